This design comes from an exercise in tuning for a short achievable clock period and few clock cycles on the open sky130 flow, not from production work. Only simulation tests tie the RTL to the original design; equivalence was not proved. Order is by start time. A run may have started before the one above it ended, and the first run may already hold edits. The series may have gaps, and a smaller design here may also do less where the tests do not look.

[design/flow/design.v]
module stepper_sequencer (
    input  wire        clk,
    input  wire        rst,           
    input  wire        cmd_valid,
    output wire        cmd_ready,
    input  wire [47:0] cmd,
    output wire        rsp_valid,
    output reg  [39:0] rsp,
    output reg         ser_latch,
    output reg         ser_data,
    output reg         ser_clk,
    output wire [7:0]  duty_a1,
    output wire [7:0]  duty_b1,
    output wire [7:0]  duty_a2,
    output wire [7:0]  duty_b2,
    output wire        delay_req,
    output wire [31:0] delay_ms,
    input  wire        delay_ack
);
    localparam [3:0] OP_NEW      = 4'd1;
    localparam [3:0] OP_SETSPEED = 4'd2;
    localparam [3:0] OP_ONESTEP  = 4'd3;
    localparam [3:0] OP_STEP     = 4'd4;
    localparam [3:0] OP_RELEASE  = 4'd5;
    localparam [3:0] OP_LATCHW   = 4'd6;
    localparam [2:0] ST_SINGLE     = 3'd1;
    localparam [2:0] ST_DOUBLE     = 3'd2;
    localparam [2:0] ST_INTERLEAVE = 3'd3;
    localparam [2:0] ST_MICROSTEP  = 3'd4;
    localparam [2:0] DIR_FWD = 3'd1;
    localparam [2:0] DIR_BWD = 3'd2;
    localparam [1:0] S_CONFIG = 2'd1;
    localparam [1:0] S_ARITH  = 2'd2;
    localparam [2:0] C_BAD_ENCODING    = 3'd1;
    localparam [2:0] C_BAD_PORT        = 3'd2;
    localparam [2:0] C_NOT_CONSTRUCTED = 3'd3;
    localparam [2:0] C_BAD_DIRECTION   = 3'd4;
    localparam [2:0] C_BAD_STYLE       = 3'd5;
    localparam [2:0] C_DIV_BY_ZERO     = 3'd1;
    localparam [25:0] SIXTY_MILLION = 26'd60000000;
    localparam [4:0] F_IDLE      = 5'd0;
    localparam [4:0] F_DECODE    = 5'd1;
    localparam [4:0] F_MUL       = 5'd2;
    localparam [4:0] F_DIV       = 5'd3;
    localparam [4:0] F_DIV_START = 5'd4;
    localparam [4:0] F_STEP_INIT = 5'd5;
    localparam [4:0] F_STEP_LOOP = 5'd6;
    localparam [4:0] F_CORE      = 5'd7;
    localparam [4:0] F_TX        = 5'd8;
    localparam [4:0] F_PWM_A     = 5'd9;
    localparam [4:0] F_PWM_B     = 5'd10;
    localparam [4:0] F_PACE      = 5'd11;
    localparam [4:0] F_PACE_X    = 5'd12;
    localparam [4:0] F_RESP      = 5'd13;
    reg [4:0]  state;
    reg [47:0] cmd_r;
    reg [7:0]  latch_word;
    reg        ctx_valid [1:2];
    reg [31:0] ctx_spr   [1:2];
    reg [5:0]  ctx_pos   [1:2];
    reg [25:0] ctx_usps  [1:2];
    reg [10:0] ctx_rem   [1:2];
    reg [7:0]  ctx_ocra  [1:2];
    reg [7:0]  ctx_ocrb  [1:2];
    reg [4:0]  tx_cnt;          
    reg        after_tx_pwm;    
    reg        in_step;         
    reg [7:0]  new_ocra;
    reg [7:0]  new_ocrb;
    reg [35:0] step_n;          
    reg [25:0] step_us;         
    reg [63:0] prod;            
    reg [25:0] div_rem;
    reg [25:0] div_quo;
    reg [4:0]  div_bit;
    reg [10:0] pace_rem;        
    wire [3:0]  f_op    = cmd_r[47:44];
    wire [2:0]  f_port  = cmd_r[43:41];
    wire [2:0]  f_dir   = cmd_r[40:38];
    wire [2:0]  f_style = cmd_r[37:35];
    wire [2:0]  f_rsv   = cmd_r[34:32];
    wire [31:0] f_imm   = cmd_r[31:0];
    wire        port_ok  = (f_port == 3'd1) || (f_port == 3'd2);
    wire        port_sel = (f_port == 3'd2);      
    wire [1:0]  pidx     = port_sel ? 2'd2 : 2'd1;
    wire        dir_ok   = (f_dir == DIR_FWD) || (f_dir == DIR_BWD);
    wire        style_ok = (f_style >= ST_SINGLE) && (f_style <= ST_MICROSTEP);
    reg enc_ok;
    always @(*) begin
        case (f_op)
            OP_NEW, OP_SETSPEED: enc_ok = (f_dir == 3'd0) && (f_style == 3'd0) && (f_rsv == 3'd0);
            OP_ONESTEP:          enc_ok = (f_rsv == 3'd0) && (f_imm == 32'd0);
            OP_STEP:             enc_ok = (f_rsv == 3'd0);
            OP_RELEASE:          enc_ok = (f_dir == 3'd0) && (f_style == 3'd0) && (f_rsv == 3'd0) && (f_imm == 32'd0);
            OP_LATCHW:           enc_ok = (f_port == 3'd0) && (f_dir == 3'd0) && (f_style == 3'd0) && (f_rsv == 3'd0) && (f_imm[31:16] == 16'd0);
            default:             enc_ok = 1'b0;
        endcase
    end
    reg        err;
    reg [1:0]  err_status;
    reg [2:0]  err_cause;
    always @(*) begin
        err        = 1'b1;
        err_status = S_CONFIG;
        err_cause  = 3'd0;
        if (!enc_ok)
            err_cause = C_BAD_ENCODING;
        else if (f_op == OP_LATCHW)
            err = 1'b0;
        else if (!port_ok)
            err_cause = C_BAD_PORT;
        else if (f_op != OP_NEW && !ctx_valid[pidx])
            err_cause = C_NOT_CONSTRUCTED;
        else if ((f_op == OP_ONESTEP || f_op == OP_STEP) && !dir_ok)
            err_cause = C_BAD_DIRECTION;
        else if ((f_op == OP_ONESTEP || f_op == OP_STEP) && !style_ok)
            err_cause = C_BAD_STYLE;
        else
            err = 1'b0;
    end
    function [7:0] curve;
        input [4:0] i;
        begin
            case (i)
                5'd0:  curve = 8'd0;
                5'd1:  curve = 8'd25;
                5'd2:  curve = 8'd50;
                5'd3:  curve = 8'd74;
                5'd4:  curve = 8'd98;
                5'd5:  curve = 8'd120;
                5'd6:  curve = 8'd141;
                5'd7:  curve = 8'd162;
                5'd8:  curve = 8'd180;
                5'd9:  curve = 8'd197;
                5'd10: curve = 8'd212;
                5'd11: curve = 8'd225;
                5'd12: curve = 8'd236;
                5'd13: curve = 8'd244;
                5'd14: curve = 8'd250;
                5'd15: curve = 8'd253;
                default: curve = 8'd255;
            endcase
        end
    endfunction
    function [3:0] phase8;
        input [2:0] k;
        begin
            case (k)
                3'd0: phase8 = 4'b0001;   
                3'd1: phase8 = 4'b0011;   
                3'd2: phase8 = 4'b0010;   
                3'd3: phase8 = 4'b0110;   
                3'd4: phase8 = 4'b0100;   
                3'd5: phase8 = 4'b1100;   
                3'd6: phase8 = 4'b1000;   
                default: phase8 = 4'b1001;   
            endcase
        end
    endfunction
    function [7:0] enbits;
        input       p2;
        input [3:0] s;
        begin
            if (!p2)
                enbits = {3'b000, s[3], s[2], s[0], s[1], 1'b0};         
            else
                enbits = {s[2], s[3], s[0], 4'b0000, s[1]};              
        end
    endfunction
    wire [7:0] pmask = port_sel ? 8'hE1 : 8'h1E;
    wire [5:0] cur_pos = ctx_pos[pidx];
    wire       idx_odd = cur_pos[3];
    reg [5:0] delta;
    always @(*) begin
        case (f_style)
            ST_SINGLE:     delta = idx_odd ? 6'd8  : 6'd16;
            ST_DOUBLE:     delta = idx_odd ? 6'd16 : 6'd8;
            ST_INTERLEAVE: delta = 6'd8;
            default:       delta = 6'd1;
        endcase
    end
    wire [5:0] next_pos = (f_dir == DIR_FWD) ? cur_pos + delta : cur_pos - delta;
    wire [1:0] nq   = next_pos[5:4];
    wire [3:0] noff = next_pos[3:0];
    wire [7:0] duty_lo = curve({1'b0, noff});
    wire [7:0] duty_hi = curve(5'd16 - {1'b0, noff});
    wire [7:0] next_ocra = nq[0] ? duty_lo : duty_hi;
    wire [7:0] next_ocrb = nq[0] ? duty_hi : duty_lo;
    wire [3:0] next_set = (f_style == ST_MICROSTEP) ? phase8({nq, 1'b1}) : phase8(next_pos[5:3]);
    wire [7:0] next_latch = (latch_word & ~pmask) | enbits(port_sel, next_set);
    wire [25:0] us_ms   = step_us / 26'd1000;
    wire [25:0] us_mod  = step_us % 26'd1000;
    wire [9:0]  us_frac = us_mod[9:0];
    wire tail_more = (f_style == ST_MICROSTEP) && (cur_pos != 6'd0) && (cur_pos != 6'd16);
    wire [25:0] div_shift = {div_rem[24:0], SIXTY_MILLION[div_bit]};
    wire        div_ge    = {38'd0, div_shift} >= prod;
    assign cmd_ready = (state == F_IDLE);
    assign rsp_valid = (state == F_RESP);
    assign delay_req = (state == F_PACE) || (state == F_PACE_X);
    assign delay_ms  = (state == F_PACE_X) ? 32'd1 : {6'd0, us_ms};
    assign duty_a1 = ctx_ocra[1];
    assign duty_b1 = ctx_ocrb[1];
    assign duty_a2 = ctx_ocra[2];
    assign duty_b2 = ctx_ocrb[2];
    integer i;
    always @(posedge clk) begin
        if (rst) begin
            state        <= F_IDLE;
            cmd_r        <= 48'd0;
            latch_word   <= 8'd0;
            for (i = 1; i <= 2; i = i + 1) begin
                ctx_valid[i] <= 1'b0;
                ctx_spr[i]   <= 32'd0;
                ctx_pos[i]   <= 6'd0;
                ctx_usps[i]  <= 26'd0;
                ctx_rem[i]   <= 11'd0;
                ctx_ocra[i]  <= 8'd0;
                ctx_ocrb[i]  <= 8'd0;
            end
            tx_cnt       <= 5'd0;
            after_tx_pwm <= 1'b0;
            in_step      <= 1'b0;
            new_ocra     <= 8'd0;
            new_ocrb     <= 8'd0;
            step_n       <= 36'd0;
            step_us      <= 26'd0;
            prod         <= 64'd0;
            div_rem      <= 26'd0;
            div_quo      <= 26'd0;
            div_bit      <= 5'd0;
            pace_rem     <= 11'd0;
            ser_latch    <= 1'b0;
            ser_data     <= 1'b0;
            ser_clk      <= 1'b0;
            rsp          <= 40'd0;
        end else begin
            case (state)
                F_IDLE: begin
                    if (cmd_valid) begin
                        cmd_r <= cmd;
                        state <= F_DECODE;
                    end
                end
                F_DECODE: begin
                    rsp <= 40'd0;
                    if (err) begin
                        rsp   <= {err_status, err_cause, 35'd0};
                        state <= F_RESP;
                    end else begin
                        case (f_op)
                            OP_NEW: begin
                                ctx_valid[pidx] <= 1'b1;
                                ctx_spr[pidx]   <= f_imm;
                                ctx_pos[pidx]   <= 6'd0;
                                ctx_usps[pidx]  <= 26'd0;
                                ctx_rem[pidx]   <= 11'd0;
                                state           <= F_RESP;
                            end
                            OP_SETSPEED: begin
                                state <= F_MUL;
                            end
                            OP_ONESTEP: begin
                                in_step <= 1'b0;
                                state   <= F_CORE;
                            end
                            OP_STEP: begin
                                in_step <= 1'b1;
                                state   <= F_STEP_INIT;
                            end
                            OP_RELEASE: begin
                                latch_word   <= latch_word & ~pmask;
                                new_ocra     <= 8'd0;
                                new_ocrb     <= 8'd0;
                                after_tx_pwm <= 1'b1;
                                in_step      <= 1'b0;
                                tx_cnt       <= 5'd0;
                                state        <= F_TX;
                            end
                            default: begin   
                                latch_word   <= (latch_word & ~f_imm[15:8]) | (f_imm[7:0] & f_imm[15:8]);
                                after_tx_pwm <= 1'b0;
                                in_step      <= 1'b0;
                                tx_cnt       <= 5'd0;
                                state        <= F_TX;
                            end
                        endcase
                    end
                end
                F_MUL: begin
                    prod <= ctx_spr[pidx] * f_imm;
                    state <= F_DIV_START;
                end
                F_DIV_START: begin
                    if (prod == 64'd0) begin
                        rsp   <= {S_ARITH, C_DIV_BY_ZERO, 35'd0};
                        state <= F_RESP;
                    end else begin
                        div_rem <= 26'd0;
                        div_quo <= 26'd0;
                        div_bit <= 5'd25;
                        state   <= F_DIV;
                    end
                end
                F_DIV: begin
                    if (div_ge) begin
                        div_rem <= div_shift - prod[25:0];
                        div_quo[div_bit] <= 1'b1;
                    end else begin
                        div_rem <= div_shift;
                    end
                    if (div_bit == 5'd0) begin
                        ctx_usps[pidx] <= {div_quo[25:1], div_ge};
                        ctx_rem[pidx]  <= 11'd0;
                        state          <= F_RESP;
                    end else begin
                        div_bit <= div_bit - 5'd1;
                    end
                end
                F_STEP_INIT: begin
                    case (f_style)
                        ST_INTERLEAVE: begin
                            step_us <= ctx_usps[pidx] >> 1;
                            step_n  <= {4'd0, f_imm};
                        end
                        ST_MICROSTEP: begin
                            step_us <= ctx_usps[pidx] >> 4;
                            step_n  <= {f_imm, 4'd0};
                        end
                        default: begin
                            step_us <= ctx_usps[pidx];
                            step_n  <= {4'd0, f_imm};
                        end
                    endcase
                    state <= F_STEP_LOOP;
                end
                F_STEP_LOOP: begin
                    if (step_n != 36'd0) begin
                        step_n <= step_n - 36'd1;
                        state  <= F_CORE;
                    end else if (tail_more) begin
                        state  <= F_CORE;
                    end else begin
                        state  <= F_RESP;
                    end
                end
                F_CORE: begin
                    ctx_pos[pidx] <= next_pos;
                    latch_word    <= next_latch;
                    new_ocra      <= next_ocra;
                    new_ocrb      <= next_ocrb;
                    after_tx_pwm  <= 1'b1;
                    tx_cnt        <= 5'd0;
                    if (!in_step)
                        rsp <= {34'd0, next_pos};
                    state         <= F_TX;
                end
                F_TX: begin
                    if (tx_cnt == 5'd0) begin
                        ser_latch <= 1'b0;
                    end else if (tx_cnt == 5'd1) begin
                        ser_data <= 1'b0;
                    end else if (tx_cnt == 5'd26) begin
                        ser_latch <= 1'b1;
                    end else begin
                        case ((tx_cnt - 5'd2) % 3)
                            0: ser_clk  <= 1'b0;
                            1: ser_data <= latch_word[7 - ((tx_cnt - 5'd2) / 3)];
                            default: ser_clk <= 1'b1;
                        endcase
                    end
                    if (tx_cnt == 5'd26) begin
                        if (after_tx_pwm)
                            state <= F_PWM_A;
                        else
                            state <= F_RESP;
                    end else begin
                        tx_cnt <= tx_cnt + 5'd1;
                    end
                end
                F_PWM_A: begin
                    ctx_ocra[pidx] <= new_ocra;
                    state          <= F_PWM_B;
                end
                F_PWM_B: begin
                    ctx_ocrb[pidx] <= new_ocrb;
                    if (in_step) begin
                        pace_rem <= ctx_rem[pidx] + {1'b0, us_frac};
                        state    <= F_PACE;
                    end else begin
                        state    <= F_RESP;
                    end
                end
                F_PACE: begin
                    if (delay_ack) begin
                        if (pace_rem > 11'd1000) begin
                            state <= F_PACE_X;
                        end else begin
                            ctx_rem[pidx] <= pace_rem;
                            state         <= F_STEP_LOOP;
                        end
                    end
                end
                F_PACE_X: begin
                    if (delay_ack) begin
                        ctx_rem[pidx] <= pace_rem - 11'd1000;
                        state         <= F_STEP_LOOP;
                    end
                end
                F_RESP: begin
                    state <= F_IDLE;
                end
                default: state <= F_IDLE;
            endcase
        end
    end
endmodule
[design/flow/config.mk]
export PLATFORM = sky130hd
export DESIGN_NAME = stepper_sequencer
export DESIGN_NICKNAME = stepper_sequencer
export VERILOG_FILES = /design/flow/design.v
export SDC_FILE = /design/flow/constraint.sdc
export NUM_CORES = 4
export LEC_CHECK = 0
export CAP_MARGIN = 20
export CORE_MARGIN = 2
export CORE_UTILIZATION = 40
export SLEW_MARGIN = 20
[design/flow/run.sh]
#!/bin/bash
# synth_recipe.tcl (not shown) runs the flow's synth.tcl, then flattens the netlist and writes it again
# the make line also repeats each setting of config.mk as NAME=value (left out here)
make -C /OpenROAD-flow-scripts/flow DESIGN_CONFIG=/design/flow/config.mk WORK_HOME=/design/flow/orfs CLKGATE_MAP_FILE= SYNTH_SCRIPT=/design/flow/synth_recipe.tcl finish
[design/flow/constraint.sdc]
create_clock -name core_clock -period 20.0 [get_ports {clk}]
set_input_delay 4.0000 -clock core_clock [delete_from_list [all_inputs] [get_ports {clk}]]
set_output_delay 4.0000 -clock core_clock [all_outputs]
set_load 0.01 [all_outputs]
==> results of run 1 <==
worst max-delay path: cells and delay by family, from the launching register on:
family / cells / cell delay, ns
and+or+nand+nor: 10 / 2.88
DFF: 1 / 0.87
muxes: 4 / 1.66
buffers and inverters: 2 / 0.99
adders and majority gates: 1 / 0.34
AOI/OAI and AO/OA: 22 / 7.30
flip-flops by register name, summed over array words and instances (netlist names), 12 cells and up, named ones only:
register,cells
cmd_r,48
ctx_ocra,16
ctx_ocrb,16
ctx_pos,12
ctx_rem,22
ctx_spr,64
ctx_usps,52
div_quo,25
div_rem,25
prod,64
step_n,36
step_us,26
area by class of cell:
cell class	instances	area [um^2]
inverter	1066	4001
sequential	473	10410
tap	2016	2522
fill	14960	84780
clock inverter	29	436.7
timing repair buffer	222	1977
clock buffer	76	1674
multi-input combinational	5349	44340
antenna	1	2.502
how the worst max path moves through the flow:
stage | end | cells past startpoint | slack, ns
global placement | delay_ms[0] | 39 | 1.98
CTS | delay_ms[0] | 39 | 1.25
detailed placement | delay_ms[0] | 39 | 2.03
global route | delay_ms[0] | 39 | 0.04
floorplan | delay_ms[0] | 43 | 5.32
finish | delay_ms[0] | 39 | 1.23
cells in the final DEF, fill, tap and decap left out, types with 11 or more instances in the layout:
cell type                         instances
sky130_fd_sc_hd__o21bai_1                35
sky130_fd_sc_hd__conb_1                  44
sky130_fd_sc_hd__fa_1                   899
sky130_fd_sc_hd__buf_4                  104
sky130_fd_sc_hd__or3_1                   37
sky130_fd_sc_hd__o21ai_0                176
sky130_fd_sc_hd__nand4_1                 22
sky130_fd_sc_hd__and3_1                  23
sky130_fd_sc_hd__nor3_1                 100
sky130_fd_sc_hd__or2_2                   14
sky130_fd_sc_hd__nand2b_1                35
sky130_fd_sc_hd__and2_1                 315
sky130_fd_sc_hd__nand3_1                 82
sky130_fd_sc_hd__a22oi_1                 80
sky130_fd_sc_hd__o22ai_1                 34
sky130_fd_sc_hd__clkbuf_16               62
sky130_fd_sc_hd__a32oi_1                 13
sky130_fd_sc_hd__a211oi_1                40
sky130_fd_sc_hd__o211ai_1                22
sky130_fd_sc_hd__xnor2_1                 98
sky130_fd_sc_hd__a221oi_1                15
sky130_fd_sc_hd__o31ai_1                 11
sky130_fd_sc_hd__nand2_1               1509
sky130_fd_sc_hd__dfxtp_2                 12
sky130_fd_sc_hd__mux2i_1                 65
sky130_fd_sc_hd__inv_1                 1063
sky130_fd_sc_hd__o21a_1                  28
sky130_fd_sc_hd__clkdlybuf4s50_1        116
sky130_fd_sc_hd__a31oi_1                 40
sky130_fd_sc_hd__edfxtp_1                92
sky130_fd_sc_hd__a21oi_1                410
sky130_fd_sc_hd__o2111ai_1               13
sky130_fd_sc_hd__dfxtp_1                369
sky130_fd_sc_hd__nor4_1                  41
sky130_fd_sc_hd__ha_1                   332
sky130_fd_sc_hd__a21o_1                  69
sky130_fd_sc_hd__nor2_1                 390
sky130_fd_sc_hd__nor2b_1                 26
sky130_fd_sc_hd__xor2_1                  41
stage by stage:
step	setup WS, ns	hold slack (ns)
floorplan	5.317	0.4268
global placement	1.979	0.4394
detailed placement	2.026	0.4434
CTS	1.251	0.4507
global route	0.03808	0.4686
finish	1.229	0.4495
layer usage:
layer,up-vias,wire (um),part of all wire (%)
met1,24540,73260,44
met5,-,13,0.0078
met2,1216,80610,48
met3,219,8812,5.3
li1,22930,-,-
met4,2,4102,2.5
logic make-up after synthesis:
group                    Yosys count
adder cells (fa/ha/maj)         1236
AND/OR/NAND/NOR                 2680
XOR/XNOR                         147
multiplexers                      78
flip-flops                       473
AO/OA/AOI/OAI                   1164
other                              1
buffers and inverters           1558
==> report_table.html, run 1 <==
<table>
<tr><th>Metric</th><th>Value</th></tr>
<tr><th colspan="2">Status</th></tr>
<tr><td>Status</td><td>finished clean</td></tr>
<tr><th colspan="2">Routing</th></tr>
<tr><td>Wirelength per Cell</td><td>18.07 um</td></tr>
<tr><td>Detailed Route WL</td><td>166800 um</td></tr>
<tr><td>Vias</td><td>48910</td></tr>
<tr><td>Detail Route Antenna Nets</td><td>0</td></tr>
<tr><td>Number of design-rule violations left by the first detailed-router iteration</td><td>3174</td></tr>
<tr><td>Detailed-route vias per instance</td><td>5.298</td></tr>
<tr><td>Residual DRC count</td><td>0</td></tr>
<tr><td>Detailed-routing iteration count for the pre-antenna-repair pass</td><td>6</td></tr>
<tr><th colspan="2">Timing</th></tr>
<tr><td>Hold Vio Cnt, Final</td><td>0</td></tr>
<tr><td>Highest clock rate</td><td>0.05327 GHz</td></tr>
<tr><td>Clock period minus final worst setup slack</td><td>18.77 ns</td></tr>
<tr><td>Measured slew at the worst slew-check pin</td><td>1.106 ns</td></tr>
<tr><td>Number of max-slew violations in the final report</td><td>0</td></tr>
<tr><td>Part of the cycle the worst path needs</td><td>93.85%</td></tr>
<tr><td>Unrepaired setup endpoints after global routing</td><td>no</td></tr>
<tr><td>Tightest slew margin relative to the limit</td><td>26.30%</td></tr>
<tr><td>Total Negative Setup Slacks</td><td>0 ns</td></tr>
<tr><td>Worst Clk Skew</td><td>0.02182 ns</td></tr>
<tr><td>Final setup violation count</td><td>0</td></tr>
<tr><th colspan="2">GRT</th></tr>
<tr><td>Met3 Resource Use GR</td><td>2.783%</td></tr>
<tr><td>Largest net degree at the start of global routing</td><td>188</td></tr>
<tr><td>Initial antenna violation count</td><td>2</td></tr>
<tr><td>Overall track demand over capacity in global routing</td><td>22.19%</td></tr>
<tr><td>Global-route wire length before repair</td><td>276100 um</td></tr>
<tr><td>Most heavily used metal layer in global routing</td><td>met2</td></tr>
<tr><td>GRT Residual Overflow</td><td>0</td></tr>
<tr><td>Number of global-route vias before repair</td><td>50540</td></tr>
<tr><td>Met1 Track Usage GR</td><td>30.04%</td></tr>
<tr><td>Met2 Use GR</td><td>37.54%</td></tr>
<tr><th colspan="2">Hold path</th></tr>
<tr><td>Cell depth of the worst hold path</td><td>2</td></tr>
<tr><td>Type of the most critical hold path</td><td>flop to flop</td></tr>
<tr><td>Startpoint of the lowest-slack hold path</td><td>prod[54]</td></tr>
<tr><td>End point of the most critical hold path</td><td>prod[54]</td></tr>
<tr><th colspan="2">Die</th></tr>
<tr><td>Io pins</td><td>162</td></tr>
<tr><td>Chip width</td><td>393.0 um</td></tr>
<tr><td>Standard-cell row count</td><td>142</td></tr>
<tr><td>Total Die Area</td><td>154500 um^2</td></tr>
<tr><td>Height of the chip</td><td>393.0 um</td></tr>
<tr><td>Core outline area</td><td>150100 um^2</td></tr>
<tr><td>Starting density of the core</td><td>40.32%</td></tr>
<tr><th colspan="2">Critical path</th></tr>
<tr><td>Slowest Stage Delay on Critical Path</td><td>0.87 ns</td></tr>
<tr><td>Setup crit start kind</td><td>flop</td></tr>
<tr><td>Worst r2r path cells</td><td>50</td></tr>
<tr><td>Maximum fanout encountered on the critical timing path</td><td>27</td></tr>
<tr><td>Launching instance or port of the critical path</td><td>step_us[25]</td></tr>
<tr><td>Capture instance of the worst register-to-register path</td><td>pace_rem[10]</td></tr>
<tr><td>CP endpoint kind</td><td>output pin</td></tr>
<tr><td>Worst EP required</td><td>16.00 ns</td></tr>
<tr><td>Category of the critical setup timing path</td><td>flop to output pin</td></tr>
<tr><td>Crit-path slowest cell</td><td>sky130_fd_sc_hd__dfxtp_1</td></tr>
<tr><td>Register-to-register setup slack</td><td>4.38 ns</td></tr>
<tr><td>Critical path data arrival time</td><td>14.77 ns</td></tr>
<tr><td>Reg-to-Reg Start</td><td>step_us[25]</td></tr>
<tr><th colspan="2">Clock network</th></tr>
<tr><td>Total number of clock tree sinks</td><td>473</td></tr>
<tr><td>Clock tree from TritonCTS</td><td>built</td></tr>
<tr><td>Cts-stage hold buffer count</td><td>0</td></tr>
<tr><td>Clock-pin slew reported for the worst setup and hold paths after clock tree synthesis</td><td>0.06 ns</td></tr>
<tr><td>Gates resized, CTS repair</td><td>0</td></tr>
<tr><td>Post-CTS setup-driven buffer insertion count</td><td>0</td></tr>
<tr><td>CTS Buf Count</td><td>56</td></tr>
<tr><td>Root buffer cell</td><td>sky130_fd_sc_hd__clkbuf_16</td></tr>
<tr><td>CTS H-Tree Depth</td><td>2</td></tr>
<tr><td>Maximum clock path buffer count</td><td>3</td></tr>
<tr><td>Latest clock arrival within the worst-skew pair</td><td>0.68 ns</td></tr>
<tr><th colspan="2">Synth</th></tr>
<tr><td>Proportion of synthesized flip-flops having asynchronous set or reset</td><td>0%</td></tr>
<tr><td>Cell type with the highest aggregate area in the netlist</td><td>sky130_fd_sc_hd__fa_1</td></tr>
<tr><td>Library cells used by synthesis</td><td>133</td></tr>
<tr><td>Post-synthesis share of cell area spent on xor and xnor gates</td><td>2.232%</td></tr>
<tr><td>Main combinational cell family by area after synthesis</td><td>adder cells</td></tr>
<tr><td>Netlist area before placement</td><td>60530 um^2</td></tr>
<tr><td>Post-synthesis compound-gate area fraction</td><td>12.78%</td></tr>
<tr><td>Number of instances in the synthesized netlist</td><td>7337</td></tr>
<tr><td>Proportion of synthesized area in mux cells</td><td>1.364%</td></tr>
<tr><td>Most frequently used flop master after synthesis</td><td>sky130_fd_sc_hd__dfxtp_1</td></tr>
<tr><td>Share of synthesized cell area in and, or, nand and nor gates</td><td>19.73%</td></tr>
<tr><td>Largest cells by area after synthesis</td><td>sky130_fd_sc_hd__fa_1 30%, sky130_fd_sc_hd__dfxtp_1 13%, sky130_fd_sc_hd__nand2_1 9.4%</td></tr>
<tr><td>Area share of the leading cell type in the synthesized netlist</td><td>29.73%</td></tr>
<tr><td>Synthesized flop and latch total</td><td>473</td></tr>
<tr><td>Adder-cell area share of the yosys netlist</td><td>36.68%</td></tr>
<tr><td>Most common cell in the netlist</td><td>sky130_fd_sc_hd__nand2_1</td></tr>
<tr><td>Syn Area/Cell</td><td>8.250 um^2</td></tr>
<tr><td>Ranking of synthesized cells by instance count</td><td>1518 x sky130_fd_sc_hd__nand2_1, 1063 x sky130_fd_sc_hd__inv_1, 899 x sky130_fd_sc_hd__fa_1, 410 x sky130_fd_sc_hd__a21oi_1, 408 x sky130_fd_sc_hd__clkbuf_1</td></tr>
<tr><td>Number of flops mapped to enable cells by yosys</td><td>92</td></tr>
<tr><td>Seq/Total Area, Yosys</td><td>17.16%</td></tr>
<tr><td>Yosys warnings</td><td>1</td></tr>
<tr><th colspan="2">Place</th></tr>
<tr><td>Placed cell count</td><td>9126</td></tr>
<tr><td>Input/output buffers</td><td>117</td></tr>
<tr><td>Placed wire-length estimate</td><td>121000 um</td></tr>
<tr><td>Routability congestion estimate from global placement</td><td>0.8482</td></tr>
<tr><td>Cell area reported after detailed placement</td><td>63240 um^2</td></tr>
<tr><th colspan="2">Layout</th></tr>
<tr><td>Final instance count without filler cells</td><td>9232</td></tr>
<tr><td>Utilization after layout</td><td>43.53%</td></tr>
<tr><td>Synthesis-to-layout area growth</td><td>7.971%</td></tr>
<tr><td>Design area</td><td>65360 um^2</td></tr>
<tr><td>Share of cells above drive strength 1</td><td>4.796%</td></tr>
<tr><td>Number of nets at the end of the flow</td><td>8451</td></tr>
<tr><th colspan="2">Run</th></tr>
<tr><td>Max cap viols</td><td>0</td></tr>
</table>
Testbench counts, summed over its fixed seeds: cycles 258,907.
Power of run 1 is not shown: the default activity estimate is doubtful for this run.
==> inputs of run 2 (changes only) <==
==> design/flow/design.v (replaced) <==
module stepper_sequencer (
    input  wire        clk,
    input  wire        rst,           
    input  wire        cmd_valid,
    output reg         cmd_ready,
    input  wire [47:0] cmd,
    output reg         rsp_valid,
    output reg  [39:0] rsp,
    output reg         ser_latch,
    output reg         ser_data,
    output reg         ser_clk,
    output wire [7:0]  duty_a1,
    output wire [7:0]  duty_b1,
    output wire [7:0]  duty_a2,
    output wire [7:0]  duty_b2,
    output reg         delay_req,
    output reg  [31:0] delay_ms,
    input  wire        delay_ack
);
    localparam [3:0] OP_NEW      = 4'd1;
    localparam [3:0] OP_SETSPEED = 4'd2;
    localparam [3:0] OP_ONESTEP  = 4'd3;
    localparam [3:0] OP_STEP     = 4'd4;
    localparam [3:0] OP_RELEASE  = 4'd5;
    localparam [3:0] OP_LATCHW   = 4'd6;
    localparam [2:0] ST_SINGLE     = 3'd1;
    localparam [2:0] ST_DOUBLE     = 3'd2;
    localparam [2:0] ST_INTERLEAVE = 3'd3;
    localparam [2:0] ST_MICROSTEP  = 3'd4;
    localparam [2:0] DIR_FWD = 3'd1;
    localparam [2:0] DIR_BWD = 3'd2;
    localparam [1:0] S_CONFIG = 2'd1;
    localparam [1:0] S_ARITH  = 2'd2;
    localparam [2:0] C_BAD_ENCODING    = 3'd1;
    localparam [2:0] C_BAD_PORT        = 3'd2;
    localparam [2:0] C_NOT_CONSTRUCTED = 3'd3;
    localparam [2:0] C_BAD_DIRECTION   = 3'd4;
    localparam [2:0] C_BAD_STYLE       = 3'd5;
    localparam [2:0] C_DIV_BY_ZERO     = 3'd1;
    localparam [25:0] SIXTY_MILLION = 26'd60000000;
    localparam [2:0] F_IDLE = 3'd0;
    localparam [2:0] F_DEC  = 3'd1;    
    localparam [2:0] F_TX   = 3'd2;    
    localparam [2:0] F_DA   = 3'd3;    
    localparam [2:0] F_DB   = 3'd4;    
    localparam [2:0] F_PW   = 3'd5;    
    localparam [2:0] F_DL   = 3'd6;    
    localparam [2:0] F_RSP  = 3'd7;    
    localparam [1:0] T_D0 = 2'd0;      
    localparam [1:0] T_C0 = 2'd1;      
    localparam [1:0] T_L1 = 2'd3;      
    reg [2:0]  state;
    reg [47:0] cmd_r;
    reg [7:0]  latch_word;
    reg        ctx_valid [1:2];
    reg [31:0] ctx_spr   [1:2];
    reg [5:0]  ctx_pos   [1:2];
    reg [25:0] ctx_usps  [1:2];
    reg [10:0] ctx_rem   [1:2];
    reg [7:0]  ctx_ocra  [1:2];
    reg [7:0]  ctx_ocrb  [1:2];
    reg [1:0]  tx_ph;
    reg [2:0]  tx_i;
    reg [7:0]  new_ocra;
    reg [7:0]  new_ocrb;
    reg [35:0] step_n;          
    reg        more;            
    reg        extra;           
    reg        b_pend;          
    reg        b_busy;
    reg        b_done;
    reg [1:0]  b_cnt;
    reg [25:0] b_num;           
    reg [9:0]  b_rem;
    reg [15:0] b_quo;
    reg        a_busy;
    reg        a_div;           
    reg        a_port;          
    reg [27:0] a_mc;            
    reg        a_mc_big;        
    reg [31:0] a_mp;            
    reg [27:0] a_acc;           
    reg        a_ovf;           
    reg [26:0] a_rem;
    reg [25:0] a_quo;
    reg [4:0]  a_cnt;
    wire [3:0]  f_op    = cmd_r[47:44];
    wire [2:0]  f_port  = cmd_r[43:41];
    wire [2:0]  f_dir   = cmd_r[40:38];
    wire [2:0]  f_style = cmd_r[37:35];
    wire [2:0]  f_rsv   = cmd_r[34:32];
    wire [31:0] f_imm   = cmd_r[31:0];
    wire        port_ok  = (f_port == 3'd1) || (f_port == 3'd2);
    wire        port_sel = f_port[1];             
    wire [1:0]  pidx     = port_sel ? 2'd2 : 2'd1;
    wire        dir_ok   = (f_dir == DIR_FWD) || (f_dir == DIR_BWD);
    wire        style_ok = (f_style >= ST_SINGLE) && (f_style <= ST_MICROSTEP);
    wire        micro    = (f_style == ST_MICROSTEP);
    reg enc_ok;
    always @(*) begin
        case (f_op)
            OP_NEW, OP_SETSPEED: enc_ok = (f_dir == 3'd0) && (f_style == 3'd0) && (f_rsv == 3'd0);
            OP_ONESTEP:          enc_ok = (f_rsv == 3'd0) && (f_imm == 32'd0);
            OP_STEP:             enc_ok = (f_rsv == 3'd0);
            OP_RELEASE:          enc_ok = (f_dir == 3'd0) && (f_style == 3'd0) && (f_rsv == 3'd0) && (f_imm == 32'd0);
            OP_LATCHW:           enc_ok = (f_port == 3'd0) && (f_dir == 3'd0) && (f_style == 3'd0) && (f_rsv == 3'd0) && (f_imm[31:16] == 16'd0);
            default:             enc_ok = 1'b0;
        endcase
    end
    reg        err;
    reg [1:0]  err_status;
    reg [2:0]  err_cause;
    always @(*) begin
        err        = 1'b1;
        err_status = S_CONFIG;
        err_cause  = 3'd0;
        if (!enc_ok)
            err_cause = C_BAD_ENCODING;
        else if (f_op == OP_LATCHW)
            err = 1'b0;
        else if (!port_ok)
            err_cause = C_BAD_PORT;
        else if (f_op != OP_NEW && !ctx_valid[pidx])
            err_cause = C_NOT_CONSTRUCTED;
        else if ((f_op == OP_ONESTEP || f_op == OP_STEP) && !dir_ok)
            err_cause = C_BAD_DIRECTION;
        else if ((f_op == OP_ONESTEP || f_op == OP_STEP) && !style_ok)
            err_cause = C_BAD_STYLE;
        else
            err = 1'b0;
    end
    function [7:0] curve;
        input [4:0] i;
        begin
            case (i)
                5'd0:  curve = 8'd0;
                5'd1:  curve = 8'd25;
                5'd2:  curve = 8'd50;
                5'd3:  curve = 8'd74;
                5'd4:  curve = 8'd98;
                5'd5:  curve = 8'd120;
                5'd6:  curve = 8'd141;
                5'd7:  curve = 8'd162;
                5'd8:  curve = 8'd180;
                5'd9:  curve = 8'd197;
                5'd10: curve = 8'd212;
                5'd11: curve = 8'd225;
                5'd12: curve = 8'd236;
                5'd13: curve = 8'd244;
                5'd14: curve = 8'd250;
                5'd15: curve = 8'd253;
                default: curve = 8'd255;
            endcase
        end
    endfunction
    function [3:0] phase8;
        input [2:0] k;
        begin
            case (k)
                3'd0: phase8 = 4'b0001;   
                3'd1: phase8 = 4'b0011;   
                3'd2: phase8 = 4'b0010;   
                3'd3: phase8 = 4'b0110;   
                3'd4: phase8 = 4'b0100;   
                3'd5: phase8 = 4'b1100;   
                3'd6: phase8 = 4'b1000;   
                default: phase8 = 4'b1001;   
            endcase
        end
    endfunction
    function [7:0] enbits;
        input       p2;
        input [3:0] s;
        begin
            if (!p2)
                enbits = {3'b000, s[3], s[2], s[0], s[1], 1'b0};         
            else
                enbits = {s[2], s[3], s[0], 4'b0000, s[1]};              
        end
    endfunction
    wire [7:0] pmask = port_sel ? 8'hE1 : 8'h1E;
    wire [5:0] cur_pos = ctx_pos[pidx];
    wire       idx_odd = cur_pos[3];
    reg [5:0] delta;
    always @(*) begin
        case (f_style)
            ST_SINGLE:     delta = idx_odd ? 6'd8  : 6'd16;
            ST_DOUBLE:     delta = idx_odd ? 6'd16 : 6'd8;
            ST_INTERLEAVE: delta = 6'd8;
            default:       delta = 6'd1;
        endcase
    end
    wire [5:0] next_pos = (f_dir == DIR_FWD) ? cur_pos + delta : cur_pos - delta;
    wire [1:0] nq   = next_pos[5:4];
    wire [3:0] noff = next_pos[3:0];
    wire [7:0] duty_lo = curve({1'b0, noff});
    wire [7:0] duty_hi = curve(5'd16 - {1'b0, noff});
    wire [7:0] next_ocra = nq[0] ? duty_lo : duty_hi;
    wire [7:0] next_ocrb = nq[0] ? duty_hi : duty_lo;
    wire [3:0] next_set = micro ? phase8({nq, 1'b1}) : phase8(next_pos[5:3]);
    wire [7:0] next_latch = (latch_word & ~pmask) | enbits(port_sel, next_set);
    wire tail_more = micro && (cur_pos != 6'd0) && (cur_pos != 6'd16);
    wire ch_a = (new_ocra != ctx_ocra[pidx]);
    wire ch_b = (new_ocrb != ctx_ocrb[pidx]);
    wire [25:0] usps_p = ctx_usps[pidx];
    wire [25:0] b_us   = micro ? (usps_p >> 4) :
                         (f_style == ST_INTERLEAVE) ? (usps_p >> 1) : usps_p;
    wire [13:0] b_pr = {b_rem, b_num[25:22]};
    reg  [3:0]  b_dig;
    reg  [13:0] b_sub;
    integer k;
    always @(*) begin
        b_dig = 4'd0;
        b_sub = 14'd0;
        for (k = 1; k < 16; k = k + 1) begin
            if (b_pr >= k * 1000) begin
                b_dig = k;
                b_sub = k * 1000;
            end
        end
    end
    wire [13:0] b_nrem = b_pr - b_sub;
    wire [15:0] pace_ms   = b_quo;
    wire [9:0]  pace_frac = b_rem;
    wire [28:0] a_sum    = {1'b0, a_acc} + {1'b0, a_mc};
    wire [27:0] a_addend = a_mp[0] ? a_mc : 28'd0;
    wire [28:0] a_nacc   = {1'b0, a_acc} + {1'b0, a_addend};
    wire        a_nbig   = a_mc_big | a_mc[27];           
    wire [31:0] a_nmp    = {1'b0, a_mp[31:1]};
    wire        a_novf   = a_ovf | (a_mp[0] & (a_mc_big | a_nacc[28] | a_nacc[27])) |
                           (a_nbig & (a_nmp != 32'd0));
    wire [26:0] a_shift  = {a_rem[25:0], SIXTY_MILLION[a_cnt]};
    wire        a_ge     = a_shift >= {1'b0, a_acc[25:0]};
    wire [26:0] a_nrem   = a_ge ? a_shift - {1'b0, a_acc[25:0]} : a_shift;
    wire a_hit = a_busy && (a_port == port_sel);
    assign duty_a1 = ctx_ocra[1];
    assign duty_b1 = ctx_ocrb[1];
    assign duty_a2 = ctx_ocra[2];
    assign duty_b2 = ctx_ocrb[2];
    integer i;
    wire do_last = (state == F_TX && tx_ph == T_L1 && (f_op == OP_LATCHW || (!ch_a && !ch_b))) ||
                   (state == F_DA && !ch_b) || (state == F_DB) || (state == F_PW);
    wire b_ready = b_done;
    always @(posedge clk) begin
        if (rst) begin
            state        <= F_IDLE;
            cmd_ready    <= 1'b0;
            cmd_r        <= 48'd0;
            latch_word   <= 8'd0;
            for (i = 1; i <= 2; i = i + 1) begin
                ctx_valid[i] <= 1'b0;
                ctx_spr[i]   <= 32'd0;
                ctx_pos[i]   <= 6'd0;
                ctx_usps[i]  <= 26'd0;
                ctx_rem[i]   <= 11'd0;
                ctx_ocra[i]  <= 8'd0;
                ctx_ocrb[i]  <= 8'd0;
            end
            tx_ph        <= T_D0;
            tx_i         <= 3'd0;
            new_ocra     <= 8'd0;
            new_ocrb     <= 8'd0;
            step_n       <= 36'd0;
            more         <= 1'b0;
            extra        <= 1'b0;
            b_pend       <= 1'b0;
            b_busy       <= 1'b0;
            b_done       <= 1'b0;
            b_cnt        <= 2'd0;
            b_num        <= 26'd0;
            b_rem        <= 10'd0;
            b_quo        <= 16'd0;
            a_busy       <= 1'b0;
            a_div        <= 1'b0;
            a_port       <= 1'b0;
            a_mc         <= 28'd0;
            a_mc_big     <= 1'b0;
            a_mp         <= 32'd0;
            a_acc        <= 28'd0;
            a_ovf        <= 1'b0;
            a_rem        <= 27'd0;
            a_quo        <= 26'd0;
            a_cnt        <= 5'd0;
            ser_latch    <= 1'b0;
            ser_data     <= 1'b0;
            ser_clk      <= 1'b0;
            delay_req    <= 1'b0;
            delay_ms     <= 32'd0;
            rsp_valid    <= 1'b0;
            rsp          <= 40'd0;
        end else begin
            if (a_busy) begin
                if (!a_div) begin
                    a_mp     <= a_nmp;
                    a_mc     <= {a_mc[26:0], 1'b0};
                    a_mc_big <= a_nbig;
                    a_ovf    <= a_novf;
                    if (a_mp[0])
                        a_acc <= a_nacc[27:0];
                    if (a_novf || a_nmp == 32'd0) begin
                        a_div <= 1'b1;
                        a_rem <= 27'd0;
                        a_cnt <= 5'd25;
                    end
                end else begin
                    if (a_ovf || a_acc > {2'b0, SIXTY_MILLION}) begin
                        ctx_usps[a_port ? 2 : 1] <= 26'd0;
                        a_busy <= 1'b0;
                    end else begin
                        a_rem <= a_nrem;
                        a_quo <= {a_quo[24:0], a_ge};
                        a_cnt <= a_cnt - 5'd1;
                        if (a_cnt == 5'd0) begin
                            ctx_usps[a_port ? 2 : 1] <= {a_quo[24:0], a_ge};
                            a_busy <= 1'b0;
                        end
                    end
                end
            end
            if (b_pend && !a_hit) begin
                b_pend <= 1'b0;
                b_busy <= 1'b1;
                b_num  <= {b_us[15:0], 10'd0};
                b_rem  <= b_us[25:16];
                b_quo  <= 16'd0;
                b_cnt  <= 2'd0;
            end else if (b_busy) begin
                b_num <= {b_num[21:0], 4'd0};
                b_rem <= b_nrem[9:0];
                b_quo <= {b_quo[11:0], b_dig};
                b_cnt <= b_cnt + 2'd1;
                if (b_cnt == 2'd3) begin
                    b_busy <= 1'b0;
                    b_done <= 1'b1;
                end
            end
            rsp_valid <= 1'b0;
            case (state)
                F_IDLE: begin
                    cmd_ready <= 1'b1;
                    if (cmd_ready)
                        cmd_r <= cmd;
                    if (cmd_ready && cmd_valid) begin
                        cmd_ready <= 1'b0;
                        state     <= F_DEC;
                    end
                end
                F_DEC: begin
                    rsp   <= 40'd0;
                    tx_ph <= T_D0;
                    tx_i  <= 3'd0;
                    if (err) begin
                        rsp       <= {err_status, err_cause, 35'd0};
                        rsp_valid <= 1'b1;
                        state     <= F_RSP;
                    end else begin
                        case (f_op)
                            OP_NEW: begin
                                if (!a_hit) begin
                                    ctx_valid[pidx] <= 1'b1;
                                    ctx_spr[pidx]   <= f_imm;
                                    ctx_pos[pidx]   <= 6'd0;
                                    ctx_usps[pidx]  <= 26'd0;
                                    ctx_rem[pidx]   <= 11'd0;
                                    rsp_valid       <= 1'b1;
                                    state           <= F_RSP;
                                end
                            end
                            OP_SETSPEED: begin
                                if (ctx_spr[pidx] == 32'd0 || f_imm == 32'd0) begin
                                    rsp       <= {S_ARITH, C_DIV_BY_ZERO, 35'd0};
                                    rsp_valid <= 1'b1;
                                    state     <= F_RSP;
                                end else if (!a_busy) begin
                                    ctx_rem[pidx] <= 11'd0;
                                    a_busy   <= 1'b1;
                                    a_div    <= 1'b0;
                                    a_port   <= port_sel;
                                    a_acc    <= 28'd0;
                                    a_ovf    <= 1'b0;
                                    if (ctx_spr[pidx] > f_imm) begin
                                        a_mc     <= ctx_spr[pidx][27:0];
                                        a_mc_big <= |ctx_spr[pidx][31:28];
                                        a_mp     <= f_imm;
                                    end else begin
                                        a_mc     <= f_imm[27:0];
                                        a_mc_big <= |f_imm[31:28];
                                        a_mp     <= ctx_spr[pidx];
                                    end
                                    rsp_valid <= 1'b1;
                                    state     <= F_RSP;
                                end
                            end
                            OP_ONESTEP, OP_STEP: begin
                                if (f_op == OP_STEP && f_imm == 32'd0 && !tail_more) begin
                                    rsp_valid <= 1'b1;
                                    state     <= F_RSP;
                                end else begin
                                    ctx_pos[pidx] <= next_pos;
                                    latch_word    <= next_latch;
                                    new_ocra      <= next_ocra;
                                    new_ocrb      <= next_ocrb;
                                    if (f_op == OP_ONESTEP)
                                        rsp <= {34'd0, next_pos};
                                    step_n <= micro ? {f_imm, 4'd0} - {35'd0, f_imm != 32'd0}
                                                    : {4'd0, f_imm} - {35'd0, f_imm != 32'd0};
                                    b_pend <= (f_op == OP_STEP);
                                    b_done <= 1'b0;
                                    if (ser_latch) ser_latch <= 1'b0;
                                    state <= F_TX;
                                end
                            end
                            OP_RELEASE: begin
                                latch_word <= latch_word & ~pmask;
                                new_ocra   <= 8'd0;
                                new_ocrb   <= 8'd0;
                                if (ser_latch) ser_latch <= 1'b0;
                                state      <= F_TX;
                            end
                            default: begin   
                                latch_word <= (latch_word & ~f_imm[15:8]) | (f_imm[7:0] & f_imm[15:8]);
                                if (ser_latch) ser_latch <= 1'b0;
                                state      <= F_TX;
                            end
                        endcase
                    end
                end
                F_TX: begin
                    if (tx_ph == T_L1) begin
                        ser_latch <= 1'b1;
                        if (f_op != OP_LATCHW && ch_a)
                            state <= F_DA;
                        else if (f_op != OP_LATCHW && ch_b)
                            state <= F_DB;
                    end else if (tx_ph == T_D0 && ser_data) begin
                        ser_data <= 1'b0;
                        tx_ph    <= T_C0;
                    end else if (ser_clk) begin
                        ser_clk <= 1'b0;
                        tx_ph   <= T_C0;
                    end else if (ser_data != latch_word[~tx_i]) begin
                        ser_data <= latch_word[~tx_i];
                        tx_ph    <= T_C0;
                    end else begin
                        ser_clk <= 1'b1;
                        tx_i    <= tx_i + 3'd1;
                        tx_ph   <= (tx_i == 3'd7) ? T_L1 : T_C0;
                    end
                end
                F_DA: begin
                    ctx_ocra[pidx] <= new_ocra;
                    if (ch_b)
                        state <= F_DB;
                end
                F_DB: begin
                    ctx_ocrb[pidx] <= new_ocrb;
                end
                F_DL: begin
                    if (delay_ack) begin
                        if (extra) begin
                            extra    <= 1'b0;
                            delay_ms <= 32'd1;
                        end else begin
                            delay_req <= 1'b0;
                            if (more) begin
                                ser_latch <= 1'b0;
                                tx_ph     <= T_D0;
                                tx_i      <= 3'd0;
                                state     <= F_TX;
                            end else begin
                                rsp_valid <= 1'b1;
                                state     <= F_RSP;
                            end
                        end
                    end
                end
                F_RSP: begin
                    cmd_ready <= 1'b1;
                    state     <= F_IDLE;
                end
                default: state <= F_IDLE;
            endcase
            if (do_last) begin
                if (f_op != OP_STEP) begin
                    rsp_valid <= 1'b1;
                    state     <= F_RSP;
                end else if (!b_ready) begin
                    state <= F_PW;
                end else begin
                    delay_req <= 1'b1;
                    delay_ms  <= {16'd0, pace_ms};
                    if (ctx_rem[pidx] + {1'b0, pace_frac} > 11'd1000) begin
                        extra          <= 1'b1;
                        ctx_rem[pidx]  <= ctx_rem[pidx] + {1'b0, pace_frac} - 11'd1000;
                    end else begin
                        extra          <= 1'b0;
                        ctx_rem[pidx]  <= ctx_rem[pidx] + {1'b0, pace_frac};
                    end
                    more <= (step_n != 36'd0) || tail_more;
                    if ((step_n != 36'd0) || tail_more) begin
                        ctx_pos[pidx] <= next_pos;
                        latch_word    <= next_latch;
                        new_ocra      <= next_ocra;
                        new_ocrb      <= next_ocrb;
                        if (step_n != 36'd0)
                            step_n <= step_n - 36'd1;
                    end
                    state <= F_DL;
                end
            end
        end
    end
endmodule
==> run 2 against run 1 <==
Effect of this change: critical path depth fell by 35; synthesized area shrank 46%; largest cell class unchanged; clock skew rose by 0.022 ns; synthesized cell count down 48%; final cell count shrank 47%; non-clock buffer count shrank 35; worst hold slack improved by 0.0055 ns; die area decreased by 46%; register-to-register slack gained 9.9 ns; routed wire length fell by 43%; critical path type is now input port to flop.
==> report_table.html, run 2 <==
<table>
<tr><th>Metric</th><th>Value</th></tr>
<tr><th colspan="2">Status</th></tr>
<tr><td>Status</td><td>finished clean</td></tr>
<tr><th colspan="2">Die</th></tr>
<tr><td>Core outline area</td><td>80550 um^2 (-46%)</td></tr>
<tr><td>Height of the chip</td><td>289.3 um (-26%)</td></tr>
<tr><td>Io pins</td><td>162 (unchanged)</td></tr>
<tr><td>Starting density of the core</td><td>40.41% (+0.091 points)</td></tr>
<tr><td>Total Die Area</td><td>83670 um^2 (-46%)</td></tr>
<tr><td>Chip width</td><td>289.3 um (-26%)</td></tr>
<tr><td>Standard-cell row count</td><td>104 (-27%)</td></tr>
<tr><th colspan="2">Synth</th></tr>
<tr><td>Ranking of synthesized cells by instance count</td><td>481 x sky130_fd_sc_hd__dfxtp_1, 456 x sky130_fd_sc_hd__nand2_1, 355 x sky130_fd_sc_hd__a21oi_1, 317 x sky130_fd_sc_hd__nor2_1, 223 x sky130_fd_sc_hd__mux2i_1</td></tr>
<tr><td>Most common cell in the netlist</td><td>sky130_fd_sc_hd__dfxtp_1</td></tr>
<tr><td>Library cells used by synthesis</td><td>91 (-32%)</td></tr>
<tr><td>Yosys warnings</td><td>1 (unchanged)</td></tr>
<tr><td>Area share of the leading cell type in the synthesized netlist</td><td>29.58% (-0.15 points)</td></tr>
<tr><td>Proportion of synthesized flip-flops having asynchronous set or reset</td><td>0% (unchanged)</td></tr>
<tr><td>Syn Area/Cell</td><td>8.498 um^2 (+3.0%)</td></tr>
<tr><td>Number of instances in the synthesized netlist</td><td>3830 (-48%)</td></tr>
<tr><td>Cell type with the highest aggregate area in the netlist</td><td>sky130_fd_sc_hd__dfxtp_1</td></tr>
<tr><td>Seq/Total Area, Yosys</td><td>35.67% (+19 points)</td></tr>
<tr><td>Most frequently used flop master after synthesis</td><td>sky130_fd_sc_hd__dfxtp_1</td></tr>
<tr><td>Netlist area before placement</td><td>32550 um^2 (-46%)</td></tr>
<tr><td>Number of flops mapped to enable cells by yosys</td><td>66 (-28%)</td></tr>
<tr><td>Largest cells by area after synthesis</td><td>sky130_fd_sc_hd__dfxtp_1 30%, sky130_fd_sc_hd__mux2i_1 6.9%, sky130_fd_sc_hd__edfxtp_1 6.1%</td></tr>
<tr><td>Synthesized flop and latch total</td><td>547 (+16%)</td></tr>
<tr><th colspan="2">Timing</th></tr>
<tr><td>Unrepaired setup endpoints after global routing</td><td>no</td></tr>
<tr><td>Hold Vio Cnt, Final</td><td>0 (unchanged)</td></tr>
<tr><td>Final setup violation count</td><td>0 (unchanged)</td></tr>
<tr><td>Clock period minus final worst setup slack</td><td>6.112 ns (-12.66 ns)</td></tr>
<tr><td>Measured slew at the worst slew-check pin</td><td>1.038 ns (-0.06746 ns)</td></tr>
<tr><td>Tightest slew margin relative to the limit</td><td>30.79% (+4.5 points)</td></tr>
<tr><td>Number of max-slew violations in the final report</td><td>0 (unchanged)</td></tr>
<tr><td>Worst Clk Skew</td><td>0.04383 ns (+0.02201 ns)</td></tr>
<tr><td>Part of the cycle the worst path needs</td><td>30.56% (-63 points)</td></tr>
<tr><td>Highest clock rate</td><td>0.1636 GHz (+210%)</td></tr>
<tr><td>Total Negative Setup Slacks</td><td>0 ns (unchanged)</td></tr>
<tr><th colspan="2">Routing</th></tr>
<tr><td>Number of design-rule violations left by the first detailed-router iteration</td><td>2029 (-36%)</td></tr>
<tr><td>Routed met1 length</td><td>44630 um (-39%)</td></tr>
<tr><td>Wirelength per Cell</td><td>19.29 um (+6.7%)</td></tr>
<tr><td>Vias</td><td>28350 (-42%)</td></tr>
<tr><td>Detail Route Antenna Nets</td><td>0 (unchanged)</td></tr>
<tr><td>Routed wl met3</td><td>5475 um (-38%)</td></tr>
<tr><td>Detailed-routing iteration count for the pre-antenna-repair pass</td><td>6 (unchanged)</td></tr>
<tr><td>Detailed Route WL</td><td>95100 um (-43%)</td></tr>
<tr><td>Length of routed met2 wiring</td><td>42980 um (-47%)</td></tr>
<tr><td>Detailed-route vias per instance</td><td>5.749 (+8.5%)</td></tr>
<tr><td>Top layer in use</td><td>met5</td></tr>
<tr><td>Residual DRC count</td><td>0 (unchanged)</td></tr>
<tr><th colspan="2">Layout</th></tr>
<tr><td>Number of nets at the end of the flow</td><td>4005 (-53%)</td></tr>
<tr><td>Largest register by flop count</td><td>ctx_spr</td></tr>
<tr><td>Share of cells above drive strength 1</td><td>9.121% (+4.3 points)</td></tr>
<tr><td>Commonest non-fill, non-tap cell in the layout</td><td>sky130_fd_sc_hd__dfxtp_1</td></tr>
<tr><td>Top Registers</td><td>ctx_spr (64), ctx_usps (52), cmd_r (48)</td></tr>
<tr><td>Commonest cells after routing, fill and taps aside</td><td>479 x sky130_fd_sc_hd__dfxtp_1, 454 x sky130_fd_sc_hd__nand2_1, 354 x sky130_fd_sc_hd__a21oi_1</td></tr>
<tr><td>Final instance count without filler cells</td><td>4931 (-47%)</td></tr>
<tr><td>Design area</td><td>36720 um^2 (-44%)</td></tr>
<tr><td>Number of flip-flops in the largest register</td><td>64</td></tr>
<tr><td>Synthesis-to-layout area growth</td><td>12.80%</td></tr>
<tr><td>Fill cell total of the finished layout</td><td>7890 (-47%)</td></tr>
<tr><th colspan="2">Critical path</th></tr>
<tr><td>Worst EP required</td><td>20.34 ns (+4.34 ns)</td></tr>
<tr><td>Maximum fanout encountered on the critical timing path</td><td>98 (+260%)</td></tr>
<tr><td>Category of the critical setup timing path</td><td>input port to flop</td></tr>
<tr><td>Critical path data arrival time</td><td>6.45 ns (-8.32 ns)</td></tr>
<tr><td>CP endpoint kind</td><td>flop</td></tr>
<tr><td>Register-to-register setup slack</td><td>14.31 ns (+9.93 ns)</td></tr>
<tr><td>Setup crit start kind</td><td>input port</td></tr>
<tr><th colspan="2">Clock network</th></tr>
<tr><td>Total number of clock tree sinks</td><td>547 (+16%)</td></tr>
<tr><td>Post-CTS setup-driven buffer insertion count</td><td>0 (unchanged)</td></tr>
<tr><td>Gates resized, CTS repair</td><td>0 (unchanged)</td></tr>
<tr><td>Clock tree from TritonCTS</td><td>built</td></tr>
<tr><td>Latest clock arrival within the worst-skew pair</td><td>0.63 ns (-0.05 ns)</td></tr>
<tr><td>Cts-stage hold buffer count</td><td>0 (unchanged)</td></tr>
<tr><td>CTS H-Tree Depth</td><td>3 (+1)</td></tr>
<tr><td>Root buffer cell</td><td>sky130_fd_sc_hd__clkbuf_16</td></tr>
<tr><td>CTS Buf Count</td><td>66 (+18%)</td></tr>
<tr><td>Clock-pin slew reported for the worst setup and hold paths after clock tree synthesis</td><td>0.06 ns (about the same)</td></tr>
<tr><td>Maximum clock path buffer count</td><td>3 (unchanged)</td></tr>
<tr><th colspan="2">Place</th></tr>
<tr><td>Placed wire-length estimate</td><td>66650 um (-45%)</td></tr>
<tr><td>Placed cell count</td><td>4809 (-47%)</td></tr>
<tr><td>Routability congestion estimate from global placement</td><td>0.9054 (+6.7%)</td></tr>
<tr><td>Cell area reported after detailed placement</td><td>34460 um^2 (-46%)</td></tr>
<tr><td>Input/output buffers</td><td>132 (+13%)</td></tr>
<tr><th colspan="2">Hold path</th></tr>
<tr><td>Type of the most critical hold path</td><td>flop to flop</td></tr>
<tr><th colspan="2">GRT</th></tr>
<tr><td>Largest net degree at the start of global routing</td><td>99 (-47%)</td></tr>
<tr><td>GRT Residual Overflow</td><td>0 (unchanged)</td></tr>
<tr><td>Overall track demand over capacity in global routing</td><td>22.22% (+0.030 points)</td></tr>
<tr><td>Global-route wire length before repair</td><td>150400 um (-46%)</td></tr>
<tr><td>Initial antenna violation count</td><td>1 (-1)</td></tr>
<tr><td>Number of global-route vias before repair</td><td>26420 (-48%)</td></tr>
<tr><th colspan="2">Run</th></tr>
<tr><td>Max cap viols</td><td>0 (unchanged)</td></tr>
</table>
## run 2: cell count changes in the layout (fill, tap and decap cells not counted), sizes merged, moves of 50 or more
| cell | before | now |
|---|---|---|
| a21oi | 415 | 355 |
| and2 | 316 | 76 |
| buf | 106 | 56 |
| dfxtp | 381 | 481 |
| fa | 899 | 5 |
| ha | 332 | 130 |
| inv | 1070 | 115 |
| mux2i | 66 | 223 |
| nand2 | 1519 | 457 |
| nor2 | 396 | 317 |
| o21ai | 191 | 118 |
## run 2: worst paths after layout
kind | cells after the start | to | start
hold / removal | 2 | ctx_spr[2][19] | ctx_spr[2][19]
setup / recovery | 4 | ctx_spr[1][20] | rst
setup reg to reg | 15 | latch_word[7] | cmd_r[42]
hold reg to reg | 2 | ctx_spr[2][19] | ctx_spr[2][19]
## run 2: final cells by class
class / count / area [um^2] / area share (%)
multi-input cells: 2902 / 19360 / 52.72
repair buffers: 187 / 1759 / 4.791
flip-flops and latches: 547 / 11620 / 31.64
inverters: 114 / 427.9 / 1.165
clock inverters: 25 / 292.8 / 0.7974
clock buffers: 95 / 1933 / 5.265
diodes: 1 / 2.502 / 0.006816
well taps: 1060 / 1326 / 3.612
## run 2: metrics by stage
| stage | worst slack [ns] | utilization (%) | hold slack (ns) |
|---|---|---|---|
| finish | 13.89 | 45.58 | 0.4550 |
| detailed placement | 13.31 | 42.78 | 0.4435 |
| floorplan | 13.99 | - | 0.4269 |
| global route | 13.74 | 45.58 | 0.4654 |
| CTS | 13.98 | 45.54 | 0.4526 |
| global placement | 13.34 | 42.78 | 0.4378 |
## run 2: metal layers
metal  vias to the layer above  GRT usage (%)
met4                         2          5.528
met1                     13520          31.45
met3                       140          3.268
met5                         -              0
li1                      13870              -
met2                       821          35.39
## run 2: worst max-delay path, cell delays in order
cell                     delay [ns]
sky130_fd_sc_hd__buf_8         0.44
sky130_fd_sc_hd__buf_4         0.79
sky130_fd_sc_hd__buf_4         0.87
sky130_fd_sc_hd__nor4_1        0.13
## run 2: cells by family after synthesis
logic type / Yosys count / share of synthesized area, %
fa+ha+maj: 135 / 5.305
buf+inv: 409 / 5.455
mux: 289 / 9.556
compound gates: 1020 / 21.41
flops: 547 / 35.67
other cells: 1 / 0.01152
xor+xnor: 125 / 3.364
simple gates: 1304 / 19.22
Testbench counts for the RTL of run 2, summed over its fixed seeds: cycles 192,919.
Power of run 2 is not shown: the default activity estimate is doubtful for this run.
==> inputs of run 3 (changes only) <==
--- a/design/flow/design.v
+++ b/design/flow/design.v
@@ -14,7 +14,7 @@
     output wire [7:0]  duty_a2,
     output wire [7:0]  duty_b2,
     output reg         delay_req,
-    output reg  [31:0] delay_ms,
+    output wire [31:0] delay_ms,
     input  wire        delay_ack
 );
     localparam [3:0] OP_NEW      = 4'd1;
@@ -66,24 +66,18 @@
     reg [35:0] step_n;          
     reg        more;            
     reg        extra;           
+    reg [15:0] dly_ms;          
+    assign delay_ms = {16'd0, dly_ms};
     reg        b_pend;          
     reg        b_busy;
     reg        b_done;
     reg [1:0]  b_cnt;
-    reg [25:0] b_num;           
+    reg [15:0] b_num;           
     reg [9:0]  b_rem;
     reg [15:0] b_quo;
-    reg        a_busy;
-    reg        a_div;           
-    reg        a_port;          
-    reg [27:0] a_mc;            
-    reg        a_mc_big;        
-    reg [31:0] a_mp;            
-    reg [27:0] a_acc;           
-    reg        a_ovf;           
-    reg [26:0] a_rem;
-    reg [25:0] a_quo;
-    reg [4:0]  a_cnt;
+    wire        a_busy, a_wr;
+    wire [25:0] a_q;
+    reg         a_port;          
     wire [3:0]  f_op    = cmd_r[47:44];
     wire [2:0]  f_port  = cmd_r[43:41];
     wire [2:0]  f_dir   = cmd_r[40:38];
@@ -129,6 +123,62 @@
         else
             err = 1'b0;
     end
+    wire [3:0]  i_op    = cmd[47:44];
+    wire [2:0]  i_port  = cmd[43:41];
+    wire [2:0]  i_dir   = cmd[40:38];
+    wire [2:0]  i_style = cmd[37:35];
+    wire [2:0]  i_rsv   = cmd[34:32];
+    wire [31:0] i_imm   = cmd[31:0];
+    wire        i_p2     = i_port[1];
+    wire        i_imm0   = (i_imm == 32'd0);
+    wire        i_port_ok  = (i_port == 3'd1) || (i_port == 3'd2);
+    wire        i_dir_ok   = (i_dir == DIR_FWD) || (i_dir == DIR_BWD);
+    wire        i_style_ok = (i_style >= ST_SINGLE) && (i_style <= ST_MICROSTEP);
+    wire        i_valid    = i_p2 ? ctx_valid[2] : ctx_valid[1];
+    wire        i_spr0     = i_p2 ? (ctx_spr[2] == 32'd0) : (ctx_spr[1] == 32'd0);
+    wire [5:0]  i_pos      = i_p2 ? ctx_pos[2] : ctx_pos[1];
+    wire        i_tail     = (i_style == ST_MICROSTEP) && (i_pos != 6'd0) && (i_pos != 6'd16);
+    reg i_enc_ok;
+    always @(*) begin
+        case (i_op)
+            OP_NEW, OP_SETSPEED: i_enc_ok = (i_dir == 3'd0) && (i_style == 3'd0) && (i_rsv == 3'd0);
+            OP_ONESTEP:          i_enc_ok = (i_rsv == 3'd0) && i_imm0;
+            OP_STEP:             i_enc_ok = (i_rsv == 3'd0);
+            OP_RELEASE:          i_enc_ok = (i_dir == 3'd0) && (i_style == 3'd0) && (i_rsv == 3'd0) && i_imm0;
+            OP_LATCHW:           i_enc_ok = (i_port == 3'd0) && (i_dir == 3'd0) && (i_style == 3'd0) && (i_rsv == 3'd0) && (i_imm[31:16] == 16'd0);
+            default:             i_enc_ok = 1'b0;
+        endcase
+    end
+    reg        i_err;       
+    reg [4:0]  i_code;      
+    reg        i_ronly;     
+    always @(*) begin
+        i_err   = 1'b1;
+        i_code  = {S_CONFIG, 3'd0};
+        if (!i_enc_ok)
+            i_code = {S_CONFIG, C_BAD_ENCODING};
+        else if (i_op == OP_LATCHW) begin
+            i_err  = 1'b0;
+            i_code = 5'd0;
+        end
+        else if (!i_port_ok)
+            i_code = {S_CONFIG, C_BAD_PORT};
+        else if (i_op != OP_NEW && !i_valid)
+            i_code = {S_CONFIG, C_NOT_CONSTRUCTED};
+        else if ((i_op == OP_ONESTEP || i_op == OP_STEP) && !i_dir_ok)
+            i_code = {S_CONFIG, C_BAD_DIRECTION};
+        else if ((i_op == OP_ONESTEP || i_op == OP_STEP) && !i_style_ok)
+            i_code = {S_CONFIG, C_BAD_STYLE};
+        else if (i_op == OP_SETSPEED && (i_spr0 || i_imm0))
+            i_code = {S_ARITH, C_DIV_BY_ZERO};
+        else begin
+            i_err  = 1'b0;
+            i_code = 5'd0;
+        end
+        i_ronly = i_err || (i_op == OP_NEW) || (i_op == OP_SETSPEED) ||
+                  (i_op == OP_STEP && i_imm0 && !i_tail);
+    end
+    reg dec_ronly;    
     function [7:0] curve;
         input [4:0] i;
         begin
@@ -205,7 +255,7 @@
     wire [25:0] usps_p = ctx_usps[pidx];
     wire [25:0] b_us   = micro ? (usps_p >> 4) :
                          (f_style == ST_INTERLEAVE) ? (usps_p >> 1) : usps_p;
-    wire [13:0] b_pr = {b_rem, b_num[25:22]};
+    wire [13:0] b_pr = {b_rem, b_num[15:12]};
     reg  [3:0]  b_dig;
     reg  [13:0] b_sub;
     integer k;
@@ -222,17 +272,17 @@
     wire [13:0] b_nrem = b_pr - b_sub;
     wire [15:0] pace_ms   = b_quo;
     wire [9:0]  pace_frac = b_rem;
-    wire [28:0] a_sum    = {1'b0, a_acc} + {1'b0, a_mc};
-    wire [27:0] a_addend = a_mp[0] ? a_mc : 28'd0;
-    wire [28:0] a_nacc   = {1'b0, a_acc} + {1'b0, a_addend};
-    wire        a_nbig   = a_mc_big | a_mc[27];           
-    wire [31:0] a_nmp    = {1'b0, a_mp[31:1]};
-    wire        a_novf   = a_ovf | (a_mp[0] & (a_mc_big | a_nacc[28] | a_nacc[27])) |
-                           (a_nbig & (a_nmp != 32'd0));
-    wire [26:0] a_shift  = {a_rem[25:0], SIXTY_MILLION[a_cnt]};
-    wire        a_ge     = a_shift >= {1'b0, a_acc[25:0]};
-    wire [26:0] a_nrem   = a_ge ? a_shift - {1'b0, a_acc[25:0]} : a_shift;
-    wire a_hit = a_busy && (a_port == port_sel);
+    wire dec_ok     = (state == F_DEC) && dec_ronly && !err;
+    wire set_start  = dec_ok && (f_op == OP_SETSPEED) && (ctx_spr[pidx] != 32'd0) && (f_imm != 32'd0);
+    wire new_cancel = dec_ok && (f_op == OP_NEW);
+    wire a_other = a_busy && (a_port != port_sel);
+    stepper_speed_div u_a (
+        .clk(clk), .rst(rst),
+        .start(set_start && !a_other), .cancel(new_cancel && (a_port == port_sel)),
+        .spr(ctx_spr[pidx]), .rpm(f_imm),
+        .busy(a_busy), .wr(a_wr), .usps(a_q)
+    );
+    wire a_hit = (a_busy | a_wr) && (a_port == port_sel);
     assign duty_a1 = ctx_ocra[1];
     assign duty_b1 = ctx_ocrb[1];
     assign duty_a2 = ctx_ocra[2];
@@ -242,90 +292,18 @@
                    (state == F_DA && !ch_b) || (state == F_DB) || (state == F_PW);
     wire b_ready = b_done;
     always @(posedge clk) begin
-        if (rst) begin
-            state        <= F_IDLE;
-            cmd_ready    <= 1'b0;
-            cmd_r        <= 48'd0;
-            latch_word   <= 8'd0;
-            for (i = 1; i <= 2; i = i + 1) begin
-                ctx_valid[i] <= 1'b0;
-                ctx_spr[i]   <= 32'd0;
-                ctx_pos[i]   <= 6'd0;
-                ctx_usps[i]  <= 26'd0;
-                ctx_rem[i]   <= 11'd0;
-                ctx_ocra[i]  <= 8'd0;
-                ctx_ocrb[i]  <= 8'd0;
-            end
-            tx_ph        <= T_D0;
-            tx_i         <= 3'd0;
-            new_ocra     <= 8'd0;
-            new_ocrb     <= 8'd0;
-            step_n       <= 36'd0;
-            more         <= 1'b0;
-            extra        <= 1'b0;
-            b_pend       <= 1'b0;
-            b_busy       <= 1'b0;
-            b_done       <= 1'b0;
-            b_cnt        <= 2'd0;
-            b_num        <= 26'd0;
-            b_rem        <= 10'd0;
-            b_quo        <= 16'd0;
-            a_busy       <= 1'b0;
-            a_div        <= 1'b0;
-            a_port       <= 1'b0;
-            a_mc         <= 28'd0;
-            a_mc_big     <= 1'b0;
-            a_mp         <= 32'd0;
-            a_acc        <= 28'd0;
-            a_ovf        <= 1'b0;
-            a_rem        <= 27'd0;
-            a_quo        <= 26'd0;
-            a_cnt        <= 5'd0;
-            ser_latch    <= 1'b0;
-            ser_data     <= 1'b0;
-            ser_clk      <= 1'b0;
-            delay_req    <= 1'b0;
-            delay_ms     <= 32'd0;
-            rsp_valid    <= 1'b0;
-            rsp          <= 40'd0;
-        end else begin
-            if (a_busy) begin
-                if (!a_div) begin
-                    a_mp     <= a_nmp;
-                    a_mc     <= {a_mc[26:0], 1'b0};
-                    a_mc_big <= a_nbig;
-                    a_ovf    <= a_novf;
-                    if (a_mp[0])
-                        a_acc <= a_nacc[27:0];
-                    if (a_novf || a_nmp == 32'd0) begin
-                        a_div <= 1'b1;
-                        a_rem <= 27'd0;
-                        a_cnt <= 5'd25;
-                    end
-                end else begin
-                    if (a_ovf || a_acc > {2'b0, SIXTY_MILLION}) begin
-                        ctx_usps[a_port ? 2 : 1] <= 26'd0;
-                        a_busy <= 1'b0;
-                    end else begin
-                        a_rem <= a_nrem;
-                        a_quo <= {a_quo[24:0], a_ge};
-                        a_cnt <= a_cnt - 5'd1;
-                        if (a_cnt == 5'd0) begin
-                            ctx_usps[a_port ? 2 : 1] <= {a_quo[24:0], a_ge};
-                            a_busy <= 1'b0;
-                        end
-                    end
-                end
-            end
+        begin
+            if (a_wr) ctx_usps[a_port ? 2 : 1] <= a_q;
+            if (set_start && !a_other) a_port <= port_sel;
             if (b_pend && !a_hit) begin
                 b_pend <= 1'b0;
                 b_busy <= 1'b1;
-                b_num  <= {b_us[15:0], 10'd0};
+                b_num  <= b_us[15:0];
                 b_rem  <= b_us[25:16];
                 b_quo  <= 16'd0;
                 b_cnt  <= 2'd0;
             end else if (b_busy) begin
-                b_num <= {b_num[21:0], 4'd0};
+                b_num <= {b_num[11:0], 4'd0};
                 b_rem <= b_nrem[9:0];
                 b_quo <= {b_quo[11:0], b_dig};
                 b_cnt <= b_cnt + 2'd1;
@@ -342,87 +320,63 @@
                         cmd_r <= cmd;
                     if (cmd_ready && cmd_valid) begin
                         cmd_ready <= 1'b0;
+                        dec_ronly <= i_ronly;
+                        rsp       <= {i_code, 35'd0};
+                        if (i_ronly)
+                            rsp_valid <= 1'b1;
+                        else if (ser_latch)
+                            ser_latch <= 1'b0;
                         state     <= F_DEC;
                     end
                 end
                 F_DEC: begin
-                    rsp   <= 40'd0;
                     tx_ph <= T_D0;
                     tx_i  <= 3'd0;
-                    if (err) begin
-                        rsp       <= {err_status, err_cause, 35'd0};
-                        rsp_valid <= 1'b1;
-                        state     <= F_RSP;
+                    if (dec_ronly) begin
+                        if (!err && f_op == OP_NEW) begin
+                            ctx_valid[pidx] <= 1'b1;
+                            ctx_spr[pidx]   <= f_imm;
+                            ctx_pos[pidx]   <= 6'd0;
+                            ctx_usps[pidx]  <= 26'd0;
+                            ctx_rem[pidx]   <= 11'd0;
+                        end
+                        if (set_start)
+                            ctx_rem[pidx]   <= 11'd0;
+                        if (!(set_start && a_other)) begin
+                            cmd_ready <= 1'b1;
+                            state     <= F_IDLE;
+                        end
                     end else begin
                         case (f_op)
-                            OP_NEW: begin
-                                if (!a_hit) begin
-                                    ctx_valid[pidx] <= 1'b1;
-                                    ctx_spr[pidx]   <= f_imm;
-                                    ctx_pos[pidx]   <= 6'd0;
-                                    ctx_usps[pidx]  <= 26'd0;
-                                    ctx_rem[pidx]   <= 11'd0;
-                                    rsp_valid       <= 1'b1;
-                                    state           <= F_RSP;
-                                end
-                            end
-                            OP_SETSPEED: begin
-                                if (ctx_spr[pidx] == 32'd0 || f_imm == 32'd0) begin
-                                    rsp       <= {S_ARITH, C_DIV_BY_ZERO, 35'd0};
-                                    rsp_valid <= 1'b1;
-                                    state     <= F_RSP;
-                                end else if (!a_busy) begin
-                                    ctx_rem[pidx] <= 11'd0;
-                                    a_busy   <= 1'b1;
-                                    a_div    <= 1'b0;
-                                    a_port   <= port_sel;
-                                    a_acc    <= 28'd0;
-                                    a_ovf    <= 1'b0;
-                                    if (ctx_spr[pidx] > f_imm) begin
-                                        a_mc     <= ctx_spr[pidx][27:0];
-                                        a_mc_big <= |ctx_spr[pidx][31:28];
-                                        a_mp     <= f_imm;
-                                    end else begin
-                                        a_mc     <= f_imm[27:0];
-                                        a_mc_big <= |f_imm[31:28];
-                                        a_mp     <= ctx_spr[pidx];
-                                    end
-                                    rsp_valid <= 1'b1;
-                                    state     <= F_RSP;
-                                end
-                            end
                             OP_ONESTEP, OP_STEP: begin
-                                if (f_op == OP_STEP && f_imm == 32'd0 && !tail_more) begin
-                                    rsp_valid <= 1'b1;
-                                    state     <= F_RSP;
-                                end else begin
-                                    ctx_pos[pidx] <= next_pos;
-                                    latch_word    <= next_latch;
-                                    new_ocra      <= next_ocra;
-                                    new_ocrb      <= next_ocrb;
-                                    if (f_op == OP_ONESTEP)
-                                        rsp <= {34'd0, next_pos};
-                                    step_n <= micro ? {f_imm, 4'd0} - {35'd0, f_imm != 32'd0}
-                                                    : {4'd0, f_imm} - {35'd0, f_imm != 32'd0};
-                                    b_pend <= (f_op == OP_STEP);
-                                    b_done <= 1'b0;
-                                    if (ser_latch) ser_latch <= 1'b0;
-                                    state <= F_TX;
-                                end
+                                ctx_pos[pidx] <= next_pos;
+                                latch_word    <= next_latch;
+                                new_ocra      <= next_ocra;
+                                new_ocrb      <= next_ocrb;
+                                if (f_op == OP_ONESTEP)
+                                    rsp <= {34'd0, next_pos};
+                                step_n <= micro ? {f_imm, 4'd0} - {35'd0, f_imm != 32'd0}
+                                                : {4'd0, f_imm} - {35'd0, f_imm != 32'd0};
+                                b_pend <= (f_op == OP_STEP);
+                                b_done <= 1'b0;
                             end
                             OP_RELEASE: begin
                                 latch_word <= latch_word & ~pmask;
                                 new_ocra   <= 8'd0;
                                 new_ocrb   <= 8'd0;
-                                if (ser_latch) ser_latch <= 1'b0;
-                                state      <= F_TX;
                             end
                             default: begin   
                                 latch_word <= (latch_word & ~f_imm[15:8]) | (f_imm[7:0] & f_imm[15:8]);
-                                if (ser_latch) ser_latch <= 1'b0;
-                                state      <= F_TX;
                             end
                         endcase
+                        if (ser_data) begin
+                            ser_data <= 1'b0;
+                            tx_ph    <= T_C0;
+                        end else if (ser_clk) begin
+                            ser_clk  <= 1'b0;
+                            tx_ph    <= T_C0;
+                        end
+                        state <= F_TX;
                     end
                 end
                 F_TX: begin
@@ -459,7 +413,7 @@
                     if (delay_ack) begin
                         if (extra) begin
                             extra    <= 1'b0;
-                            delay_ms <= 32'd1;
+                            dly_ms <= 16'd1;
                         end else begin
                             delay_req <= 1'b0;
                             if (more) begin
@@ -488,7 +442,7 @@
                     state <= F_PW;
                 end else begin
                     delay_req <= 1'b1;
-                    delay_ms  <= {16'd0, pace_ms};
+                    dly_ms    <= pace_ms;
                     if (ctx_rem[pidx] + {1'b0, pace_frac} > 11'd1000) begin
                         extra          <= 1'b1;
                         ctx_rem[pidx]  <= ctx_rem[pidx] + {1'b0, pace_frac} - 11'd1000;
@@ -509,5 +463,140 @@
                 end
             end
         end
+        if (rst) begin
+            state        <= F_IDLE;
+            cmd_ready    <= 1'b1;
+            latch_word   <= 8'd0;
+            for (i = 1; i <= 2; i = i + 1) begin
+                ctx_valid[i] <= 1'b0;
+                ctx_ocra[i]  <= 8'd0;
+                ctx_ocrb[i]  <= 8'd0;
+            end
+            b_pend       <= 1'b0;
+            b_busy       <= 1'b0;
+            ser_latch    <= 1'b0;
+            ser_data     <= 1'b0;
+            ser_clk      <= 1'b0;
+            delay_req    <= 1'b0;
+            rsp_valid    <= 1'b0;
+        end
+    end
+endmodule
+module stepper_speed_div (
+    input  wire        clk,
+    input  wire        rst,
+    input  wire        start,
+    input  wire        cancel,
+    input  wire [31:0] spr,
+    input  wire [31:0] rpm,
+    output reg         busy,
+    output reg         wr,
+    output reg  [25:0] usps
+);
+    localparam [25:0] N = 26'd60000000;
+    localparam [1:0] P_SWAP = 2'd0;
+    localparam [1:0] P_MUL  = 2'd1;
+    localparam [1:0] P_PREP = 2'd2;
+    localparam [1:0] P_DIV  = 2'd3;
+    reg [1:0]  ph;
+    reg [39:0] mc;       
+    reg [39:0] mc3;      
+    reg [12:0] mp;       
+    reg [39:0] acc;
+    reg [26:0] rem;
+    reg [27:0] d3;
+    reg [3:0]  cnt;      
+    reg        ovf;      
+    reg [25:0] nb;       
+    wire        x_big   = spr > rpm;
+    wire [31:0] bgo     = x_big ? spr : rpm;
+    wire [31:0] sml     = x_big ? rpm : spr;
+    wire        pre_ovf = (|sml[31:13]) || (|bgo[31:27]);
+    reg  [39:0] m_add;
+    always @(*) begin
+        case (mp[1:0])
+            2'd0: m_add = 40'd0;
+            2'd1: m_add = mc;
+            2'd2: m_add = {mc[38:0], 1'b0};
+            default: m_add = mc3;
+        endcase
+    end
+    wire [39:0] m_acc = acc + m_add;
+    wire [12:0] m_mp  = {2'b00, mp[12:2]};
+    wire [25:0] d = acc[25:0];
+    reg  [3:0]  j;
+    integer t;
+    always @(*) begin
+        j = 4'd13;
+        for (t = 12; t >= 1; t = t - 1)
+            if ((N >> (2 * t)) < d) j = t;
+    end
+    wire [3:0]  c2   = cnt - 4'd1;
+    wire [27:0] sh   = {rem[25:0], nb[25:24]};
+    wire        ge1  = sh >= {2'b00, d};
+    wire        ge2  = sh >= {1'b0, d, 1'b0};
+    wire        ge3  = sh >= d3;
+    wire [27:0] sub  = ge3 ? d3 : ge2 ? {1'b0, d, 1'b0} : ge1 ? {2'b00, d} : 28'd0;
+    wire [1:0]  dig  = ge3 ? 2'd3 : ge2 ? 2'd2 : ge1 ? 2'd1 : 2'd0;
+    wire [27:0] nrem = sh - sub;
+    always @(posedge clk) begin
+        wr <= 1'b0;
+        if (start) begin
+            busy <= 1'b1;
+            ph   <= P_SWAP;
+            ovf  <= pre_ovf;
+            mc   <= {13'd0, bgo[26:0]};
+            mp   <= sml[12:0];
+            acc  <= 40'd0;
+        end else if (busy) begin
+            case (ph)
+                P_SWAP: begin
+                    if (ovf) begin
+                        usps <= 26'd0;
+                        wr   <= 1'b1;
+                        busy <= 1'b0;
+                    end else begin
+                        mc3 <= mc + {mc[38:0], 1'b0};
+                        ph  <= P_MUL;
+                    end
+                end
+                P_MUL: begin
+                    acc <= m_acc;
+                    mc  <= {mc[37:0], 2'b00};
+                    mc3 <= {mc3[37:0], 2'b00};
+                    mp  <= m_mp;
+                    if (m_mp == 13'd0)
+                        ph <= P_PREP;
+                end
+                P_PREP: begin
+                    if (acc > {14'd0, N}) begin
+                        usps <= 26'd0;
+                        wr   <= 1'b1;
+                        busy <= 1'b0;
+                    end else begin
+                        d3   <= {2'b00, d} + {1'b0, d, 1'b0};
+                        rem  <= {1'b0, N >> (2 * j)};
+                        nb   <= N << (26 - 2 * j);
+                        cnt  <= j;
+                        usps <= 26'd0;
+                        ph   <= P_DIV;
+                    end
+                end
+                default: begin
+                    rem  <= nrem[26:0];
+                    nb   <= {nb[23:0], 2'b00};
+                    usps <= {usps[23:0], dig};
+                    cnt  <= c2;
+                    if (c2 == 4'd0) begin
+                        wr   <= 1'b1;
+                        busy <= 1'b0;
+                    end
+                end
+            endcase
+        end
+        if (rst || cancel) begin
+            busy <= 1'b0;
+            wr   <= 1'b0;
+        end
     end
 endmodule
==> design/flow/flow/run.sh (new file) <==
#!/bin/bash
set -euo pipefail
bash standard.sh SETUP_SLACK_MARGIN=15 finish > standard_flow.log 2>&1
==> design/flow/standard.sh (new file) <==
#!/bin/bash
# synth_recipe.tcl (not shown) runs the flow's synth.tcl, then flattens the netlist and writes it again
# the make line also repeats each setting of config.mk as NAME=value (left out here)
make -C /OpenROAD-flow-scripts/flow DESIGN_CONFIG=/design/flow/config.mk WORK_HOME=/design/flow/orfs CLKGATE_MAP_FILE= SYNTH_SCRIPT=/design/flow/synth_recipe.tcl "${@:-finish}"
--- a/design/flow/config.mk
+++ b/design/flow/config.mk
@@ -5,6 +5,7 @@
 export SDC_FILE = /design/flow/constraint.sdc
 export NUM_CORES = 4
 export LEC_CHECK = 0
+export ABC_CLOCK_PERIOD_IN_PS = 5000
 export CAP_MARGIN = 20
 export CORE_MARGIN = 2
 export CORE_UTILIZATION = 40
removed: design/flow/run.sh
==> run 3 against run 2 <==
Effect of this change: still clean; first-iteration DRC count grew 54%; final cell count rose by 30%; cell area up 36%; non-clock buffer count rose by 108; critical path type unchanged.
==> report_table.html, run 3 <==
<table>
<tr><th>Metric</th><th>Value</th></tr>
<tr><th colspan="2">Status</th></tr>
<tr><td>Status</td><td>finished clean</td></tr>
<tr><th colspan="2">Critical path</th></tr>
<tr><td>Setup crit start kind</td><td>input port</td></tr>
<tr><td>Critical path data arrival time</td><td>5.95 ns (-0.50 ns)</td></tr>
<tr><td>Maximum fanout encountered on the critical timing path</td><td>3 (-97%)</td></tr>
<tr><td>Worst EP required</td><td>20.52 ns (+0.18 ns)</td></tr>
<tr><td>Launching instance or port of the critical path</td><td>cmd[21]</td></tr>
<tr><td>Reg-to-Reg Start</td><td>u_a.rem[13]</td></tr>
<tr><td>Category of the critical setup timing path</td><td>input port to flop</td></tr>
<tr><td>CP endpoint kind</td><td>flop</td></tr>
<tr><th colspan="2">Die</th></tr>
<tr><td>Io pins</td><td>162 (unchanged)</td></tr>
<tr><td>Chip width</td><td>331.3 um (+15%)</td></tr>
<tr><td>Core outline area</td><td>106600 um^2 (+32%)</td></tr>
<tr><td>Starting density of the core</td><td>40.21% (-0.20 points)</td></tr>
<tr><td>Total Die Area</td><td>109800 um^2 (+31%)</td></tr>
<tr><td>Height of the chip</td><td>331.3 um (+15%)</td></tr>
<tr><td>Standard-cell row count</td><td>120 (+15%)</td></tr>
<tr><th colspan="2">Synth</th></tr>
<tr><td>Cell type with the highest aggregate area in the netlist</td><td>sky130_fd_sc_hd__edfxtp_1</td></tr>
<tr><td>Area share of the leading cell type in the synthesized netlist</td><td>26.13% (-3.5 points)</td></tr>
<tr><td>Library cells used by synthesis</td><td>93 (+2.2%)</td></tr>
<tr><td>Yosys warnings</td><td>2 (+1)</td></tr>
<tr><td>Number of instances in the synthesized netlist</td><td>4777 (+25%)</td></tr>
<tr><td>Ranking of synthesized cells by instance count</td><td>589 x sky130_fd_sc_hd__nand2_1, 427 x sky130_fd_sc_hd__a21oi_1, 373 x sky130_fd_sc_hd__edfxtp_1, 350 x sky130_fd_sc_hd__ha_1, 319 x sky130_fd_sc_hd__nor2_1</td></tr>
<tr><td>Synthesized flop and latch total</td><td>623 (+14%)</td></tr>
<tr><td>Proportion of synthesized flip-flops having asynchronous set or reset</td><td>0% (unchanged)</td></tr>
<tr><td>Largest cells by area after synthesis</td><td>sky130_fd_sc_hd__edfxtp_1 26%, sky130_fd_sc_hd__dfxtp_1 12%, sky130_fd_sc_hd__ha_1 10%</td></tr>
<tr><td>Seq/Total Area, Yosys</td><td>37.81% (+2.1 points)</td></tr>
<tr><td>Most common cell in the netlist</td><td>sky130_fd_sc_hd__nand2_1</td></tr>
<tr><td>Netlist area before placement</td><td>42860 um^2 (+32%)</td></tr>
<tr><td>Syn Area/Cell</td><td>8.972 um^2 (+5.6%)</td></tr>
<tr><td>Number of flops mapped to enable cells by yosys</td><td>373 (+470%)</td></tr>
<tr><td>Most frequently used flop master after synthesis</td><td>sky130_fd_sc_hd__edfxtp_1</td></tr>
<tr><th colspan="2">Layout</th></tr>
<tr><td>Commonest non-fill, non-tap cell in the layout</td><td>sky130_fd_sc_hd__nand2_1</td></tr>
<tr><td>Number of flip-flops in the largest register</td><td>64 (unchanged)</td></tr>
<tr><td>Synthesis-to-layout area growth</td><td>16.39%</td></tr>
<tr><td>Share of cells above drive strength 1</td><td>14.84% (+5.7 points)</td></tr>
<tr><td>Number of nets at the end of the flow</td><td>5341 (+33%)</td></tr>
<tr><td>Commonest cells after routing, fill and taps aside</td><td>585 x sky130_fd_sc_hd__nand2_1, 403 x sky130_fd_sc_hd__a21oi_1, 373 x sky130_fd_sc_hd__edfxtp_1</td></tr>
<tr><td>Top Registers</td><td>ctx_spr (64), ctx_usps (52), cmd_r (48)</td></tr>
<tr><td>Largest register by flop count</td><td>ctx_spr</td></tr>
<tr><th colspan="2">Clock network</th></tr>
<tr><td>Root buffer cell</td><td>sky130_fd_sc_hd__clkbuf_16</td></tr>
<tr><td>Clock-pin slew reported for the worst setup and hold paths after clock tree synthesis</td><td>0.06 ns (about the same)</td></tr>
<tr><td>Latest clock arrival within the worst-skew pair</td><td>0.67 ns (+0.04 ns)</td></tr>
<tr><td>CTS Buf Count</td><td>74 (+12%)</td></tr>
<tr><td>Maximum clock path buffer count</td><td>3 (unchanged)</td></tr>
<tr><td>CTS H-Tree Depth</td><td>3 (unchanged)</td></tr>
<tr><td>Cts-stage hold buffer count</td><td>0 (unchanged)</td></tr>
<tr><td>Total number of clock tree sinks</td><td>623 (+14%)</td></tr>
<tr><td>Clock tree from TritonCTS</td><td>built</td></tr>
<tr><th colspan="2">Hold path</th></tr>
<tr><td>Type of the most critical hold path</td><td>flop to flop</td></tr>
<tr><td>Startpoint of the lowest-slack hold path</td><td>ctx_usps[1][19]</td></tr>
<tr><th colspan="2">GRT</th></tr>
<tr><td>Initial antenna violation count</td><td>4 (+3)</td></tr>
<tr><td>Number of global-route vias before repair</td><td>35040 (+33%)</td></tr>
<tr><td>GRT Residual Overflow</td><td>0 (unchanged)</td></tr>
<tr><td>Overall track demand over capacity in global routing</td><td>22.55% (+0.34 points)</td></tr>
<tr><td>Largest net degree at the start of global routing</td><td>75 (-24%)</td></tr>
<tr><td>Global-route wire length before repair</td><td>199500 um (+33%)</td></tr>
<tr><th colspan="2">Routing</th></tr>
<tr><td>Detailed-route vias per instance</td><td>5.769 (+0.35%)</td></tr>
<tr><td>Detailed Route WL</td><td>129200 um (+36%)</td></tr>
<tr><td>Detail Route Antenna Nets</td><td>0 (unchanged)</td></tr>
<tr><td>Wirelength per Cell</td><td>20.20 um (+4.7%)</td></tr>
<tr><td>Number of design-rule violations left by the first detailed-router iteration</td><td>3131 (+54%)</td></tr>
<tr><td>Vias</td><td>36900 (+30%)</td></tr>
<tr><td>Detailed-routing iteration count for the pre-antenna-repair pass</td><td>6 (unchanged)</td></tr>
<tr><td>Residual DRC count</td><td>0 (unchanged)</td></tr>
<tr><th colspan="2">Timing</th></tr>
<tr><td>Unrepaired setup endpoints after global routing</td><td>yes</td></tr>
<tr><td>Total Negative Setup Slacks</td><td>0 ns (unchanged)</td></tr>
<tr><td>Highest clock rate</td><td>0.1842 GHz (+13%)</td></tr>
<tr><td>Hold Vio Cnt, Final</td><td>0 (unchanged)</td></tr>
<tr><td>Clock period minus final worst setup slack</td><td>5.428 ns (-0.6834 ns)</td></tr>
<tr><td>Measured slew at the worst slew-check pin</td><td>1.027 ns (-0.01112 ns)</td></tr>
<tr><td>Part of the cycle the worst path needs</td><td>27.14% (-3.4 points)</td></tr>
<tr><td>Number of max-slew violations in the final report</td><td>0 (unchanged)</td></tr>
<tr><td>Worst Clk Skew</td><td>0.04309 ns (-0.0007379 ns)</td></tr>
<tr><td>Tightest slew margin relative to the limit</td><td>31.22% (+0.43 points)</td></tr>
<tr><td>Final setup violation count</td><td>0 (unchanged)</td></tr>
<tr><th colspan="2">Place</th></tr>
<tr><td>Routability congestion estimate from global placement</td><td>0.9225 (+1.9%)</td></tr>
<tr><td>Placed wire-length estimate</td><td>91350 um (+37%)</td></tr>
<tr><td>Input/output buffers</td><td>116 (-12%)</td></tr>
<tr><th colspan="2">Run</th></tr>
<tr><td>Max cap viols</td><td>0 (unchanged)</td></tr>
</table>
run 3: cell types whose count changed after synthesis, moves of 35 or more:
cell                       delta
sky130_fd_sc_hd__edfxtp_1   +307
sky130_fd_sc_hd__nor3_1      +35
sky130_fd_sc_hd__o21ai_0    +183
sky130_fd_sc_hd__mux2i_1     -87
sky130_fd_sc_hd__a21o_1      +39
sky130_fd_sc_hd__a21oi_1     +72
sky130_fd_sc_hd__dfxtp_1    -231
sky130_fd_sc_hd__a22oi_1     -53
sky130_fd_sc_hd__nand3_1     +37
sky130_fd_sc_hd__ha_1       +220
sky130_fd_sc_hd__nand2_1    +133
sky130_fd_sc_hd__inv_1       +86
sky130_fd_sc_hd__a22o_1      +58
sky130_fd_sc_hd__o22ai_2     -58
run 3: critical path, cell delays in order:
cell	delay, ns
sky130_fd_sc_hd__buf_12	0.12
sky130_fd_sc_hd__nor4_4	0.28
sky130_fd_sc_hd__buf_6	0.19
sky130_fd_sc_hd__nand4_1	0.12
sky130_fd_sc_hd__buf_6	0.17
sky130_fd_sc_hd__o31ai_4	0.24
sky130_fd_sc_hd__a31oi_2	0.07
sky130_fd_sc_hd__nor3_2	0.28
sky130_fd_sc_hd__o21ai_2	0.16
sky130_fd_sc_hd__o211ai_1	0.20
sky130_fd_sc_hd__a31oi_1	0.10
run 3: layout make-up:
type / count / area (um^2)
fillers: 10250 / 56720
multi-input cells: 3733 / 25750
flip-flops and latches: 623 / 16370
repair buffers: 295 / 2650
clock buffers: 94 / 2058
well taps: 1403 / 1755
inverters: 205 / 777.0
clock inverters: 43 / 514.2
diodes: 1 / 2.502
run 3: timing repair:
action	in CTS	in global routing
setup buffers	65	57
cloned	3	0
pin swaps	53	85
resized for setup	581	107
setup endpoints to repair	179	162
run 3: metrics by stage:
| stage | setup slack [ns] | cell area (um^2) | util, % | hold WS, ns | instances |
|---|---|---|---|---|---|
| after floorplan | 14.36 | 43100 | - | 0.4206 | 4821 |
| after global placement | 13.03 | 45270 | 42.46 | 0.4403 | 6132 |
| after detailed placement | 13.04 | 45290 | 42.48 | 0.4453 | 6133 |
| after CTS | 14.71 | 48950 | 45.92 | 0.4544 | 6338 |
| after global routing | 14.48 | 49890 | 46.80 | 0.4659 | 6397 |
| final | 14.57 | 49890 | 46.80 | 0.4514 | 6397 |
run 3: per-layer routing:
metal / wire (um) / up-vias / GRT usage, %
met5: 13 / - / 0
met2: 60060 / 1062 / 36.76
met3: 7310 / 225 / 3.642
met4: 4240 / 2 / 7.704
met1: 57570 / 17740 / 30.35
li1: - / 17870 / -
run 3: logic make-up (layout without fill, tap and decap cells):
| kind of cell | after synthesis | count (layout) | synth area share [%] |
|---|---|---|---|
| adders and majority gates | 357 | 357 | 10.54 |
| AOI/OAI and AO/OA | 1370 | 1370 | 20.35 |
| muxes | 233 | 233 | 6.014 |
| other | 1 | 46 | 0.008749 |
| xor gates and xnor gates | 166 | 166 | 3.459 |
| buffers and inverters | 465 | 637 | 4.554 |
| DFF | 623 | 623 | 37.81 |
| and+or+nand+nor | 1562 | 1562 | 17.26 |
run 3: path summary, 6_finish.rpt:
path,to,slack (ns),cells past startpoint
worst max-delay path,ser_latch,14.57,11
worst min register to register,ctx_usps[1][19],0.45,2
worst min-delay path,ctx_usps[1][19],0.45,2
worst max register to register,u_a.rem[25],14.70,22
Testbench counts for the RTL of run 3, summed over its fixed seeds: cycles 188,959.
Power of run 3 is not shown: the default activity estimate is doubtful for this run.
==> inputs of run 4 (changes only) <==
--- a/design/flow/design.v
+++ b/design/flow/design.v
@@ -5,7 +5,7 @@
     output reg         cmd_ready,
     input  wire [47:0] cmd,
     output reg         rsp_valid,
-    output reg  [39:0] rsp,
+    output wire [39:0] rsp,
     output reg         ser_latch,
     output reg         ser_data,
     output reg         ser_clk,
@@ -68,6 +68,9 @@
     reg        extra;           
     reg [15:0] dly_ms;          
     assign delay_ms = {16'd0, dly_ms};
+    reg [4:0]  rsp_code;
+    reg [5:0]  rsp_pos;
+    assign rsp = {rsp_code, 29'd0, rsp_pos};
     reg        b_pend;          
     reg        b_busy;
     reg        b_done;
@@ -123,62 +126,10 @@
         else
             err = 1'b0;
     end
-    wire [3:0]  i_op    = cmd[47:44];
-    wire [2:0]  i_port  = cmd[43:41];
-    wire [2:0]  i_dir   = cmd[40:38];
-    wire [2:0]  i_style = cmd[37:35];
-    wire [2:0]  i_rsv   = cmd[34:32];
-    wire [31:0] i_imm   = cmd[31:0];
-    wire        i_p2     = i_port[1];
-    wire        i_imm0   = (i_imm == 32'd0);
-    wire        i_port_ok  = (i_port == 3'd1) || (i_port == 3'd2);
-    wire        i_dir_ok   = (i_dir == DIR_FWD) || (i_dir == DIR_BWD);
-    wire        i_style_ok = (i_style >= ST_SINGLE) && (i_style <= ST_MICROSTEP);
-    wire        i_valid    = i_p2 ? ctx_valid[2] : ctx_valid[1];
-    wire        i_spr0     = i_p2 ? (ctx_spr[2] == 32'd0) : (ctx_spr[1] == 32'd0);
-    wire [5:0]  i_pos      = i_p2 ? ctx_pos[2] : ctx_pos[1];
-    wire        i_tail     = (i_style == ST_MICROSTEP) && (i_pos != 6'd0) && (i_pos != 6'd16);
-    reg i_enc_ok;
-    always @(*) begin
-        case (i_op)
-            OP_NEW, OP_SETSPEED: i_enc_ok = (i_dir == 3'd0) && (i_style == 3'd0) && (i_rsv == 3'd0);
-            OP_ONESTEP:          i_enc_ok = (i_rsv == 3'd0) && i_imm0;
-            OP_STEP:             i_enc_ok = (i_rsv == 3'd0);
-            OP_RELEASE:          i_enc_ok = (i_dir == 3'd0) && (i_style == 3'd0) && (i_rsv == 3'd0) && i_imm0;
-            OP_LATCHW:           i_enc_ok = (i_port == 3'd0) && (i_dir == 3'd0) && (i_style == 3'd0) && (i_rsv == 3'd0) && (i_imm[31:16] == 16'd0);
-            default:             i_enc_ok = 1'b0;
-        endcase
-    end
-    reg        i_err;       
-    reg [4:0]  i_code;      
-    reg        i_ronly;     
-    always @(*) begin
-        i_err   = 1'b1;
-        i_code  = {S_CONFIG, 3'd0};
-        if (!i_enc_ok)
-            i_code = {S_CONFIG, C_BAD_ENCODING};
-        else if (i_op == OP_LATCHW) begin
-            i_err  = 1'b0;
-            i_code = 5'd0;
-        end
-        else if (!i_port_ok)
-            i_code = {S_CONFIG, C_BAD_PORT};
-        else if (i_op != OP_NEW && !i_valid)
-            i_code = {S_CONFIG, C_NOT_CONSTRUCTED};
-        else if ((i_op == OP_ONESTEP || i_op == OP_STEP) && !i_dir_ok)
-            i_code = {S_CONFIG, C_BAD_DIRECTION};
-        else if ((i_op == OP_ONESTEP || i_op == OP_STEP) && !i_style_ok)
-            i_code = {S_CONFIG, C_BAD_STYLE};
-        else if (i_op == OP_SETSPEED && (i_spr0 || i_imm0))
-            i_code = {S_ARITH, C_DIV_BY_ZERO};
-        else begin
-            i_err  = 1'b0;
-            i_code = 5'd0;
-        end
-        i_ronly = i_err || (i_op == OP_NEW) || (i_op == OP_SETSPEED) ||
-                  (i_op == OP_STEP && i_imm0 && !i_tail);
-    end
-    reg dec_ronly;    
+    wire        i_tx;        
+    wire [4:0]  i_code;      
+    reg         i_ronly;     
+    always @(*) i_ronly = !i_tx;
     function [7:0] curve;
         input [4:0] i;
         begin
@@ -250,6 +201,8 @@
     wire [3:0] next_set = micro ? phase8({nq, 1'b1}) : phase8(next_pos[5:3]);
     wire [7:0] next_latch = (latch_word & ~pmask) | enbits(port_sel, next_set);
     wire tail_more = micro && (cur_pos != 6'd0) && (cur_pos != 6'd16);
+    wire dec_ronly = err || (f_op == OP_NEW) || (f_op == OP_SETSPEED) ||
+                     (f_op == OP_STEP && f_imm == 32'd0 && !tail_more);
     wire ch_a = (new_ocra != ctx_ocra[pidx]);
     wire ch_b = (new_ocrb != ctx_ocrb[pidx]);
     wire [25:0] usps_p = ctx_usps[pidx];
@@ -257,19 +210,20 @@
                          (f_style == ST_INTERLEAVE) ? (usps_p >> 1) : usps_p;
     wire [13:0] b_pr = {b_rem, b_num[15:12]};
     reg  [3:0]  b_dig;
-    reg  [13:0] b_sub;
+    reg  [13:0] b_nrem;
+    reg  [14:0] b_df;
     integer k;
     always @(*) begin
-        b_dig = 4'd0;
-        b_sub = 14'd0;
+        b_dig  = 4'd0;
+        b_nrem = b_pr;
         for (k = 1; k < 16; k = k + 1) begin
-            if (b_pr >= k * 1000) begin
-                b_dig = k;
-                b_sub = k * 1000;
+            b_df = {1'b0, b_pr} - k * 1000;
+            if (!b_df[14]) begin
+                b_dig  = k;
+                b_nrem = b_df[13:0];
             end
         end
     end
-    wire [13:0] b_nrem = b_pr - b_sub;
     wire [15:0] pace_ms   = b_quo;
     wire [9:0]  pace_frac = b_rem;
     wire dec_ok     = (state == F_DEC) && dec_ronly && !err;
@@ -291,6 +245,26 @@
     wire do_last = (state == F_TX && tx_ph == T_L1 && (f_op == OP_LATCHW || (!ch_a && !ch_b))) ||
                    (state == F_DA && !ch_b) || (state == F_DB) || (state == F_PW);
     wire b_ready = b_done;
+    wire dl_end  = (state == F_DL) && delay_ack && !extra;
+    wire sl_keep = (state == F_TX && tx_ph == T_L1) ? 1'b1 :
+                   (dl_end && more) ? 1'b0 : ser_latch;
+    wire rv_keep = (dl_end && !more) || (do_last && f_op != OP_STEP);
+    wire sl_next, rv_next;
+    stepper_cmd_check u_chk (
+        .cmd(cmd), .cmd_valid(cmd_valid), .rst(rst),
+        .idle(state == F_IDLE && cmd_ready),
+        .valid1(ctx_valid[1]), .valid2(ctx_valid[2]),
+        .off1((ctx_pos[1] != 6'd0) && (ctx_pos[1] != 6'd16)),
+        .off2((ctx_pos[2] != 6'd0) && (ctx_pos[2] != 6'd16)),
+        .sl_keep(sl_keep), .rv_keep(rv_keep),
+        .tx(i_tx), .sl_next(sl_next), .rv_next(rv_next)
+    );
+    stepper_cmd_code u_code (
+        .cmd(cmd),
+        .valid1(ctx_valid[1]), .valid2(ctx_valid[2]),
+        .spr0_1(ctx_spr[1] == 32'd0), .spr0_2(ctx_spr[2] == 32'd0),
+        .code(i_code)
+    );
     always @(posedge clk) begin
         begin
             if (a_wr) ctx_usps[a_port ? 2 : 1] <= a_q;
@@ -312,7 +286,8 @@
                     b_done <= 1'b1;
                 end
             end
-            rsp_valid <= 1'b0;
+            rsp_code <= (state == F_IDLE) ? i_code : 5'd0;
+            rsp_pos  <= (state != F_IDLE && f_op == OP_ONESTEP) ? ctx_pos[pidx] : 6'd0;
             case (state)
                 F_IDLE: begin
                     cmd_ready <= 1'b1;
@@ -320,12 +295,6 @@
                         cmd_r <= cmd;
                     if (cmd_ready && cmd_valid) begin
                         cmd_ready <= 1'b0;
-                        dec_ronly <= i_ronly;
-                        rsp       <= {i_code, 35'd0};
-                        if (i_ronly)
-                            rsp_valid <= 1'b1;
-                        else if (ser_latch)
-                            ser_latch <= 1'b0;
                         state     <= F_DEC;
                     end
                 end
@@ -353,8 +322,6 @@
                                 latch_word    <= next_latch;
                                 new_ocra      <= next_ocra;
                                 new_ocrb      <= next_ocrb;
-                                if (f_op == OP_ONESTEP)
-                                    rsp <= {34'd0, next_pos};
                                 step_n <= micro ? {f_imm, 4'd0} - {35'd0, f_imm != 32'd0}
                                                 : {4'd0, f_imm} - {35'd0, f_imm != 32'd0};
                                 b_pend <= (f_op == OP_STEP);
@@ -381,7 +348,6 @@
                 end
                 F_TX: begin
                     if (tx_ph == T_L1) begin
-                        ser_latch <= 1'b1;
                         if (f_op != OP_LATCHW && ch_a)
                             state <= F_DA;
                         else if (f_op != OP_LATCHW && ch_b)
@@ -417,12 +383,10 @@
                         end else begin
                             delay_req <= 1'b0;
                             if (more) begin
-                                ser_latch <= 1'b0;
                                 tx_ph     <= T_D0;
                                 tx_i      <= 3'd0;
                                 state     <= F_TX;
                             end else begin
-                                rsp_valid <= 1'b1;
                                 state     <= F_RSP;
                             end
                         end
@@ -436,7 +400,6 @@
             endcase
             if (do_last) begin
                 if (f_op != OP_STEP) begin
-                    rsp_valid <= 1'b1;
                     state     <= F_RSP;
                 end else if (!b_ready) begin
                     state <= F_PW;
@@ -463,6 +426,8 @@
                 end
             end
         end
+        ser_latch <= sl_next;
+        rsp_valid <= rv_next;
         if (rst) begin
             state        <= F_IDLE;
             cmd_ready    <= 1'b1;
@@ -474,11 +439,9 @@
             end
             b_pend       <= 1'b0;
             b_busy       <= 1'b0;
-            ser_latch    <= 1'b0;
             ser_data     <= 1'b0;
             ser_clk      <= 1'b0;
             delay_req    <= 1'b0;
-            rsp_valid    <= 1'b0;
         end
     end
 endmodule
@@ -533,12 +496,11 @@
     end
     wire [3:0]  c2   = cnt - 4'd1;
     wire [27:0] sh   = {rem[25:0], nb[25:24]};
-    wire        ge1  = sh >= {2'b00, d};
-    wire        ge2  = sh >= {1'b0, d, 1'b0};
-    wire        ge3  = sh >= d3;
-    wire [27:0] sub  = ge3 ? d3 : ge2 ? {1'b0, d, 1'b0} : ge1 ? {2'b00, d} : 28'd0;
-    wire [1:0]  dig  = ge3 ? 2'd3 : ge2 ? 2'd2 : ge1 ? 2'd1 : 2'd0;
-    wire [27:0] nrem = sh - sub;
+    wire [28:0] df1  = {1'b0, sh} - {3'b000, d};
+    wire [28:0] df2  = {1'b0, sh} - {2'b00, d, 1'b0};
+    wire [28:0] df3  = {1'b0, sh} - {1'b0, d3};
+    wire [1:0]  dig  = !df3[28] ? 2'd3 : !df2[28] ? 2'd2 : !df1[28] ? 2'd1 : 2'd0;
+    wire [27:0] nrem = !df3[28] ? df3[27:0] : !df2[28] ? df2[27:0] : !df1[28] ? df1[27:0] : sh;
     always @(posedge clk) begin
         wr <= 1'b0;
         if (start) begin
@@ -600,3 +562,108 @@
         end
     end
 endmodule
+module stepper_cmd_check (
+    input  wire [47:0] cmd,
+    input  wire        cmd_valid,
+    input  wire        rst,
+    input  wire        idle,
+    input  wire        valid1,
+    input  wire        valid2,
+    input  wire        off1,
+    input  wire        off2,
+    input  wire        sl_keep,
+    input  wire        rv_keep,
+    output wire        tx,
+    output wire        sl_next,
+    output wire        rv_next
+);
+    localparam [3:0] OP_ONESTEP  = 4'd3;
+    localparam [3:0] OP_STEP     = 4'd4;
+    localparam [3:0] OP_RELEASE  = 4'd5;
+    localparam [3:0] OP_LATCHW   = 4'd6;
+    wire [3:0]  op    = cmd[47:44];
+    wire [2:0]  port  = cmd[43:41];
+    wire [2:0]  dir   = cmd[40:38];
+    wire [2:0]  style = cmd[37:35];
+    wire [2:0]  rsv   = cmd[34:32];
+    wire [31:0] imm   = cmd[31:0];
+    wire p2       = port[1];
+    wire hi0      = (imm[31:16] == 16'd0);
+    wire lo0      = (imm[15:0] == 16'd0);
+    wire port_ok  = (port == 3'd1) || (port == 3'd2);
+    wire dir_ok   = (dir == 3'd1) || (dir == 3'd2);
+    wire style_ok = (style >= 3'd1) && (style <= 3'd4);
+    wire valid    = p2 ? valid2 : valid1;
+    wire tail     = (style == 3'd4) && (p2 ? off2 : off1);
+    wire z_dsr    = (dir == 3'd0) && (style == 3'd0) && (rsv == 3'd0);
+    wire pv    = port_ok && valid && (rsv == 3'd0);
+    wire mv    = pv && dir_ok && style_ok;
+    wire lw    = (op == OP_LATCHW) && (port == 3'd0) && z_dsr;
+    wire t_z   = lw || (pv && (op == OP_RELEASE) && z_dsr) ||
+                 (mv && ((op == OP_ONESTEP) || ((op == OP_STEP) && tail)));
+    wire t_lo  = lw || (mv && (op == OP_STEP));
+    wire t_hi  = mv && (op == OP_STEP);
+    assign tx  = hi0 ? (lo0 ? t_z : t_lo) : t_hi;
+    wire acc   = idle && cmd_valid;
+    assign sl_next = !rst && sl_keep && !(acc && tx);
+    assign rv_next = !rst && (rv_keep || (acc && !tx));
+endmodule
+module stepper_cmd_code (
+    input  wire [47:0] cmd,
+    input  wire        valid1,
+    input  wire        valid2,
+    input  wire        spr0_1,
+    input  wire        spr0_2,
+    output reg  [4:0]  code
+);
+    localparam [3:0] OP_NEW      = 4'd1;
+    localparam [3:0] OP_SETSPEED = 4'd2;
+    localparam [3:0] OP_ONESTEP  = 4'd3;
+    localparam [3:0] OP_STEP     = 4'd4;
+    localparam [3:0] OP_RELEASE  = 4'd5;
+    localparam [3:0] OP_LATCHW   = 4'd6;
+    wire [3:0]  op    = cmd[47:44];
+    wire [2:0]  port  = cmd[43:41];
+    wire [2:0]  dir   = cmd[40:38];
+    wire [2:0]  style = cmd[37:35];
+    wire [2:0]  rsv   = cmd[34:32];
+    wire [31:0] imm   = cmd[31:0];
+    wire p2       = port[1];
+    wire hi0      = (imm[31:16] == 16'd0);
+    wire imm0     = hi0 && (imm[15:0] == 16'd0);
+    wire port_ok  = (port == 3'd1) || (port == 3'd2);
+    wire dir_ok   = (dir == 3'd1) || (dir == 3'd2);
+    wire style_ok = (style >= 3'd1) && (style <= 3'd4);
+    wire valid    = p2 ? valid2 : valid1;
+    wire spr0     = p2 ? spr0_2 : spr0_1;
+    wire z_dsr    = (dir == 3'd0) && (style == 3'd0) && (rsv == 3'd0);
+    reg enc_ok;
+    always @(*) begin
+        case (op)
+            OP_NEW, OP_SETSPEED: enc_ok = z_dsr;
+            OP_ONESTEP:          enc_ok = (rsv == 3'd0) && imm0;
+            OP_STEP:             enc_ok = (rsv == 3'd0);
+            OP_RELEASE:          enc_ok = z_dsr && imm0;
+            OP_LATCHW:           enc_ok = (port == 3'd0) && z_dsr && hi0;
+            default:             enc_ok = 1'b0;
+        endcase
+    end
+    always @(*) begin
+        if (!enc_ok)
+            code = {2'd1, 3'd1};
+        else if (op == OP_LATCHW)
+            code = 5'd0;
+        else if (!port_ok)
+            code = {2'd1, 3'd2};
+        else if (op != OP_NEW && !valid)
+            code = {2'd1, 3'd3};
+        else if ((op == OP_ONESTEP || op == OP_STEP) && !dir_ok)
+            code = {2'd1, 3'd4};
+        else if ((op == OP_ONESTEP || op == OP_STEP) && !style_ok)
+            code = {2'd1, 3'd5};
+        else if (op == OP_SETSPEED && (spr0 || imm0))
+            code = {2'd2, 3'd1};
+        else
+            code = 5'd0;
+    end
+endmodule
--- a/design/flow/config.mk
+++ b/design/flow/config.mk
@@ -10,3 +10,5 @@
 export CORE_MARGIN = 2
 export CORE_UTILIZATION = 40
 export SLEW_MARGIN = 20
+export SYNTH_HIERARCHICAL = 1
+export SYNTH_MINIMUM_KEEP_SIZE = 0
==> run 4 against run 3 <==
Effect of this change: global-route usage decreased by 0.31 points; via count increased by 5.4%; maximum frequency increased by 5.6%; clock skew decreased by 0.0014 ns; core utilization decreased by 1.5 points; critical path depth decreased by 10; sequential share of layout area decreased by 1.1 points; synthesized area increased by 6.0%.
==> report_table.html, run 4 <==
<table>
<tr><th>Metric</th><th>Value</th></tr>
<tr><th colspan="2">Layout</th></tr>
<tr><td>Commonest non-fill, non-tap cell in the layout</td><td>sky130_fd_sc_hd__nand2_1</td></tr>
<tr><td>Final instance count without filler cells</td><td>6676 (+4.4%)</td></tr>
<tr><td>Number of flip-flops in the largest register</td><td>64 (unchanged)</td></tr>
<tr><td>Commonest cells after routing, fill and taps aside</td><td>470 x sky130_fd_sc_hd__nand2_1, 397 x sky130_fd_sc_hd__a21oi_1, 386 x sky130_fd_sc_hd__nor2_1</td></tr>
<tr><td>Number of nets at the end of the flow</td><td>5519 (+3.3%)</td></tr>
<tr><td>Top Registers</td><td>ctx_spr (64), ctx_usps (52), cmd_r (48)</td></tr>
<tr><td>Largest register by flop count</td><td>ctx_spr</td></tr>
<tr><td># diodes</td><td>0 (-1)</td></tr>
<tr><td>Synthesis-to-layout area growth</td><td>12.31%</td></tr>
<tr><td>Utilization after layout</td><td>45.30% (-1.5 points)</td></tr>
<tr><td>Share of cells above drive strength 1</td><td>12.17% (-2.7 points)</td></tr>
<tr><th colspan="2">Critical path</th></tr>
<tr><td>Slowest Stage Delay on Critical Path</td><td>0.39 ns (+0.11 ns)</td></tr>
<tr><td>Worst r2r path cells</td><td>12 (-45%)</td></tr>
<tr><td>Maximum fanout encountered on the critical timing path</td><td>2 (-1)</td></tr>
<tr><td>Cells traversed along the worst timing path</td><td>buf_6</td></tr>
<tr><td>CP Buf/Inv Count</td><td>1 (-2)</td></tr>
<tr><td>Worst EP required</td><td>16.00 ns (-4.52 ns)</td></tr>
<tr><td>Reg-to-Reg Start</td><td>cmd_r[21]</td></tr>
<tr><td>Register-to-register setup slack</td><td>15.30 ns (+0.60 ns)</td></tr>
<tr><td>Delay-heaviest family, CP</td><td>flip-flops</td></tr>
<tr><td>Crit-path slowest cell</td><td>sky130_fd_sc_hd__dfxtp_4</td></tr>
<tr><td>Setup crit start kind</td><td>flop</td></tr>
<tr><td>Capture instance of the worst register-to-register path</td><td>u_a.rem[25]</td></tr>
<tr><td>Cell depth of the worst setup path</td><td>1 (-10)</td></tr>
<tr><td>Critical path data arrival time</td><td>1.14 ns (-4.81 ns)</td></tr>
<tr><td>CP endpoint kind</td><td>output pin</td></tr>
<tr><td>Category of the critical setup timing path</td><td>flop to output pin</td></tr>
<tr><th colspan="2">Clock network</th></tr>
<tr><td>Latest clock arrival within the worst-skew pair</td><td>0.66 ns (about the same)</td></tr>
<tr><td>CTS H-Tree Depth</td><td>3 (unchanged)</td></tr>
<tr><td>Cts-stage hold buffer count</td><td>0 (unchanged)</td></tr>
<tr><td>Total number of clock tree sinks</td><td>622 (-0.16%)</td></tr>
<tr><td>CTS Buf Count</td><td>73 (-1.4%)</td></tr>
<tr><td>Clock-pin slew reported for the worst setup and hold paths after clock tree synthesis</td><td>0.06 ns (about the same)</td></tr>
<tr><td>Maximum clock path buffer count</td><td>3 (unchanged)</td></tr>
<tr><td>Root buffer cell</td><td>sky130_fd_sc_hd__clkbuf_16</td></tr>
<tr><td>Clock tree from TritonCTS</td><td>built</td></tr>
<tr><th colspan="2">Run</th></tr>
<tr><td>Max cap viols</td><td>0 (unchanged)</td></tr>
<tr><th colspan="2">Hold path</th></tr>
<tr><td>Cell depth of the worst hold path</td><td>2 (unchanged)</td></tr>
<tr><td>Type of the most critical hold path</td><td>flop to flop</td></tr>
<tr><td>Startpoint of the lowest-slack hold path</td><td>ctx_usps[2][23]</td></tr>
<tr><td>End point of the most critical hold path</td><td>ctx_usps[2][23]</td></tr>
<tr><th colspan="2">Die</th></tr>
<tr><td>Core outline area</td><td>112700 um^2 (+5.7%)</td></tr>
<tr><td>Starting density of the core</td><td>40.34% (+0.13 points)</td></tr>
<tr><td>Total Die Area</td><td>116300 um^2 (+5.9%)</td></tr>
<tr><td>Io pins</td><td>162 (unchanged)</td></tr>
<tr><td>Standard-cell row count</td><td>123 (+2.5%)</td></tr>
<tr><td>Height of the chip</td><td>341.0 um (+2.9%)</td></tr>
<tr><td>Chip width</td><td>341.0 um (+2.9%)</td></tr>
<tr><th colspan="2">Status</th></tr>
<tr><td>Status</td><td>finished clean</td></tr>
<tr><th colspan="2">Synth</th></tr>
<tr><td>Netlist area before placement</td><td>45440 um^2 (+6.0%)</td></tr>
<tr><td>Yosys warnings</td><td>9 (+7)</td></tr>
<tr><td>Syn Area/Cell</td><td>8.994 um^2 (+0.25%)</td></tr>
<tr><td>Number of instances in the synthesized netlist</td><td>5052 (+5.8%)</td></tr>
<tr><th colspan="2">Place</th></tr>
<tr><td>Placed wire-length estimate</td><td>95780 um (+4.9%)</td></tr>
<tr><td>Post-Place Setup Slack</td><td>13.65 ns (+0.6162 ns)</td></tr>
<tr><td>Routability congestion estimate from global placement</td><td>0.9475 (+2.7%)</td></tr>
<tr><td>Placed cell count</td><td>6495 (+5.9%)</td></tr>
<tr><td>Input/output buffers</td><td>116 (unchanged)</td></tr>
<tr><th colspan="2">Timing</th></tr>
<tr><td>Worst Clk Skew</td><td>0.04174 ns (-0.001352 ns)</td></tr>
<tr><td>Total Negative Setup Slacks</td><td>0 ns (unchanged)</td></tr>
<tr><td>Highest clock rate</td><td>0.1944 GHz (+5.6%)</td></tr>
<tr><td>Number of max-slew violations in the final report</td><td>0 (unchanged)</td></tr>
<tr><td>Clock period minus final worst setup slack</td><td>5.143 ns (-0.2856 ns)</td></tr>
<tr><td>Tightest slew margin relative to the limit</td><td>24.05% (-7.2 points)</td></tr>
<tr><td>Measured slew at the worst slew-check pin</td><td>1.129 ns (+0.1018 ns)</td></tr>
<tr><td>Setup slack of the critical path after layout</td><td>14.86 ns (+0.2856 ns)</td></tr>
<tr><td>Unrepaired setup endpoints after global routing</td><td>yes</td></tr>
<tr><td>Hold Vio Cnt, Final</td><td>0 (unchanged)</td></tr>
<tr><td>Final setup violation count</td><td>0 (unchanged)</td></tr>
<tr><td>Part of the cycle the worst path needs</td><td>25.71% (-1.4 points)</td></tr>
<tr><th colspan="2">GRT</th></tr>
<tr><td>GRT Residual Overflow</td><td>0 (unchanged)</td></tr>
<tr><td>Largest net degree at the start of global routing</td><td>84 (+12%)</td></tr>
<tr><td>Initial antenna violation count</td><td>2 (-2)</td></tr>
<tr><td>Overall track demand over capacity in global routing</td><td>22.24% (-0.31 points)</td></tr>
<tr><td>Number of global-route vias before repair</td><td>37550 (+7.2%)</td></tr>
<tr><td>Global-route wire length before repair</td><td>209600 um (+5.1%)</td></tr>
<tr><th colspan="2">Routing</th></tr>
<tr><td>Wirelength per Cell</td><td>19.82 um (-1.9%)</td></tr>
<tr><td>Vias</td><td>38880 (+5.4%)</td></tr>
<tr><td>Detailed-routing iteration count for the pre-antenna-repair pass</td><td>7 (+1)</td></tr>
<tr><td>Residual DRC count</td><td>0 (unchanged)</td></tr>
<tr><td>Detailed-route vias per instance</td><td>5.824 (+0.96%)</td></tr>
<tr><td>Detailed Route WL</td><td>132300 um (+2.4%)</td></tr>
<tr><td>Number of design-rule violations left by the first detailed-router iteration</td><td>2646 (-15%)</td></tr>
<tr><td>Detail Route Antenna Nets</td><td>0 (unchanged)</td></tr>
</table>
-- run 4: area by class of cell --
type / instances / area (um^2)
well taps: 1500 / 1877
flip-flops and latches: 622 / 16170
clock buffers: 100 / 2029
repair buffers: 236 / 2071
inverters: 204 / 767.0
clock inverters: 32 / 325.3
multi-input cells: 3982 / 27800
fillers: 10950 / 61620
-- run 4: how the worst max path moves through the flow --
stage              start        end  slack (ns)
2_1_floorplan    cmd[40]  rsp_valid       14.40
3_3_place_gp     cmd[37]  ser_latch       13.67
3_5_place_dp     cmd[37]  ser_latch       13.65
4_1_cts        ser_latch  ser_latch       14.82
5_1_grt        ser_latch  ser_latch       14.82
6_report       ser_latch  ser_latch       14.86
-- run 4: metal layers --
layer	share of wire (%)	routed length (um)	up-vias	GRT usage (%)
met2	47	62840	1149	37.60
met5	0	0	-	0
met4	3.3	4393	0	7.746
met1	44	58140	18650	29.16
met3	5.3	6954	244	2.891
li1	-	-	18840	-
-- run 4: metrics by stage --
step | hold WS, ns | instance area [um^2]
floorplan | 0.4206 | 45670
global placement | 0.4415 | 47940
detailed placement | 0.4461 | 47950
CTS | 0.4539 | 50820
global route | 0.4697 | 51040
finish | 0.4524 | 51040
-- run 4: what timing repair did --
action / in CTS / in global routing
gates cloned: 0 / 0
gates resized for setup: 513 / 68
setup endpoints to repair: 314 / 220
setup buffers: 36 / 13
pin swaps: 25 / 20
Testbench counts for the RTL of run 4, summed over its fixed seeds: cycles 188,959.
Power of run 4 is not shown: the default activity estimate is doubtful for this run.
==> inputs of run 5 (changes only) <==
--- a/design/flow/config.mk
+++ b/design/flow/config.mk
@@ -8,7 +8,7 @@
 export ABC_CLOCK_PERIOD_IN_PS = 5000
 export CAP_MARGIN = 20
 export CORE_MARGIN = 2
-export CORE_UTILIZATION = 40
+export CORE_UTILIZATION = 65
 export SLEW_MARGIN = 20
 export SYNTH_HIERARCHICAL = 1
 export SYNTH_MINIMUM_KEEP_SIZE = 0
==> run 5 against run 4 <==
Effect of this change: still clean; die area down 38%; via count up 1.9%; critical path type is now input port to flop; synthesized area unchanged; clock skew down 0.016 ns; sequential cell count unchanged; final cell count down 8.9%.
==> report_table.html, run 5 <==
<table>
<tr><th>Metric</th><th>Value</th></tr>
<tr><th colspan="2">Status</th></tr>
<tr><td>Status</td><td>finished clean</td></tr>
<tr><th colspan="2">Die</th></tr>
<tr><td>Height of the chip</td><td>268.4 um (-21%)</td></tr>
<tr><td>Core outline area</td><td>68950 um^2 (-39%)</td></tr>
<tr><td>Total Die Area</td><td>72040 um^2 (-38%)</td></tr>
<tr><td>Io pins</td><td>162 (unchanged)</td></tr>
<tr><td>Standard-cell row count</td><td>96 (-22%)</td></tr>
<tr><td>Chip width</td><td>268.4 um (-21%)</td></tr>
<tr><td>Starting density of the core</td><td>65.91% (+26 points)</td></tr>
<tr><th colspan="2">Routing</th></tr>
<tr><td>Residual DRC count</td><td>0 (unchanged)</td></tr>
<tr><td>Detail Route Antenna Nets</td><td>0 (unchanged)</td></tr>
<tr><td>Detailed Route WL</td><td>126700 um (-4.3%)</td></tr>
<tr><td>Detailed-route vias per instance</td><td>6.513 (+12%)</td></tr>
<tr><td>Vias</td><td>39620 (+1.9%)</td></tr>
<tr><td>Detailed-routing iteration count for the pre-antenna-repair pass</td><td>8 (+1)</td></tr>
<tr><td>Number of design-rule violations left by the first detailed-router iteration</td><td>3927 (+48%)</td></tr>
<tr><td>Wirelength per Cell</td><td>20.83 um (+5.1%)</td></tr>
<tr><th colspan="2">Synth</th></tr>
<tr><td>Number of instances in the synthesized netlist</td><td>5052 (unchanged)</td></tr>
<tr><td>Yosys warnings</td><td>9 (unchanged)</td></tr>
<tr><td>Syn Area/Cell</td><td>8.994 um^2 (unchanged)</td></tr>
<tr><td>Netlist area before placement</td><td>45440 um^2 (unchanged)</td></tr>
<tr><th colspan="2">Critical path</th></tr>
<tr><td>Worst EP required</td><td>20.51 ns (+4.51 ns)</td></tr>
<tr><td>Setup crit start kind</td><td>input port</td></tr>
<tr><td>Cell depth of the worst setup path</td><td>5 (+4)</td></tr>
<tr><td>CP Buf/Inv Count</td><td>1 (unchanged)</td></tr>
<tr><td>Delay-heaviest family, CP</td><td>compound AO/OA/AOI/OAI gates</td></tr>
<tr><td>Crit-path slowest cell</td><td>sky130_fd_sc_hd__clkdlybuf4s50_1</td></tr>
<tr><td>Maximum fanout encountered on the critical timing path</td><td>5 (+3)</td></tr>
<tr><td>CP endpoint kind</td><td>flop</td></tr>
<tr><td>Slowest Stage Delay on Critical Path</td><td>0.57 ns (+0.18 ns)</td></tr>
<tr><td>Category of the critical setup timing path</td><td>input port to flop</td></tr>
<tr><td>Worst r2r path cells</td><td>14 (+2)</td></tr>
<tr><td>Critical path data arrival time</td><td>5.67 ns (+4.53 ns)</td></tr>
<tr><td>Cells traversed along the worst timing path</td><td>clkdlybuf4s50_1 -&gt; nand2_1 -&gt; o32ai_4 -&gt; nor2_1 -&gt; a2111oi_4</td></tr>
<tr><th colspan="2">Timing</th></tr>
<tr><td>Highest clock rate</td><td>0.1940 GHz (-0.21%)</td></tr>
<tr><td>Tightest slew margin relative to the limit</td><td>29.82% (+5.8 points)</td></tr>
<tr><td>Clock period minus final worst setup slack</td><td>5.154 ns (+0.01080 ns)</td></tr>
<tr><td>Final setup violation count</td><td>0 (unchanged)</td></tr>
<tr><td>Number of max-slew violations in the final report</td><td>0 (unchanged)</td></tr>
<tr><td>Part of the cycle the worst path needs</td><td>25.77% (+0.054 points)</td></tr>
<tr><td>Unrepaired setup endpoints after global routing</td><td>yes</td></tr>
<tr><td>Worst Clk Skew</td><td>0.02549 ns (-0.01625 ns)</td></tr>
<tr><td>Total Negative Setup Slacks</td><td>0 ns (unchanged)</td></tr>
<tr><td>Hold Vio Cnt, Final</td><td>0 (unchanged)</td></tr>
<tr><td>Measured slew at the worst slew-check pin</td><td>1.050 ns (-0.07863 ns)</td></tr>
<tr><th colspan="2">Place</th></tr>
<tr><td>Input/output buffers</td><td>116 (unchanged)</td></tr>
<tr><td>Routability congestion estimate from global placement</td><td>0.9673 (+2.1%)</td></tr>
<tr><td>Placed wire-length estimate</td><td>89690 um (-6.4%)</td></tr>
<tr><th colspan="2">Clock network</th></tr>
<tr><td>Clock-pin slew reported for the worst setup and hold paths after clock tree synthesis</td><td>0.06 ns (about the same)</td></tr>
<tr><td>Maximum clock path buffer count</td><td>3 (unchanged)</td></tr>
<tr><td>Latest clock arrival within the worst-skew pair</td><td>0.63 ns (-0.03 ns)</td></tr>
<tr><td>CTS H-Tree Depth</td><td>3 (unchanged)</td></tr>
<tr><td>Clock tree from TritonCTS</td><td>built</td></tr>
<tr><td>Total number of clock tree sinks</td><td>622 (unchanged)</td></tr>
<tr><td>Cts-stage hold buffer count</td><td>0 (unchanged)</td></tr>
<tr><td>Root buffer cell</td><td>sky130_fd_sc_hd__clkbuf_16</td></tr>
<tr><td>CTS Buf Count</td><td>71 (-2.7%)</td></tr>
<tr><th colspan="2">GRT</th></tr>
<tr><td>Overall track demand over capacity in global routing</td><td>34.38% (+12 points)</td></tr>
<tr><td>Largest net degree at the start of global routing</td><td>94 (+12%)</td></tr>
<tr><td>Global-route wire length before repair</td><td>199400 um (-4.9%)</td></tr>
<tr><td>Number of global-route vias before repair</td><td>36990 (-1.5%)</td></tr>
<tr><td>Initial antenna violation count</td><td>1 (-1)</td></tr>
<tr><td>GRT Residual Overflow</td><td>0 (unchanged)</td></tr>
<tr><th colspan="2">Layout</th></tr>
<tr><td>Largest register by flop count</td><td>ctx_spr</td></tr>
<tr><td>Share of cells above drive strength 1</td><td>12.15% (-0.021 points)</td></tr>
<tr><td># diodes</td><td>0 (unchanged)</td></tr>
<tr><td>Commonest non-fill, non-tap cell in the layout</td><td>sky130_fd_sc_hd__nand2_1</td></tr>
<tr><td>Number of flip-flops in the largest register</td><td>64 (unchanged)</td></tr>
<tr><td>Top Registers</td><td>ctx_spr (64), ctx_usps (52), cmd_r (48)</td></tr>
<tr><td>Synthesis-to-layout area growth</td><td>10.45%</td></tr>
<tr><td>Number of nets at the end of the flow</td><td>5494 (-0.45%)</td></tr>
<tr><td>Commonest cells after routing, fill and taps aside</td><td>471 x sky130_fd_sc_hd__nand2_1, 398 x sky130_fd_sc_hd__a21oi_1, 386 x sky130_fd_sc_hd__nor2_1</td></tr>
<tr><th colspan="2">Hold path</th></tr>
<tr><td>Cell depth of the worst hold path</td><td>2 (unchanged)</td></tr>
<tr><td>Type of the most critical hold path</td><td>flop to flop</td></tr>
<tr><th colspan="2">Run</th></tr>
<tr><td>Max cap viols</td><td>0 (unchanged)</td></tr>
</table>
run 5: worst paths after layout:
check,startpoint,end,slack [ns]
max,delay_ack,rsp_valid,14.85
min,ctx_usps[2][9],ctx_usps[2][9],0.45
max reg2reg,u_a.nb[24],u_a.rem[8],15.21
min reg2reg,ctx_usps[2][9],ctx_usps[2][9],0.45
run 5: what timing repair did:
action,CTS,global route
setup buffers,31,5
endpoints found under the setup margin,78,201
pin swaps,28,15
gates resized for setup,544,62
run 5: routing by layer:
| layer | GRT usage (%) | share of wire, % |
|---|---|---|
| met4 | 12.51 | 3.7 |
| met3 | 5.241 | 7.8 |
| met1 | 46.54 | 42 |
| met5 | 0 | 0 |
| met2 | 55.96 | 46 |
run 5: final cells by class:
class,count,area (um^2)
clock buffers,94,1977
clock inverters,37,489.2
fillers,5323,18760
inverters,204,770.7
multi-input cells,3982,27790
flip-flops and latches,622,16160
well taps,931,1165
repair buffers,213,1833
run 5: metrics by stage:
| step | area (um^2) | worst slack, ns | hold slack, ns | instances | utilization, % |
|---|---|---|---|---|---|
| 2_1_floorplan | 45670 | 14.40 | 0.4206 | 5096 | - |
| 3_3_place_gp | 47160 | 13.68 | 0.4389 | 5916 | 68.41 |
| 3_5_place_dp | 47170 | 13.65 | 0.4470 | 5916 | 68.41 |
| 4_1_cts | 50100 | 14.86 | 0.4552 | 6078 | 72.67 |
| 5_1_grt | 50190 | 14.80 | 0.4736 | 6083 | 72.79 |
| 6_report | 50190 | 14.85 | 0.4523 | 6083 | 72.79 |
run 5: tightest hold or removal path: stages (launching register included):
cell and delay [ns]:
sky130_fd_sc_hd__dfxtp_1 0.31, sky130_fd_sc_hd__nand2_1 0.05, sky130_fd_sc_hd__a21oi_1 0.05
Power of run 5 is not shown: the default activity estimate is doubtful for this run.
==> inputs of run 6 (changes only) <==
--- a/design/flow/design.v
+++ b/design/flow/design.v
@@ -78,9 +78,8 @@
     reg [15:0] b_num;           
     reg [9:0]  b_rem;
     reg [15:0] b_quo;
-    wire        a_busy, a_wr;
-    wire [25:0] a_q;
-    reg         a_port;          
+    wire        a_busy1, a_busy2, a_wr1, a_wr2;
+    wire [25:0] a_q1, a_q2;
     wire [3:0]  f_op    = cmd_r[47:44];
     wire [2:0]  f_port  = cmd_r[43:41];
     wire [2:0]  f_dir   = cmd_r[40:38];
@@ -229,14 +228,19 @@
     wire dec_ok     = (state == F_DEC) && dec_ronly && !err;
     wire set_start  = dec_ok && (f_op == OP_SETSPEED) && (ctx_spr[pidx] != 32'd0) && (f_imm != 32'd0);
     wire new_cancel = dec_ok && (f_op == OP_NEW);
-    wire a_other = a_busy && (a_port != port_sel);
-    stepper_speed_div u_a (
+    stepper_speed_div u_a1 (
         .clk(clk), .rst(rst),
-        .start(set_start && !a_other), .cancel(new_cancel && (a_port == port_sel)),
-        .spr(ctx_spr[pidx]), .rpm(f_imm),
-        .busy(a_busy), .wr(a_wr), .usps(a_q)
+        .start(set_start && !port_sel), .cancel(new_cancel && !port_sel),
+        .spr(ctx_spr[1]), .rpm(f_imm),
+        .busy(a_busy1), .wr(a_wr1), .usps(a_q1)
     );
-    wire a_hit = (a_busy | a_wr) && (a_port == port_sel);
+    stepper_speed_div u_a2 (
+        .clk(clk), .rst(rst),
+        .start(set_start && port_sel), .cancel(new_cancel && port_sel),
+        .spr(ctx_spr[2]), .rpm(f_imm),
+        .busy(a_busy2), .wr(a_wr2), .usps(a_q2)
+    );
+    wire a_hit = port_sel ? (a_busy2 | a_wr2) : (a_busy1 | a_wr1);
     assign duty_a1 = ctx_ocra[1];
     assign duty_b1 = ctx_ocrb[1];
     assign duty_a2 = ctx_ocra[2];
@@ -267,8 +271,8 @@
     );
     always @(posedge clk) begin
         begin
-            if (a_wr) ctx_usps[a_port ? 2 : 1] <= a_q;
-            if (set_start && !a_other) a_port <= port_sel;
+            if (a_wr1) ctx_usps[1] <= a_q1;
+            if (a_wr2) ctx_usps[2] <= a_q2;
             if (b_pend && !a_hit) begin
                 b_pend <= 1'b0;
                 b_busy <= 1'b1;
@@ -311,10 +315,8 @@
                         end
                         if (set_start)
                             ctx_rem[pidx]   <= 11'd0;
-                        if (!(set_start && a_other)) begin
-                            cmd_ready <= 1'b1;
-                            state     <= F_IDLE;
-                        end
+                        cmd_ready <= 1'b1;
+                        state     <= F_IDLE;
                     end else begin
                         case (f_op)
                             OP_ONESTEP, OP_STEP: begin
--- a/design/flow/config.mk
+++ b/design/flow/config.mk
@@ -8,7 +8,7 @@
 export ABC_CLOCK_PERIOD_IN_PS = 5000
 export CAP_MARGIN = 20
 export CORE_MARGIN = 2
-export CORE_UTILIZATION = 65
+export CORE_UTILIZATION = 40
 export SLEW_MARGIN = 20
 export SYNTH_HIERARCHICAL = 1
 export SYNTH_MINIMUM_KEEP_SIZE = 0
==> run 6 against run 5 <==
Effect of this change: still clean on timing, DRC and antenna; sequential cell count is 238 higher; non-clock buffer count is 69 higher; synthesized area is 48% higher; worst hold slack better by 0.0084 ns; critical path type is now flop to output pin.
==> report_table.html, run 6 <==
<table>
<tr><th>Metric</th><th>Value</th></tr>
<tr><th colspan="2">Status</th></tr>
<tr><td>Status</td><td>finished clean</td></tr>
<tr><th colspan="2">GRT</th></tr>
<tr><td>Initial antenna violation count</td><td>1 (unchanged)</td></tr>
<tr><td>Largest net degree at the start of global routing</td><td>91 (-3.2%)</td></tr>
<tr><td>Overall track demand over capacity in global routing</td><td>24.38% (-10 points)</td></tr>
<tr><td>Global-route wire length before repair</td><td>329900 um (+65%)</td></tr>
<tr><td>Number of global-route vias before repair</td><td>56110 (+52%)</td></tr>
<tr><td>GRT Residual Overflow</td><td>0 (unchanged)</td></tr>
<tr><th colspan="2">Timing</th></tr>
<tr><td>Unrepaired setup endpoints after global routing</td><td>yes</td></tr>
<tr><td>Hold Vio Cnt, Final</td><td>0 (unchanged)</td></tr>
<tr><td>Part of the cycle the worst path needs</td><td>26.14% (+0.38 points)</td></tr>
<tr><td>Worst Clk Skew</td><td>0.03376 ns (+0.008268 ns)</td></tr>
<tr><td>Tightest slew margin relative to the limit</td><td>27.37% (-2.5 points)</td></tr>
<tr><td>Clock period minus final worst setup slack</td><td>5.229 ns (+0.07530 ns)</td></tr>
<tr><td>Number of max-slew violations in the final report</td><td>0 (unchanged)</td></tr>
<tr><td>Final setup violation count</td><td>0 (unchanged)</td></tr>
<tr><td>Highest clock rate</td><td>0.1912 GHz (-1.4%)</td></tr>
<tr><td>Measured slew at the worst slew-check pin</td><td>1.081 ns (+0.03100 ns)</td></tr>
<tr><td>Total Negative Setup Slacks</td><td>0 ns (unchanged)</td></tr>
<tr><th colspan="2">Hold path</th></tr>
<tr><td>Type of the most critical hold path</td><td>flop to flop</td></tr>
<tr><th colspan="2">Clock network</th></tr>
<tr><td>Root buffer cell</td><td>sky130_fd_sc_hd__clkbuf_16</td></tr>
<tr><td>Latest clock arrival within the worst-skew pair</td><td>0.75 ns (+0.12 ns)</td></tr>
<tr><td>Clock-pin slew reported for the worst setup and hold paths after clock tree synthesis</td><td>0.06 ns (about the same)</td></tr>
<tr><td>CTS H-Tree Depth</td><td>3 (unchanged)</td></tr>
<tr><td>Clock tree from TritonCTS</td><td>built</td></tr>
<tr><td>Total number of clock tree sinks</td><td>860 (+38%)</td></tr>
<tr><td>Maximum clock path buffer count</td><td>3 (unchanged)</td></tr>
<tr><td>Cts-stage hold buffer count</td><td>0 (unchanged)</td></tr>
<tr><td>CTS Buf Count</td><td>103 (+45%)</td></tr>
<tr><th colspan="2">Routing</th></tr>
<tr><td>Wirelength per Cell</td><td>21.87 um (+5.0%)</td></tr>
<tr><td>Number of design-rule violations left by the first detailed-router iteration</td><td>4991 (+27%)</td></tr>
<tr><td>Detailed-route vias per instance</td><td>5.956 (-8.6%)</td></tr>
<tr><td>Detailed Route WL</td><td>215400 um (+70%)</td></tr>
<tr><td>Detailed-routing iteration count for the pre-antenna-repair pass</td><td>6 (-2)</td></tr>
<tr><td>Vias</td><td>58660 (+48%)</td></tr>
<tr><td>Detail Route Antenna Nets</td><td>0 (unchanged)</td></tr>
<tr><td>Residual DRC count</td><td>0 (unchanged)</td></tr>
<tr><th colspan="2">Critical path</th></tr>
<tr><td>Worst EP required</td><td>16.00 ns (-4.51 ns)</td></tr>
<tr><td>CP endpoint kind</td><td>output pin</td></tr>
<tr><td>Maximum fanout encountered on the critical timing path</td><td>2 (-3)</td></tr>
<tr><td>Setup crit start kind</td><td>flop</td></tr>
<tr><td>Crit-path slowest cell</td><td>sky130_fd_sc_hd__dfxtp_4</td></tr>
<tr><td>Critical path data arrival time</td><td>1.23 ns (-4.44 ns)</td></tr>
<tr><td>Delay-heaviest family, CP</td><td>flip-flops</td></tr>
<tr><td>Category of the critical setup timing path</td><td>flop to output pin</td></tr>
<tr><td>Cells traversed along the worst timing path</td><td>buf_6</td></tr>
<tr><td>Slowest Stage Delay on Critical Path</td><td>0.39 ns (-0.18 ns)</td></tr>
<tr><td>CP Buf/Inv Count</td><td>1 (unchanged)</td></tr>
<tr><th colspan="2">Die</th></tr>
<tr><td>Height of the chip</td><td>414.0 um (+54%)</td></tr>
<tr><td>Starting density of the core</td><td>40.25% (-26 points)</td></tr>
<tr><td>Core outline area</td><td>167000 um^2 (+140%)</td></tr>
<tr><td>Chip width</td><td>414.0 um (+54%)</td></tr>
<tr><td>Standard-cell row count</td><td>150 (+56%)</td></tr>
<tr><td>Io pins</td><td>162 (unchanged)</td></tr>
<tr><td>Total Die Area</td><td>171400 um^2 (+140%)</td></tr>
<tr><th colspan="2">Layout</th></tr>
<tr><td>Synthesis-to-layout area growth</td><td>12.09%</td></tr>
<tr><td>Number of flip-flops in the largest register</td><td>64 (unchanged)</td></tr>
<tr><td>Top Registers</td><td>ctx_spr (64), ctx_usps (52), cmd_r (48)</td></tr>
<tr><td>Commonest cells after routing, fill and taps aside</td><td>644 x sky130_fd_sc_hd__nand2_1, 626 x sky130_fd_sc_hd__ha_1, 592 x sky130_fd_sc_hd__nor2_1</td></tr>
<tr><td>Number of nets at the end of the flow</td><td>8250 (+50%)</td></tr>
<tr><td>Commonest non-fill, non-tap cell in the layout</td><td>sky130_fd_sc_hd__nand2_1</td></tr>
<tr><td>Utilization after layout</td><td>45.12% (-28 points)</td></tr>
<tr><td>Largest register by flop count</td><td>ctx_spr</td></tr>
<tr><td>Share of cells above drive strength 1</td><td>10.41% (-1.7 points)</td></tr>
<tr><td>Fill cell total of the finished layout</td><td>16250 (+210%)</td></tr>
<tr><th colspan="2">Synth</th></tr>
<tr><td>Yosys warnings</td><td>9 (unchanged)</td></tr>
<tr><td>Syn Area/Cell</td><td>8.990 um^2 (about the same)</td></tr>
<tr><td>Number of instances in the synthesized netlist</td><td>7478 (+48%)</td></tr>
<tr><td>Netlist area before placement</td><td>67230 um^2 (+48%)</td></tr>
<tr><th colspan="2">Place</th></tr>
<tr><td>Placed wire-length estimate</td><td>158700 um (+77%)</td></tr>
<tr><td>Routability congestion estimate from global placement</td><td>0.9295 (-3.9%)</td></tr>
<tr><td>Input/output buffers</td><td>116 (unchanged)</td></tr>
<tr><th colspan="2">Run</th></tr>
<tr><td>Max cap viols</td><td>0 (unchanged)</td></tr>
</table>
run 6: worst paths after layout:
path,from,end,slack [ns],cells after the start
setup / recovery,ser_data,ser_data,14.77,1
hold / removal,step_n[25],step_n[25],0.46,2
setup reg to reg,cmd_r[42],u_a1.mc3[37],15.23,12
hold reg to reg,step_n[25],step_n[25],0.46,2
run 6: routing by layer:
metal | global-route usage, % | part of all wire (%) | vias to the layer above
li1 | - | - | 27950
met1 | 32.25 | 43 | 28420
met2 | 39.53 | 46 | 1912
met3 | 3.679 | 6.2 | 383
met4 | 10.45 | 4.6 | 0
met5 | 0 | 0 | -
run 6: final cells by class:
cell class                      instances  area [um^2]  share of cell area (%)
Clock buffer                          136         2908                   3.859
Tap cell                             2204         2758                   3.659
Inverter                              352         1330                   1.765
Antenna cell                            1        2.502                0.003321
Timing Repair Buffer                  282         2496                   3.312
Sequential cell                       860        22730                   30.17
Multi-Input combinational cell       5957        42380                   56.23
Clock inverter                         58        754.5                   1.001
run 6: through the flow:
stage,setup slack (ns),instance area (um^2),cells,hold WS (ns)
2_1_floorplan,14.40,67510,7522,0.4244
3_3_place_gp,13.62,70740,9601,0.4456
3_5_place_dp,13.66,70760,9601,0.4482
4_1_cts,14.72,75050,9841,0.4614
5_1_grt,14.73,75360,9849,0.4746
6_report,14.77,75360,9850,0.4607
run 6: what timing repair did:
action,4_1_cts,5_1_grt
pin swaps,27,11
setup endpoints to repair,523,465
gates resized for setup,500,69
setup buffers,46,6
Testbench counts for the RTL of run 6, summed over its fixed seeds: cycles 188,769.
Power of run 6 is not shown: the default activity estimate is doubtful for this run.
==> inputs of run 7 (changes only) <==
--- a/design/flow/design.v
+++ b/design/flow/design.v
@@ -75,11 +75,11 @@
     reg        b_busy;
     reg        b_done;
     reg [1:0]  b_cnt;
-    reg [15:0] b_num;           
     reg [9:0]  b_rem;
     reg [15:0] b_quo;
-    wire        a_busy1, a_busy2, a_wr1, a_wr2;
-    wire [25:0] a_q1, a_q2;
+    wire        a_busy, a_wr;
+    wire [25:0] a_q;
+    reg         a_port;          
     wire [3:0]  f_op    = cmd_r[47:44];
     wire [2:0]  f_port  = cmd_r[43:41];
     wire [2:0]  f_dir   = cmd_r[40:38];
@@ -207,7 +207,16 @@
     wire [25:0] usps_p = ctx_usps[pidx];
     wire [25:0] b_us   = micro ? (usps_p >> 4) :
                          (f_style == ST_INTERLEAVE) ? (usps_p >> 1) : usps_p;
-    wire [13:0] b_pr = {b_rem, b_num[15:12]};
+    reg  [3:0]  b_grp;
+    always @(*) begin
+        case (b_cnt)
+            2'd0: b_grp = b_us[15:12];
+            2'd1: b_grp = b_us[11:8];
+            2'd2: b_grp = b_us[7:4];
+            default: b_grp = b_us[3:0];
+        endcase
+    end
+    wire [13:0] b_pr = {b_rem, b_grp};
     reg  [3:0]  b_dig;
     reg  [13:0] b_nrem;
     reg  [14:0] b_df;
@@ -228,19 +237,14 @@
     wire dec_ok     = (state == F_DEC) && dec_ronly && !err;
     wire set_start  = dec_ok && (f_op == OP_SETSPEED) && (ctx_spr[pidx] != 32'd0) && (f_imm != 32'd0);
     wire new_cancel = dec_ok && (f_op == OP_NEW);
-    stepper_speed_div u_a1 (
-        .clk(clk), .rst(rst),
-        .start(set_start && !port_sel), .cancel(new_cancel && !port_sel),
-        .spr(ctx_spr[1]), .rpm(f_imm),
-        .busy(a_busy1), .wr(a_wr1), .usps(a_q1)
-    );
-    stepper_speed_div u_a2 (
+    wire a_other = a_busy && (a_port != port_sel);
+    stepper_speed_div u_a (
         .clk(clk), .rst(rst),
-        .start(set_start && port_sel), .cancel(new_cancel && port_sel),
-        .spr(ctx_spr[2]), .rpm(f_imm),
-        .busy(a_busy2), .wr(a_wr2), .usps(a_q2)
+        .start(set_start && !a_other), .cancel(new_cancel && (a_port == port_sel)),
+        .spr(ctx_spr[pidx]), .rpm(f_imm),
+        .busy(a_busy), .wr(a_wr), .usps(a_q)
     );
-    wire a_hit = port_sel ? (a_busy2 | a_wr2) : (a_busy1 | a_wr1);
+    wire a_hit = (a_busy | a_wr) && (a_port == port_sel);
     assign duty_a1 = ctx_ocra[1];
     assign duty_b1 = ctx_ocrb[1];
     assign duty_a2 = ctx_ocra[2];
@@ -271,17 +275,15 @@
     );
     always @(posedge clk) begin
         begin
-            if (a_wr1) ctx_usps[1] <= a_q1;
-            if (a_wr2) ctx_usps[2] <= a_q2;
+            if (a_wr) ctx_usps[a_port ? 2 : 1] <= a_q;
+            if (set_start && !a_other) a_port <= port_sel;
             if (b_pend && !a_hit) begin
                 b_pend <= 1'b0;
                 b_busy <= 1'b1;
-                b_num  <= b_us[15:0];
                 b_rem  <= b_us[25:16];
                 b_quo  <= 16'd0;
                 b_cnt  <= 2'd0;
             end else if (b_busy) begin
-                b_num <= {b_num[11:0], 4'd0};
                 b_rem <= b_nrem[9:0];
                 b_quo <= {b_quo[11:0], b_dig};
                 b_cnt <= b_cnt + 2'd1;
@@ -315,8 +317,10 @@
                         end
                         if (set_start)
                             ctx_rem[pidx]   <= 11'd0;
-                        cmd_ready <= 1'b1;
-                        state     <= F_IDLE;
+                        if (!(set_start && a_other)) begin
+                            cmd_ready <= 1'b1;
+                            state     <= F_IDLE;
+                        end
                     end else begin
                         case (f_op)
                             OP_ONESTEP, OP_STEP: begin
@@ -464,30 +468,29 @@
     localparam [1:0] P_PREP = 2'd2;
     localparam [1:0] P_DIV  = 2'd3;
     reg [1:0]  ph;
-    reg [39:0] mc;       
-    reg [39:0] mc3;      
+    reg [26:0] mc;       
+    reg        big;      
+    reg [28:0] m3;       
     reg [12:0] mp;       
-    reg [39:0] acc;
-    reg [26:0] rem;
-    reg [27:0] d3;
-    reg [3:0]  cnt;      
+    reg [26:0] acc;      
     reg        ovf;      
-    reg [25:0] nb;       
+    reg [3:0]  cnt;      
     wire        x_big   = spr > rpm;
     wire [31:0] bgo     = x_big ? spr : rpm;
     wire [31:0] sml     = x_big ? rpm : spr;
     wire        pre_ovf = (|sml[31:13]) || (|bgo[31:27]);
-    reg  [39:0] m_add;
+    reg  [28:0] m_add;
     always @(*) begin
         case (mp[1:0])
-            2'd0: m_add = 40'd0;
-            2'd1: m_add = mc;
-            2'd2: m_add = {mc[38:0], 1'b0};
-            default: m_add = mc3;
+            2'd0: m_add = 29'd0;
+            2'd1: m_add = {2'b00, mc};
+            2'd2: m_add = {1'b0, mc, 1'b0};
+            default: m_add = m3;
         endcase
     end
-    wire [39:0] m_acc = acc + m_add;
+    wire [29:0] m_sum = {3'b000, acc} + {1'b0, m_add};
     wire [12:0] m_mp  = {2'b00, mp[12:2]};
+    wire        m_ovf = ovf || ((mp[1:0] != 2'd0) && big) || (m_sum[29:27] != 3'd0);
     wire [25:0] d = acc[25:0];
     reg  [3:0]  j;
     integer t;
@@ -496,11 +499,17 @@
         for (t = 12; t >= 1; t = t - 1)
             if ((N >> (2 * t)) < d) j = t;
     end
+    reg  [1:0]  nbits;
+    always @(*) begin
+        nbits = 2'd0;
+        for (t = 1; t <= 13; t = t + 1)
+            if (cnt == t) nbits = (N >> (2 * t - 2)) & 2'd3;
+    end
     wire [3:0]  c2   = cnt - 4'd1;
-    wire [27:0] sh   = {rem[25:0], nb[25:24]};
+    wire [27:0] sh   = {mc[25:0], nbits};
     wire [28:0] df1  = {1'b0, sh} - {3'b000, d};
     wire [28:0] df2  = {1'b0, sh} - {2'b00, d, 1'b0};
-    wire [28:0] df3  = {1'b0, sh} - {1'b0, d3};
+    wire [28:0] df3  = {1'b0, sh} - {1'b0, m3[27:0]};
     wire [1:0]  dig  = !df3[28] ? 2'd3 : !df2[28] ? 2'd2 : !df1[28] ? 2'd1 : 2'd0;
     wire [27:0] nrem = !df3[28] ? df3[27:0] : !df2[28] ? df2[27:0] : !df1[28] ? df1[27:0] : sh;
     always @(posedge clk) begin
@@ -509,9 +518,10 @@
             busy <= 1'b1;
             ph   <= P_SWAP;
             ovf  <= pre_ovf;
-            mc   <= {13'd0, bgo[26:0]};
+            big  <= 1'b0;
+            mc   <= bgo[26:0];
             mp   <= sml[12:0];
-            acc  <= 40'd0;
+            acc  <= 27'd0;
         end else if (busy) begin
             case (ph)
                 P_SWAP: begin
@@ -520,35 +530,35 @@
                         wr   <= 1'b1;
                         busy <= 1'b0;
                     end else begin
-                        mc3 <= mc + {mc[38:0], 1'b0};
-                        ph  <= P_MUL;
+                        m3 <= {2'b00, mc} + {1'b0, mc, 1'b0};
+                        ph <= P_MUL;
                     end
                 end
                 P_MUL: begin
-                    acc <= m_acc;
-                    mc  <= {mc[37:0], 2'b00};
-                    mc3 <= {mc3[37:0], 2'b00};
+                    acc <= m_sum[26:0];
+                    ovf <= m_ovf;
+                    mc  <= {mc[24:0], 2'b00};
+                    big <= big || (mc[26:25] != 2'd0);
+                    m3  <= {m3[26:0], 2'b00};
                     mp  <= m_mp;
-                    if (m_mp == 13'd0)
+                    if (m_mp == 13'd0 || m_ovf)
                         ph <= P_PREP;
                 end
                 P_PREP: begin
-                    if (acc > {14'd0, N}) begin
+                    if (ovf || acc > {1'b0, N}) begin
                         usps <= 26'd0;
                         wr   <= 1'b1;
                         busy <= 1'b0;
                     end else begin
-                        d3   <= {2'b00, d} + {1'b0, d, 1'b0};
-                        rem  <= {1'b0, N >> (2 * j)};
-                        nb   <= N << (26 - 2 * j);
+                        m3   <= {2'b00, d} + {1'b0, d, 1'b0};
+                        mc   <= {1'b0, N >> (2 * j)};
                         cnt  <= j;
                         usps <= 26'd0;
                         ph   <= P_DIV;
                     end
                 end
                 default: begin
-                    rem  <= nrem[26:0];
-                    nb   <= {nb[23:0], 2'b00};
+                    mc   <= nrem[26:0];
                     usps <= {usps[23:0], dig};
                     cnt  <= c2;
                     if (c2 == 4'd0) begin
==> run 7 against run 6 <==
Effect of this change: critical path depth up 5; synthesized cell count down 34%; final cell count down 35%; synthesized area down 39%; sequential share of layout area down 2.7 points; clock-buffer cell count down 65; clock skew up 0.00056 ns; register-to-register slack worse by 0.15 ns; non-clock buffer count down 28; die area down 39%; maximum frequency up 1.7%; setup slack better by 0.088 ns; largest cell class unchanged; highest routed layer unchanged.
==> report_table.html, run 7 <==
<table>
<tr><th>Metric</th><th>Value</th></tr>
<tr><th colspan="2">Die</th></tr>
<tr><td>Total Die Area</td><td>105400 um^2 (-39%)</td></tr>
<tr><td>Io pins</td><td>162 (unchanged)</td></tr>
<tr><td>Core outline area</td><td>101900 um^2 (-39%)</td></tr>
<tr><td>Height of the chip</td><td>324.6 um (-22%)</td></tr>
<tr><td>Starting density of the core</td><td>40.36% (+0.11 points)</td></tr>
<tr><td>Standard-cell row count</td><td>117 (-22%)</td></tr>
<tr><td>Chip width</td><td>324.6 um (-22%)</td></tr>
<tr><th colspan="2">Routing</th></tr>
<tr><td>Detailed Route WL</td><td>142900 um (-34%)</td></tr>
<tr><td>Number of design-rule violations left by the first detailed-router iteration</td><td>4027 (-19%)</td></tr>
<tr><td>Residual DRC count</td><td>0 (unchanged)</td></tr>
<tr><td>Detail Route Antenna Nets</td><td>0 (unchanged)</td></tr>
<tr><td>Wirelength per Cell</td><td>22.22 um (+1.6%)</td></tr>
<tr><td>Vias</td><td>39000 (-34%)</td></tr>
<tr><td>Detailed-route vias per instance</td><td>6.064 (+1.8%)</td></tr>
<tr><td>Detailed-routing iteration count for the pre-antenna-repair pass</td><td>6 (unchanged)</td></tr>
<tr><th colspan="2">Critical path</th></tr>
<tr><td>Crit-path slowest cell</td><td>sky130_fd_sc_hd__or4_4</td></tr>
<tr><td>Delay-heaviest family, CP</td><td>simple AND/OR/NAND/NOR gates</td></tr>
<tr><td>Setup crit start kind</td><td>input port</td></tr>
<tr><td>Register-to-register setup slack</td><td>15.08 ns (-0.15 ns)</td></tr>
<tr><td>Worst r2r path cells</td><td>14 (+2)</td></tr>
<tr><td>Worst EP required</td><td>20.51 ns (+4.51 ns)</td></tr>
<tr><td>Cells traversed along the worst timing path</td><td>buf_12 -&gt; or4_4 -&gt; or4_4 -&gt; a2111o_1 -&gt; nand2_2 -&gt; a2111oi_1</td></tr>
<tr><td>CP Buf/Inv Count</td><td>1 (unchanged)</td></tr>
<tr><td>Slowest Stage Delay on Critical Path</td><td>0.52 ns (+0.13 ns)</td></tr>
<tr><td>CP endpoint kind</td><td>flop</td></tr>
<tr><td>Maximum fanout encountered on the critical timing path</td><td>5 (+3)</td></tr>
<tr><td>Category of the critical setup timing path</td><td>input port to flop</td></tr>
<tr><td>Most used cell, CP</td><td>sky130_fd_sc_hd__or4_4</td></tr>
<tr><td>Critical path data arrival time</td><td>5.65 ns (+4.42 ns)</td></tr>
<tr><td>Reg-to-Reg Start</td><td>u_a.mp[0]</td></tr>
<tr><td>Capture instance of the worst register-to-register path</td><td>u_a.ovf</td></tr>
<tr><th colspan="2">Layout</th></tr>
<tr><td>Utilization after layout</td><td>45.49% (+0.37 points)</td></tr>
<tr><td>Largest register by flop count</td><td>ctx_spr</td></tr>
<tr><td>Number of flip-flops in the largest register</td><td>64 (unchanged)</td></tr>
<tr><td>Commonest non-fill, non-tap cell in the layout</td><td>sky130_fd_sc_hd__nand2_1</td></tr>
<tr><td>Commonest cells after routing, fill and taps aside</td><td>520 x sky130_fd_sc_hd__nand2_1, 469 x sky130_fd_sc_hd__a21oi_1, 437 x sky130_fd_sc_hd__nor2_1</td></tr>
<tr><td>Number of nets at the end of the flow</td><td>5390 (-35%)</td></tr>
<tr><td># diodes</td><td>0 (-1)</td></tr>
<tr><td>Top Registers</td><td>ctx_spr (64), ctx_usps (52), cmd_r (48)</td></tr>
<tr><td>Synthesis-to-layout area growth</td><td>12.71%</td></tr>
<tr><td>Final instance count without filler cells</td><td>6431 (-35%)</td></tr>
<tr><td>Share of cells above drive strength 1</td><td>12.17% (+1.8 points)</td></tr>
<tr><th colspan="2">Hold path</th></tr>
<tr><td>End point of the most critical hold path</td><td>ctx_usps[2][13]</td></tr>
<tr><td>Type of the most critical hold path</td><td>flop to flop</td></tr>
<tr><td>Cell depth of the worst hold path</td><td>2 (unchanged)</td></tr>
<tr><td>Startpoint of the lowest-slack hold path</td><td>ctx_usps[2][13]</td></tr>
<tr><th colspan="2">Place</th></tr>
<tr><td>Input/output buffers</td><td>116 (unchanged)</td></tr>
<tr><td>Routability congestion estimate from global placement</td><td>0.9610 (+3.4%)</td></tr>
<tr><td>Placed wire-length estimate</td><td>103000 um (-35%)</td></tr>
<tr><td>Placed cell count</td><td>6265 (-35%)</td></tr>
<tr><td>Post-Place Setup Slack</td><td>13.61 ns (-0.05120 ns)</td></tr>
<tr><th colspan="2">Synth</th></tr>
<tr><td>Syn Area/Cell</td><td>8.331 um^2 (-7.3%)</td></tr>
<tr><td>Number of instances in the synthesized netlist</td><td>4936 (-34%)</td></tr>
<tr><td>Yosys warnings</td><td>9 (unchanged)</td></tr>
<tr><td>Netlist area before placement</td><td>41120 um^2 (-39%)</td></tr>
<tr><th colspan="2">Timing</th></tr>
<tr><td>Measured slew at the worst slew-check pin</td><td>1.089 ns (+0.007791 ns)</td></tr>
<tr><td>Total Negative Setup Slacks</td><td>0 ns (unchanged)</td></tr>
<tr><td>Highest clock rate</td><td>0.1945 GHz (+1.7%)</td></tr>
<tr><td>Hold Vio Cnt, Final</td><td>0 (unchanged)</td></tr>
<tr><td>Number of max-slew violations in the final report</td><td>0 (unchanged)</td></tr>
<tr><td>Final setup violation count</td><td>0 (unchanged)</td></tr>
<tr><td>Worst Clk Skew</td><td>0.03432 ns (+0.0005607 ns)</td></tr>
<tr><td>Clock period minus final worst setup slack</td><td>5.141 ns (-0.08810 ns)</td></tr>
<tr><td>Part of the cycle the worst path needs</td><td>25.70% (-0.44 points)</td></tr>
<tr><td>Unrepaired setup endpoints after global routing</td><td>yes</td></tr>
<tr><td>Tightest slew margin relative to the limit</td><td>27.23% (-0.14 points)</td></tr>
<tr><td>Setup slack of the critical path after layout</td><td>14.86 ns (+0.08810 ns)</td></tr>
<tr><th colspan="2">Clock network</th></tr>
<tr><td>Clock tree from TritonCTS</td><td>built</td></tr>
<tr><td>Clock-pin slew reported for the worst setup and hold paths after clock tree synthesis</td><td>0.06 ns (about the same)</td></tr>
<tr><td>Total number of clock tree sinks</td><td>499 (-42%)</td></tr>
<tr><td>Latest clock arrival within the worst-skew pair</td><td>0.66 ns (-0.09 ns)</td></tr>
<tr><td>CTS H-Tree Depth</td><td>2 (-1)</td></tr>
<tr><td>Cts-stage hold buffer count</td><td>0 (unchanged)</td></tr>
<tr><td>CTS Buf Count</td><td>57 (-45%)</td></tr>
<tr><td>Root buffer cell</td><td>sky130_fd_sc_hd__clkbuf_16</td></tr>
<tr><td>Maximum clock path buffer count</td><td>3 (unchanged)</td></tr>
<tr><th colspan="2">GRT</th></tr>
<tr><td>GRT Residual Overflow</td><td>0 (unchanged)</td></tr>
<tr><td>Initial antenna violation count</td><td>1 (unchanged)</td></tr>
<tr><td>Global-route wire length before repair</td><td>214900 um (-35%)</td></tr>
<tr><td>Number of global-route vias before repair</td><td>35920 (-36%)</td></tr>
<tr><td>Overall track demand over capacity in global routing</td><td>25.59% (+1.2 points)</td></tr>
<tr><td>Largest net degree at the start of global routing</td><td>119 (+31%)</td></tr>
<tr><th colspan="2">Run</th></tr>
<tr><td>Max cap viols</td><td>0 (unchanged)</td></tr>
<tr><th colspan="2">Status</th></tr>
<tr><td>Status</td><td>finished clean</td></tr>
</table>
==> run 7: layer usage <==
layer | wire, um | track usage [%] | up-vias
met5 | 0 | 0 | -
met4 | 4331 | 7.518 | 0
met3 | 12200 | 4.433 | 247
met2 | 60520 | 38.29 | 1630
met1 | 65820 | 37.43 | 18740
li1 | - | - | 18380
==> run 7: repair_timing <==
action,in CTS,in global routing
endpoints found under the hold margin,0,0
setup buffers,40,15
pin swaps,15,22
setup endpoints to repair,134,182
gates resized for setup,517,73
gates cloned,0,3
==> run 7: worst max-delay path by stage <==
stage,from,endpoint,cells past startpoint
2_1_floorplan,cmd[40],rsp_valid,5
3_3_place_gp,cmd[40],rsp_valid,6
3_5_place_dp,cmd[40],rsp_valid,6
4_1_cts,cmd_ready,cmd_ready,1
5_1_grt,cmd_ready,cmd_ready,1
6_report,cmd[37],rsp_valid,6
==> run 7: tightest hold or removal path: stages (launching register included) <==
cell and delay, ns:
sky130_fd_sc_hd__dfxtp_1 0.31, sky130_fd_sc_hd__nand2_1 0.05, sky130_fd_sc_hd__a21oi_1 0.05
==> run 7: area by class of cell <==
type                       instances  area [um^2]
multi-input combinational       3979        26860
sequential                       499        12720
tap                             1368         1712
timing repair buffer             254         2278
inverter                         224        840.8
clock buffer                      71         1520
fill                           10140        55540
clock inverter                    36        425.4
==> run 7: metrics by stage <==
stage               instance area [um^2]  hold slack (ns)
floorplan                          41340           0.4322
global placement                   43530           0.4406
detailed placement                 43530           0.4461
CTS                                46000           0.4549
global route                       46350           0.4699
finish                             46350           0.4532
Testbench counts for the RTL of run 7, summed over its fixed seeds: cycles 188,959.
Power of run 7 is not shown: the default activity estimate is doubtful for this run.
==> inputs of run 8 (changes only) <==
--- a/design/flow/design.v
+++ b/design/flow/design.v
@@ -589,10 +589,6 @@
     output wire        sl_next,
     output wire        rv_next
 );
-    localparam [3:0] OP_ONESTEP  = 4'd3;
-    localparam [3:0] OP_STEP     = 4'd4;
-    localparam [3:0] OP_RELEASE  = 4'd5;
-    localparam [3:0] OP_LATCHW   = 4'd6;
     wire [3:0]  op    = cmd[47:44];
     wire [2:0]  port  = cmd[43:41];
     wire [2:0]  dir   = cmd[40:38];
@@ -600,21 +596,24 @@
     wire [2:0]  rsv   = cmd[34:32];
     wire [31:0] imm   = cmd[31:0];
     wire p2       = port[1];
-    wire hi0      = (imm[31:16] == 16'd0);
-    wire lo0      = (imm[15:0] == 16'd0);
-    wire port_ok  = (port == 3'd1) || (port == 3'd2);
-    wire dir_ok   = (dir == 3'd1) || (dir == 3'd2);
-    wire style_ok = (style >= 3'd1) && (style <= 3'd4);
+    wire hi0      = ~|imm[31:16];
+    wire lo0      = ~|imm[15:0];
+    wire zd       = ~|dir;
+    wire zs       = ~|style;
+    wire zr       = ~|rsv;
+    wire zp       = ~|port;
+    wire port_ok  = ~port[2] & (port[1] ^ port[0]);
+    wire dir_ok   = ~dir[2] & (dir[1] ^ dir[0]);
+    wire style_ok = (~style[2] & (style[1] | style[0])) | (style == 3'd4);
     wire valid    = p2 ? valid2 : valid1;
-    wire tail     = (style == 3'd4) && (p2 ? off2 : off1);
-    wire z_dsr    = (dir == 3'd0) && (style == 3'd0) && (rsv == 3'd0);
-    wire pv    = port_ok && valid && (rsv == 3'd0);
-    wire mv    = pv && dir_ok && style_ok;
-    wire lw    = (op == OP_LATCHW) && (port == 3'd0) && z_dsr;
-    wire t_z   = lw || (pv && (op == OP_RELEASE) && z_dsr) ||
-                 (mv && ((op == OP_ONESTEP) || ((op == OP_STEP) && tail)));
-    wire t_lo  = lw || (mv && (op == OP_STEP));
-    wire t_hi  = mv && (op == OP_STEP);
+    wire tail     = (style == 3'd4) & (p2 ? off2 : off1);
+    wire op3 = (op == 4'd3), op4 = (op == 4'd4), op5 = (op == 4'd5), op6 = (op == 4'd6);
+    wire pv    = port_ok & valid & zr;
+    wire mv    = pv & dir_ok & style_ok;
+    wire lw    = op6 & zp & zd & zs & zr;
+    wire t_z   = lw | (pv & op5 & zd & zs) | (mv & (op3 | (op4 & tail)));
+    wire t_lo  = lw | (mv & op4);
+    wire t_hi  = mv & op4;
     assign tx  = hi0 ? (lo0 ? t_z : t_lo) : t_hi;
     wire acc   = idle && cmd_valid;
     assign sl_next = !rst && sl_keep && !(acc && tx);
==> run 8 against run 7 <==
Effect of this change: setup slack got worse by 0.020 ns; maximum frequency decreased by 0.40%; clock-buffer cell count increased by 14; final cell count decreased by 2.2%; synthesized cell count decreased by 2.7%; register-to-register slack improved by 0.02 ns; cell area decreased by 0.96%.
==> report_table.html, run 8 <==
<table>
<tr><th>Metric</th><th>Value</th></tr>
<tr><th colspan="2">Status</th></tr>
<tr><td>Status</td><td>finished clean</td></tr>
<tr><th colspan="2">Run</th></tr>
<tr><td>Max cap viols</td><td>0 (unchanged)</td></tr>
<tr><th colspan="2">Clock network</th></tr>
<tr><td>CTS H-Tree Depth</td><td>2 (unchanged)</td></tr>
<tr><td>Clock-pin slew reported for the worst setup and hold paths after clock tree synthesis</td><td>0.06 ns (about the same)</td></tr>
<tr><td>Latest clock arrival within the worst-skew pair</td><td>0.69 ns (+0.03 ns)</td></tr>
<tr><td>CTS Buf Count</td><td>57 (unchanged)</td></tr>
<tr><td>Root buffer cell</td><td>sky130_fd_sc_hd__clkbuf_16</td></tr>
<tr><td>Total number of clock tree sinks</td><td>499 (unchanged)</td></tr>
<tr><td>Maximum clock path buffer count</td><td>3 (unchanged)</td></tr>
<tr><td>Clock tree from TritonCTS</td><td>built</td></tr>
<tr><th colspan="2">GRT</th></tr>
<tr><td>Overall track demand over capacity in global routing</td><td>25.39% (-0.21 points)</td></tr>
<tr><td>Number of global-route vias before repair</td><td>35220 (-2.0%)</td></tr>
<tr><td>Initial antenna violation count</td><td>2 (+1)</td></tr>
<tr><td>GRT Residual Overflow</td><td>0 (unchanged)</td></tr>
<tr><td>Largest net degree at the start of global routing</td><td>131 (+10%)</td></tr>
<tr><td>Global-route wire length before repair</td><td>209000 um (-2.7%)</td></tr>
<tr><th colspan="2">Die</th></tr>
<tr><td>Io pins</td><td>162 (unchanged)</td></tr>
<tr><td>Height of the chip</td><td>322.2 um (-0.74%)</td></tr>
<tr><td>Total Die Area</td><td>103800 um^2 (-1.5%)</td></tr>
<tr><td>Core outline area</td><td>100300 um^2 (-1.6%)</td></tr>
<tr><td>Starting density of the core</td><td>40.39% (about the same)</td></tr>
<tr><td>Chip width</td><td>322.2 um (-0.74%)</td></tr>
<tr><td>Standard-cell row count</td><td>116 (-0.85%)</td></tr>
<tr><th colspan="2">Routing</th></tr>
<tr><td>Detailed-routing iteration count for the pre-antenna-repair pass</td><td>7 (+1)</td></tr>
<tr><td>Residual DRC count</td><td>0 (unchanged)</td></tr>
<tr><td>Vias</td><td>37740 (-3.2%)</td></tr>
<tr><td>Number of design-rule violations left by the first detailed-router iteration</td><td>3733 (-7.3%)</td></tr>
<tr><td>Wirelength per Cell</td><td>21.83 um (-1.7%)</td></tr>
<tr><td>Detailed-route vias per instance</td><td>6.000 (-1.0%)</td></tr>
<tr><td>Detail Route Antenna Nets</td><td>0 (unchanged)</td></tr>
<tr><td>Detailed Route WL</td><td>137300 um (-3.9%)</td></tr>
<tr><th colspan="2">Synth</th></tr>
<tr><td>Area share of the leading cell type in the synthesized netlist</td><td>19.49%</td></tr>
<tr><td>Ranking of synthesized cells by instance count</td><td>505 x sky130_fd_sc_hd__nand2_1, 449 x sky130_fd_sc_hd__a21oi_1, 366 x sky130_fd_sc_hd__nor2_1, 319 x sky130_fd_sc_hd__ha_1, 310 x sky130_fd_sc_hd__o21ai_0</td></tr>
<tr><td>Yosys warnings</td><td>9 (unchanged)</td></tr>
<tr><td>Seq/Total Area, Yosys</td><td>31.16%</td></tr>
<tr><td>Cell type with the highest aggregate area in the netlist</td><td>sky130_fd_sc_hd__edfxtp_1</td></tr>
<tr><td>Largest cells by area after synthesis</td><td>sky130_fd_sc_hd__edfxtp_1 19%, sky130_fd_sc_hd__dfxtp_1 12%, sky130_fd_sc_hd__ha_1 9.9%</td></tr>
<tr><td>Syn Area/Cell</td><td>8.433 um^2 (+1.2%)</td></tr>
<tr><td>Most frequently used flop master after synthesis</td><td>sky130_fd_sc_hd__edfxtp_1</td></tr>
<tr><td>Number of flops mapped to enable cells by yosys</td><td>263</td></tr>
<tr><td>Netlist area before placement</td><td>40510 um^2 (-1.5%)</td></tr>
<tr><td>Most common cell in the netlist</td><td>sky130_fd_sc_hd__nand2_1</td></tr>
<tr><td>Number of instances in the synthesized netlist</td><td>4804 (-2.7%)</td></tr>
<tr><td>Library cells used by synthesis</td><td>123</td></tr>
<tr><td>Proportion of synthesized flip-flops having asynchronous set or reset</td><td>0%</td></tr>
<tr><td>Synthesized flop and latch total</td><td>499</td></tr>
<tr><th colspan="2">Layout</th></tr>
<tr><td>Number of nets at the end of the flow</td><td>5262 (-2.4%)</td></tr>
<tr><td>Commonest cells after routing, fill and taps aside</td><td>503 x sky130_fd_sc_hd__nand2_1, 441 x sky130_fd_sc_hd__a21oi_1, 359 x sky130_fd_sc_hd__nor2_1</td></tr>
<tr><td>Number of flip-flops in the largest register</td><td>64 (unchanged)</td></tr>
<tr><td>Share of cells above drive strength 1</td><td>12.74% (+0.57 points)</td></tr>
<tr><td>Top Registers</td><td>ctx_spr (64), ctx_usps (52), cmd_r (48)</td></tr>
<tr><td>Synthesis-to-layout area growth</td><td>13.30%</td></tr>
<tr><td>Fill cell total of the finished layout</td><td>9829 (-3.1%)</td></tr>
<tr><td>Commonest non-fill, non-tap cell in the layout</td><td>sky130_fd_sc_hd__nand2_1</td></tr>
<tr><td>Largest register by flop count</td><td>ctx_spr</td></tr>
<tr><th colspan="2">Timing</th></tr>
<tr><td>Clock period minus final worst setup slack</td><td>5.161 ns (+0.02040 ns)</td></tr>
<tr><td>Worst Clk Skew</td><td>0.04450 ns (+0.01018 ns)</td></tr>
<tr><td>Number of max-slew violations in the final report</td><td>0 (unchanged)</td></tr>
<tr><td>Highest clock rate</td><td>0.1938 GHz (-0.40%)</td></tr>
<tr><td>Measured slew at the worst slew-check pin</td><td>1.080 ns (-0.009369 ns)</td></tr>
<tr><td>Unrepaired setup endpoints after global routing</td><td>yes</td></tr>
<tr><td>Part of the cycle the worst path needs</td><td>25.81% (+0.10 points)</td></tr>
<tr><td>Hold Vio Cnt, Final</td><td>0 (unchanged)</td></tr>
<tr><td>Final setup violation count</td><td>0 (unchanged)</td></tr>
<tr><td>Tightest slew margin relative to the limit</td><td>27.27% (+0.040 points)</td></tr>
<tr><td>Total Negative Setup Slacks</td><td>0 ns (unchanged)</td></tr>
<tr><th colspan="2">Critical path</th></tr>
<tr><td>CP endpoint kind</td><td>output pin</td></tr>
<tr><td>CP Buf/Inv Count</td><td>1 (unchanged)</td></tr>
<tr><td>Critical path data arrival time</td><td>1.16 ns (-4.49 ns)</td></tr>
<tr><td>Setup crit start kind</td><td>flop</td></tr>
<tr><td>Worst r2r path cells</td><td>15 (+1)</td></tr>
<tr><td>Category of the critical setup timing path</td><td>flop to output pin</td></tr>
<tr><td>Reg-to-Reg Start</td><td>cmd_r[36]</td></tr>
<tr><td>Register-to-register setup slack</td><td>15.10 ns (+0.02 ns)</td></tr>
<tr><td>Delay-heaviest family, CP</td><td>flip-flops</td></tr>
<tr><td>Cells traversed along the worst timing path</td><td>buf_6</td></tr>
<tr><td>Slowest Stage Delay on Critical Path</td><td>0.36 ns (-0.16 ns)</td></tr>
<tr><td>Capture instance of the worst register-to-register path</td><td>u_a.mc[8]</td></tr>
<tr><td>Crit-path slowest cell</td><td>sky130_fd_sc_hd__dfxtp_4</td></tr>
<tr><td>Maximum fanout encountered on the critical timing path</td><td>3 (-2)</td></tr>
<tr><td>Worst EP required</td><td>16.00 ns (-4.51 ns)</td></tr>
<tr><th colspan="2">Place</th></tr>
<tr><td>Placed wire-length estimate</td><td>98910 um (-3.9%)</td></tr>
<tr><td>Input/output buffers</td><td>116 (unchanged)</td></tr>
<tr><td>Routability congestion estimate from global placement</td><td>0.9465 (-1.5%)</td></tr>
<tr><th colspan="2">Hold path</th></tr>
<tr><td>End point of the most critical hold path</td><td>ctx_usps[2][9]</td></tr>
<tr><td>Startpoint of the lowest-slack hold path</td><td>ctx_usps[2][9]</td></tr>
<tr><td>Type of the most critical hold path</td><td>flop to flop</td></tr>
<tr><td>Cell depth of the worst hold path</td><td>2 (unchanged)</td></tr>
</table>
## run 8: final cells by class
| type | instances | area [um^2] | area share, % |
|---|---|---|---|
| clock inverters | 22 | 297.8 | 0.6487 |
| multi-input cells | 3863 | 26440 | 57.60 |
| diodes | 1 | 2.502 | 0.005452 |
| repair buffers | 257 | 2225 | 4.846 |
| flip-flops and latches | 499 | 12710 | 27.70 |
| inverters | 205 | 777.0 | 1.693 |
| well taps | 1357 | 1698 | 3.699 |
| clock buffers | 85 | 1748 | 3.808 |
## run 8: worst max-delay path by stage
stage	from	to	slack [ns]	cells after the start
2_1_floorplan	cmd[45]	rsp_code[0]	14.81	6
3_3_place_gp	cmd[2]	ser_latch	13.69	6
3_5_place_dp	cmd[2]	rsp_code[0]	13.70	7
4_1_cts	ctx_ocra[1][1]	duty_a1[1]	14.80	1
5_1_grt	ctx_ocra[1][1]	duty_a1[1]	14.80	1
6_report	ctx_ocra[1][1]	duty_a1[1]	14.84	1
## run 8: logic make-up (layout without fill, tap and decap cells)
group / after synthesis / in the layout / synth area share (%)
flops: 499 / 499 / 31.16
fa+ha+maj: 327 / 327 / 10.25
xor+xnor: 227 / 227 / 4.941
buf+inv: 488 / 569 / 5.108
other cells: 1 / 46 / 0.009256
simple gates: 1559 / 1561 / 18.71
mux: 196 / 196 / 5.368
compound gates: 1507 / 1507 / 24.46
## run 8: per-module statistics from Yosys (local to each module, per instance)
module,flip-flops and latches,times used
stepper_cmd_check,0,1
stepper_cmd_code,0,1
stepper_sequencer,367,1
stepper_speed_div,132,1
## run 8: metal layers
layer	track usage, %	wire length [um]	up-vias
met2	40.05	60850	1482
met4	7.726	4554	0
met3	3.196	10320	232
met5	0	0	-
met1	36.09	61580	18150
li1	-	-	17880
## run 8: what timing repair did
action / CTS / global route
endpoints found under the hold margin: 0 / 0
endpoints found under the setup margin: 262 / 146
hold buffers: 0 / 0
resized for setup: 485 / 81
gates cloned: 1 / 3
setup buffers: 44 / 22
pin swaps: 14 / 17
## run 8: per-stage QoR
stage / hold WS (ns) / utilization (%) / setup slack, ns / cell area (um^2) / std cells
finish: 0.4539 / 45.77 / 14.84 / 45900 / 6289
global route: 0.4674 / 45.77 / 14.80 / 45900 / 6288
CTS: 0.4551 / 45.52 / 14.80 / 45650 / 6263
detailed placement: 0.4463 / 42.85 / 13.70 / 42980 / 6111
global placement: 0.4398 / 42.85 / 13.69 / 42980 / 6111
floorplan: 0.4329 / - / 14.81 / 40810 / 4848
Testbench counts for the RTL of run 8, summed over its fixed seeds: cycles 188,959.
Power of run 8 is not shown: the default activity estimate is doubtful for this run.
==> inputs of run 9 (changes only) <==
--- a/design/flow/config.mk
+++ b/design/flow/config.mk
@@ -8,7 +8,8 @@
 export ABC_CLOCK_PERIOD_IN_PS = 5000
 export CAP_MARGIN = 20
 export CORE_MARGIN = 2
-export CORE_UTILIZATION = 40
+export CORE_UTILIZATION = 70
+export PLACE_DENSITY = 0.75
 export SLEW_MARGIN = 20
 export SYNTH_HIERARCHICAL = 1
 export SYNTH_MINIMUM_KEEP_SIZE = 0
==> run 9 against run 8 <==
Effect of this change: final cell count is 10% lower; sequential share of layout area is 0.74 points higher; global-route usage is 16 points higher; die area is 42% lower; critical endpoint is now duty_b2[5]; highest routed layer unchanged.
==> report_table.html, run 9 <==
<table>
<tr><th>Metric</th><th>Value</th></tr>
<tr><th colspan="2">Critical path</th></tr>
<tr><td>Slowest Stage Delay on Critical Path</td><td>0.37 ns (about the same)</td></tr>
<tr><td>Cell depth of the worst setup path</td><td>1 (unchanged)</td></tr>
<tr><td>CP Buf/Inv Count</td><td>1 (unchanged)</td></tr>
<tr><td>Cells traversed along the worst timing path</td><td>buf_6</td></tr>
<tr><td>Crit-path slowest cell</td><td>sky130_fd_sc_hd__dfxtp_2</td></tr>
<tr><td>Worst EP required</td><td>16.00 ns (about the same)</td></tr>
<tr><td>CP endpoint kind</td><td>output pin</td></tr>
<tr><td>Setup crit start kind</td><td>flop</td></tr>
<tr><td>Critical path data arrival time</td><td>1.14 ns (-0.02 ns)</td></tr>
<tr><td>Launching instance or port of the critical path</td><td>ctx_ocrb[2][5]</td></tr>
<tr><td>Delay-heaviest family, CP</td><td>flip-flops</td></tr>
<tr><td>Worst r2r path cells</td><td>16 (+1)</td></tr>
<tr><td>Reg-to-Reg Start</td><td>cmd_r[42]</td></tr>
<tr><td>Category of the critical setup timing path</td><td>flop to output pin</td></tr>
<tr><td>Maximum fanout encountered on the critical timing path</td><td>3 (unchanged)</td></tr>
<tr><th colspan="2">Routing</th></tr>
<tr><td>Detailed Route WL</td><td>129500 um (-5.7%)</td></tr>
<tr><td>Residual DRC count</td><td>0 (unchanged)</td></tr>
<tr><td>Vias</td><td>38830 (+2.9%)</td></tr>
<tr><td>Detailed-routing iteration count for the pre-antenna-repair pass</td><td>8 (+1)</td></tr>
<tr><td>Detail Route Antenna Nets</td><td>0 (unchanged)</td></tr>
<tr><td>Number of design-rule violations left by the first detailed-router iteration</td><td>4796 (+28%)</td></tr>
<tr><td>Wirelength per Cell</td><td>22.87 um (+4.8%)</td></tr>
<tr><td>Detailed-route vias per instance</td><td>6.857 (+14%)</td></tr>
<tr><th colspan="2">Place</th></tr>
<tr><td>Input/output buffers</td><td>116 (unchanged)</td></tr>
<tr><td>Post-Place Setup Slack</td><td>13.75 ns (+0.05380 ns)</td></tr>
<tr><td>Placed wire-length estimate</td><td>92120 um (-6.9%)</td></tr>
<tr><td>Routability congestion estimate from global placement</td><td>1.050 (+11%)</td></tr>
<tr><td>Cell area reported after detailed placement</td><td>42080 um^2 (-2.1%)</td></tr>
<tr><th colspan="2">Synth</th></tr>
<tr><td>Most frequently used flop master after synthesis</td><td>sky130_fd_sc_hd__edfxtp_1</td></tr>
<tr><td>Seq/Total Area, Yosys</td><td>31.16% (unchanged)</td></tr>
<tr><td>Yosys warnings</td><td>9 (unchanged)</td></tr>
<tr><td>Largest cells by area after synthesis</td><td>sky130_fd_sc_hd__edfxtp_1 19%, sky130_fd_sc_hd__dfxtp_1 12%, sky130_fd_sc_hd__ha_1 9.9%</td></tr>
<tr><td>Proportion of synthesized flip-flops having asynchronous set or reset</td><td>0% (unchanged)</td></tr>
<tr><td>Most common cell in the netlist</td><td>sky130_fd_sc_hd__nand2_1</td></tr>
<tr><td>Number of flops mapped to enable cells by yosys</td><td>263 (unchanged)</td></tr>
<tr><td>Syn Area/Cell</td><td>8.433 um^2 (unchanged)</td></tr>
<tr><td>Ranking of synthesized cells by instance count</td><td>505 x sky130_fd_sc_hd__nand2_1, 449 x sky130_fd_sc_hd__a21oi_1, 366 x sky130_fd_sc_hd__nor2_1, 319 x sky130_fd_sc_hd__ha_1, 310 x sky130_fd_sc_hd__o21ai_0</td></tr>
<tr><td>Netlist area before placement</td><td>40510 um^2 (unchanged)</td></tr>
<tr><td>Cell type with the highest aggregate area in the netlist</td><td>sky130_fd_sc_hd__edfxtp_1</td></tr>
<tr><td>Library cells used by synthesis</td><td>123 (unchanged)</td></tr>
<tr><td>Number of instances in the synthesized netlist</td><td>4804 (unchanged)</td></tr>
<tr><td>Synthesized flop and latch total</td><td>499 (unchanged)</td></tr>
<tr><td>Area share of the leading cell type in the synthesized netlist</td><td>19.49% (unchanged)</td></tr>
<tr><th colspan="2">Layout</th></tr>
<tr><td>Top Registers</td><td>ctx_spr (64), ctx_usps (52), cmd_r (48)</td></tr>
<tr><td>Commonest cells after routing, fill and taps aside</td><td>503 x sky130_fd_sc_hd__nand2_1, 443 x sky130_fd_sc_hd__a21oi_1, 359 x sky130_fd_sc_hd__nor2_1</td></tr>
<tr><td>Synthesis-to-layout area growth</td><td>10.28%</td></tr>
<tr><td>Design area</td><td>44680 um^2 (-2.7%)</td></tr>
<tr><td>Area of all sequential standard cells</td><td>12710 um^2 (about the same)</td></tr>
<tr><td>Area of combinational cells with multiple inputs</td><td>26480 um^2 (+0.15%)</td></tr>
<tr><td># diodes</td><td>0 (-1)</td></tr>
<tr><td>Fill cell total of the finished layout</td><td>4125 (-58%)</td></tr>
<tr><td>Commonest non-fill, non-tap cell in the layout</td><td>sky130_fd_sc_hd__nand2_1</td></tr>
<tr><td>Number of nets at the end of the flow</td><td>5231 (-0.59%)</td></tr>
<tr><td>Number of flip-flops in the largest register</td><td>64 (unchanged)</td></tr>
<tr><td>Largest register by flop count</td><td>ctx_spr</td></tr>
<tr><td>Share of cells above drive strength 1</td><td>12.21% (-0.53 points)</td></tr>
<tr><th colspan="2">Run</th></tr>
<tr><td>Max cap viols</td><td>0 (unchanged)</td></tr>
<tr><th colspan="2">Timing</th></tr>
<tr><td>Setup slack of the critical path after layout</td><td>14.86 ns (+0.01940 ns)</td></tr>
<tr><td>Hold Vio Cnt, Final</td><td>0 (unchanged)</td></tr>
<tr><td>Worst Clk Skew</td><td>0.03367 ns (-0.01083 ns)</td></tr>
<tr><td>Measured slew at the worst slew-check pin</td><td>1.170 ns (+0.09047 ns)</td></tr>
<tr><td>Total Negative Setup Slacks</td><td>0 ns (unchanged)</td></tr>
<tr><td>Number of max-slew violations in the final report</td><td>0 (unchanged)</td></tr>
<tr><td>Tightest slew margin relative to the limit</td><td>21.17% (-6.1 points)</td></tr>
<tr><td>Clock period minus final worst setup slack</td><td>5.142 ns (-0.01940 ns)</td></tr>
<tr><td>Highest clock rate</td><td>0.1945 GHz (+0.38%)</td></tr>
<tr><td>Final setup violation count</td><td>0 (unchanged)</td></tr>
<tr><td>Unrepaired setup endpoints after global routing</td><td>yes</td></tr>
<tr><td>Part of the cycle the worst path needs</td><td>25.71% (-0.097 points)</td></tr>
<tr><th colspan="2">Clock network</th></tr>
<tr><td>Clock-pin slew reported for the worst setup and hold paths after clock tree synthesis</td><td>0.06 ns (about the same)</td></tr>
<tr><td>Total number of clock tree sinks</td><td>499 (unchanged)</td></tr>
<tr><td>Clock tree from TritonCTS</td><td>built</td></tr>
<tr><td>CTS H-Tree Depth</td><td>2 (unchanged)</td></tr>
<tr><td>Latest clock arrival within the worst-skew pair</td><td>0.66 ns (-0.03 ns)</td></tr>
<tr><td>Maximum clock path buffer count</td><td>3 (unchanged)</td></tr>
<tr><td>CTS Buf Count</td><td>54 (-5.3%)</td></tr>
<tr><td>Root buffer cell</td><td>sky130_fd_sc_hd__clkbuf_16</td></tr>
<tr><th colspan="2">GRT</th></tr>
<tr><td>GRT Residual Overflow</td><td>0 (unchanged)</td></tr>
<tr><td>Global-route wire length before repair</td><td>198400 um (-5.1%)</td></tr>
<tr><td>Initial antenna violation count</td><td>0 (-2)</td></tr>
<tr><td>Largest net degree at the start of global routing</td><td>71 (-46%)</td></tr>
<tr><td>Overall track demand over capacity in global routing</td><td>41.58% (+16 points)</td></tr>
<tr><td>Number of global-route vias before repair</td><td>35950 (+2.1%)</td></tr>
<tr><th colspan="2">Hold path</th></tr>
<tr><td>Cell depth of the worst hold path</td><td>2 (unchanged)</td></tr>
<tr><td>Startpoint of the lowest-slack hold path</td><td>dly_ms[0]</td></tr>
<tr><td>Type of the most critical hold path</td><td>flop to flop</td></tr>
<tr><th colspan="2">Die</th></tr>
<tr><td>Standard-cell row count</td><td>88 (-24%)</td></tr>
<tr><td>Chip width</td><td>244.6 um (-24%)</td></tr>
<tr><td>Height of the chip</td><td>244.6 um (-24%)</td></tr>
<tr><td>Io pins</td><td>162 (unchanged)</td></tr>
<tr><td>Total Die Area</td><td>59810 um^2 (-42%)</td></tr>
<tr><td>Starting density of the core</td><td>70.49% (+30 points)</td></tr>
<tr><td>Core outline area</td><td>57480 um^2 (-43%)</td></tr>
<tr><th colspan="2">Status</th></tr>
<tr><td>Status</td><td>finished clean</td></tr>
</table>
## run 9: cell counts after synthesis
No cell type changed its count.
## run 9: layer usage
metal	wire [um]	track usage (%)
met4	7216	20.55
met2	57650	65.59
met3	14170	7.858
met1	50480	54.80
met5	0	0
## run 9: final cells by class
cell class,count,share of cell area (%)
clock buffer,69,3.268
clock inverter,33,0.6133
inverter,205,1.731
multi-input combinational,3863,59.27
sequential,499,28.44
tap,765,2.142
timing repair buffer,228,4.520
timing repair inverter,1,0.01120
## run 9: per-module statistics from Yosys (local to each module, per instance)
module,flops+latches,copies in the design
stepper_cmd_check,0,1
stepper_cmd_code,0,1
stepper_sequencer,367,1
stepper_speed_div,132,1
## run 9: final timing paths
path | slack [ns] | to
worst min-delay path | 0.45 | dly_ms[0]
worst min register to register | 0.45 | dly_ms[0]
worst max-delay path | 14.86 | duty_b2[5]
worst max register to register | 15.09 | u_a.mc[4]
## run 9: logic make-up after synthesis
logic type	synth area share (%)
simple gates	18.71
compound gates	24.46
flops	31.16
buf+inv	5.108
fa+ha+maj	10.25
xor+xnor	4.941
mux	5.368
other cells	0.009256
## run 9: repair_timing
| action | in CTS | in global routing |
|---|---|---|
| setup buffers | 45 | 11 |
| setup endpoints to repair | 329 | 252 |
| hold buffers | 0 | 0 |
| pin swaps | 24 | 17 |
| gates resized for setup | 485 | 102 |
| cloned | 3 | 1 |
## run 9: metrics by stage
step | hold slack, ns | cells | util [%]
finish | 0.4528 | 5663 | 77.73
global route | 0.4594 | 5663 | 77.73
CTS | 0.4540 | 5650 | 77.29
detailed placement | 0.4451 | 5500 | 73.22
global placement | 0.4391 | 5499 | 73.20
floorplan | 0.4329 | 4848 | -
Power of run 9 is not shown: the default activity estimate is doubtful for this run.
==> inputs of run 10 (changes only) <==
--- a/design/flow/design.v
+++ b/design/flow/design.v
@@ -2,13 +2,13 @@
     input  wire        clk,
     input  wire        rst,           
     input  wire        cmd_valid,
-    output reg         cmd_ready,
+    output wire        cmd_ready,
     input  wire [47:0] cmd,
     output reg         rsp_valid,
     output wire [39:0] rsp,
-    output reg         ser_latch,
-    output reg         ser_data,
-    output reg         ser_clk,
+    output wire        ser_latch,
+    output wire        ser_data,
+    output wire        ser_clk,
     output wire [7:0]  duty_a1,
     output wire [7:0]  duty_b1,
     output wire [7:0]  duty_a2,
@@ -50,6 +50,8 @@
     localparam [1:0] T_C0 = 2'd1;      
     localparam [1:0] T_L1 = 2'd3;      
     reg [2:0]  state;
+    reg        rdy, sl, sd, sc;
+    reg        rdy_n, sd_n, sc_n;
     reg [47:0] cmd_r;
     reg [7:0]  latch_word;
     reg        ctx_valid [1:2];
@@ -245,22 +247,54 @@
         .busy(a_busy), .wr(a_wr), .usps(a_q)
     );
     wire a_hit = (a_busy | a_wr) && (a_port == port_sel);
-    assign duty_a1 = ctx_ocra[1];
-    assign duty_b1 = ctx_ocrb[1];
-    assign duty_a2 = ctx_ocra[2];
-    assign duty_b2 = ctx_ocrb[2];
     integer i;
+    always @(*) begin
+        rdy_n = rdy;
+        sd_n  = sd;
+        sc_n  = sc;
+        case (state)
+            F_IDLE: rdy_n = !(rdy && cmd_valid);
+            F_DEC: begin
+                if (dec_ronly) begin
+                    if (!(set_start && a_other))
+                        rdy_n = 1'b1;
+                end else if (sd)
+                    sd_n = 1'b0;
+                else if (sc)
+                    sc_n = 1'b0;
+            end
+            F_TX: begin
+                if (tx_ph == T_L1)
+                    ;
+                else if (tx_ph == T_D0 && sd)
+                    sd_n = 1'b0;
+                else if (sc)
+                    sc_n = 1'b0;
+                else if (sd != latch_word[~tx_i])
+                    sd_n = latch_word[~tx_i];
+                else
+                    sc_n = 1'b1;
+            end
+            F_RSP: rdy_n = 1'b1;
+            default: ;
+        endcase
+        if (rst) begin
+            rdy_n = 1'b1;
+            sd_n  = 1'b0;
+            sc_n  = 1'b0;
+        end
+    end
     wire do_last = (state == F_TX && tx_ph == T_L1 && (f_op == OP_LATCHW || (!ch_a && !ch_b))) ||
                    (state == F_DA && !ch_b) || (state == F_DB) || (state == F_PW);
     wire b_ready = b_done;
     wire dl_end  = (state == F_DL) && delay_ack && !extra;
     wire sl_keep = (state == F_TX && tx_ph == T_L1) ? 1'b1 :
-                   (dl_end && more) ? 1'b0 : ser_latch;
+                   (dl_end && more) ? 1'b0 : sl;
     wire rv_keep = (dl_end && !more) || (do_last && f_op != OP_STEP);
     wire sl_next, rv_next;
     stepper_cmd_check u_chk (
         .cmd(cmd), .cmd_valid(cmd_valid), .rst(rst),
-        .idle(state == F_IDLE && cmd_ready),
+        .idle(state == F_IDLE && rdy),
         .valid1(ctx_valid[1]), .valid2(ctx_valid[2]),
         .off1((ctx_pos[1] != 6'd0) && (ctx_pos[1] != 6'd16)),
         .off2((ctx_pos[2] != 6'd0) && (ctx_pos[2] != 6'd16)),
@@ -273,6 +307,14 @@
         .spr0_1(ctx_spr[1] == 32'd0), .spr0_2(ctx_spr[2] == 32'd0),
         .code(i_code)
     );
+    stepper_port_q u_q (
+        .clk(clk), .rst(rst),
+        .rdy_n(rdy_n), .sl_n(sl_next), .sd_n(sd_n), .sc_n(sc_n),
+        .wr_a(state == F_DA), .wr_b(state == F_DB), .p2(port_sel),
+        .new_a(new_ocra), .new_b(new_ocrb),
+        .cmd_ready(cmd_ready), .ser_latch(ser_latch), .ser_data(ser_data), .ser_clk(ser_clk),
+        .duty_a1(duty_a1), .duty_b1(duty_b1), .duty_a2(duty_a2), .duty_b2(duty_b2)
+    );
     always @(posedge clk) begin
         begin
             if (a_wr) ctx_usps[a_port ? 2 : 1] <= a_q;
@@ -296,13 +338,10 @@
             rsp_pos  <= (state != F_IDLE && f_op == OP_ONESTEP) ? ctx_pos[pidx] : 6'd0;
             case (state)
                 F_IDLE: begin
-                    cmd_ready <= 1'b1;
-                    if (cmd_ready)
+                    if (rdy)
                         cmd_r <= cmd;
-                    if (cmd_ready && cmd_valid) begin
-                        cmd_ready <= 1'b0;
+                    if (rdy && cmd_valid)
                         state     <= F_DEC;
-                    end
                 end
                 F_DEC: begin
                     tx_ph <= T_D0;
@@ -317,10 +356,8 @@
                         end
                         if (set_start)
                             ctx_rem[pidx]   <= 11'd0;
-                        if (!(set_start && a_other)) begin
-                            cmd_ready <= 1'b1;
+                        if (!(set_start && a_other))
                             state     <= F_IDLE;
-                        end
                     end else begin
                         case (f_op)
                             OP_ONESTEP, OP_STEP: begin
@@ -342,11 +379,9 @@
                                 latch_word <= (latch_word & ~f_imm[15:8]) | (f_imm[7:0] & f_imm[15:8]);
                             end
                         endcase
-                        if (ser_data) begin
-                            ser_data <= 1'b0;
+                        if (sd) begin
                             tx_ph    <= T_C0;
-                        end else if (ser_clk) begin
-                            ser_clk  <= 1'b0;
+                        end else if (sc) begin
                             tx_ph    <= T_C0;
                         end
                         state <= F_TX;
@@ -358,17 +393,13 @@
                             state <= F_DA;
                         else if (f_op != OP_LATCHW && ch_b)
                             state <= F_DB;
-                    end else if (tx_ph == T_D0 && ser_data) begin
-                        ser_data <= 1'b0;
+                    end else if (tx_ph == T_D0 && sd) begin
                         tx_ph    <= T_C0;
-                    end else if (ser_clk) begin
-                        ser_clk <= 1'b0;
+                    end else if (sc) begin
                         tx_ph   <= T_C0;
-                    end else if (ser_data != latch_word[~tx_i]) begin
-                        ser_data <= latch_word[~tx_i];
+                    end else if (sd != latch_word[~tx_i]) begin
                         tx_ph    <= T_C0;
                     end else begin
-                        ser_clk <= 1'b1;
                         tx_i    <= tx_i + 3'd1;
                         tx_ph   <= (tx_i == 3'd7) ? T_L1 : T_C0;
                     end
@@ -399,7 +430,6 @@
                     end
                 end
                 F_RSP: begin
-                    cmd_ready <= 1'b1;
                     state     <= F_IDLE;
                 end
                 default: state <= F_IDLE;
@@ -432,11 +462,13 @@
                 end
             end
         end
-        ser_latch <= sl_next;
+        sl  <= sl_next;
+        rdy <= rdy_n;
+        sd  <= sd_n;
+        sc  <= sc_n;
         rsp_valid <= rv_next;
         if (rst) begin
             state        <= F_IDLE;
-            cmd_ready    <= 1'b1;
             latch_word   <= 8'd0;
             for (i = 1; i <= 2; i = i + 1) begin
                 ctx_valid[i] <= 1'b0;
@@ -445,8 +477,6 @@
             end
             b_pend       <= 1'b0;
             b_busy       <= 1'b0;
-            ser_data     <= 1'b0;
-            ser_clk      <= 1'b0;
             delay_req    <= 1'b0;
         end
     end
@@ -678,3 +708,45 @@
             code = 5'd0;
     end
 endmodule
+module stepper_port_q (
+    input  wire       clk,
+    input  wire       rst,
+    input  wire       rdy_n,
+    input  wire       sl_n,
+    input  wire       sd_n,
+    input  wire       sc_n,
+    input  wire       wr_a,
+    input  wire       wr_b,
+    input  wire       p2,
+    input  wire [7:0] new_a,
+    input  wire [7:0] new_b,
+    output reg        cmd_ready,
+    output reg        ser_latch,
+    output reg        ser_data,
+    output reg        ser_clk,
+    output reg  [7:0] duty_a1,
+    output reg  [7:0] duty_b1,
+    output reg  [7:0] duty_a2,
+    output reg  [7:0] duty_b2
+);
+    always @(posedge clk) begin
+        cmd_ready <= rdy_n;
+        ser_latch <= sl_n;
+        ser_data  <= sd_n;
+        ser_clk   <= sc_n;
+        if (wr_a) begin
+            if (p2) duty_a2 <= new_a;
+            else    duty_a1 <= new_a;
+        end
+        if (wr_b) begin
+            if (p2) duty_b2 <= new_b;
+            else    duty_b1 <= new_b;
+        end
+        if (rst) begin
+            duty_a1 <= 8'd0;
+            duty_b1 <= 8'd0;
+            duty_a2 <= 8'd0;
+            duty_b2 <= 8'd0;
+        end
+    end
+endmodule
==> run 10 against run 9 <==
Effect of this change: critical path depth is the same; sequential share of layout area rose by 0.29 points; setup slack improved by 0.012 ns; largest cell class unchanged; critical path type unchanged; synthesized area grew 4.0%; routed wire length increased by 3.5%; still clean.
==> report_table.html, run 10 <==
<table>
<tr><th>Metric</th><th>Value</th></tr>
<tr><th colspan="2">Status</th></tr>
<tr><td>Status</td><td>finished clean</td></tr>
<tr><th colspan="2">Critical path</th></tr>
<tr><td>Worst EP required</td><td>16.00 ns (about the same)</td></tr>
<tr><td>Setup crit start kind</td><td>flop</td></tr>
<tr><td>CP endpoint kind</td><td>output pin</td></tr>
<tr><td>Launching instance or port of the critical path</td><td>delay_req</td></tr>
<tr><td>Critical path data arrival time</td><td>1.13 ns (about the same)</td></tr>
<tr><td>Slowest Stage Delay on Critical Path</td><td>0.36 ns (about the same)</td></tr>
<tr><td>Cells traversed along the worst timing path</td><td>buf_6</td></tr>
<tr><td>CP Buf/Inv Count</td><td>1 (unchanged)</td></tr>
<tr><td>Crit-path slowest cell</td><td>sky130_fd_sc_hd__dfxtp_2</td></tr>
<tr><td>Reg-to-Reg Start</td><td>cmd_r[6]</td></tr>
<tr><td>Delay-heaviest family, CP</td><td>flip-flops</td></tr>
<tr><td>Maximum fanout encountered on the critical timing path</td><td>2 (-1)</td></tr>
<tr><td>Category of the critical setup timing path</td><td>flop to output pin</td></tr>
<tr><th colspan="2">Routing</th></tr>
<tr><td>Detailed Route WL</td><td>134000 um (+3.5%)</td></tr>
<tr><td>Detailed-routing iteration count for the pre-antenna-repair pass</td><td>8 (unchanged)</td></tr>
<tr><td>Wirelength per Cell</td><td>22.96 um (+0.38%)</td></tr>
<tr><td>Number of design-rule violations left by the first detailed-router iteration</td><td>5465 (+14%)</td></tr>
<tr><td>Detail Route Antenna Nets</td><td>0 (unchanged)</td></tr>
<tr><td>Residual DRC count</td><td>0 (unchanged)</td></tr>
<tr><td>Vias</td><td>40430 (+4.1%)</td></tr>
<tr><td>Detailed-route vias per instance</td><td>6.927 (+1.0%)</td></tr>
<tr><th colspan="2">Timing</th></tr>
<tr><td>Number of max-slew violations in the final report</td><td>0 (unchanged)</td></tr>
<tr><td>Final setup violation count</td><td>0 (unchanged)</td></tr>
<tr><td>Part of the cycle the worst path needs</td><td>25.65% (-0.061 points)</td></tr>
<tr><td>Total Negative Setup Slacks</td><td>0 ns (unchanged)</td></tr>
<tr><td>Measured slew at the worst slew-check pin</td><td>1.130 ns (-0.03968 ns)</td></tr>
<tr><td>Highest clock rate</td><td>0.1949 GHz (+0.24%)</td></tr>
<tr><td>Clock period minus final worst setup slack</td><td>5.130 ns (-0.01220 ns)</td></tr>
<tr><td>Tightest slew margin relative to the limit</td><td>23.66% (+2.5 points)</td></tr>
<tr><td>Hold Vio Cnt, Final</td><td>0 (unchanged)</td></tr>
<tr><td>Setup slack of the critical path after layout</td><td>14.87 ns (+0.01220 ns)</td></tr>
<tr><td>Unrepaired setup endpoints after global routing</td><td>yes</td></tr>
<tr><td>Worst Clk Skew</td><td>0.04348 ns (+0.009812 ns)</td></tr>
<tr><th colspan="2">Clock network</th></tr>
<tr><td>Clock tree from TritonCTS</td><td>built</td></tr>
<tr><td>Total number of clock tree sinks</td><td>535 (+7.2%)</td></tr>
<tr><td>Maximum clock path buffer count</td><td>3 (unchanged)</td></tr>
<tr><td>Cts-stage hold buffer count</td><td>0 (unchanged)</td></tr>
<tr><td>Latest clock arrival within the worst-skew pair</td><td>0.66 ns (about the same)</td></tr>
<tr><td>Clock-pin slew reported for the worst setup and hold paths after clock tree synthesis</td><td>0.06 ns (about the same)</td></tr>
<tr><td>Root buffer cell</td><td>sky130_fd_sc_hd__clkbuf_16</td></tr>
<tr><td>CTS Buf Count</td><td>56 (+3.7%)</td></tr>
<tr><td>CTS H-Tree Depth</td><td>2 (unchanged)</td></tr>
<tr><th colspan="2">Place</th></tr>
<tr><td>Input/output buffers</td><td>116 (unchanged)</td></tr>
<tr><td>Post-Place Setup Slack</td><td>13.75 ns (+0.002500 ns)</td></tr>
<tr><td>Placed wire-length estimate</td><td>94650 um (+2.8%)</td></tr>
<tr><td>Routability congestion estimate from global placement</td><td>1.025 (-2.3%)</td></tr>
<tr><th colspan="2">Die</th></tr>
<tr><td>Total Die Area</td><td>62170 um^2 (+3.9%)</td></tr>
<tr><td>Io pins</td><td>162 (unchanged)</td></tr>
<tr><td>Starting density of the core</td><td>71.12% (+0.64 points)</td></tr>
<tr><td>Core outline area</td><td>59240 um^2 (+3.1%)</td></tr>
<tr><td>Standard-cell row count</td><td>89 (+1.1%)</td></tr>
<tr><td>Chip width</td><td>249.3 um (+2.0%)</td></tr>
<tr><td>Height of the chip</td><td>249.3 um (+2.0%)</td></tr>
<tr><th colspan="2">Synth</th></tr>
<tr><td>Number of instances in the synthesized netlist</td><td>4962 (+3.3%)</td></tr>
<tr><td>Largest cells by area after synthesis</td><td>sky130_fd_sc_hd__edfxtp_1 19%, sky130_fd_sc_hd__dfxtp_1 13%, sky130_fd_sc_hd__ha_1 9.5%</td></tr>
<tr><td>Area share of the leading cell type in the synthesized netlist</td><td>18.74% (-0.75 points)</td></tr>
<tr><td>Library cells used by synthesis</td><td>125 (+1.6%)</td></tr>
<tr><td>Number of flops mapped to enable cells by yosys</td><td>263 (unchanged)</td></tr>
<tr><td>Proportion of synthesized flip-flops having asynchronous set or reset</td><td>0% (unchanged)</td></tr>
<tr><td>Most common cell in the netlist</td><td>sky130_fd_sc_hd__nand2_1</td></tr>
<tr><td>Ranking of synthesized cells by instance count</td><td>539 x sky130_fd_sc_hd__nand2_1, 463 x sky130_fd_sc_hd__a21oi_1, 361 x sky130_fd_sc_hd__nor2_1, 319 x sky130_fd_sc_hd__ha_1, 272 x sky130_fd_sc_hd__dfxtp_1</td></tr>
<tr><td>Syn Area/Cell</td><td>8.491 um^2 (+0.69%)</td></tr>
<tr><td>Yosys warnings</td><td>10 (+1)</td></tr>
<tr><td>Netlist area before placement</td><td>42130 um^2 (+4.0%)</td></tr>
<tr><td>Cell type with the highest aggregate area in the netlist</td><td>sky130_fd_sc_hd__edfxtp_1</td></tr>
<tr><td>Synthesized flop and latch total</td><td>535 (+7.2%)</td></tr>
<tr><td>Seq/Total Area, Yosys</td><td>31.67% (+0.51 points)</td></tr>
<tr><td>Most frequently used flop master after synthesis</td><td>sky130_fd_sc_hd__dfxtp_1</td></tr>
<tr><th colspan="2">Layout</th></tr>
<tr><td>Top Registers</td><td>ctx_spr (64), ctx_usps (52), cmd_r (48)</td></tr>
<tr><td>Synthesis-to-layout area growth</td><td>10.83%</td></tr>
<tr><td>Fill cell total of the finished layout</td><td>4127 (+0.048%)</td></tr>
<tr><td>Number of flip-flops in the largest register</td><td>64 (unchanged)</td></tr>
<tr><td>Commonest non-fill, non-tap cell in the layout</td><td>sky130_fd_sc_hd__nand2_1</td></tr>
<tr><td>Share of cells above drive strength 1</td><td>12.44% (+0.23 points)</td></tr>
<tr><td>Largest register by flop count</td><td>ctx_spr</td></tr>
<tr><td>Number of nets at the end of the flow</td><td>5395 (+3.1%)</td></tr>
<tr><td>Commonest cells after routing, fill and taps aside</td><td>539 x sky130_fd_sc_hd__nand2_1, 451 x sky130_fd_sc_hd__a21oi_1, 354 x sky130_fd_sc_hd__nor2_1</td></tr>
<tr><th colspan="2">Run</th></tr>
<tr><td>Max cap viols</td><td>0 (unchanged)</td></tr>
<tr><th colspan="2">GRT</th></tr>
<tr><td>Overall track demand over capacity in global routing</td><td>40.75% (-0.82 points)</td></tr>
<tr><td>Number of global-route vias before repair</td><td>37160 (+3.4%)</td></tr>
<tr><td>Largest net degree at the start of global routing</td><td>99 (+39%)</td></tr>
<tr><td>Global-route wire length before repair</td><td>204800 um (+3.2%)</td></tr>
<tr><td>Initial antenna violation count</td><td>1 (+1)</td></tr>
<tr><td>GRT Residual Overflow</td><td>0 (unchanged)</td></tr>
<tr><th colspan="2">Hold path</th></tr>
<tr><td>Startpoint of the lowest-slack hold path</td><td>ctx_usps[2][13]</td></tr>
<tr><td>Type of the most critical hold path</td><td>flop to flop</td></tr>
</table>
[run 10: area by class of cell]
| cell class | instances | area (um^2) | share of cell area [%] |
|---|---|---|---|
| tap | 773 | 967.2 | 2.071 |
| clock inverter | 37 | 412.9 | 0.8842 |
| clock buffer | 68 | 1582 | 3.387 |
| timing repair buffer | 235 | 2105 | 4.507 |
| inverter | 238 | 893.4 | 1.913 |
| antenna | 1 | 2.502 | 0.005359 |
| multi-input combinational | 3950 | 27320 | 58.50 |
| sequential | 535 | 13420 | 28.73 |
[run 10: logic make-up after synthesis]
group	count (synthesis)	synth area share (%)
other	1	0.008900
DFF	535	31.67
muxes	249	6.376
buffers and inverters	521	5.250
AOI/OAI and AO/OA	1497	23.59
adders and majority gates	327	9.853
and+or+nand+nor	1619	18.80
xor gates and xnor gates	213	4.460
[run 10: routing by layer]
layer  wire length [um]  part of all wire, %  GRT usage [%]
met1              52010                   39          54.53
met2              59590                   44          63.39
met3              16110                   12          8.924
met4               6283                  4.7          18.19
met5                  0                    0              0
[run 10: final timing paths]
path / end / slack, ns / cells after the start
max: delay_req / 14.87 / 1
min: ctx_usps[2][13] / 0.46 / 2
max reg2reg: step_n[32] / 15.10 / 16
min reg2reg: ctx_usps[2][13] / 0.46 / 2
[run 10: what timing repair did]
item | in CTS | in global routing
setup endpoints to repair | 290 | 215
pin swaps | 26 | 25
gates resized for setup | 494 | 105
setup buffers | 29 | 26
gates cloned | 0 | 2
[run 10: stage by stage]
stage	utilization (%)	cell area [um^2]	hold slack [ns]	cells
finish	78.83	46700	0.4583	5837
global route	78.83	46700	0.4717	5837
CTS	77.99	46210	0.4546	5808
detailed placement	73.92	43790	0.4458	5674
global placement	73.89	43780	0.4415	5672
floorplan	-	42460	0.4329	5006
[run 10: Yosys stat by module, one instance, submodules excluded]
module | cells inside | times used | cell area, um^2
stepper_speed_div | 2214 | 1 | 18040
stepper_sequencer | 2511 | 1 | 21870
stepper_cmd_check | 50 | 1 | 399.1
stepper_port_q | 130 | 1 | 1431
stepper_cmd_code | 57 | 1 | 389.1
[run 10: worst min-delay path, cell delays in order, from the launching register on]
cell and delay [ns]:
sky130_fd_sc_hd__dfxtp_1 0.31, sky130_fd_sc_hd__nand2_1 0.05, sky130_fd_sc_hd__a21oi_1 0.05
Testbench counts for the RTL of run 10, summed over its fixed seeds: cycles 188,959.
Power of run 10 is not shown: the default activity estimate is doubtful for this run.

[what the ideal ports hide]
The results above use ideal ports. As a check the final layouts listed here were re-extracted and re-timed, cells and wires unchanged.
Step 1 (the two cells are an assumption about what drives the block):
set clk [get_ports {clk}]
set_driving_cell -lib_cell sky130_fd_sc_hd__clkbuf_16 $clk
set_driving_cell -lib_cell sky130_fd_sc_hd__buf_2 [delete_from_list [all_inputs] $clk]
Step 2 adds t to the input delays and takes it off the output delays; t is the mean of the earliest and latest rising clock arrival at the registers after step 1. Input paths then give back, and output paths get back, about the clock's delay inside the block.
Three values: ideal ports, drivers, drivers and shift; two values: the first two.
run	t, ns	setup slack, ns	hold slack, ns	cell pins on the clock port's net
run 1	0.751	1.229 / 1.147 / 1.898	0.450 / 0.450 / 0.450	1
run 2	0.678	13.888 / 13.862 / 13.183	0.455 / 0.455 / 0.455	1
run 3	0.728	14.572 / 14.600 / 13.872	0.451 / 0.451 / 0.451	1
run 4	0.704	14.857 / 14.789 / 14.228	0.452 / 0.452 / 0.452	1
run 5	0.685	14.846 / 14.826 / 14.186	0.452 / 0.452 / 0.452	1
run 6	0.808	14.771 / 14.692 / 14.219	0.461 / 0.461 / 0.461	1
run 7	0.713	14.859 / 14.789 / 14.171	0.453 / 0.453 / 0.453	1
run 8	0.732	14.839 / 14.772 / 14.289	0.454 / 0.454 / 0.454	1
run 9	0.705	14.858 / 14.793 / 14.388	0.453 / 0.453 / 0.453	1
run 10	0.708	14.870 / 14.801 / 14.309	0.458 / 0.458 / 0.458	1
After both steps every run listed still meets setup and hold. The setup slack of run 2, which loses most, moves by -0.026 ns with the drivers and by -0.705 ns with both steps.
